From an optimization exercise on the open Yosys and OpenROAD flow, aimed at small area, a short achievable clock period and few clock cycles; shortcuts taken in it are not production practice. Function was checked by simulation only, so behaviour that the tests miss may differ from the original. Runs are listed by start time; runs that overlapped did not see each other's results, and the first one shown may already differ from the original design. The series may have gaps, and a smaller design here may also do less where the tests do not look.

File: design/flow/config.mk
export PLATFORM = sky130hd
export DESIGN_NAME = lpt
export DESIGN_NICKNAME = lpt
export VERILOG_FILES = /design/flow/design.v
export SDC_FILE = /design/flow/constraint.sdc
export NUM_CORES = 4
export LEC_CHECK = 0
export CAP_MARGIN = 20
export CORE_MARGIN = 2
export CORE_UTILIZATION = 40
export PLACE_DENSITY = 0.6
export SLEW_MARGIN = 20
File: design/flow/constraint.sdc
create_clock -name core_clock -period 10.0 [get_ports {clk}]
set_input_delay 2.0000 -clock core_clock [delete_from_list [all_inputs] [get_ports {clk}]]
set_output_delay 2.0000 -clock core_clock [all_outputs]
set_load 0.01 [all_outputs]
File: design/flow/design.v
module lpt_calc (
    input  wire        clk,
    input  wire        rst,
    input  wire        start,      
    input  wire        op_calcp,   
    input  wire        w16,        
    input  wire [31:0] opa,        
    input  wire [31:0] opb,        
    input  wire        ack,        
    output wire        idle,       
    output wire        done,       
    output reg  [7:0]  fault,      
    output reg  [31:0] res0,
    output reg  [31:0] res1
);
    localparam [2:0] S_IDLE  = 3'd0,
                     S_SETUP = 3'd1,
                     S_MUL   = 3'd2,
                     S_DIV   = 3'd3,
                     S_CHKP  = 3'd4,
                     S_CHKT  = 3'd5,
                     S_DONE  = 3'd6;
    localparam [7:0] F_DIV0  = 8'h03,
                     F_CMP   = 8'h04,
                     F_COUNT = 8'h05;
    reg [2:0]  state;
    reg        is_p;
    reg        wide;
    reg [31:0] fval;
    reg [31:0] xval;      
    reg [2:0]  idx;       
    reg [6:0]  cnt;       
    reg [64:0] dq;        
    reg [43:0] rem;       
    reg [42:0] dsr;       
    assign done = (state == S_DONE);
    assign idle = (state == S_IDLE);
    reg [3:0] p_log2;
    reg [7:0] p_sel;
    reg       p_last;
    always @* begin
        p_log2 = 4'd0;
        p_sel  = 8'd1;
        p_last = 1'b0;
        if (!wide) begin
            case (idx)
                3'd0: begin p_log2 = 4'd0;  p_sel = 8'd1; end
                3'd1: begin p_log2 = 4'd3;  p_sel = 8'd2; end
                3'd2: begin p_log2 = 4'd5;  p_sel = 8'd3; end
                3'd3: begin p_log2 = 4'd6;  p_sel = 8'd4; end
                3'd4: begin p_log2 = 4'd7;  p_sel = 8'd5; end
                3'd5: begin p_log2 = 4'd8;  p_sel = 8'd6; end
                default: begin p_log2 = 4'd10; p_sel = 8'd7; p_last = 1'b1; end
            endcase
        end else begin
            case (idx)
                3'd0: begin p_log2 = 4'd0;  p_sel = 8'd1; end
                3'd1: begin p_log2 = 4'd3;  p_sel = 8'd2; end
                3'd2: begin p_log2 = 4'd6;  p_sel = 8'd3; end
                3'd3: begin p_log2 = 4'd8;  p_sel = 8'd4; end
                default: begin p_log2 = 4'd10; p_sel = 8'd5; p_last = 1'b1; end
            endcase
        end
    end
    wire [15:0] p_div = 16'd1 << p_log2;
    wire [43:0] trial   = {rem[42:0], dq[64]};
    wire        fits_ds = (trial >= {1'b0, dsr});
    wire [43:0] rem_nx  = fits_ds ? (trial - {1'b0, dsr}) : trial;
    wire [31:0] q32     = dq[31:0];
    wire [31:0] cmpv    = q32 - 32'd1;
    wire        cmp_ok  = (q32 != 32'd0) && (wide ? (cmpv <= 32'd65535) : (cmpv <= 32'd255));
    always @(posedge clk) begin
        if (rst) begin
            state <= S_IDLE;
            is_p  <= 1'b0;
            wide  <= 1'b0;
            fval  <= 32'd0;
            xval  <= 32'd0;
            idx   <= 3'd0;
            cnt   <= 7'd0;
            dq    <= 65'd0;
            rem   <= 44'd0;
            dsr   <= 43'd0;
            fault <= 8'd0;
            res0  <= 32'd0;
            res1  <= 32'd0;
        end else begin
            case (state)
                S_IDLE: begin
                    if (start) begin
                        is_p  <= op_calcp;
                        wide  <= w16;
                        fval  <= opa;
                        xval  <= opb;
                        idx   <= 3'd0;
                        fault <= 8'd0;
                        res0  <= 32'd0;
                        res1  <= 32'd0;
                        if (op_calcp) begin
                            if (opa == 32'd0) begin
                                fault <= F_DIV0;
                                state <= S_DONE;
                            end else begin
                                state <= S_SETUP;
                            end
                        end else begin
                            dq    <= 65'd0;
                            cnt   <= 7'd32;
                            state <= S_MUL;
                        end
                    end
                end
                S_SETUP: begin
                    dsr   <= {11'd0, fval} << (p_log2 + 4'd1);
                    dq    <= {xval, 33'd0};
                    rem   <= 44'd0;
                    cnt   <= 7'd32;
                    state <= S_DIV;
                end
                S_MUL: begin
                    dq   <= {dq[63:0], 1'b0} + (xval[31] ? {32'd0, fval, 1'b0} : 65'd0);
                    xval <= {xval[30:0], 1'b0};
                    cnt  <= cnt - 7'd1;
                    if (cnt == 7'd1) begin
                        dsr   <= 43'd1000;
                        rem   <= 44'd0;
                        cnt   <= 7'd65;
                        state <= S_DIV;
                    end
                end
                S_DIV: begin
                    rem <= rem_nx;
                    dq  <= {dq[63:0], fits_ds};
                    cnt <= cnt - 7'd1;
                    if (cnt == 7'd1)
                        state <= is_p ? S_CHKP : S_CHKT;
                end
                S_CHKP: begin
                    if (cmp_ok) begin
                        res0  <= cmpv;
                        res1  <= {p_div, 8'd0, p_sel};
                        state <= S_DONE;
                    end else if (p_last) begin
                        fault <= F_CMP;
                        state <= S_DONE;
                    end else begin
                        idx   <= idx + 3'd1;
                        state <= S_SETUP;
                    end
                end
                S_CHKT: begin
                    if (dq > 65'h7FFFFFFF) begin
                        fault <= F_COUNT;
                    end else begin
                        res0 <= dq[31:0];
                        res1 <= 32'd0;
                    end
                    state <= S_DONE;
                end
                S_DONE: begin
                    if (ack)
                        state <= S_IDLE;
                end
                default: state <= S_IDLE;
            endcase
        end
    end
endmodule
module lpt #(
    parameter integer CPU_CLOCK_HZ = 16000000
) (
    input  wire        clk,
    input  wire        rst,        
    input  wire        req,
    input  wire        we,
    input  wire [7:0]  addr,
    input  wire [1:0]  size,       
    input  wire [31:0] wdata,
    output wire        ready,
    output reg  [31:0] rdata,
    output wire [19:0] line
);
    localparam integer NLINES = 20;
    localparam [7:0] F_ILLEGAL = 8'h01, F_ACCESS = 8'h02, F_CMP    = 8'h04,
                     F_COUNT   = 8'h05, F_PIN    = 8'h06, F_NOTCFG = 8'h07,
                     F_NOCH    = 8'h08, F_UNDER  = 8'h09;
    localparam integer CMP2_Q  = CPU_CLOCK_HZ / (57600 * 2);
    localparam integer CMP1_Q  = CPU_CLOCK_HZ / (1800 * 2);
    localparam         CMP2_OK = (CMP2_Q >= 1) && (CMP2_Q <= 256);
    localparam         CMP1_OK = (CMP1_Q >= 1) && (CMP1_Q <= 65536);
    localparam integer CMP2_C  = CMP2_Q - 1;
    localparam integer CMP1_C  = CMP1_Q - 1;
    localparam [7:0]   CMP2_V  = CMP2_C[7:0];
    localparam [15:0]  CMP1_V  = CMP1_C[15:0];
    localparam [31:0]  TCOUNT_V   = 32'd5760;    
    localparam [7:0]   GATE_CYCLE = 8'd32;
    reg [31:0] arg0, arg1, res0, res1;
    reg [7:0]  fault;
    reg [1:0]  active_ch;
    reg        cfg1, ie1, mode1;
    reg [7:0]  pin1, psel1;
    reg [15:0] cmp1, ocr1, tcnt1;
    reg [31:0] budget1;
    reg        cfg2, ie2, mode2;
    reg [7:0]  pin2, psel2;
    reg [7:0]  cmp2, ocr2, tcnt2;
    reg [31:0] budget2;
    reg [31:0] tcount;
    reg [7:0]  gate;
    reg        sig_on;
    reg [NLINES-1:0] level;    
    assign line = level;
    wire bad_shape = (size != 2'b10) || (addr[1:0] != 2'b00) || (addr >= 8'h3C);
    wire wr_ok_reg = (addr == 8'h00) || (addr == 8'h04) || (addr == 8'h08);
    wire bad_acc   = bad_shape || (we && !wr_ok_reg);
    wire cmd_wr    = req && we && !bad_acc && (addr == 8'h00);
    wire [31:0] cmd = wdata;
    wire is_calcp  = ((cmd & 32'hFFFFFFEF) == 32'h1);
    wire is_calct  = (cmd == 32'h2);
    wire is_cfgc   = ((cmd & 32'hFFFF00FF) == 32'h3);
    wire is_cfgs   = ((cmd & 32'hFFFF00FF) == 32'h4);
    wire is_playc  = (cmd == 32'h5);
    wire is_plays  = (cmd == 32'h6);
    wire is_playsi = (cmd == 32'h7);
    wire is_stop   = (cmd == 32'h8);
    wire is_isplay = (cmd == 32'h9);
    wire [7:0] cmd_pin = cmd[15:8];
    wire long_cmd = cmd_wr && (fault == 8'd0) && (is_calcp || is_calct || is_plays);
    wire        calc_done;
    wire [7:0]  calc_fault;
    wire [31:0] calc_res0, calc_res1;
    wire        calc_idle;
    assign ready = long_cmd ? calc_done : 1'b1;
    wire   fire  = req && ready;
    lpt_calc u_calc (
        .clk      (clk),
        .rst      (rst),
        .start    (long_cmd && calc_idle),
        .op_calcp (is_calcp),
        .w16      (cmd[4]),
        .opa      (is_plays ? 32'd1800 : arg0),
        .opb      (is_plays ? arg0 : arg1),
        .ack      (fire || !long_cmd),
        .idle     (calc_idle),
        .done     (calc_done),
        .fault    (calc_fault),
        .res0     (calc_res0),
        .res1     (calc_res1)
    );
    always @* begin
        rdata = 32'd0;
        if (!bad_acc && !we) begin
            case (addr)
                8'h04: rdata = arg0;
                8'h08: rdata = arg1;
                8'h0C: rdata = res0;
                8'h10: rdata = res1;
                8'h14: rdata = {22'd0, mode2, mode1, (fault != 8'd0), sig_on,
                                active_ch, cfg2, cfg1, ie2, ie1};
                8'h18: rdata = {24'd0, fault};
                8'h1C: rdata = {pin1, psel1, ocr1};
                8'h20: rdata = {pin2, psel2, 8'd0, ocr2};
                8'h24: rdata = {16'd0, cmp1};
                8'h28: rdata = {24'd0, cmp2};
                8'h2C: rdata = tcount;
                8'h30: rdata = budget1;
                8'h34: rdata = budget2;
                8'h38: rdata = {24'd0, gate};
                default: rdata = 32'd0;
            endcase
        end
    end
    reg [31:0] n_arg0, n_arg1, n_res0, n_res1;
    reg [7:0]  n_fault;
    reg [1:0]  n_active;
    reg        n_cfg1, n_ie1, n_mode1;
    reg [7:0]  n_pin1, n_psel1;
    reg [15:0] n_cmp1, n_ocr1, n_tcnt1;
    reg [31:0] n_budget1;
    reg        n_cfg2, n_ie2, n_mode2;
    reg [7:0]  n_pin2, n_psel2;
    reg [7:0]  n_cmp2, n_ocr2, n_tcnt2;
    reg [31:0] n_budget2, n_tcount;
    reg [7:0]  n_gate;
    reg        n_sig;
    reg [NLINES-1:0] n_level;
    reg        ev1, ev2;
    reg [7:0]  hfault;
    wire [4:0] line1 = pin1[4:0];
    wire [4:0] line2 = pin2[4:0];
    always @* begin
        n_arg0 = arg0;   n_arg1 = arg1;   n_res0 = res0;   n_res1 = res1;
        n_fault = fault; n_active = active_ch;
        n_cfg1 = cfg1; n_ie1 = ie1; n_mode1 = mode1; n_pin1 = pin1; n_psel1 = psel1;
        n_cmp1 = cmp1; n_ocr1 = ocr1; n_budget1 = budget1;
        n_cfg2 = cfg2; n_ie2 = ie2; n_mode2 = mode2; n_pin2 = pin2; n_psel2 = psel2;
        n_cmp2 = cmp2; n_ocr2 = ocr2; n_budget2 = budget2;
        n_tcount = tcount; n_gate = gate; n_sig = sig_on;
        n_level = level;
        hfault = 8'd0;
        ev1 = 1'b0;
        n_tcnt1 = tcnt1;
        if (mode1) begin
            if (tcnt1 == ocr1) begin
                ev1 = 1'b1;
                n_tcnt1 = 16'd0;
            end else begin
                n_tcnt1 = tcnt1 + 16'd1;
            end
        end
        ev2 = 1'b0;
        n_tcnt2 = tcnt2;
        if (mode2) begin
            if (tcnt2 == ocr2) begin
                ev2 = 1'b1;
                n_tcnt2 = 8'd0;
            end else begin
                n_tcnt2 = tcnt2 + 8'd1;
            end
        end
        if (ev1 && ie1) begin
            if (budget1 != 32'd0) begin
                n_level[line1] = ~n_level[line1];
                if (!budget1[31])
                    n_budget1 = budget1 - 32'd1;
            end else begin
                n_ie1 = 1'b0;
                n_level[line1] = 1'b0;
            end
        end
        if (ev2 && ie2) begin
            if (gate != 8'd0) begin
                if (sig_on)
                    n_level[line2] = ~n_level[line2];
                if (!budget2[31] && budget2 != 32'd0) begin
                    n_budget2 = budget2 - 32'd1;
                    if (n_budget2 == 32'd0) begin
                        n_ie2 = 1'b0;
                        n_level[line2] = 1'b0;
                    end
                end
                n_gate = gate - 8'd1;
            end else if (budget2 == 32'h80000000) begin
                if (n_fault == 8'd0)
                    n_fault = F_UNDER;
            end else begin
                n_gate = GATE_CYCLE;
                n_budget2 = budget2 - 32'd1;
                n_sig = ~sig_on;
                if (n_sig)
                    n_level[line2] = ~n_level[line2];
                else
                    n_level[line2] = 1'b0;
            end
        end
        if (fire) begin
            if (bad_acc) begin
                hfault = F_ACCESS;
            end else if (we) begin
                case (addr)
                    8'h04: n_arg0 = wdata;
                    8'h08: n_arg1 = wdata;
                    8'h00: begin
                        if (n_fault == 8'd0) begin
                            if (is_calcp || is_calct) begin
                                if (calc_fault != 8'd0) begin
                                    hfault = calc_fault;
                                end else begin
                                    n_res0 = calc_res0;
                                    n_res1 = calc_res1;
                                end
                            end else if (is_cfgc) begin
                                if (cmd_pin >= 8'd20) begin
                                    hfault = F_PIN;
                                end else if (!CMP2_OK) begin
                                    hfault = F_CMP;
                                end else begin
                                    n_pin2    = cmd_pin;
                                    n_mode2   = 1'b1;
                                    n_psel2   = 8'd1;
                                    n_cmp2    = CMP2_V;
                                    n_tcount  = TCOUNT_V;
                                    n_cfg2    = 1'b1;
                                    n_active  = 2'd2;
                                end
                            end else if (is_cfgs) begin
                                if (cmd_pin >= 8'd20) begin
                                    hfault = F_PIN;
                                end else if (!CMP1_OK) begin
                                    hfault = F_CMP;
                                end else begin
                                    n_pin1    = cmd_pin;
                                    n_mode1   = 1'b1;
                                    n_psel1   = 8'd1;
                                    n_cmp1    = CMP1_V;
                                    n_cfg1    = 1'b1;
                                    n_active  = 2'd1;
                                end
                            end else if (is_playc) begin
                                if (!cfg2) begin
                                    hfault = F_NOTCFG;
                                end else begin
                                    n_ocr2    = cmp2;
                                    n_budget2 = tcount;
                                    n_gate    = GATE_CYCLE;
                                    n_sig     = 1'b1;
                                    n_ie2     = 1'b1;
                                end
                            end else if (is_plays) begin
                                if (!cfg1) begin
                                    hfault = F_NOTCFG;
                                end else if (calc_fault != 8'd0) begin
                                    hfault = F_COUNT;
                                end else begin
                                    n_ocr1    = cmp1;
                                    n_budget1 = calc_res0;
                                    n_ie1     = 1'b1;
                                end
                            end else if (is_playsi) begin
                                if (!cfg1) begin
                                    hfault = F_NOTCFG;
                                end else begin
                                    n_ocr1    = cmp1;
                                    n_budget1 = 32'hFFFFFFFF;
                                    n_ie1     = 1'b1;
                                end
                            end else if (is_stop) begin
                                if (active_ch == 2'd0) begin
                                    hfault = F_NOCH;
                                end else if (active_ch == 2'd1) begin
                                    n_ie1 = 1'b0;
                                    n_level[line1] = 1'b0;
                                end else begin
                                    n_ie2 = 1'b0;
                                    n_level[line2] = 1'b0;
                                end
                            end else if (is_isplay) begin
                                if (active_ch == 2'd0)
                                    hfault = F_NOCH;
                                else
                                    n_res0 = {31'd0, (active_ch == 2'd1) ? n_ie1 : n_ie2};
                            end else begin
                                hfault = F_ILLEGAL;
                            end
                        end
                    end
                    default: ;
                endcase
            end
            if (n_fault == 8'd0)
                n_fault = hfault;
        end
    end
    always @(posedge clk) begin
        if (rst) begin
            arg0 <= 32'd0; arg1 <= 32'd0; res0 <= 32'd0; res1 <= 32'd0;
            fault <= 8'd0; active_ch <= 2'd0;
            cfg1 <= 1'b0; ie1 <= 1'b0; mode1 <= 1'b0; pin1 <= 8'd0; psel1 <= 8'd0;
            cmp1 <= 16'd0; ocr1 <= 16'd0; tcnt1 <= 16'd0; budget1 <= 32'd0;
            cfg2 <= 1'b0; ie2 <= 1'b0; mode2 <= 1'b0; pin2 <= 8'd0; psel2 <= 8'd0;
            cmp2 <= 8'd0; ocr2 <= 8'd0; tcnt2 <= 8'd0; budget2 <= 32'd0;
            tcount <= 32'd0; gate <= 8'd0; sig_on <= 1'b0;
        end else begin
            level <= n_level;
            arg0 <= n_arg0; arg1 <= n_arg1; res0 <= n_res0; res1 <= n_res1;
            fault <= n_fault; active_ch <= n_active;
            cfg1 <= n_cfg1; ie1 <= n_ie1; mode1 <= n_mode1; pin1 <= n_pin1; psel1 <= n_psel1;
            cmp1 <= n_cmp1; ocr1 <= n_ocr1; tcnt1 <= n_tcnt1; budget1 <= n_budget1;
            cfg2 <= n_cfg2; ie2 <= n_ie2; mode2 <= n_mode2; pin2 <= n_pin2; psel2 <= n_psel2;
            cmp2 <= n_cmp2; ocr2 <= n_ocr2; tcnt2 <= n_tcnt2; budget2 <= n_budget2;
            tcount <= n_tcount; gate <= n_gate; sig_on <= n_sig;
        end
    end
endmodule
File: design/flow/run.sh
#!/bin/bash
# synth_recipe.tcl (not shown) runs the flow's synth.tcl, then flattens the netlist and writes it again
# the make line also repeats each setting of config.mk as NAME=value (left out here)
make -C /OpenROAD-flow-scripts/flow DESIGN_CONFIG=/design/flow/config.mk WORK_HOME=/design/flow/orfs CLKGATE_MAP_FILE= SYNTH_SCRIPT=/design/flow/synth_recipe.tcl finish
==> flow_summary.json, run 1 <==
{
  "wl_um": 136000,
  "route.met3.wl_um": 13400,
  "antenna_found_initial": 8,
  "hpwl_um": 99900,
  "met1_length_um": 60500,
  "synth_comb_area_leader": "simple AND/OR/NAND/NOR gates",
  "worst_pin_slew_ns": 1.18,
  "synthCells": 4545,
  "yosys.area_share.simple_pct": 24.8,
  "grt_pass1_wl_um": 203000,
  "setup-tns-final_ns": 0,
  "num_rows": 107,
  "post-cts-setup-buffers": 0,
  "first_pass_iters": 9,
  "hold_viol_final": 0,
  "drv_cap": 0,
  "io_pins": 99,
  "dieWidth_um": 297,
  "startpoint": "wdata[8]",
  "route.top_layer_used": "met5",
  "cp_data_arrival_time_ns": 5.54,
  "synth_edf_count": 20,
  "synth_cell_types": 102,
  "synth_top_area_cell": "dfxtp_1",
  "cts-root-buf": "clkbuf_16",
  "dieArea_sq_um": 88200,
  "cts_tree": "built",
  "clkSinkCount": 548,
  "synth_warnings": 2,
  "required_ns": 8.00,
  "outcome": "complete, no violations",
  "nNetsFinal": 4607,
  "grt_use_total_pct": 29.5,
  "syn_nets": 4699,
  "yosys_register_bits": 548,
  "clk_latency_ns": 0.64,
  "final_layout_size_suffix_gt1_share_pct": 6.02,
  "cts_resized": 0,
  "hp-class": "reg -> reg",
  "setup_viol": 0,
  "start_util_pct": 40.3,
  "report.final.slew_viol_count": 0,
  "holdBufCountCts": 0,
  "grt_pass1_vias": 31433,
  "yosysMostFrequentCell": "nand2_1",
  "drc": 0,
  "synthArstFlopShare_pct": 0,
  "synth_adder_area_share_pct": 3.98,
  "detail-route-antenna-nets": 0,
  "grt_max_degree": 101,
  "crit_path_start_kind": "input pin",
  "cts_max_level": 3,
  "fin_skew_ns": 0.0257,
  "synth_compound_area_share_pct": 24.2,
  "end_kind": "primary output",
  "synth_flop_cell": "dfxtp_1",
  "relSlewSlack_pct": 21.0,
  "min_period_ns": 7.54,
  "syn_area_per_cell_sq_um": 7.56,
  "netlist_area_sq_um": 34300,
  "synthMuxAreaShare_pct": 4.42,
  "routabilityCongestion": 1.01,
  "vias": 35027,
  "crit_fanout": 38,
  "seq_area_frac_synth_pct": 32.5,
  "crit_type": "in -> out",
  "dieHeight_um": 297,
  "cts_buffers": 67,
  "synth_common_cells": "nand2_1 (684), dfxtp_1 (528), nor2_1 (444)",
  "r2r-start": "ocr1[8]$_SDFFE_PP0P_",
  "finalCritPeriodShare_pct": 75.4,
  "synth_xor_area_share_pct": 4.90,
  "area_delta_synth_final_pct": 11.2,
  "clk_pin_slew_ns": 0.06,
  "holdCritStartpoint": "u_calc.res1[23]$_SDFFE_PP0P_",
  "rsz0062_at_grt": "no",
  "io_buffers": 98,
  "cts_buffer_depth": 3,
  "met2_wirelength_um": 57000,
  "synth_top_area_share_pct": 30.8,
  "vias_per_cell": 6.20,
  "first_iter_violations": 4843,
  "synth.area.top_cells": "dfxtp_1 (31%), nand2_1 (7.5%), a21oi_1 (6.1%), nor2_1 (4.9%), mux2i_1 (4.0%)",
  "core_area_sq_um": 85100,
  "grt_overflow_total": 0,
  "wl_per_cell_um": 24.0,
  "clock.fmax_mhz": 133
}
-- state kept, by name, indices dropped and copies added, names as in the netlist, 16 cells and up --
register and count:
budget1 32, u_calc.xval 32, u_calc.fval 32, u_calc.dsr 43
u_calc.dq 65, res0 32, tcnt1 16, u_calc.res1 19
res1 19, budget2 32, arg0 32, u_calc.rem 43
level 20, u_calc.res0 32, arg1 32
-- layer usage --
| metal | global-route usage (%) | vias to the layer above |
|---|---|---|
| met5 | 0.162 | - |
| li1 | - | 16352 |
| met4 | 10.2 | 2 |
| met3 | 7.08 | 279 |
| met1 | 42.4 | 16808 |
| met2 | 42.6 | 1586 |
-- kinds of logic after synthesis --
group           Yosys count
compound gates         1266
xor+xnor                192
fa+ha+maj               108
buf+inv                 450
flops                   548
mux                     147
simple gates           1834
-- critical path, stage by stage --
cell	delay, ns
clkdlybuf4s50_1	0.49
or4_1	0.67
or4_1	0.45
or4_4	0.59
nor2_2	0.13
buf_4	0.35
o211ai_1	0.29
clkdlybuf4s50_1	0.57
-- cells in the final DEF, fill, tap and decap left out, types with 48 or more instances in the layout --
| cell type | Yosys | layout |
|---|---|---|
| nand2_1 | 684 | 684 |
| dfxtp_1 | 528 | 528 |
| nor2_1 | 444 | 434 |
| a21oi_1 | 419 | 418 |
| o21ai_0 | 239 | 238 |
| nand3_1 | 193 | 192 |
| mux2i_1 | 136 | 136 |
| inv_1 | 121 | 120 |
| xnor2_1 | 109 | 108 |
| nor3_1 | 107 | 106 |
| ha_1 | 106 | 104 |
| a222oi_1 | 100 | 100 |
| clkdlybuf4s50_1 | 0 | 97 |
| xor2_1 | 83 | 82 |
| clkbuf_16 | 0 | 68 |
| buf_4 | 11 | 68 |
| a31oi_1 | 54 | 54 |
| nor4_1 | 54 | 53 |
| a22oi_1 | 51 | 51 |
| nand4_1 | 50 | 50 |
| and2_1 | 50 | 48 |
| a221oi_1 | 48 | 48 |
-- stage by stage --
step / std cells / hold slack [ns] / util [%] / worst slack [ns] / area, sq um
after floorplan: 4545 / 0.431 / - / 3.94 / 34300
after detailed placement: 5528 / 0.446 / 42.3 / 2.52 / 36000
after CTS: 5647 / 0.453 / 44.8 / 2.51 / 38200
after global placement: 5528 / 0.442 / 42.3 / 2.48 / 36000
final: 5654 / 0.451 / 44.9 / 2.46 / 38200
after global routing: 5648 / 0.467 / 44.8 / 2.35 / 38200
-- worst paths after layout --
kind	depth (start not counted)	end	slack, ns
max	8	ready	2.46
min	2	res1[23]$_SDFFE_PP0P_	0.45
max reg2reg	11	level[19]$_DFFE_PN_	5.02
min reg2reg	2	res1[23]$_SDFFE_PP0P_	0.45
-- final cells by class --
class	instances	area, sq um
clock inverters	31	278
repair buffers	166	1500
inverters	123	462
diodes	7	17.5
fillers	8681	46900
clock buffers	88	1860
well taps	1144	1430
flip-flops and latches	548	11200
multi-input cells	3547	21500
Testbench counts, summed over its fixed seeds: cycles 33,871.
Power of run 1 is not shown: the default activity estimate is doubtful for this run.
==> run 2, diff against run 1 <==
==> design/flow/design.v (replaced) <==
module lpt_calc (
    input  wire        clk,
    input  wire        rst,
    input  wire        start,      
    input  wire        go,         
    input  wire [1:0]  op,         
    input  wire        w16,        
    input  wire        wr0,        
    input  wire        wr1,        
    input  wire [31:0] wdata,
    input  wire [31:0] arg1,
    output wire        done,       
    output reg  [7:0]  fault,      
    output reg  [30:0] res0,       
    output reg  [2:0]  res_sel     
);
    localparam [1:0] S_IDLE = 2'd0, S_RUN = 2'd1, S_DONE = 2'd2;
    localparam [7:0] F_DIV0 = 8'h03, F_CMP = 8'h04, F_COUNT = 8'h05;
    reg  [1:0]  state;
    reg  [1:0]  opr;         
    reg         wide;
    reg  [33:0] acc;         
    reg  [31:0] dv;          
    reg  [5:0]  lz0, lz1;    
    reg  [31:0] m;           
    reg  [8:0]  z;           
    reg  [2:0]  cp;          
    reg         ovf;         
    reg         sgn;         
    reg  [4:0]  cnt;         
    reg         ex;          
    reg  [1:0]  fcode;       
    reg  [32:0] fqr;         
    reg  [8:0]  r5;          
    reg  [2:0]  bgc;         
    reg         bgf;         
    wire idle   = (state == S_IDLE);
    wire fin    = (state == S_DONE);
    assign done = fin;
    wire fq_rdy = (bgc == 3'd0);
    wire [31:0] sh_in = (wr0 || wr1) ? wdata : arg1;
    function [3:0] lzc8;
        input [7:0] x;
        begin
            casez (x)
                8'b1???????: lzc8 = 4'd0;
                8'b01??????: lzc8 = 4'd1;
                8'b001?????: lzc8 = 4'd2;
                8'b0001????: lzc8 = 4'd3;
                8'b00001???: lzc8 = 4'd4;
                8'b000001??: lzc8 = 4'd5;
                8'b0000001?: lzc8 = 4'd6;
                8'b00000001: lzc8 = 4'd7;
                default:     lzc8 = 4'd8;
            endcase
        end
    endfunction
    wire [3:0] lzb3 = lzc8(sh_in[31:24]);
    wire [3:0] lzb2 = lzc8(sh_in[23:16]);
    wire [3:0] lzb1 = lzc8(sh_in[15:8]);
    wire [3:0] lzb0 = lzc8(sh_in[7:0]);
    wire       nz3 = |sh_in[31:24];
    wire       nz2 = |sh_in[23:16];
    wire       nz1 = |sh_in[15:8];
    wire       nz0 = |sh_in[7:0];
    reg  [5:0] lz;
    always @* begin
        if (nz3)      lz = {3'd0, lzb3[2:0]};
        else if (nz2) lz = {3'd1, lzb2[2:0]};
        else if (nz1) lz = {3'd2, lzb1[2:0]};
        else if (nz0) lz = {3'd3, lzb0[2:0]};
        else          lz = 6'd32;
    end
    wire [4:0]  sh_amt = wr0 ? lz[4:0] : {lz[4:1], 1'b0};
    wire [31:0] sh_out = sh_in << sh_amt;
    reg  [2:0]  g5;
    always @* begin
        if      (lz >= 6'd20) g5 = 3'd4;
        else if (lz >= 6'd15) g5 = 3'd3;
        else if (lz >= 6'd10) g5 = 3'd2;
        else if (lz >= 6'd5)  g5 = 3'd1;
        else                  g5 = 3'd0;
    end
    reg  [32:0] fq_ld;
    always @* begin
        case (g5)
            3'd4: fq_ld = {1'b0, wdata} << 20;
            3'd3: fq_ld = {1'b0, wdata} << 15;
            3'd2: fq_ld = {1'b0, wdata} << 10;
            3'd1: fq_ld = {1'b0, wdata} << 5;
            default: fq_ld = {1'b0, wdata};
        endcase
    end
    function [9:0] d500;    
        input [8:0] r;
        input       b;
        reg   [10:0] t;
        begin
            t = {1'b0, r, b} - 11'd500;
            if (t[10]) d500 = {1'b0, r[7:0], b};
            else       d500 = {1'b1, t[8:0]};
        end
    endfunction
    wire [8:0]  br0 = bgf ? {1'b0, fqr[32:25]} : r5;
    wire [4:0]  bb  = bgf ? fqr[24:20] : fqr[32:28];
    wire [9:0]  bs0 = d500(br0,       bb[4]);
    wire [9:0]  bs1 = d500(bs0[8:0],  bb[3]);
    wire [9:0]  bs2 = d500(bs1[8:0],  bb[2]);
    wire [9:0]  bs3 = d500(bs2[8:0],  bb[1]);
    wire [9:0]  bs4 = d500(bs3[8:0],  bb[0]);
    wire [4:0]  bq  = {bs0[9], bs1[9], bs2[9], bs3[9], bs4[9]};
    wire [32:0] fqr_nx = bgf ? {fqr[19:0], 8'd0, bq} : {fqr[27:0], bq};
    wire [23:0] fq = fqr[23:0];
    wire [8:0]  fr = r5;
    wire [2:0] pidx = 3'd6 - cnt[2:0];
    reg  [1:0] pbits;
    always @* begin
        case (pidx)
            3'd1: pbits = 2'b11;
            3'd4: pbits = 2'b10;
            default: pbits = 2'b00;
        endcase
    end
    wire pl = (opr == 2'd2) && !idle;
    wire b1 = pl ? pbits[1] : acc[31];
    wire b2 = pl ? pbits[0] : acc[30];
    function [10:0] zstep;    
        input [8:0] zi;
        input       b;
        input [8:0] r;
        reg   [11:0] v, v1, v2;
        begin
            v  = {2'b0, zi, 1'b0} + (b ? {3'b0, r} : 12'd0);
            v1 = {2'b0, zi, 1'b0} + (b ? {3'b0, r} : 12'd0) - 12'd500;
            v2 = {2'b0, zi, 1'b0} + (b ? {3'b0, r} : 12'd0) - 12'd1000;
            if (!v2[11])      zstep = {2'd2, v2[8:0]};
            else if (!v1[11]) zstep = {2'd1, v1[8:0]};
            else              zstep = {2'd0, v[8:0]};
        end
    endfunction
    wire [10:0] zs1 = zstep(z, b1, fr);
    wire [10:0] zs2 = zstep(zs1[8:0], b2, fr);
    wire [2:0]  cnew = {zs1[10:9], 1'b0} + {1'b0, zs2[10:9]};
    wire [33:0] o1 = {1'b0, m[30:0], 2'b00};
    wire [33:0] o2 = {29'd0, cp, 2'b00};
    wire [33:0] o3 = b1 ? {9'd0, fq, 1'b0} : 34'd0;
    wire [33:0] o4 = b2 ? {10'd0, fq} : 34'd0;
    wire [33:0] s1  = o1 ^ o2 ^ o3;
    wire [33:0] c1  = {((o1 & o2) | (o1 & o3) | (o2 & o3)), 1'b0};
    wire [33:0] ys  = s1 ^ c1 ^ o4;
    wire [33:0] yc  = {((s1 & c1) | (s1 & o4) | (c1 & o4)), 1'b0};
    wire [33:0] ya  = fin ? {3'd0, m[30:0]} : ys;
    wire [33:0] yb  = fin ? {31'd0, cp} : yc;
    wire [33:0] ysum = ya + yb;
    wire [33:0] dvx = {2'b00, dv};
    wire [33:0] p1  = acc + (sgn ? dvx : ~dvx) + {33'd0, !sgn};
    wire        q1  = !p1[33];
    wire [33:0] pp1 = {p1[32:0], 1'b0};
    wire [33:0] p2  = pp1 + (q1 ? ~dvx : dvx) + {33'd0, q1};
    wire        q2  = !p2[33];
    wire [6:0]  t0     = {1'b0, lz0} - {1'b0, lz1};
    wire [6:0]  t0e    = {1'b0, lz0} - {1'b0, lz1[5:1], 1'b0};
    wire        a0z    = lz0[5];
    wire        cmp_bad = lz1[5] || t0[6] || (t0 == 7'd0) ||
                          (w16 ? (t0 >= 7'd29) : (t0 >= 7'd21));
    wire [4:0]  p_rest = t0e[5:1];
    wire [4:0]  t_rest = lz1[5] ? 5'd0 : (5'd15 - {1'b0, lz1[4:1]});
    wire [31:0] qf = ex ? {1'b0, m[31:1]} : m;
    reg  [31:0] qk;
    reg         pfound;
    reg  [2:0]  psel;
    reg  [16:0] qsel;
    reg         fits;
    integer k;
    always @* begin
        pfound = 1'b0;
        qk     = 32'd0;
        psel   = 3'd0;
        qsel   = 17'd0;
        fits   = 1'b0;
        for (k = 0; k < 7; k = k + 1) begin
            case (k)
                0: qk = qf >> 1;
                1: qk = qf >> 4;
                2: qk = wide ? (qf >> 7) : (qf >> 6);
                3: qk = wide ? (qf >> 9) : (qf >> 7);
                4: qk = wide ? (qf >> 11) : (qf >> 8);
                5: qk = qf >> 9;
                default: qk = qf >> 11;
            endcase
            if (wide)
                fits = (k < 5) && (qk[31:17] == 15'd0) && (qk[16:0] != 17'd0) &&
                       (!qk[16] || (qk[15:0] == 16'd0));
            else
                fits = (qk[31:9] == 23'd0) && (qk[8:0] != 9'd0) &&
                       (!qk[8] || (qk[7:0] == 8'd0));
            if (!pfound && fits) begin
                pfound = 1'b1;
                psel   = k + 1;
                qsel   = qk[16:0];
            end
        end
    end
    wire [16:0] cval = qsel - 17'd1;
    always @* begin
        fault   = 8'd0;
        res0    = 31'd0;
        res_sel = 3'd0;
        case (fcode)
            2'd1: fault = F_DIV0;
            2'd2: fault = F_CMP;
            default: begin
                if (opr == 2'd0) begin
                    if (!pfound) fault = F_CMP;
                    else begin
                        res0    = {14'd0, cval};
                        res_sel = psel;
                    end
                end else begin
                    if (ovf || (ysum[33:31] != 3'd0)) fault = F_COUNT;
                    else res0 = ysum[30:0];
                end
            end
        endcase
    end
    always @(posedge clk) begin
        if (rst) begin
            state <= S_IDLE;
            opr   <= 2'd0;
            wide  <= 1'b0;
            acc   <= 34'd0;
            dv    <= 32'd0;
            lz0   <= 6'd32;
            lz1   <= 6'd32;
            m     <= 32'd0;
            z     <= 9'd0;
            cp    <= 3'd0;
            ovf   <= 1'b0;
            sgn   <= 1'b0;
            cnt   <= 5'd0;
            ex    <= 1'b0;
            fcode <= 2'd0;
            fqr   <= 33'd0;
            r5    <= 9'd0;
            bgc   <= 3'd0;
            bgf   <= 1'b0;
        end else begin
            if (wr0) begin
                dv  <= sh_out;
                lz0 <= lz;
                fqr <= fq_ld;
                bgc <= 3'd5 - g5;
                bgf <= 1'b1;
            end else if (bgc != 3'd0) begin
                fqr <= fqr_nx;
                r5  <= bs4[8:0];
                bgc <= bgc - 3'd1;
                bgf <= 1'b0;
            end
            if (wr1) begin
                acc <= {2'b00, sh_out};
                lz1 <= lz;
            end
            case (state)
                S_IDLE: begin
                    if (start) begin
                        opr   <= op;
                        wide  <= w16;
                        fcode <= 2'd0;
                        ex    <= !t0e[0];
                        if (!go) begin
                            state <= S_DONE;
                        end else if (op == 2'd0) begin
                            if (a0z) begin
                                fcode <= 2'd1;
                                state <= S_DONE;
                            end else if (cmp_bad) begin
                                fcode <= 2'd2;
                                state <= S_DONE;
                            end else begin
                                acc <= {p2[32:0], 1'b0};
                                sgn <= !q2;
                                m   <= {m[29:0], q1, q2};
                                cnt <= p_rest;
                                state <= (p_rest == 5'd0) ? S_DONE : S_RUN;
                            end
                        end else if (fq_rdy) begin
                            if (op == 2'd2) begin
                                m   <= {8'd0, fq};
                                z   <= fr;
                                cnt <= 5'd5;
                            end else begin
                                acc <= {acc[31:0], 2'b00};
                                z   <= zs2[8:0];
                                cp  <= cnew;
                                m   <= {1'b0, ysum[30:0]};
                                ovf <= (ysum[33:31] != 3'd0);
                                cnt <= t_rest;
                            end
                            state <= (op == 2'd1 && t_rest == 5'd0) ? S_DONE : S_RUN;
                        end
                    end
                end
                S_RUN: begin
                    cnt <= cnt - 5'd1;
                    if (cnt == 5'd1)
                        state <= S_DONE;
                    if (opr == 2'd0) begin
                        acc <= {p2[32:0], 1'b0};
                        sgn <= !q2;
                        m   <= {m[29:0], q1, q2};
                    end else begin
                        acc <= {acc[31:0], 2'b00};
                        z   <= zs2[8:0];
                        cp  <= cnew;
                        m   <= {1'b0, ysum[30:0]};
                        ovf <= ovf || (ysum[33:31] != 3'd0);
                    end
                end
                S_DONE: begin
                    state <= S_IDLE;
                    if (!wr1)
                        acc <= {2'b00, sh_out};     
                    m     <= 32'd0;
                    z     <= 9'd0;
                    cp    <= 3'd0;
                    ovf   <= 1'b0;
                    sgn   <= 1'b0;
                end
                default: state <= S_IDLE;
            endcase
        end
    end
endmodule
module lpt #(
    parameter integer CPU_CLOCK_HZ = 16000000
) (
    input  wire        clk,
    input  wire        rst,        
    input  wire        req,
    input  wire        we,
    input  wire [7:0]  addr,
    input  wire [1:0]  size,       
    input  wire [31:0] wdata,
    output wire        ready,
    output reg  [31:0] rdata,
    output wire [19:0] line
);
    localparam integer NLINES = 20;
    localparam [3:0] F_ILLEGAL = 4'h1, F_ACCESS = 4'h2, F_COUNT  = 4'h5,
                     F_PIN     = 4'h6, F_NOTCFG = 4'h7, F_NOCH   = 4'h8;
    localparam integer CMP2_Q  = CPU_CLOCK_HZ / (57600 * 2);
    localparam integer CMP1_Q  = CPU_CLOCK_HZ / (1800 * 2);
    localparam integer CMP2_C  = CMP2_Q - 1;
    localparam integer CMP1_C  = CMP1_Q - 1;
    localparam [7:0]   CMP2_V  = CMP2_C[7:0];
    localparam [15:0]  CMP1_V  = CMP1_C[15:0];
    localparam [12:0]  TCOUNT_V   = 13'd5760;    
    localparam [5:0]   GATE_CYCLE = 6'd32;
    localparam [31:0]  PLAYS_MAX  = 32'd596523236;
    reg [31:0] arg0, arg1;
    reg [30:0] res0;            
    reg [2:0]  rsel;            
    reg        rwide;           
    reg [3:0]  fault;
    reg [1:0]  active_ch;
    reg        cfg1, ie1, ocr1_on;
    reg [4:0]  pin1;
    reg [12:0] tcnt1;
    reg [31:0] budget1;
    reg        cfg2, ie2, ocr2_on;
    reg [4:0]  pin2;
    reg [7:0]  tcnt2;
    reg [12:0] budget2;
    reg [5:0]  gate;
    reg        sig_on;
    reg [NLINES-1:0] level;    
    assign line = level;
    wire [15:0] ocr1 = ocr1_on ? CMP1_V : 16'd0;
    wire [7:0]  ocr2 = ocr2_on ? CMP2_V : 8'd0;
    reg [15:0] rp;
    always @* begin
        case (rsel)
            3'd1: rp = 16'd1;
            3'd2: rp = 16'd8;
            3'd3: rp = rwide ? 16'd64   : 16'd32;
            3'd4: rp = rwide ? 16'd256  : 16'd64;
            3'd5: rp = rwide ? 16'd1024 : 16'd128;
            3'd6: rp = 16'd256;
            3'd7: rp = 16'd1024;
            default: rp = 16'd0;
        endcase
    end
    wire bad_shape = (size != 2'b10) || (addr[1:0] != 2'b00) || (addr >= 8'h3C);
    wire wr_ok_reg = (addr == 8'h00) || (addr == 8'h04) || (addr == 8'h08);
    wire bad_acc   = bad_shape || (we && !wr_ok_reg);
    wire [31:0] cmd = wdata;
    wire is_calcp  = ((cmd & 32'hFFFFFFEF) == 32'h1);
    wire is_calct  = (cmd == 32'h2);
    wire is_cfgc   = ((cmd & 32'hFFFF00FF) == 32'h3);
    wire is_cfgs   = ((cmd & 32'hFFFF00FF) == 32'h4);
    wire is_playc  = (cmd == 32'h5);
    wire is_plays  = (cmd == 32'h6);
    wire is_playsi = (cmd == 32'h7);
    wire is_stop   = (cmd == 32'h8);
    wire is_isplay = (cmd == 32'h9);
    wire [7:0] cmd_pin = cmd[15:8];
    wire plays_big  = (arg0 >= PLAYS_MAX);
    wire plays_calc = cfg1 && !plays_big && (arg0 != 32'd0);
    wire long_cmd  = (fault == 4'd0) &&
                     (is_calcp || is_calct || (is_plays && plays_calc));
    wire may_long  = we && (addr == 8'h00) && (size == 2'b10) &&
                     ((wdata[3:0] == 4'h1) || (wdata[3:0] == 4'h2) ||
                      (wdata[3:0] == 4'h6));
    wire        calc_done;
    wire [7:0]  calc_fault;
    wire [30:0] calc_res0;
    wire [2:0]  calc_sel;
    assign ready = !may_long || calc_done;
    wire   fire  = req && ready;
    wire wr_arg0 = fire && we && !bad_acc && (addr[3:2] == 2'd1);
    wire wr_arg1 = fire && we && !bad_acc && (addr[3:2] == 2'd2);
    lpt_calc u_calc (
        .clk      (clk),
        .rst      (rst),
        .start    (req && may_long),
        .go       (long_cmd),
        .op       (is_calcp ? 2'd0 : is_calct ? 2'd1 : 2'd2),
        .w16      (cmd[4]),
        .wr0      (wr_arg0),
        .wr1      (wr_arg1),
        .wdata    (wdata),
        .arg1     (arg1),
        .done     (calc_done),
        .fault    (calc_fault),
        .res0     (calc_res0),
        .res_sel  (calc_sel)
    );
    always @* begin
        rdata = 32'd0;
        if (!bad_acc && !we) begin
            case (addr[5:2])
                4'h1: rdata = arg0;
                4'h2: rdata = arg1;
                4'h3: rdata = {1'b0, res0};
                4'h4: rdata = {rp, 8'd0, 5'd0, rsel};
                4'h5: rdata = {22'd0, cfg2, cfg1, (fault != 4'd0), sig_on,
                               active_ch, cfg2, cfg1, ie2, ie1};
                4'h6: rdata = {28'd0, fault};
                4'h7: rdata = {3'd0, pin1, 7'd0, cfg1, ocr1};
                4'h8: rdata = {3'd0, pin2, 7'd0, cfg2, 8'd0, ocr2};
                4'h9: rdata = {16'd0, cfg1 ? CMP1_V : 16'd0};
                4'hA: rdata = {24'd0, cfg2 ? CMP2_V : 8'd0};
                4'hB: rdata = {19'd0, cfg2 ? TCOUNT_V : 13'd0};
                4'hC: rdata = budget1;
                4'hD: rdata = {19'd0, budget2};
                4'hE: rdata = {26'd0, gate};
                default: rdata = 32'd0;
            endcase
        end
    end
    reg [31:0] n_arg0, n_arg1;
    reg [30:0] n_res0;
    reg [2:0]  n_rsel;
    reg        n_rwide;
    reg [3:0]  n_fault;
    reg [1:0]  n_active;
    reg        n_cfg1, n_ie1, n_ocr1_on;
    reg [4:0]  n_pin1;
    reg [12:0] n_tcnt1;
    reg [31:0] n_budget1;
    reg        n_cfg2, n_ie2, n_ocr2_on;
    reg [4:0]  n_pin2;
    reg [7:0]  n_tcnt2;
    reg [12:0] n_budget2;
    reg [5:0]  n_gate;
    reg        n_sig;
    reg [NLINES-1:0] n_level;
    reg        ev1, ev2;
    reg [3:0]  hfault;
    always @* begin
        n_arg0 = arg0;   n_arg1 = arg1;   n_res0 = res0;
        n_rsel = rsel;   n_rwide = rwide;
        n_fault = fault; n_active = active_ch;
        n_cfg1 = cfg1; n_ie1 = ie1; n_ocr1_on = ocr1_on; n_pin1 = pin1;
        n_budget1 = budget1;
        n_cfg2 = cfg2; n_ie2 = ie2; n_ocr2_on = ocr2_on; n_pin2 = pin2;
        n_budget2 = budget2;
        n_gate = gate; n_sig = sig_on;
        n_level = level;
        hfault = 4'd0;
        ev1 = 1'b0;
        n_tcnt1 = tcnt1;
        if (cfg1) begin
            if (tcnt1 == ocr1[12:0]) begin
                ev1 = 1'b1;
                n_tcnt1 = 13'd0;
            end else begin
                n_tcnt1 = tcnt1 + 13'd1;
            end
        end
        ev2 = 1'b0;
        n_tcnt2 = tcnt2;
        if (cfg2) begin
            if (tcnt2 == ocr2) begin
                ev2 = 1'b1;
                n_tcnt2 = 8'd0;
            end else begin
                n_tcnt2 = tcnt2 + 8'd1;
            end
        end
        if (ev1 && ie1) begin
            if (budget1 != 32'd0) begin
                n_level[pin1] = ~n_level[pin1];
                if (!budget1[31])
                    n_budget1 = budget1 - 32'd1;
            end else begin
                n_ie1 = 1'b0;
                n_level[pin1] = 1'b0;
            end
        end
        if (ev2 && ie2) begin
            if (gate != 6'd0) begin
                if (sig_on)
                    n_level[pin2] = ~n_level[pin2];
                n_budget2 = budget2 - 13'd1;
                if (budget2 == 13'd1) begin
                    n_ie2 = 1'b0;
                    n_level[pin2] = 1'b0;
                end
                n_gate = gate - 6'd1;
            end else begin
                n_gate = GATE_CYCLE;
                n_budget2 = budget2 - 13'd1;
                n_sig = ~sig_on;
                if (!sig_on)
                    n_level[pin2] = ~n_level[pin2];
                else
                    n_level[pin2] = 1'b0;
            end
        end
        if (fire) begin
            if (bad_acc) begin
                hfault = F_ACCESS;
            end else if (we) begin
                case (addr[3:2])
                    2'd1: n_arg0 = wdata;
                    2'd2: n_arg1 = wdata;
                    2'd0: begin
                        if (fault == 4'd0) begin
                            if (is_calcp || is_calct) begin
                                if (calc_fault != 8'd0) begin
                                    hfault = calc_fault[3:0];
                                end else begin
                                    n_res0  = calc_res0;
                                    n_rsel  = calc_sel;
                                    n_rwide = cmd[4];
                                end
                            end else if (is_cfgc) begin
                                if (cmd_pin >= 8'd20) begin
                                    hfault = F_PIN;
                                end else begin
                                    n_pin2    = cmd_pin[4:0];
                                    n_cfg2    = 1'b1;
                                    n_active  = 2'd2;
                                end
                            end else if (is_cfgs) begin
                                if (cmd_pin >= 8'd20) begin
                                    hfault = F_PIN;
                                end else begin
                                    n_pin1    = cmd_pin[4:0];
                                    n_cfg1    = 1'b1;
                                    n_active  = 2'd1;
                                end
                            end else if (is_playc) begin
                                if (!cfg2) begin
                                    hfault = F_NOTCFG;
                                end else begin
                                    n_ocr2_on = 1'b1;
                                    n_budget2 = TCOUNT_V;
                                    n_gate    = GATE_CYCLE;
                                    n_sig     = 1'b1;
                                    n_ie2     = 1'b1;
                                end
                            end else if (is_plays) begin
                                if (!cfg1) begin
                                    hfault = F_NOTCFG;
                                end else if (plays_big) begin
                                    hfault = F_COUNT;
                                end else begin
                                    n_ocr1_on = 1'b1;
                                    n_budget1 = {1'b0, plays_calc ? calc_res0 : 31'd0};
                                    n_ie1     = 1'b1;
                                end
                            end else if (is_playsi) begin
                                if (!cfg1) begin
                                    hfault = F_NOTCFG;
                                end else begin
                                    n_ocr1_on = 1'b1;
                                    n_budget1 = 32'hFFFFFFFF;
                                    n_ie1     = 1'b1;
                                end
                            end else if (is_stop) begin
                                if (active_ch == 2'd0) begin
                                    hfault = F_NOCH;
                                end else if (active_ch == 2'd1) begin
                                    n_ie1 = 1'b0;
                                    n_level[pin1] = 1'b0;
                                end else begin
                                    n_ie2 = 1'b0;
                                    n_level[pin2] = 1'b0;
                                end
                            end else if (is_isplay) begin
                                if (active_ch == 2'd0)
                                    hfault = F_NOCH;
                                else
                                    n_res0 = {30'd0, (active_ch == 2'd1) ? n_ie1 : n_ie2};
                            end else begin
                                hfault = F_ILLEGAL;
                            end
                        end
                    end
                    default: ;
                endcase
            end
            if (fault == 4'd0)
                n_fault = hfault;
        end
    end
    always @(posedge clk) begin
        if (rst) begin
            arg0 <= 32'd0; arg1 <= 32'd0; res0 <= 31'd0; rsel <= 3'd0; rwide <= 1'b0;
            fault <= 4'd0; active_ch <= 2'd0;
            cfg1 <= 1'b0; ie1 <= 1'b0; ocr1_on <= 1'b0; pin1 <= 5'd0;
            tcnt1 <= 13'd0; budget1 <= 32'd0;
            cfg2 <= 1'b0; ie2 <= 1'b0; ocr2_on <= 1'b0; pin2 <= 5'd0;
            tcnt2 <= 8'd0; budget2 <= 13'd0;
            gate <= 6'd0; sig_on <= 1'b0;
        end else begin
            level <= n_level;
            arg0 <= n_arg0; arg1 <= n_arg1; res0 <= n_res0; rsel <= n_rsel; rwide <= n_rwide;
            fault <= n_fault; active_ch <= n_active;
            cfg1 <= n_cfg1; ie1 <= n_ie1; ocr1_on <= n_ocr1_on; pin1 <= n_pin1;
            tcnt1 <= n_tcnt1; budget1 <= n_budget1;
            cfg2 <= n_cfg2; ie2 <= n_ie2; ocr2_on <= n_ocr2_on; pin2 <= n_pin2;
            tcnt2 <= n_tcnt2; budget2 <= n_budget2;
            gate <= n_gate; sig_on <= n_sig;
        end
    end
endmodule
==> run 2 against run 1 <==
  * Still clean
  * Cell area increased by 14%
  * Via count rose by 26%
  * Synthesized area up 17%
  * Critical path depth is 23 higher
  * First-iteration DRC count up 14%
  * Flip-flop and latch count is 151 lower
  * Maximum frequency down 11%
  * Register-to-register slack worse by 3.5 ns
  * Synthesized cell count is 24% higher
  * Sequential share of layout area fell by 11 points
  * Utilization shrank 1.1 points
  * Die area rose by 16%
  * Critical path type is now reg -> reg
==> flow_summary.json, run 2 <==
{
  "num_rows": 116,
  "first_iter_violations": 5528,
  "dieWidth_um": 320,
  "synthCells": 5640,
  "fin_util_pct": 43.7,
  "grt_use_total_pct": 31.7,
  "start_util_pct": 40.1,
  "timing.final.ws_setup_ns": 1.49,
  "yosysMostFrequentCell": "nand2_1",
  "synth_cell_types": 129,
  "synth_edf_count": 20,
  "mostFrequentLayoutCell": "nand2_1",
  "dieArea_sq_um": 103000,
  "worst_path_largest_cell_delay_ns": 0.67,
  "antenna_found_initial": 20,
  "final_cell_mix": "nand2_1 (692), nor2_1 (627), a21oi_1 (565)",
  "wl_per_cell_um": 24.9,
  "cp_data_arrival_time_ns": 8.96,
  "holdBufCountCts": 0,
  "seq_area_frac_synth_pct": 20.4,
  "end_kind": "flop",
  "io_buffers": 98,
  "cts_buffer_depth": 3,
  "required_ns": 10.45,
  "syn_nets": 5898,
  "cts_tree": "built",
  "hold_viol_final": 0,
  "synth_common_cells": "nand2_1 (694), nor2_1 (635), a21oi_1 (566)",
  "outcome": "complete, no violations",
  "cts_max_level": 2,
  "synthArstFlopShare_pct": 0,
  "cts_buffers": 47,
  "synth_warnings": 2,
  "nNetsFinal": 5747,
  "cp_num_buf_inv": 2,
  "vias_per_cell": 6.45,
  "detail-route-antenna-nets": 0,
  "reg_top3": "u_calc.acc (34), u_calc.fqr (33)",
  "min_period_ns": 8.51,
  "core_area_sq_um": 99700,
  "grt_overflow_total": 0,
  "crit_path_top_delay_cell": "xnor2_2",
  "area_delta_synth_final_pct": 8.92,
  "route.top_layer_used": "met5",
  "synth.area.top_cells": "dfxtp_1 (19%), a21oi_1 (7.1%), nand2_1 (6.5%), nor2_1 (6.0%), ha_1 (5.7%)",
  "fin_skew_ns": 0.0423,
  "cts-root-buf": "clkbuf_16",
  "relSlewSlack_pct": 22.0,
  "post-cts-setup-buffers": 0,
  "clkSinkCount": 397,
  "fillers": 10169,
  "clk_pin_slew_ns": 0.06,
  "route.met3.wl_um": 16600,
  "routabilityCongestion": 1.03,
  "first_pass_iters": 8,
  "clock.fmax_mhz": 117,
  "clk_latency_ns": 0.63,
  "vias": 44089,
  "wl_um": 170000,
  "met2_wirelength_um": 73200,
  "final_layout_size_suffix_gt1_share_pct": 6.30,
  "io_pins": 99,
  "crit_type": "reg -> reg",
  "setup_viol": 0,
  "cts_resized": 0,
  "dieHeight_um": 320,
  "netlist_area_sq_um": 40000,
  "setup-tns-final_ns": 0,
  "regMostFlops": "u_calc.acc",
  "worst_pin_slew_ns": 1.16,
  "grt_max_degree": 83,
  "rsz0062_at_grt": "no",
  "hold_slack_ns": 0.460,
  "synth_flop_cell": "dfxtp_1",
  "dp_slack_ns": 1.51,
  "met1_length_um": 69500,
  "synth_top_area_share_pct": 18.9,
  "cp_top_family": "compound AO/OA/AOI/OAI gates",
  "grt_pass1_wl_um": 255000,
  "yosys_register_bits": 397,
  "drc": 0,
  "grt_pass1_vias": 40403,
  "hp-class": "reg -> reg",
  "report.final.slew_viol_count": 0,
  "hpwl_um": 126000,
  "drv_cap": 0,
  "synth_top_area_cell": "dfxtp_1",
  "cp_common_cell": "a21oi_1",
  "crit_fanout": 29,
  "syn_area_per_cell_sq_um": 7.10,
  "crit_path_start_kind": "flop",
  "largest_reg_flops": 34,
  "finalCritPeriodShare_pct": 85.1
}
==> run 2: cell count changes after synthesis, sizes merged, moves of 45 or more <==
cell	before	now
nor2	446	638
dfxtp	528	377
a21oi	419	568
a211oi	34	127
a222oi	100	9
o21ai	247	327
ha	106	181
nor3	110	184
a22oi	51	124
clkbuf	268	337
nand3	194	128
inv	121	186
xnor2	109	162
and2	51	96
==> run 2: worst paths after layout <==
kind,startpoint,end,slack [ns],cells after the start
setup / recovery,u_calc.sgn$_SDFFE_PP0P_,u_calc.sgn$_SDFFE_PP0P_,1.49,31
hold / removal,u_calc.lz0[4]$_SDFFE_PP0P_,u_calc.lz0[4]$_SDFFE_PP0P_,0.46,2
setup reg to reg,u_calc.sgn$_SDFFE_PP0P_,u_calc.sgn$_SDFFE_PP0P_,1.49,31
hold reg to reg,u_calc.lz0[4]$_SDFFE_PP0P_,u_calc.lz0[4]$_SDFFE_PP0P_,0.46,2
==> run 2: tightest hold or removal path, delay by kind of cell (launching register included) <==
| kind | cells | cell delay, ns |
|---|---|---|
| compound gates | 1 | 0.05 |
| simple gates | 1 | 0.05 |
| flops | 1 | 0.31 |
==> run 2: cell type report <==
type | count | area [sq um] | share of cell area [%]
tap | 1298 | 1620 | 3.73
antenna | 7 | 17.5 | 0.0402
clock buffer | 70 | 1420 | 3.27
sequential | 397 | 8150 | 18.7
inverter | 189 | 709 | 1.63
clock inverter | 16 | 188 | 0.430
multi-input combinational | 4665 | 29800 | 68.4
timing repair buffer | 189 | 1670 | 3.83
==> run 2: stage by stage <==
step	area (sq um)	instances
final	43600	6831
after global routing	43600	6825
after global placement	41900	6737
after detailed placement	42000	6737
after floorplan	40000	5640
after CTS	43600	6823
==> run 2: cells by family (layout without fill, tap and decap cells) <==
kind of cell	count (synthesis)	count (layout)	share of synthesized area, %
AO/OA/AOI/OAI	1827	1827	30.0
XOR/XNOR	262	262	5.73
adder cells (fa/ha/maj)	213	213	7.23
buffers and inverters	578	464	5.60
flip-flops	397	397	20.4
multiplexers	209	209	5.87
other	0	7	0
AND/OR/NAND/NOR	2154	2154	25.3
==> run 2: metal layers <==
layer	GRT usage (%)	vias to the layer above
li1	-	20366
met5	0	-
met2	48.6	2427
met3	6.55	552
met4	16.9	22
met1	41.6	20722
Testbench counts for the RTL of run 2, summed over its fixed seeds: cycles 4,468.
Power of run 2 is not shown: default switching activity piles up to over one toggle a cycle in this logic, so the estimate is an artifact.
==> run 3, diff against run 2 <==
--- a/design/flow/design.v
+++ b/design/flow/design.v
@@ -32,3 +32,3 @@
     reg  [1:0]  fcode;       
-    reg  [32:0] fqr;         
+    reg  [31:0] fqr;         
     reg  [8:0]  r5;          
@@ -73,22 +73,9 @@
     end
-    wire [4:0]  sh_amt = wr0 ? lz[4:0] : {lz[4:1], 1'b0};
-    wire [31:0] sh_out = sh_in << sh_amt;
-    reg  [2:0]  g5;
-    always @* begin
-        if      (lz >= 6'd20) g5 = 3'd4;
-        else if (lz >= 6'd15) g5 = 3'd3;
-        else if (lz >= 6'd10) g5 = 3'd2;
-        else if (lz >= 6'd5)  g5 = 3'd1;
-        else                  g5 = 3'd0;
-    end
-    reg  [32:0] fq_ld;
-    always @* begin
-        case (g5)
-            3'd4: fq_ld = {1'b0, wdata} << 20;
-            3'd3: fq_ld = {1'b0, wdata} << 15;
-            3'd2: fq_ld = {1'b0, wdata} << 10;
-            3'd1: fq_ld = {1'b0, wdata} << 5;
-            default: fq_ld = {1'b0, wdata};
-        endcase
-    end
+    wire [31:0] sh16 = lz[4] ? {sh_in[15:0], 16'd0} : sh_in;
+    wire [31:0] sh8  = lz[3] ? {sh16[23:0], 8'd0}   : sh16;
+    wire [31:0] sh4  = lz[2] ? {sh8[27:0], 4'd0}    : sh8;
+    wire [31:0] sh2  = lz[1] ? {sh4[29:0], 2'd0}    : sh4;
+    wire [31:0] sh_out = (lz[0] && wr0) ? {sh2[30:0], 1'b0} : sh2;
+    wire        bg_small = (lz[5:2] >= 4'd6);
+    wire [2:0]  bg_cyc   = 3'd6 - lz[4:2];
     function [9:0] d500;    
@@ -96,48 +83,42 @@
         input       b;
-        reg   [10:0] t;
+        reg   [9:0] v, t;
+        reg         ge;
         begin
-            t = {1'b0, r, b} - 11'd500;
-            if (t[10]) d500 = {1'b0, r[7:0], b};
-            else       d500 = {1'b1, t[8:0]};
+            v  = {r, b};
+            ge = v[9] | (v[8] & v[7] & v[6] & v[5] & v[4] & (v[3] | v[2]));
+            t  = v - 10'd500;
+            d500 = ge ? {1'b1, t[8:0]} : {1'b0, v[8:0]};
         end
     endfunction
-    wire [8:0]  br0 = bgf ? {1'b0, fqr[32:25]} : r5;
-    wire [4:0]  bb  = bgf ? fqr[24:20] : fqr[32:28];
-    wire [9:0]  bs0 = d500(br0,       bb[4]);
-    wire [9:0]  bs1 = d500(bs0[8:0],  bb[3]);
-    wire [9:0]  bs2 = d500(bs1[8:0],  bb[2]);
-    wire [9:0]  bs3 = d500(bs2[8:0],  bb[1]);
-    wire [9:0]  bs4 = d500(bs3[8:0],  bb[0]);
-    wire [4:0]  bq  = {bs0[9], bs1[9], bs2[9], bs3[9], bs4[9]};
-    wire [32:0] fqr_nx = bgf ? {fqr[19:0], 8'd0, bq} : {fqr[27:0], bq};
+    wire [8:0]  br0 = bgf ? {1'b0, fqr[31:24]} : r5;
+    wire [3:0]  bb  = bgf ? fqr[23:20] : fqr[31:28];
+    wire [9:0]  bs0 = d500(br0,       bb[3]);
+    wire [9:0]  bs1 = d500(bs0[8:0],  bb[2]);
+    wire [9:0]  bs2 = d500(bs1[8:0],  bb[1]);
+    wire [9:0]  bs3 = d500(bs2[8:0],  bb[0]);
+    wire [3:0]  bq  = {bs0[9], bs1[9], bs2[9], bs3[9]};
+    wire [31:0] fqr_nx = bgf ? {fqr[19:0], 8'd0, bq} : {fqr[27:0], bq};
     wire [23:0] fq = fqr[23:0];
     wire [8:0]  fr = r5;
-    wire [2:0] pidx = 3'd6 - cnt[2:0];
-    reg  [1:0] pbits;
-    always @* begin
-        case (pidx)
-            3'd1: pbits = 2'b11;
-            3'd4: pbits = 2'b10;
-            default: pbits = 2'b00;
-        endcase
-    end
-    wire pl = (opr == 2'd2) && !idle;
-    wire b1 = pl ? pbits[1] : acc[31];
-    wire b2 = pl ? pbits[0] : acc[30];
+    wire b1 = acc[31];
+    wire b2 = acc[30];
+    wire [11:0] fr5  = {3'd0, fr} - 12'd500;
+    wire [11:0] fr10 = {3'd0, fr} - 12'd1000;
     function [10:0] zstep;    
-        input [8:0] zi;
-        input       b;
-        input [8:0] r;
-        reg   [11:0] v, v1, v2;
+        input [8:0]  zi;
+        input        b;
+        input [8:0]  r;
+        input [11:0] r5m, r10m;
+        reg   [11:0] v0, v1, v2;
         begin
-            v  = {2'b0, zi, 1'b0} + (b ? {3'b0, r} : 12'd0);
-            v1 = {2'b0, zi, 1'b0} + (b ? {3'b0, r} : 12'd0) - 12'd500;
-            v2 = {2'b0, zi, 1'b0} + (b ? {3'b0, r} : 12'd0) - 12'd1000;
+            v0 = {2'b0, zi, 1'b0} + (b ? {3'b0, r} : 12'd0);
+            v1 = {2'b0, zi, 1'b0} + (b ? r5m  : 12'hE0C);     
+            v2 = {2'b0, zi, 1'b0} + (b ? r10m : 12'hC18);     
             if (!v2[11])      zstep = {2'd2, v2[8:0]};
             else if (!v1[11]) zstep = {2'd1, v1[8:0]};
-            else              zstep = {2'd0, v[8:0]};
+            else              zstep = {2'd0, v0[8:0]};
         end
     endfunction
-    wire [10:0] zs1 = zstep(z, b1, fr);
-    wire [10:0] zs2 = zstep(zs1[8:0], b2, fr);
+    wire [10:0] zs1 = zstep(z, b1, fr, fr5, fr10);
+    wire [10:0] zs2 = zstep(zs1[8:0], b2, fr, fr5, fr10);
     wire [2:0]  cnew = {zs1[10:9], 1'b0} + {1'b0, zs2[10:9]};
@@ -165,41 +146,72 @@
                           (w16 ? (t0 >= 7'd29) : (t0 >= 7'd21));
-    wire [4:0]  p_rest = t0e[5:1];
-    wire [4:0]  t_rest = lz1[5] ? 5'd0 : (5'd15 - {1'b0, lz1[4:1]});
-    wire [31:0] qf = ex ? {1'b0, m[31:1]} : m;
-    reg  [31:0] qk;
-    reg         pfound;
-    reg  [2:0]  psel;
-    reg  [16:0] qsel;
-    reg         fits;
-    integer k;
-    always @* begin
-        pfound = 1'b0;
-        qk     = 32'd0;
-        psel   = 3'd0;
-        qsel   = 17'd0;
-        fits   = 1'b0;
-        for (k = 0; k < 7; k = k + 1) begin
-            case (k)
-                0: qk = qf >> 1;
-                1: qk = qf >> 4;
-                2: qk = wide ? (qf >> 7) : (qf >> 6);
-                3: qk = wide ? (qf >> 9) : (qf >> 7);
-                4: qk = wide ? (qf >> 11) : (qf >> 8);
-                5: qk = qf >> 9;
-                default: qk = qf >> 11;
-            endcase
-            if (wide)
-                fits = (k < 5) && (qk[31:17] == 15'd0) && (qk[16:0] != 17'd0) &&
-                       (!qk[16] || (qk[15:0] == 16'd0));
-            else
-                fits = (qk[31:9] == 23'd0) && (qk[8:0] != 9'd0) &&
-                       (!qk[8] || (qk[7:0] == 8'd0));
-            if (!pfound && fits) begin
-                pfound = 1'b1;
-                psel   = k + 1;
-                qsel   = qk[16:0];
+    function [7:0] ktab;      
+        input [6:0] x;        
+        input       w;
+        begin
+            if (x[6] || x == 7'd0)      ktab = {1'b1, 1'b0, 2'd3, 3'd1, 1'b0};
+            else if (!w) begin
+                if      (x <= 7'd3)     ktab = {1'b1, 1'b0, 2'd2, 3'd2, 1'b0};
+                else if (x <= 7'd5)     ktab = {1'b1, 1'b0, 2'd1, 3'd3, 1'b0};
+                else if (x == 7'd6)     ktab = {1'b1, 1'b0, 2'd1, 3'd4, 1'b0};
+                else if (x == 7'd7)     ktab = {1'b1, 1'b0, 2'd1, 3'd5, 1'b0};
+                else if (x == 7'd8)     ktab = {1'b1, 1'b0, 2'd2, 3'd6, 1'b0};
+                else if (x <= 7'd10)    ktab = {1'b1, 1'b1, 2'd0, 3'd7, 1'b0};
+                else                    ktab = 8'd0;
+            end else begin
+                if      (x <= 7'd3)     ktab = {1'b1, 1'b0, 2'd3, 3'd2, 1'b0};
+                else if (x <= 7'd6)     ktab = {1'b1, 1'b0, 2'd2, 3'd3, 1'b0};
+                else if (x <= 7'd8)     ktab = {1'b1, 1'b0, 2'd2, 3'd4, 1'b0};
+                else if (x <= 7'd10)    ktab = {1'b1, 1'b1, 2'd0, 3'd5, 1'b0};
+                else                    ktab = 8'd0;
             end
         end
+    endfunction
+    function [3:0] kval;
+        input [2:0] idx;
+        input       w;
+        begin
+            case (idx)
+                3'd1: kval = 4'd0;
+                3'd2: kval = 4'd3;
+                3'd3: kval = w ? 4'd6 : 4'd5;
+                3'd4: kval = w ? 4'd8 : 4'd6;
+                3'd5: kval = w ? 4'd10 : 4'd7;
+                3'd6: kval = 4'd8;
+                default: kval = 4'd10;
+            endcase
+        end
+    endfunction
+    wire [6:0]  xa  = t0 - (w16 ? 7'd17 : 7'd9);      
+    wire [6:0]  xb  = t0 - (w16 ? 7'd18 : 7'd10);     
+    wire [7:0]  kta = ktab(xa, w16);
+    wire [7:0]  ktb = ktab(xb, w16);
+    wire [5:0]  nsa = t0e[5:0] - {2'd0, kval(kta[3:1], w16)};    
+    wire [5:0]  nsb = t0e[5:0] - {2'd0, kval(ktb[3:1], w16)};
+    wire [4:0]  pra = nsa[5:1] - {4'd0, !nsa[0]};              
+    wire [4:0]  prb = nsb[5:1] - {4'd0, !nsb[0]};
+    wire        qt0 = lz1[0] ? q2 : q1;                        
+    wire [7:0]  ktc = qt0 ? kta : ktb;
+    wire [5:0]  nsc = qt0 ? nsa : nsb;
+    wire [4:0]  p_rest = qt0 ? pra : prb;
+    wire        p_end  = qt0 ? (pra == 5'd0 || !kta[7]) : (prb == 5'd0 || !ktb[7]);
+    reg         klast;
+    reg  [1:0]  kdelta;
+    reg  [2:0]  kidx;
+    wire [4:0]  t_rest = lz1[5] ? 5'd0 : (5'd15 - {1'b0, lz1[4:1]});
+    wire [17:0] q0  = ex ? m[18:1] : m[17:0];
+    wire        fit0 = (q0 != 18'd0) &&
+                       (wide ? (q0[17] == 1'b0 && (!q0[16] || q0[15:0] == 16'd0))
+                             : (q0[17:9] == 9'd0 && (!q0[8] || q0[7:0] == 8'd0)));
+    reg  [16:0] q1s;
+    always @* begin
+        case (kdelta)
+            2'd1: q1s = q0[17:1];
+            2'd2: q1s = {1'b0, q0[17:2]};
+            default: q1s = {2'b0, q0[17:3]};
+        endcase
     end
+    wire [16:0] qsel = fit0 ? q0[16:0] : q1s;
     wire [16:0] cval = qsel - 17'd1;
+    wire        pfound = fit0 || (!klast && q0 != 18'd0);
+    wire [2:0]  psel = fit0 ? kidx : (kidx + 3'd1);
     always @* begin
@@ -241,4 +253,7 @@
             ex    <= 1'b0;
+            klast <= 1'b0;
+            kdelta <= 2'd0;
+            kidx  <= 3'd0;
             fcode <= 2'd0;
-            fqr   <= 33'd0;
+            fqr   <= 32'd0;
             r5    <= 9'd0;
@@ -250,4 +265,10 @@
                 lz0 <= lz;
-                fqr <= fq_ld;
-                bgc <= 3'd5 - g5;
+                if (bg_small) begin
+                    fqr <= 32'd0;
+                    r5  <= {1'b0, wdata[7:0]};
+                    bgc <= 3'd0;
+                end else begin
+                    fqr <= sh4;
+                    bgc <= bg_cyc;
+                end
                 bgf <= 1'b1;
@@ -255,3 +276,3 @@
                 fqr <= fqr_nx;
-                r5  <= bs4[8:0];
+                r5  <= bs3[8:0];
                 bgc <= bgc - 3'd1;
@@ -269,3 +290,2 @@
                         fcode <= 2'd0;
-                        ex    <= !t0e[0];
                         if (!go) begin
@@ -284,3 +304,9 @@
                                 cnt <= p_rest;
-                                state <= (p_rest == 5'd0) ? S_DONE : S_RUN;
+                                ex  <= nsc[0];
+                                klast  <= ktc[6];
+                                kdelta <= ktc[5:4];
+                                kidx   <= ktc[3:1];
+                                if (!ktc[7])
+                                    fcode <= 2'd2;
+                                state <= p_end ? S_DONE : S_RUN;
                             end
@@ -290,2 +316,3 @@
                                 z   <= fr;
+                                acc <= {2'b00, 10'b11_00_00_10_00, 22'd0};
                                 cnt <= 5'd5;
@@ -478,2 +505,3 @@
     reg [NLINES-1:0] n_level;
+    reg        a1_tog, a1_clr, a2_tog, a2_clr, s1_clr, s2_clr;
     reg        ev1, ev2;
@@ -489,3 +517,4 @@
         n_gate = gate; n_sig = sig_on;
-        n_level = level;
+        a1_tog = 1'b0; a1_clr = 1'b0; a2_tog = 1'b0; a2_clr = 1'b0;
+        s1_clr = 1'b0; s2_clr = 1'b0;
         hfault = 4'd0;
@@ -513,3 +542,3 @@
             if (budget1 != 32'd0) begin
-                n_level[pin1] = ~n_level[pin1];
+                a1_tog = 1'b1;
                 if (!budget1[31])
@@ -518,3 +547,3 @@
                 n_ie1 = 1'b0;
-                n_level[pin1] = 1'b0;
+                a1_clr = 1'b1;
             end
@@ -524,3 +553,3 @@
                 if (sig_on)
-                    n_level[pin2] = ~n_level[pin2];
+                    a2_tog = 1'b1;
                 n_budget2 = budget2 - 13'd1;
@@ -528,3 +557,3 @@
                     n_ie2 = 1'b0;
-                    n_level[pin2] = 1'b0;
+                    a2_clr = 1'b1;
                 end
@@ -536,5 +565,5 @@
                 if (!sig_on)
-                    n_level[pin2] = ~n_level[pin2];
+                    a2_tog = 1'b1;
                 else
-                    n_level[pin2] = 1'b0;
+                    a2_clr = 1'b1;
             end
@@ -607,6 +636,6 @@
                                     n_ie1 = 1'b0;
-                                    n_level[pin1] = 1'b0;
+                                    s1_clr = 1'b1;
                                 end else begin
                                     n_ie2 = 1'b0;
-                                    n_level[pin2] = 1'b0;
+                                    s2_clr = 1'b1;
                                 end
@@ -628,2 +657,16 @@
         end
+    end
+    integer ln;
+    reg     lx;
+    always @* begin
+        for (ln = 0; ln < NLINES; ln = ln + 1) begin
+            lx = level[ln];
+            if (pin1 == ln)
+                lx = a1_clr ? 1'b0 : (lx ^ a1_tog);
+            if (pin2 == ln)
+                lx = a2_clr ? 1'b0 : (lx ^ a2_tog);
+            if (((pin1 == ln) && s1_clr) || ((pin2 == ln) && s2_clr))
+                lx = 1'b0;
+            n_level[ln] = lx;
+        end
     end
--- a/design/flow/config.mk
+++ b/design/flow/config.mk
@@ -9,4 +9,5 @@
 export CORE_MARGIN = 2
-export CORE_UTILIZATION = 40
-export PLACE_DENSITY = 0.6
+export CORE_UTILIZATION = 50
+export PLACE_DENSITY = 0.65
+export SETUP_SLACK_MARGIN = 2.5
 export SLEW_MARGIN = 20
==> run 3 against run 2 <==
  * Still clean
  * Highest routed layer unchanged
  * Cell area is 2.6% higher
  * Via count is 1.4% higher
  * Critical endpoint is now rdata[5]
  * Final cell count is 2.2% lower
  * Sequential share of layout area is 0.30 points lower
  * Utilization is 11 points higher
==> flow_summary.json, run 3 <==
{
  "outcome": "complete, no violations",
  "grt_max_degree": 131,
  "cts_buffers": 48,
  "seq_area_frac_synth_pct": 20.0,
  "num_rows": 105,
  "fillers": 8050,
  "wl_per_cell_um": 25.2,
  "r2r_setup_slack_ns": 2.98,
  "hpwl_um": 126000,
  "syn_nets": 5966,
  "crit_path_top_delay_cell": "clkdlybuf4s50_1",
  "finalCritPeriodShare_pct": 72.3,
  "min_period_ns": 7.23,
  "dpl_cell_area_sq_um": 42800,
  "first_iter_violations": 5453,
  "yosysMostFrequentCell": "nand2_1",
  "grt_overflow_total": 0,
  "yosys_register_bits": 401,
  "wl_um": 168000,
  "path_cells": "clkdlybuf4s50_1 > buf_4 > nand2b_1 > nor3_2 > buf_4 > a222oi_1 > a31oi_1 > clkdlybuf4s50_1",
  "drv_cap": 0,
  "fin_skew_ns": 0.0555,
  "synth_flop_cell": "dfxtp_1",
  "grt_pass1_vias": 40445,
  "hp-class": "reg -> reg",
  "cts_buffer_depth": 3,
  "vias": 44721,
  "stdcell_area_sq_um": 44700,
  "end_kind": "primary output",
  "synth_warnings": 2,
  "holdBufCountCts": 0,
  "core_area_sq_um": 81700,
  "routabilityCongestion": 1.04,
  "cts-root-buf": "clkbuf_16",
  "worst_pin_slew_ns": 1.16,
  "regMostFlops": "u_calc.acc",
  "hold_viol_final": 0,
  "io_buffers": 98,
  "grt_use_total_pct": 37.9,
  "synth_edf_count": 20,
  "relSlewSlack_pct": 22.2,
  "largest_reg_flops": 34,
  "r2r_cells": 28,
  "cp_data_arrival_time_ns": 5.23,
  "clkSinkCount": 401,
  "cts_max_level": 2,
  "rsz0062_at_grt": "no",
  "final_cells": 6683,
  "netlist_area_sq_um": 41100,
  "dp.cells": 6576,
  "crit_fanout": 29,
  "start_util_pct": 50.2,
  "setup-tns-final_ns": 0,
  "setup_viol": 0,
  "dp_slack_ns": 1.91,
  "area_delta_synth_final_pct": 9.01,
  "antenna_found_initial": 7,
  "synth_common_cells": "nand2_1 (634), a21oi_1 (623), nor2_1 (575)",
  "synth_top_area_cell": "dfxtp_1",
  "nNetsFinal": 5876,
  "first_pass_iters": 7,
  "hold_depth": 2,
  "grt_pass1_wl_um": 252000,
  "synth_cell_types": 125,
  "dieArea_sq_um": 84400,
  "timing.final.ws_setup_ns": 2.77,
  "detail-route-antenna-nets": 0,
  "clock.fmax_mhz": 138,
  "synthCells": 5661,
  "final_layout_size_suffix_gt1_share_pct": 7.01,
  "dieHeight_um": 291,
  "drc": 0,
  "crit_type": "in -> out",
  "required_ns": 8.00,
  "final_cell_mix": "nand2_1 (633), a21oi_1 (620), nor2_1 (565)",
  "cts_tree": "built",
  "clk_latency_ns": 0.64,
  "worst_path_largest_cell_delay_ns": 0.63,
  "clk_pin_slew_ns": 0.06,
  "io_pins": 99,
  "syn_area_per_cell_sq_um": 7.25,
  "dieWidth_um": 291,
  "synth_top_area_share_pct": 18.6,
  "synthArstFlopShare_pct": 0,
  "vias_per_cell": 6.69,
  "synth.area.top_cells": "dfxtp_1 (19%), a21oi_1 (7.6%), ha_1 (6.9%), nand2_1 (5.8%), nor2_1 (5.3%)",
  "mostFrequentLayoutCell": "nand2_1",
  "report.final.slew_viol_count": 0,
  "crit_path_start_kind": "input pin"
}
run 3: cell types whose count changed in the layout (fill, tap and decap cells not counted), sizes merged, moves of 19 or more:
cell / previous run / this run
xnor2: 162 / 188
a21oi: 568 / 626
o21a: 29 / 54
inv: 188 / 224
o21ai: 327 / 302
a22o: 25 / 47
a211oi: 127 / 89
ha: 181 / 225
mux2i: 154 / 196
nand2: 695 / 634
a21o: 54 / 79
nor2: 638 / 575
a22oi: 124 / 100
o22ai: 64 / 45
run 3: kinds of logic after synthesis:
group           synth area share, %
compound gates                 30.2
xor+xnor                       6.48
fa+ha+maj                      8.54
buf+inv                        5.42
flops                          20.0
mux                            6.42
simple gates                   22.9
run 3: stage by stage:
step / hold WS [ns] / util, %
floorplan: 0.433 / -
global placement: 0.441 / 52.4
detailed placement: 0.453 / 52.4
CTS: 0.460 / 54.5
global route: 0.485 / 54.8
finish: 0.458 / 54.8
run 3: final cells by class:
class | instances | area, sq um | area share, %
Clock inverter | 26 | 322 | 0.719
Timing Repair Buffer | 204 | 1820 | 4.07
Antenna cell | 4 | 10.0 | 0.0224
Sequential cell | 401 | 8240 | 18.4
Tap cell | 1070 | 1340 | 2.99
Multi-Input combinational cell | 4696 | 30800 | 68.9
Clock buffer | 62 | 1350 | 3.01
Inverter | 220 | 827 | 1.85
run 3: worst paths after layout:
kind | from | to
max | addr[2] | rdata[5]
min | u_calc.ex$_SDFFE_PP0P_ | u_calc.ex$_SDFFE_PP0P_
max reg2reg | u_calc.r5[4]$_SDFFE_PP0P_ | u_calc.z[4]$_SDFFE_PP0P_
min reg2reg | u_calc.ex$_SDFFE_PP0P_ | u_calc.ex$_SDFFE_PP0P_
run 3: per-layer routing:
metal / up-vias / part of all wire, % / track usage, %
li1: 20605 / - / -
met1: 21103 / 41 / 50.2
met2: 2475 / 43 / 58.5
met3: 534 / 10 / 6.55
met4: 4 / 6.3 / 20.6
met5: - / 0.017 / 0
run 3: worst max-delay path: cells and delay by family:
kind            cells  cell delay, ns
simple gates        2            0.76
buf+inv             4            1.79
compound gates      2            0.66
run 3: what timing repair did:
action                     in CTS  in global routing
setup endpoints to repair      22                 40
setup buffers                   0                 11
resized for setup               7                 24
pin swaps                       0                  4
cloned                          0                  1
Testbench counts for the RTL of run 3, summed over its fixed seeds: cycles 4,217.
Power of run 3 is not shown: the default activity estimate is doubtful for this run.
==> run 4, diff against run 3 <==
--- a/design/flow/design.v
+++ b/design/flow/design.v
@@ -16,3 +16,3 @@
 );
-    localparam [1:0] S_IDLE = 2'd0, S_RUN = 2'd1, S_DONE = 2'd2;
+    localparam [1:0] S_IDLE = 2'd0, S_RUN = 2'd1, S_FIX = 2'd2, S_DONE = 2'd3;
     localparam [7:0] F_DIV0 = 8'h03, F_CMP = 8'h04, F_COUNT = 8'h05;
@@ -21,3 +21,5 @@
     reg         wide;
-    reg  [33:0] acc;         
+    reg  [35:0] acc;         
+    reg  [35:0] rc;          
+    reg  [20:0] qm;          
     reg  [31:0] dv;          
@@ -28,5 +30,7 @@
     reg         ovf;         
-    reg         sgn;         
     reg  [4:0]  cnt;         
-    reg         ex;          
+    reg  [1:0]  ex;          
+    reg  [2:0]  kidx;        
+    reg  [1:0]  kd1, kd2;    
+    reg         kn1, kn2;    
     reg  [1:0]  fcode;       
@@ -124,19 +128,46 @@
     wire [2:0]  cnew = {zs1[10:9], 1'b0} + {1'b0, zs2[10:9]};
-    wire [33:0] o1 = {1'b0, m[30:0], 2'b00};
-    wire [33:0] o2 = {29'd0, cp, 2'b00};
-    wire [33:0] o3 = b1 ? {9'd0, fq, 1'b0} : 34'd0;
-    wire [33:0] o4 = b2 ? {10'd0, fq} : 34'd0;
-    wire [33:0] s1  = o1 ^ o2 ^ o3;
-    wire [33:0] c1  = {((o1 & o2) | (o1 & o3) | (o2 & o3)), 1'b0};
-    wire [33:0] ys  = s1 ^ c1 ^ o4;
-    wire [33:0] yc  = {((s1 & c1) | (s1 & o4) | (c1 & o4)), 1'b0};
-    wire [33:0] ya  = fin ? {3'd0, m[30:0]} : ys;
-    wire [33:0] yb  = fin ? {31'd0, cp} : yc;
-    wire [33:0] ysum = ya + yb;
-    wire [33:0] dvx = {2'b00, dv};
-    wire [33:0] p1  = acc + (sgn ? dvx : ~dvx) + {33'd0, !sgn};
-    wire        q1  = !p1[33];
-    wire [33:0] pp1 = {p1[32:0], 1'b0};
-    wire [33:0] p2  = pp1 + (q1 ? ~dvx : dvx) + {33'd0, q1};
-    wire        q2  = !p2[33];
+    wire [35:0] o1 = {3'd0, m[30:0], 2'b00};
+    wire [35:0] o2 = {31'd0, cp, 2'b00};
+    wire [35:0] o3 = b1 ? {11'd0, fq, 1'b0} : 36'd0;
+    wire [35:0] o4 = b2 ? {12'd0, fq} : 36'd0;
+    wire [35:0] s1  = o1 ^ o2 ^ o3;
+    wire [35:0] c1  = {((o1 & o2) | (o1 & o3) | (o2 & o3)), 1'b0};
+    wire [35:0] ys  = s1 ^ c1 ^ o4;
+    wire [35:0] yc  = {((s1 & c1) | (s1 & o4) | (c1 & o4)), 1'b0};
+    wire        fix = (state == S_FIX);
+    wire [35:0] ya  = fix ? acc : fin ? {5'd0, m[30:0]} : ys;
+    wire [35:0] yb  = fix ? rc  : fin ? {33'd0, cp} : yc;
+    wire [35:0] ysum = ya + yb;
+    function [78:0] srt;      
+        input [35:0] rs;
+        input [35:0] rcc;
+        input [31:0] d;
+        reg   [3:0]  t;
+        reg          pos, neg;
+        reg   [35:0] a, b, o;
+        begin
+            a   = {rs[34:0], 1'b0};
+            b   = {rcc[34:0], 1'b0};
+            t   = a[35:32] + b[35:32];
+            pos = !t[3];                      
+            neg = t[3] && (t != 4'hF);        
+            o   = pos ? ~{3'd0, d, 1'b0} : neg ? {3'd0, d, 1'b0} : 36'd0;
+            srt = {pos, neg, a ^ b ^ o,
+                   (((a & b) | (a & o) | (b & o)) << 1) | {35'd0, pos}, 5'd0};
+        end
+    endfunction
+    wire [78:0] sr1 = srt(acc, rc, dv);
+    wire [78:0] sr2 = srt(sr1[76:41], sr1[40:5], dv);
+    function [41:0] otf;      
+        input [20:0] q;
+        input [20:0] qmi;
+        input        pos, neg;
+        begin
+            if (pos)      otf = {q[19:0], 1'b1, q[19:0], 1'b0};
+            else if (neg) otf = {qmi[19:0], 1'b1, qmi[19:0], 1'b0};
+            else          otf = {q[19:0], 1'b0, qmi[19:0], 1'b1};
+        end
+    endfunction
+    wire [41:0] of1 = otf(m[20:0], qm, sr1[78], sr1[77]);
+    wire [41:0] of2 = otf(of1[41:21], of1[20:0], sr2[78], sr2[77]);
     wire [6:0]  t0     = {1'b0, lz0} - {1'b0, lz1};
@@ -144,5 +175,3 @@
     wire        a0z    = lz0[5];
-    wire        cmp_bad = lz1[5] || t0[6] || (t0 == 7'd0) ||
-                          (w16 ? (t0 >= 7'd29) : (t0 >= 7'd21));
-    function [7:0] ktab;      
+    function [9:0] ktab;      
         input [6:0] x;        
@@ -150,17 +179,17 @@
         begin
-            if (x[6] || x == 7'd0)      ktab = {1'b1, 1'b0, 2'd3, 3'd1, 1'b0};
-            else if (!w) begin
-                if      (x <= 7'd3)     ktab = {1'b1, 1'b0, 2'd2, 3'd2, 1'b0};
-                else if (x <= 7'd5)     ktab = {1'b1, 1'b0, 2'd1, 3'd3, 1'b0};
-                else if (x == 7'd6)     ktab = {1'b1, 1'b0, 2'd1, 3'd4, 1'b0};
-                else if (x == 7'd7)     ktab = {1'b1, 1'b0, 2'd1, 3'd5, 1'b0};
-                else if (x == 7'd8)     ktab = {1'b1, 1'b0, 2'd2, 3'd6, 1'b0};
-                else if (x <= 7'd10)    ktab = {1'b1, 1'b1, 2'd0, 3'd7, 1'b0};
-                else                    ktab = 8'd0;
-            end else begin
-                if      (x <= 7'd3)     ktab = {1'b1, 1'b0, 2'd3, 3'd2, 1'b0};
-                else if (x <= 7'd6)     ktab = {1'b1, 1'b0, 2'd2, 3'd3, 1'b0};
-                else if (x <= 7'd8)     ktab = {1'b1, 1'b0, 2'd2, 3'd4, 1'b0};
-                else if (x <= 7'd10)    ktab = {1'b1, 1'b1, 2'd0, 3'd5, 1'b0};
-                else                    ktab = 8'd0;
+            if (x[6] || x == 7'd0)      ktab = {1'b1, 3'd1, 2'd3, 2'd2, 1'b1, 1'b1};
+            else if (!w) begin            
+                if      (x <= 7'd3)     ktab = {1'b1, 3'd2, 2'd2, 2'd1, 1'b1, 1'b1};
+                else if (x <= 7'd5)     ktab = {1'b1, 3'd3, 2'd1, 2'd1, 1'b1, 1'b1};
+                else if (x == 7'd6)     ktab = {1'b1, 3'd4, 2'd1, 2'd1, 1'b1, 1'b1};
+                else if (x == 7'd7)     ktab = {1'b1, 3'd5, 2'd1, 2'd2, 1'b1, 1'b1};
+                else if (x == 7'd8)     ktab = {1'b1, 3'd6, 2'd2, 2'd0, 1'b1, 1'b0};
+                else if (x <= 7'd10)    ktab = {1'b1, 3'd7, 2'd0, 2'd0, 1'b0, 1'b0};
+                else                    ktab = 10'd0;
+            end else begin                
+                if      (x <= 7'd3)     ktab = {1'b1, 3'd2, 2'd3, 2'd2, 1'b1, 1'b1};
+                else if (x <= 7'd6)     ktab = {1'b1, 3'd3, 2'd2, 2'd2, 1'b1, 1'b1};
+                else if (x <= 7'd8)     ktab = {1'b1, 3'd4, 2'd2, 2'd0, 1'b1, 1'b0};
+                else if (x <= 7'd10)    ktab = {1'b1, 3'd5, 2'd0, 2'd0, 1'b0, 1'b0};
+                else                    ktab = 10'd0;
             end
@@ -183,35 +212,45 @@
     endfunction
-    wire [6:0]  xa  = t0 - (w16 ? 7'd17 : 7'd9);      
-    wire [6:0]  xb  = t0 - (w16 ? 7'd18 : 7'd10);     
-    wire [7:0]  kta = ktab(xa, w16);
-    wire [7:0]  ktb = ktab(xb, w16);
-    wire [5:0]  nsa = t0e[5:0] - {2'd0, kval(kta[3:1], w16)};    
-    wire [5:0]  nsb = t0e[5:0] - {2'd0, kval(ktb[3:1], w16)};
-    wire [4:0]  pra = nsa[5:1] - {4'd0, !nsa[0]};              
-    wire [4:0]  prb = nsb[5:1] - {4'd0, !nsb[0]};
-    wire        qt0 = lz1[0] ? q2 : q1;                        
-    wire [7:0]  ktc = qt0 ? kta : ktb;
-    wire [5:0]  nsc = qt0 ? nsa : nsb;
-    wire [4:0]  p_rest = qt0 ? pra : prb;
-    wire        p_end  = qt0 ? (pra == 5'd0 || !kta[7]) : (prb == 5'd0 || !ktb[7]);
-    reg         klast;
-    reg  [1:0]  kdelta;
-    reg  [2:0]  kidx;
+    wire [9:0]  kt8  = ktab(t0 - 7'd10, 1'b0);
+    wire [9:0]  kt16 = ktab(t0 - 7'd18, 1'b1);
+    wire [5:0]  ns8  = t0e[5:0] - {2'd0, kval(kt8[8:6], 1'b0)};
+    wire [5:0]  ns16 = t0e[5:0] - {2'd0, kval(kt16[8:6], 1'b1)};
+    wire        pbase = lz1[5] || t0[6] || (t0 == 7'd0);
+    wire        bad8  = pbase || !kt8[9];
+    wire        bad16 = pbase || !kt16[9];
+    wire [4:0]  rest8  = ns8[5:1]  + {4'd0, ns8[0]}  - 5'd1;      
+    wire [4:0]  rest16 = ns16[5:1] + {4'd0, ns16[0]} - 5'd1;
+    wire        one8   = (rest8 == 5'd0);
+    wire        one16  = (rest16 == 5'd0);
+    wire [9:0]  kt      = w16 ? kt16 : kt8;
+    wire        cmp_bad = w16 ? bad16 : bad8;
+    wire [4:0]  p_rest  = w16 ? rest16 : rest8;
+    wire        p_one   = w16 ? one16 : one8;
+    wire [5:0]  p_ex    = {5'd0, w16 ? ns16[0] : ns8[0]};
     wire [4:0]  t_rest = lz1[5] ? 5'd0 : (5'd15 - {1'b0, lz1[4:1]});
-    wire [17:0] q0  = ex ? m[18:1] : m[17:0];
-    wire        fit0 = (q0 != 18'd0) &&
-                       (wide ? (q0[17] == 1'b0 && (!q0[16] || q0[15:0] == 16'd0))
-                             : (q0[17:9] == 9'd0 && (!q0[8] || q0[7:0] == 8'd0)));
-    reg  [16:0] q1s;
+    reg  [17:0] q0;
     always @* begin
-        case (kdelta)
-            2'd1: q1s = q0[17:1];
-            2'd2: q1s = {1'b0, q0[17:2]};
-            default: q1s = {2'b0, q0[17:3]};
+        case (ex)
+            2'd1:    q0 = m[18:1];
+            2'd2:    q0 = m[19:2];
+            default: q0 = m[17:0];
         endcase
     end
-    wire [16:0] qsel = fit0 ? q0[16:0] : q1s;
+    function fitw;            
+        input [17:0] q;
+        input        w;
+        begin
+            if (w) fitw = (q != 18'd0) && !q[17] && (!q[16] || q[15:0] == 16'd0);
+            else   fitw = (q != 18'd0) && (q[17:9] == 9'd0) && (!q[8] || q[7:0] == 8'd0);
+        end
+    endfunction
+    wire [3:0]  dd2 = {2'd0, kd1} + {2'd0, kd2};
+    wire [17:0] q1  = q0 >> kd1;
+    wire [17:0] q2  = q0 >> dd2;
+    wire        fit0 = fitw(q0, wide);
+    wire        fit1 = kn1 && fitw(q1, wide);
+    wire        fit2 = kn2 && fitw(q2, wide);
+    wire [16:0] qsel = fit0 ? q0[16:0] : fit1 ? q1[16:0] : q2[16:0];
     wire [16:0] cval = qsel - 17'd1;
-    wire        pfound = fit0 || (!klast && q0 != 18'd0);
-    wire [2:0]  psel = fit0 ? kidx : (kidx + 3'd1);
+    wire        pfound = fit0 || fit1 || fit2;
+    wire [2:0]  psel = kidx + {1'b0, !fit0 && !fit1, !fit0 && fit1};
     always @* begin
@@ -231,3 +270,3 @@
                 end else begin
-                    if (ovf || (ysum[33:31] != 3'd0)) fault = F_COUNT;
+                    if (ovf || (ysum[35:31] != 5'd0)) fault = F_COUNT;
                     else res0 = ysum[30:0];
@@ -242,3 +281,5 @@
             wide  <= 1'b0;
-            acc   <= 34'd0;
+            acc   <= 36'd0;
+            rc    <= 36'd0;
+            qm    <= 21'd0;
             dv    <= 32'd0;
@@ -250,8 +291,9 @@
             ovf   <= 1'b0;
-            sgn   <= 1'b0;
             cnt   <= 5'd0;
-            ex    <= 1'b0;
-            klast <= 1'b0;
-            kdelta <= 2'd0;
+            ex    <= 2'd0;
             kidx  <= 3'd0;
+            kd1   <= 2'd0;
+            kd2   <= 2'd0;
+            kn1   <= 1'b0;
+            kn2   <= 1'b0;
             fcode <= 2'd0;
@@ -281,3 +323,3 @@
             if (wr1) begin
-                acc <= {2'b00, sh_out};
+                acc <= {4'd0, sh_out};
                 lz1 <= lz;
@@ -290,2 +332,8 @@
                         fcode <= 2'd0;
+                        ex    <= p_ex[1:0];
+                        kidx  <= kt[8:6];
+                        kd1   <= kt[5:4];
+                        kd2   <= kt[3:2];
+                        kn1   <= kt[1];
+                        kn2   <= kt[0];
                         if (!go) begin
@@ -300,13 +348,8 @@
                             end else begin
-                                acc <= {p2[32:0], 1'b0};
-                                sgn <= !q2;
-                                m   <= {m[29:0], q1, q2};
+                                acc <= sr2[76:41];
+                                rc  <= sr2[40:5];
+                                m   <= {11'd0, of2[41:21]};
+                                qm  <= of2[20:0];
                                 cnt <= p_rest;
-                                ex  <= nsc[0];
-                                klast  <= ktc[6];
-                                kdelta <= ktc[5:4];
-                                kidx   <= ktc[3:1];
-                                if (!ktc[7])
-                                    fcode <= 2'd2;
-                                state <= p_end ? S_DONE : S_RUN;
+                                state <= p_one ? S_FIX : S_RUN;
                             end
@@ -316,6 +359,6 @@
                                 z   <= fr;
-                                acc <= {2'b00, 10'b11_00_00_10_00, 22'd0};
+                                acc <= {4'd0, 10'b11_00_00_10_00, 22'd0};
                                 cnt <= 5'd5;
                             end else begin
-                                acc <= {acc[31:0], 2'b00};
+                                acc <= {acc[33:0], 2'b00};
                                 z   <= zs2[8:0];
@@ -323,3 +366,3 @@
                                 m   <= {1'b0, ysum[30:0]};
-                                ovf <= (ysum[33:31] != 3'd0);
+                                ovf <= (ysum[35:31] != 5'd0);
                                 cnt <= t_rest;
@@ -332,10 +375,11 @@
                     cnt <= cnt - 5'd1;
-                    if (cnt == 5'd1)
-                        state <= S_DONE;
                     if (opr == 2'd0) begin
-                        acc <= {p2[32:0], 1'b0};
-                        sgn <= !q2;
-                        m   <= {m[29:0], q1, q2};
+                        acc <= sr2[76:41];
+                        rc  <= sr2[40:5];
+                        m   <= {11'd0, of2[41:21]};
+                        qm  <= of2[20:0];
+                        if (cnt == 5'd1)
+                            state <= S_FIX;
                     end else begin
-                        acc <= {acc[31:0], 2'b00};
+                        acc <= {acc[33:0], 2'b00};
                         z   <= zs2[8:0];
@@ -343,5 +387,12 @@
                         m   <= {1'b0, ysum[30:0]};
-                        ovf <= ovf || (ysum[33:31] != 3'd0);
+                        ovf <= ovf || (ysum[35:31] != 5'd0);
+                        if (cnt == 5'd1)
+                            state <= S_DONE;
                     end
                 end
+                S_FIX: begin
+                    if (ysum[35])
+                        m <= {11'd0, qm};
+                    state <= S_DONE;
+                end
                 S_DONE: begin
@@ -349,3 +400,5 @@
                     if (!wr1)
-                        acc <= {2'b00, sh_out};     
+                        acc <= {4'd0, sh_out};      
+                    rc    <= 36'd0;
+                    qm    <= 21'd0;
                     m     <= 32'd0;
@@ -354,3 +407,2 @@
                     ovf   <= 1'b0;
-                    sgn   <= 1'b0;
                 end
--- a/design/flow/config.mk
+++ b/design/flow/config.mk
@@ -11,3 +11,3 @@
 export PLACE_DENSITY = 0.65
-export SETUP_SLACK_MARGIN = 2.5
+export SETUP_SLACK_MARGIN = 3.5
 export SLEW_MARGIN = 20
==> run 4 against run 3 <==
  * Setup slack improved by 0.73 ns
  * Via count grew 7.5%
  * Critical path depth down 1
  * Synthesized area up 4.9%
  * Clock skew is 0.011 ns lower
  * Die area is 4.8% higher
  * Critical path type unchanged
  * Critical endpoint is now rdata[21]
==> flow_summary.json, run 4 <==
{
  "r2r_cells": 19,
  "cts_buffer_depth": 3,
  "synth_common_cells": "nand2_1 (776), a21oi_1 (611), nor2_1 (540)",
  "crit_path_top_delay_cell": "or4_4",
  "clk_latency_ns": 0.70,
  "cts-root-buf": "clkbuf_16",
  "cts_tree": "built",
  "clock.fmax_mhz": 154,
  "vias": 48094,
  "worst_path_largest_cell_delay_ns": 0.61,
  "synthCells": 5948,
  "yosysMostFrequentCell": "nand2_1",
  "cp_num_buf_inv": 3,
  "finalCritPeriodShare_pct": 65.0,
  "path_cells": "clkdlybuf4s50_1 > or4_4 > nor2_1 > o2111ai_2 > buf_6 > a31oi_1 > clkdlybuf4s50_1",
  "holdBufCountCts": 0,
  "netlist_area_sq_um": 43100,
  "drv_cap": 0,
  "synth_top_area_cell": "dfxtp_1",
  "end_kind": "primary output",
  "first_pass_iters": 7,
  "synth_flop_cell": "dfxtp_1",
  "first_iter_violations": 6890,
  "seq_area_frac_synth_pct": 21.9,
  "start_util_pct": 50.5,
  "report.final.slew_viol_count": 0,
  "outcome": "complete, no violations",
  "cp_top_family": "buffers and inverters",
  "wl_um": 191000,
  "rsz0062_at_grt": "yes",
  "reg_top3": "u_calc.acc (36), u_calc.rc (35)",
  "final_cell_mix": "nand2_1 (770), a21oi_1 (601), nor2_1 (524)",
  "drc": 0,
  "dp.cells": 6891,
  "io_buffers": 98,
  "hpwl_um": 138000,
  "crit_fanout": 32,
  "core_area_sq_um": 85300,
  "min_period_ns": 6.50,
  "synth_top_area_share_pct": 20.5,
  "fin_skew_ns": 0.0441,
  "nNetsFinal": 6139,
  "mostFrequentLayoutCell": "nand2_1",
  "hold_viol_final": 0,
  "area_delta_synth_final_pct": 10.6,
  "largest_reg_flops": 36,
  "synth_cell_types": 106,
  "grt_pass1_vias": 44626,
  "grt_use_total_pct": 41.1,
  "grt_max_degree": 113,
  "final_layout_size_suffix_gt1_share_pct": 7.87,
  "io_pins": 99,
  "synthArstFlopShare_pct": 0,
  "yosys_register_bits": 461,
  "hold_depth": 2,
  "routabilityCongestion": 1.05,
  "wl_per_cell_um": 27.2,
  "synth.area.top_cells": "dfxtp_1 (21%), a21oi_1 (7.1%), nand2_1 (6.8%), mux2i_1 (4.9%), ha_1 (4.9%)",
  "setup-tns-final_ns": 0,
  "hp-class": "reg -> reg",
  "setup_viol": 0,
  "dieHeight_um": 297,
  "required_ns": 8.00,
  "synth_edf_count": 20,
  "crit_path_start_kind": "input pin",
  "syn_nets": 6263,
  "worst_pin_slew_ns": 1.27,
  "grt_overflow_total": 0,
  "cts_buffers": 55,
  "path_depth": 7,
  "regMostFlops": "u_calc.acc",
  "dieWidth_um": 297,
  "cp_data_arrival_time_ns": 4.50,
  "detail-route-antenna-nets": 0,
  "num_rows": 107,
  "grt_pass1_wl_um": 283000,
  "cp_common_cell": "clkdlybuf4s50_1",
  "crit_type": "in -> out",
  "relSlewSlack_pct": 14.4,
  "vias_per_cell": 6.85,
  "clk_pin_slew_ns": 0.06,
  "cts_max_level": 2,
  "antenna_found_initial": 8,
  "clkSinkCount": 461,
  "dieArea_sq_um": 88500,
  "synth_warnings": 2,
  "final_cells": 7017,
  "syn_area_per_cell_sq_um": 7.24
}
[run 4: cell count changes after synthesis, moves of 48 or more]
cell / delta
nand2_1: +142
or3_1: +83
o21ai_0: +111
a22oi_1: +48
ha_1: -58
xnor2_1: -66
dfxtp_1: +60
fa_1: +68
clkbuf_1: +94
[run 4: metal layers]
layer / up-vias / global-route usage (%) / wire length [um]
li1: 21412 / - / -
met1: 22711 / 52.1 / 71400
met2: 3193 / 62.6 / 81500
met3: 770 / 9.25 / 23000
met4: 8 / 26.9 / 15000
met5: - / 0 / 57
[run 4: final cells by class]
type | instances | area (sq um)
Sequential cell | 461 | 9450
Fill cell | 8193 | 37600
Timing Repair inverter | 1 | 7.51
Antenna cell | 2 | 5.00
Timing Repair Buffer | 239 | 2150
Clock inverter | 30 | 424
Clock buffer | 74 | 1540
Inverter | 239 | 916
Tap cell | 1144 | 1430
Multi-Input combinational cell | 4827 | 31700
[run 4: path summary, 6_finish.rpt]
check / startpoint / endpoint / slack (ns)
setup reg to reg: u_calc.fqr[2]$_SDFFE_PP0P_ / res0[2]$_SDFFE_PP0P_ / 3.66
hold reg to reg: u_calc.qm[19]$_SDFFE_PP0P_ / u_calc.qm[19]$_SDFFE_PP0P_ / 0.46
setup / recovery: addr[1] / rdata[21] / 3.50
hold / removal: u_calc.qm[19]$_SDFFE_PP0P_ / u_calc.qm[19]$_SDFFE_PP0P_ / 0.46
[run 4: logic make-up after synthesis]
logic type	count (synthesis)	synth area share [%]
compound gates	1935	28.8
xor+xnor	194	3.98
fa+ha+maj	269	9.59
buf+inv	662	5.91
flops	461	21.9
mux	257	6.27
simple gates	2170	23.5
[run 4: through the flow]
step	utilization [%]	hold WS (ns)	setup slack [ns]	area, sq um
after floorplan	-	0.424	3.64	43100
after global placement	52.7	0.442	2.18	45000
after detailed placement	52.7	0.453	2.11	45000
after CTS	55.4	0.461	3.48	47200
after global routing	55.9	0.482	3.47	47600
final	55.9	0.460	3.50	47600
[run 4: timing repair]
item	CTS	global route
cloned	2	2
setup endpoints to repair	279	223
pin swaps	2	7
setup buffers	4	12
resized for setup	76	73
endpoints found under the hold margin	0	0
[run 4: worst reg2reg max path, delay by kind of cell, from the launching register on]
kind	cells	cell delay (ns)
DFF	1	0.69
adders and majority gates	3	1.24
buffers and inverters	1	0.22
and+or+nand+nor	6	1.92
muxes	1	0.16
AOI/OAI and AO/OA	8	2.02
Testbench counts for the RTL of run 4, summed over its fixed seeds: cycles 4,399.
Power of run 4 is not shown: the default activity estimate is doubtful for this run.
==> run 5, diff against run 4 <==
==> design/flow/design.v: back to that of run 3 <==
--- a/design/flow/config.mk
+++ b/design/flow/config.mk
@@ -11,3 +11,3 @@
 export PLACE_DENSITY = 0.65
-export SETUP_SLACK_MARGIN = 3.5
+export SETUP_SLACK_MARGIN = 4
 export SLEW_MARGIN = 20
==> run 5 against run 4 <==
  * Highest routed layer unchanged
  * Maximum frequency increased by 2.6%
  * Synthesized cell count shrank 4.8%
  * Flip-flop and latch count shrank 60
  * Still clean
  * Largest cell class unchanged
  * Register-to-register slack about the same
  * Critical path depth grew 25
  * Clock-buffer cell count shrank 7
  * First-iteration DRC count shrank 19%
  * Synthesized area shrank 4.7%
==> flow_summary.json, run 5 <==
{
  "synth_flop_cell": "dfxtp_1",
  "drv_cap": 0,
  "grt_pass1_vias": 42224,
  "wl_per_cell_um": 25.8,
  "crit_path_start_kind": "flop",
  "crit_fanout": 6,
  "outcome": "complete, no violations",
  "wl_um": 177000,
  "holdCritStartpoint": "u_calc.lz0[0]$_SDFFE_PP0P_",
  "yosys.area_share.simple_pct": 22.9,
  "hp-class": "reg -> reg",
  "yosys_register_bits": 401,
  "drc": 0,
  "cp_data_arrival_time_ns": 6.82,
  "synth_warnings": 2,
  "cts_tree": "built",
  "fillers": 7585,
  "crit_path_top_delay_cell": "dfxtp_4",
  "synthArstFlopShare_pct": 0,
  "start_util_pct": 50.2,
  "synth_top_area_share_pct": 18.6,
  "finalCritPeriodShare_pct": 63.4,
  "synth_top_area_cell": "dfxtp_1",
  "setup_viol": 0,
  "netlist_area_sq_um": 41100,
  "mostFrequentLayoutCell": "nand2_1",
  "r2r_cells": 32,
  "holdPathEnd": "u_calc.lz0[0]$_SDFFE_PP0P_",
  "syn_nets": 5966,
  "required_ns": 10.47,
  "clkSinkCount": 401,
  "synthMuxAreaShare_pct": 6.42,
  "yosysMostFrequentCell": "nand2_1",
  "relSlewSlack_pct": 17.2,
  "grt_use_total_pct": 39.6,
  "cp_num_buf_inv": 7,
  "synth_xor_area_share_pct": 6.48,
  "core_area_sq_um": 81700,
  "dieWidth_um": 291,
  "synth_common_cells": "nand2_1 (634), a21oi_1 (623), nor2_1 (575)",
  "reg2reg_to": "u_calc.cnt[2]$_SDFFE_PP0P_",
  "crit_type": "reg -> reg",
  "num_rows": 105,
  "clk_latency_ns": 0.63,
  "nNetsFinal": 6043,
  "min_period_ns": 6.34,
  "cts-root-buf": "clkbuf_16",
  "final_layout_size_suffix_gt1_share_pct": 14.5,
  "hold_depth": 2,
  "vias_per_cell": 6.73,
  "hpwl_um": 128000,
  "area_delta_synth_final_pct": 18.3,
  "routabilityCongestion": 1.04,
  "vias": 46084,
  "holdBufCountCts": 0,
  "regMostFlops": "u_calc.acc",
  "clock.fmax_mhz": 158,
  "hold_viol_final": 0,
  "synth_comb_area_leader": "compound AO/OA/AOI/OAI gates",
  "detail-route-antenna-nets": 0,
  "r2r_setup_slack_ns": 3.66,
  "rsz0062_at_grt": "yes",
  "cts_max_level": 2,
  "first_iter_violations": 5569,
  "dieArea_sq_um": 84400,
  "r2r-start": "u_calc.sgn$_SDFFE_PP0P_",
  "synth_edf_count": 20,
  "grt_overflow_total": 0,
  "end_kind": "flop",
  "clk_pin_slew_ns": 0.06,
  "synthCells": 5661,
  "antenna_found_initial": 9,
  "worst_path_largest_cell_delay_ns": 0.47,
  "grt_max_degree": 68,
  "seq_area_frac_synth_pct": 20.0,
  "cts_buffer_depth": 3,
  "cts_buffers": 48,
  "final_cell_mix": "nand2_1 (620), a21oi_1 (579), nor2_1 (547)",
  "worst_pin_slew_ns": 1.23,
  "synth.area.top_cells": "dfxtp_1 (19%), a21oi_1 (7.6%), ha_1 (6.9%), nand2_1 (5.8%), nor2_1 (5.3%)",
  "setup-tns-final_ns": 0,
  "first_pass_iters": 8,
  "report.final.slew_viol_count": 0,
  "fin_util_pct": 59.4,
  "io_buffers": 98,
  "cp_top_family": "compound AO/OA/AOI/OAI gates",
  "dieHeight_um": 291,
  "io_pins": 99,
  "grt_pass1_wl_um": 263000,
  "synth_cell_types": 125,
  "synth_compound_area_share_pct": 30.2,
  "syn_area_per_cell_sq_um": 7.25,
  "fin_skew_ns": 0.0241,
  "largest_reg_flops": 34,
  "synth_adder_area_share_pct": 8.54
}
[run 5: cell types whose count changed after synthesis, sizes merged, moves of 35 or more]
cell    delta
nand2    -144
o21ai    -105
clkbuf    -94
or3       -84
fa        -68
xnor2     +68
dfxtp     -60
ha        +58
a22oi     -48
a21o      +35
xor2      +35
[run 5: worst max-delay path by stage]
stage                                    to  depth (start not counted)  slack, ns                     from
4_1_cts          u_calc.cnt[2]$_SDFFE_PP0P_                         31       3.70  u_calc.sgn$_SDFFE_PP0P_
3_5_place_dp   u_calc.state[1]$_SDFFE_PP0P_                         23       2.14                 wdata[4]
3_3_place_gp      u_calc.acc[20]$_SDFF_PP0_                         15       2.00                  addr[1]
6_report         u_calc.cnt[2]$_SDFFE_PP0P_                         32       3.66  u_calc.sgn$_SDFFE_PP0P_
2_1_floorplan  u_calc.state[1]$_SDFFE_PP0P_                         23       3.52                 wdata[4]
5_1_grt          u_calc.cnt[2]$_SDFFE_PP0P_                         33       3.43  u_calc.sgn$_SDFFE_PP0P_
[run 5: layout make-up]
cell class                      count  area, sq um  share of cell area, %
Clock buffer                       67         1370                   2.81
Antenna cell                        5         12.5                 0.0258
Tap cell                         1070         1340                   2.76
Inverter                          220          860                   1.77
Sequential cell                   401         8250                   17.0
Multi-Input combinational cell   4700        32900                   67.7
Clock inverter                     21          303                  0.623
Timing Repair Buffer              367         3570                   7.36
[run 5: per-stage QoR]
step | cells | setup WS, ns | cell area, sq um | hold slack (ns)
after floorplan | 5661 | 3.52 | 41200 | 0.433
after global placement | 6577 | 2.00 | 42900 | 0.455
after detailed placement | 6577 | 2.14 | 43000 | 0.455
after CTS | 6803 | 3.70 | 47500 | 0.475
after global routing | 6847 | 3.43 | 48600 | 0.497
final | 6851 | 3.66 | 48600 | 0.477
[run 5: per-layer routing]
metal | up-vias | routed length, um | track usage, %
met5 | - | 43 | 0
met4 | 6 | 12500 | 24.1
met3 | 620 | 17700 | 7.10
met2 | 2775 | 76800 | 61.3
met1 | 21717 | 69700 | 51.2
li1 | 20966 | - | -
[run 5: what timing repair did]
item                                   CTS  global route
gates cloned                             9             2
endpoints found under the hold margin    0             0
setup buffers                          129            41
resized for setup                      414           157
pin swaps                              126            54
setup endpoints to repair              305           251
[run 5: worst reg2reg max path, delay by kind of cell (launching register included)]
kind / cells / cell delay [ns]
XOR/XNOR: 5 / 0.82
multiplexers: 1 / 0.14
buffers and inverters: 7 / 1.03
AO/OA/AOI/OAI: 16 / 3.06
AND/OR/NAND/NOR: 1 / 0.15
flip-flops: 1 / 0.47
adder cells (fa/ha/maj): 2 / 0.52
[run 5: kinds of logic (layout without fill, tap and decap cells)]
kind of cell	count (synthesis)	count (layout)
AND/OR/NAND/NOR	2007	2007
AO/OA/AOI/OAI	1877	1881
buffers and inverters	564	675
flip-flops	401	401
XOR/XNOR	298	298
adder cells (fa/ha/maj)	260	260
multiplexers	254	254
other	0	5
Testbench counts for the RTL of run 5, summed over its fixed seeds: cycles 4,217.
Power of run 5 is not shown: the default activity estimate is doubtful for this run.
==> run 6, diff against run 5 <==
--- a/design/flow/design.v
+++ b/design/flow/design.v
@@ -12,2 +12,4 @@
     output wire        done,       
+    output wire        pl_rdy,     
+    output wire [30:0] pl_val,
     output reg  [7:0]  fault,      
@@ -40,2 +42,7 @@
     wire fq_rdy = (bgc == 3'd0);
+    reg  pg, pv;
+    wire pre1  = idle && fq_rdy && !pg;
+    wire pre2  = idle && fq_rdy && pg && !pv;
+    assign pl_rdy = pv;
+    assign pl_val = m[30:0];
     wire [31:0] sh_in = (wr0 || wr1) ? wdata : arg1;
@@ -121,11 +128,12 @@
     endfunction
-    wire [10:0] zs1 = zstep(z, b1, fr, fr5, fr10);
+    wire [8:0]  zin = idle ? 9'd0 : z;
+    wire [10:0] zs1 = zstep(zin, b1, fr, fr5, fr10);
     wire [10:0] zs2 = zstep(zs1[8:0], b2, fr, fr5, fr10);
     wire [2:0]  cnew = {zs1[10:9], 1'b0} + {1'b0, zs2[10:9]};
-    wire [33:0] o1 = {1'b0, m[30:0], 2'b00};
-    wire [33:0] o2 = {29'd0, cp, 2'b00};
-    wire [33:0] o3 = b1 ? {9'd0, fq, 1'b0} : 34'd0;
-    wire [33:0] o4 = b2 ? {10'd0, fq} : 34'd0;
+    wire [33:0] o1 = pre2 ? {fq[22:0], 11'd0} : idle ? 34'd0 : {1'b0, m[30:0], 2'b00};
+    wire [33:0] o2 = pre2 ? ~{2'd0, fq, 8'd0} : idle ? 34'd0 : {29'd0, cp, 2'b00};
+    wire [33:0] o3 = pre2 ? {7'd0, fq, 3'd0} : b1 ? {9'd0, fq, 1'b0} : 34'd0;
+    wire [33:0] o4 = pre2 ? {22'd0, z, cp} : b2 ? {10'd0, fq} : 34'd0;
     wire [33:0] s1  = o1 ^ o2 ^ o3;
-    wire [33:0] c1  = {((o1 & o2) | (o1 & o3) | (o2 & o3)), 1'b0};
+    wire [33:0] c1  = {((o1 & o2) | (o1 & o3) | (o2 & o3)), pre2};
     wire [33:0] ys  = s1 ^ c1 ^ o4;
@@ -135,2 +143,141 @@
     wire [33:0] ysum = ya + yb;
+    function [8:0] gtab;      
+        input [6:0] x;
+        begin
+            case (x)
+            7'd0: gtab = 9'd0;
+            7'd1: gtab = 9'd3;
+            7'd2: gtab = 9'd7;
+            7'd3: gtab = 9'd10;
+            7'd4: gtab = 9'd14;
+            7'd5: gtab = 9'd18;
+            7'd6: gtab = 9'd21;
+            7'd7: gtab = 9'd25;
+            7'd8: gtab = 9'd28;
+            7'd9: gtab = 9'd32;
+            7'd10: gtab = 9'd36;
+            7'd11: gtab = 9'd39;
+            7'd12: gtab = 9'd43;
+            7'd13: gtab = 9'd46;
+            7'd14: gtab = 9'd50;
+            7'd15: gtab = 9'd54;
+            7'd16: gtab = 9'd57;
+            7'd17: gtab = 9'd61;
+            7'd18: gtab = 9'd64;
+            7'd19: gtab = 9'd68;
+            7'd20: gtab = 9'd72;
+            7'd21: gtab = 9'd75;
+            7'd22: gtab = 9'd79;
+            7'd23: gtab = 9'd82;
+            7'd24: gtab = 9'd86;
+            7'd25: gtab = 9'd90;
+            7'd26: gtab = 9'd93;
+            7'd27: gtab = 9'd97;
+            7'd28: gtab = 9'd100;
+            7'd29: gtab = 9'd104;
+            7'd30: gtab = 9'd108;
+            7'd31: gtab = 9'd111;
+            7'd32: gtab = 9'd115;
+            7'd33: gtab = 9'd118;
+            7'd34: gtab = 9'd122;
+            7'd35: gtab = 9'd126;
+            7'd36: gtab = 9'd129;
+            7'd37: gtab = 9'd133;
+            7'd38: gtab = 9'd136;
+            7'd39: gtab = 9'd140;
+            7'd40: gtab = 9'd144;
+            7'd41: gtab = 9'd147;
+            7'd42: gtab = 9'd151;
+            7'd43: gtab = 9'd154;
+            7'd44: gtab = 9'd158;
+            7'd45: gtab = 9'd162;
+            7'd46: gtab = 9'd165;
+            7'd47: gtab = 9'd169;
+            7'd48: gtab = 9'd172;
+            7'd49: gtab = 9'd176;
+            7'd50: gtab = 9'd180;
+            7'd51: gtab = 9'd183;
+            7'd52: gtab = 9'd187;
+            7'd53: gtab = 9'd190;
+            7'd54: gtab = 9'd194;
+            7'd55: gtab = 9'd198;
+            7'd56: gtab = 9'd201;
+            7'd57: gtab = 9'd205;
+            7'd58: gtab = 9'd208;
+            7'd59: gtab = 9'd212;
+            7'd60: gtab = 9'd216;
+            7'd61: gtab = 9'd219;
+            7'd62: gtab = 9'd223;
+            7'd63: gtab = 9'd226;
+            7'd64: gtab = 9'd230;
+            7'd65: gtab = 9'd234;
+            7'd66: gtab = 9'd237;
+            7'd67: gtab = 9'd241;
+            7'd68: gtab = 9'd244;
+            7'd69: gtab = 9'd248;
+            7'd70: gtab = 9'd252;
+            7'd71: gtab = 9'd255;
+            7'd72: gtab = 9'd259;
+            7'd73: gtab = 9'd262;
+            7'd74: gtab = 9'd266;
+            7'd75: gtab = 9'd270;
+            7'd76: gtab = 9'd273;
+            7'd77: gtab = 9'd277;
+            7'd78: gtab = 9'd280;
+            7'd79: gtab = 9'd284;
+            7'd80: gtab = 9'd288;
+            7'd81: gtab = 9'd291;
+            7'd82: gtab = 9'd295;
+            7'd83: gtab = 9'd298;
+            7'd84: gtab = 9'd302;
+            7'd85: gtab = 9'd306;
+            7'd86: gtab = 9'd309;
+            7'd87: gtab = 9'd313;
+            7'd88: gtab = 9'd316;
+            7'd89: gtab = 9'd320;
+            7'd90: gtab = 9'd324;
+            7'd91: gtab = 9'd327;
+            7'd92: gtab = 9'd331;
+            7'd93: gtab = 9'd334;
+            7'd94: gtab = 9'd338;
+            7'd95: gtab = 9'd342;
+            7'd96: gtab = 9'd345;
+            7'd97: gtab = 9'd349;
+            7'd98: gtab = 9'd352;
+            7'd99: gtab = 9'd356;
+            7'd100: gtab = 9'd360;
+            7'd101: gtab = 9'd363;
+            7'd102: gtab = 9'd367;
+            7'd103: gtab = 9'd370;
+            7'd104: gtab = 9'd374;
+            7'd105: gtab = 9'd378;
+            7'd106: gtab = 9'd381;
+            7'd107: gtab = 9'd385;
+            7'd108: gtab = 9'd388;
+            7'd109: gtab = 9'd392;
+            7'd110: gtab = 9'd396;
+            7'd111: gtab = 9'd399;
+            7'd112: gtab = 9'd403;
+            7'd113: gtab = 9'd406;
+            7'd114: gtab = 9'd410;
+            7'd115: gtab = 9'd414;
+            7'd116: gtab = 9'd417;
+            7'd117: gtab = 9'd421;
+            7'd118: gtab = 9'd424;
+            7'd119: gtab = 9'd428;
+            7'd120: gtab = 9'd432;
+            7'd121: gtab = 9'd435;
+            7'd122: gtab = 9'd439;
+            7'd123: gtab = 9'd442;
+            7'd124: gtab = 9'd446;
+            default: gtab = 9'd0;
+            endcase
+        end
+    endfunction
+    wire        gj3  = (fr >= 9'd375);
+    wire        gj2  = (fr >= 9'd250);
+    wire        gj1  = (fr >= 9'd125);
+    wire [8:0]  gx   = fr - (gj3 ? 9'd375 : gj2 ? 9'd250 : gj1 ? 9'd125 : 9'd0);
+    wire [11:0] gval = {3'd0, gtab(gx[6:0])} +
+                       (gj3 ? 12'd1350 : gj2 ? 12'd900 : gj1 ? 12'd450 : 12'd0);
     wire [33:0] dvx = {2'b00, dv};
@@ -261,2 +408,4 @@
             bgf   <= 1'b0;
+            pg    <= 1'b0;
+            pv    <= 1'b0;
         end else begin
@@ -284,2 +433,12 @@
             end
+            if (wr0 || !idle) begin
+                pg <= 1'b0;
+                pv <= 1'b0;
+            end else if (pre1) begin
+                {z, cp} <= gval;
+                pg <= 1'b1;
+            end else if (pre2) begin
+                m  <= {1'b0, ysum[30:0]};
+                pv <= 1'b1;
+            end
             case (state)
@@ -302,3 +461,3 @@
                                 sgn <= !q2;
-                                m   <= {m[29:0], q1, q2};
+                                m   <= {30'd0, q1, q2};
                                 cnt <= p_rest;
@@ -312,17 +471,10 @@
                             end
-                        end else if (fq_rdy) begin
-                            if (op == 2'd2) begin
-                                m   <= {8'd0, fq};
-                                z   <= fr;
-                                acc <= {2'b00, 10'b11_00_00_10_00, 22'd0};
-                                cnt <= 5'd5;
-                            end else begin
-                                acc <= {acc[31:0], 2'b00};
-                                z   <= zs2[8:0];
-                                cp  <= cnew;
-                                m   <= {1'b0, ysum[30:0]};
-                                ovf <= (ysum[33:31] != 3'd0);
-                                cnt <= t_rest;
-                            end
-                            state <= (op == 2'd1 && t_rest == 5'd0) ? S_DONE : S_RUN;
+                        end else if (fq_rdy && !pre2) begin
+                            acc <= {acc[31:0], 2'b00};
+                            z   <= zs2[8:0];
+                            cp  <= cnew;
+                            m   <= {1'b0, ysum[30:0]};
+                            ovf <= (ysum[33:31] != 3'd0);
+                            cnt <= t_rest;
+                            state <= (t_rest == 5'd0) ? S_DONE : S_RUN;
                         end
@@ -436,7 +588,6 @@
     wire plays_calc = cfg1 && !plays_big && (arg0 != 32'd0);
-    wire long_cmd  = (fault == 4'd0) &&
-                     (is_calcp || is_calct || (is_plays && plays_calc));
-    wire may_long  = we && (addr == 8'h00) && (size == 2'b10) &&
-                     ((wdata[3:0] == 4'h1) || (wdata[3:0] == 4'h2) ||
-                      (wdata[3:0] == 4'h6));
+    wire long_cmd  = (fault == 4'd0) && (is_calcp || is_calct);
+    wire cmd_bus   = we && (addr == 8'h00) && (size == 2'b10);
+    wire may_long  = cmd_bus && ((wdata[3:0] == 4'h1) || (wdata[3:0] == 4'h2));
+    wire may_pl    = cmd_bus && (wdata[3:0] == 4'h6);
     wire        calc_done;
@@ -445,3 +596,5 @@
     wire [2:0]  calc_sel;
-    assign ready = !may_long || calc_done;
+    wire        calc_pl_rdy;
+    wire [30:0] calc_pl_val;
+    assign ready = (!may_long || calc_done) && (!may_pl || calc_pl_rdy);
     wire   fire  = req && ready;
@@ -454,3 +607,3 @@
         .go       (long_cmd),
-        .op       (is_calcp ? 2'd0 : is_calct ? 2'd1 : 2'd2),
+        .op       (is_calcp ? 2'd0 : 2'd1),
         .w16      (cmd[4]),
@@ -461,2 +614,4 @@
         .done     (calc_done),
+        .pl_rdy   (calc_pl_rdy),
+        .pl_val   (calc_pl_val),
         .fault    (calc_fault),
@@ -620,3 +775,3 @@
                                     n_ocr1_on = 1'b1;
-                                    n_budget1 = {1'b0, plays_calc ? calc_res0 : 31'd0};
+                                    n_budget1 = {1'b0, plays_calc ? calc_pl_val : 31'd0};
                                     n_ie1     = 1'b1;
--- a/design/flow/config.mk
+++ b/design/flow/config.mk
@@ -11,3 +11,3 @@
 export PLACE_DENSITY = 0.65
-export SETUP_SLACK_MARGIN = 4
+export SETUP_SLACK_MARGIN = 3.5
 export SLEW_MARGIN = 20
==> run 6 against run 5 <==
  * Cell area about the same
  * Hold slack got worse by 0.012 ns
  * Highest routed layer unchanged
  * Flip-flop and latch count increased by 1
  * Clock-buffer cell count decreased by 6
  * Synthesized area increased by 2.9%
  * Maximum frequency decreased by 2.7%
  * Utilization decreased by 1.4 points
  * Final cell count increased by 3.5%
  * Sequential share of layout area about the same
  * Setup slack got worse by 0.17 ns
==> flow_summary.json, run 6 <==
{
  "outcome": "complete, no violations",
  "vias": 46396,
  "yosys.area_share.simple_pct": 24.2,
  "synth_xor_area_share_pct": 7.23,
  "seq_area_frac_synth_pct": 19.5,
  "hp-class": "reg -> reg",
  "final_layout_size_suffix_gt1_share_pct": 11.3,
  "vias_per_cell": 6.54,
  "required_ns": 10.54,
  "hold_viol_final": 0,
  "synthCells": 5958,
  "mostFrequentLayoutCell": "nand2_1",
  "cp_common_cell": "buf_6",
  "grt_pass1_wl_um": 257000,
  "setup_viol": 0,
  "relSlewSlack_pct": 19.6,
  "report.final.slew_viol_count": 0,
  "fillers": 7881,
  "drv_cap": 0,
  "wl_per_cell_um": 24.3,
  "cts-root-buf": "clkbuf_16",
  "grt_use_total_pct": 37.8,
  "yosysMostFrequentCell": "nand2_1",
  "num_rows": 106,
  "crit_path_top_delay_cell": "dfxtp_4",
  "dieHeight_um": 295,
  "first_iter_violations": 4804,
  "crit_path_start_kind": "flop",
  "yosys_register_bits": 402,
  "start_util_pct": 50.5,
  "cts_buffer_depth": 3,
  "syn_area_per_cell_sq_um": 7.09,
  "clkSinkCount": 402,
  "synth_adder_area_share_pct": 9.59,
  "synth_top_area_cell": "dfxtp_1",
  "cts_tree": "built",
  "grt_max_degree": 92,
  "nNetsFinal": 6251,
  "rsz0062_at_grt": "yes",
  "met1_length_um": 71000,
  "largest_reg_flops": 34,
  "min_period_ns": 6.51,
  "regArea_sq_um": 8270,
  "grt_overflow_total": 0,
  "routabilityCongestion": 1.04,
  "netlist_area_sq_um": 42300,
  "synth_comb_area_leader": "compound AO/OA/AOI/OAI gates",
  "first_pass_iters": 9,
  "finalCritPeriodShare_pct": 65.1,
  "synth_top_area_share_pct": 18.1,
  "met2_wirelength_um": 74900,
  "multi_input_area_sq_um": 33300,
  "dieWidth_um": 295,
  "dieArea_sq_um": 86900,
  "clk_pin_slew_ns": 0.07,
  "synthMuxAreaShare_pct": 5.82,
  "holdBufCountCts": 0,
  "cp_data_arrival_time_ns": 7.06,
  "synth_compound_area_share_pct": 28.4,
  "timing.final.ws_setup_ns": 3.49,
  "synth_common_cells": "nand2_1 (773), nor2_1 (632), a21oi_1 (591)",
  "antenna_found_initial": 8,
  "synth_cell_types": 104,
  "synth_warnings": 2,
  "synth_edf_count": 20,
  "crit_type": "reg -> reg",
  "setup-tns-final_ns": 0,
  "cts_buffers": 49,
  "clk_latency_ns": 0.64,
  "route.top_layer_used": "met5",
  "io_buffers": 98,
  "wl_um": 172000,
  "io_pins": 99,
  "hpwl_um": 124000,
  "worst_path_largest_cell_delay_ns": 0.46,
  "final_cell_mix": "nand2_1 (758), nor2_1 (612), a21oi_1 (562)",
  "route.met3.wl_um": 15700,
  "dp_slack_ns": 1.43,
  "drc": 0,
  "grt_pass1_vias": 41783,
  "synth_flop_cell": "dfxtp_1",
  "fin_skew_ns": 0.0414,
  "synthArstFlopShare_pct": 0,
  "core_area_sq_um": 83700,
  "detail-route-antenna-nets": 0,
  "synth.area.top_cells": "dfxtp_1 (18%), ha_1 (7.1%), a21oi_1 (7.0%), nand2_1 (6.9%), nor2_1 (5.6%)",
  "worst_pin_slew_ns": 1.20,
  "crit_fanout": 7,
  "clock.fmax_mhz": 153,
  "regMostFlops": "u_calc.acc",
  "end_kind": "flop",
  "area_delta_synth_final_pct": 15.0,
  "syn_nets": 6295,
  "cts_max_level": 2
}
[run 6: cells by family after synthesis]
kind of cell | count (synthesis)
compound gates | 1862
xor+xnor | 347
fa+ha+maj | 293
buf+inv | 585
flops | 402
mux | 232
other cells | 1
simple gates | 2236
[run 6: final timing paths]
path / cells past startpoint / from / slack, ns / to
setup / recovery: 28 / u_calc.sgn$_SDFFE_PP0P_ / 3.49 / u_calc.state[0]$_SDFFE_PP0P_
hold / removal: 2 / res0[29]$_SDFFE_PP0P_ / 0.46 / res0[29]$_SDFFE_PP0P_
setup reg to reg: 28 / u_calc.sgn$_SDFFE_PP0P_ / 3.49 / u_calc.state[0]$_SDFFE_PP0P_
hold reg to reg: 2 / res0[29]$_SDFFE_PP0P_ / 0.46 / res0[29]$_SDFFE_PP0P_
[run 6: stage by stage]
step | instances | hold WS (ns) | util [%] | area [sq um]
after detailed placement | 6884 | 0.454 | 52.6 | 44000
after floorplan | 5958 | 0.425 | - | 42300
final | 7089 | 0.465 | 58.1 | 48600
after CTS | 7012 | 0.469 | 56.2 | 47000
after global routing | 7087 | 0.489 | 58.1 | 48600
after global placement | 6883 | 0.450 | 52.6 | 44000
[run 6: what timing repair did]
item	CTS	global route
cloned	7	4
endpoints found under the setup margin	194	182
pin swaps	25	86
setup buffers	31	71
resized for setup	175	227
[run 6: layout make-up]
cell class | instances | share of cell area, %
sequential | 402 | 17.0
clock inverter | 29 | 1.07
tap | 1134 | 2.92
timing repair buffer | 311 | 6.28
clock buffer | 61 | 2.76
antenna | 2 | 0.0103
multi-input combinational | 4973 | 68.6
inverter | 177 | 1.38
[run 6: worst max-delay path, delay by kind of cell, from the launching register on]
family / cells / cell delay, ns
adder cells (fa/ha/maj): 2 / 0.64
flip-flops: 1 / 0.46
buffers and inverters: 5 / 0.66
multiplexers: 1 / 0.33
XOR/XNOR: 4 / 0.72
AO/OA/AOI/OAI: 11 / 2.68
AND/OR/NAND/NOR: 5 / 0.86
[run 6: routing by layer]
layer | GRT usage [%] | vias up
met5 | 0 | -
met4 | 20.4 | 12
met3 | 6.06 | 544
met2 | 58.2 | 2485
met1 | 50.4 | 21853
li1 | - | 21502
Testbench counts for the RTL of run 6, summed over its fixed seeds: cycles 3,892.
Power of run 6 is not shown: default switching activity piles up to over one toggle a cycle in this logic, so the estimate is an artifact.
==> run 7, diff against run 6 <==
--- a/design/flow/config.mk
+++ b/design/flow/config.mk
@@ -9,4 +9,4 @@
 export CORE_MARGIN = 2
-export CORE_UTILIZATION = 50
-export PLACE_DENSITY = 0.65
+export CORE_UTILIZATION = 65
+export PLACE_DENSITY = 0.75
 export SETUP_SLACK_MARGIN = 3.5
==> run 7 against run 6 <==
  * Die area is 23% lower
  * Synthesized area unchanged
  * Sequential share of layout area up 0.38 points
  * Critical path depth is 22 lower
  * Maximum frequency about the same
  * Setup slack hardly changed
  * Clock-buffer cell count is the same
  * Global-route usage rose by 9.0 points
  * Clock skew is 0.015 ns higher
  * Highest routed layer unchanged
==> flow_summary.json, run 7 <==
{
  "setup_viol": 0,
  "first_iter_violations": 7134,
  "wl_per_cell_um": 24.5,
  "hpwl_um": 117000,
  "num_rows": 93,
  "synth.area.top_cells": "dfxtp_1 (18%), ha_1 (7.1%), a21oi_1 (7.0%), nand2_1 (6.9%), nor2_1 (5.6%)",
  "cp_data_arrival_time_ns": 4.51,
  "synth_cell_types": 104,
  "report.final.slew_viol_count": 0,
  "grt_max_degree": 174,
  "clk_latency_ns": 0.63,
  "antenna_found_initial": 6,
  "dieHeight_um": 259,
  "cts_tree": "built",
  "finalCritPeriodShare_pct": 65.1,
  "yosysMostFrequentCell": "nand2_1",
  "synth_top_area_cell": "dfxtp_1",
  "largest_reg_flops": 34,
  "grt_pass1_vias": 43184,
  "synth_flop_cell": "dfxtp_1",
  "relSlewSlack_pct": 16.0,
  "worst_pin_slew_ns": 1.26,
  "final_layout_size_suffix_gt1_share_pct": 10.4,
  "detail-route-antenna-nets": 0,
  "grt_pass1_wl_um": 250000,
  "yosys.area_share.simple_pct": 24.2,
  "wl_um": 166000,
  "r2r-start": "u_calc.sgn$_SDFFE_PP0P_",
  "setup-tns-final_ns": 0,
  "min_period_ns": 6.51,
  "dieWidth_um": 259,
  "regMostFlops": "u_calc.acc",
  "hold_slack_ns": 0.469,
  "io_pins": 99,
  "grt_overflow_total": 0,
  "clkSinkCount": 402,
  "syn_nets": 6295,
  "seq_area_frac_synth_pct": 19.5,
  "mostFrequentLayoutCell": "nand2_1",
  "cp_common_cell": "clkdlybuf4s50_1",
  "hold_viol_final": 0,
  "crit_path_top_delay_cell": "clkdlybuf4s50_1",
  "hp-class": "reg -> reg",
  "io_buffers": 98,
  "drc": 0,
  "fin_skew_ns": 0.0559,
  "crit_type": "in -> out",
  "crit_fanout": 15,
  "syn_area_per_cell_sq_um": 7.09,
  "synth_common_cells": "nand2_1 (773), nor2_1 (632), a21oi_1 (591)",
  "clk_pin_slew_ns": 0.06,
  "startpoint": "wdata[1]",
  "dieArea_sq_um": 67100,
  "dp_slack_ns": 1.66,
  "nNetsFinal": 6231,
  "synth_compound_area_share_pct": 28.4,
  "holdBufCountCts": 0,
  "synth_edf_count": 20,
  "holdCritStartpoint": "u_calc.lz0[0]$_SDFFE_PP0P_",
  "vias_per_cell": 7.07,
  "synth_warnings": 2,
  "synthMuxAreaShare_pct": 5.82,
  "routabilityCongestion": 1.10,
  "end_kind": "primary output",
  "outcome": "complete, no violations",
  "yosys_register_bits": 402,
  "cts_buffers": 47,
  "rsz0062_at_grt": "yes",
  "synthCells": 5958,
  "cts-root-buf": "clkbuf_16",
  "synth_adder_area_share_pct": 9.59,
  "timing.final.ws_setup_ns": 3.49,
  "first_pass_iters": 10,
  "fin_util_pct": 73.9,
  "crit_path_start_kind": "input pin",
  "clock.fmax_mhz": 154,
  "synth_top_area_share_pct": 18.1,
  "synth_xor_area_share_pct": 7.23,
  "required_ns": 8.00,
  "start_util_pct": 65.7,
  "worst_path_largest_cell_delay_ns": 0.91,
  "core_area_sq_um": 64300,
  "synthArstFlopShare_pct": 0,
  "netlist_area_sq_um": 42300,
  "path_cells": "clkdlybuf4s50_1 > nand2b_1 > o32a_1 > nor3_1 > inv_1 > clkdlybuf4s50_1",
  "synth_comb_area_leader": "compound AO/OA/AOI/OAI gates",
  "drv_cap": 0,
  "area_delta_synth_final_pct": 12.5,
  "final_cell_mix": "nand2_1 (761), nor2_1 (616), a21oi_1 (566)",
  "grt_use_total_pct": 46.8,
  "vias": 48001,
  "r2r_setup_slack_ns": 3.53,
  "cts_buffer_depth": 3,
  "cts_max_level": 2
}
[run 7: changes by cell type in the layout (fill, tap and decap cells not counted), moves of 5 or more]
cell	previous run	this run
bufinv_16	12	5
clkinv_2	4	11
ha_4	15	10
o21ai_2	16	11
o21ai_1	46	51
buf_4	174	154
buf_6	12	17
[run 7: layout make-up]
cell class | instances | area [sq um]
tap | 855 | 1070
clock inverter | 26 | 308
antenna | 1 | 2.50
inverter | 177 | 672
sequential | 402 | 8270
timing repair buffer | 290 | 2830
fill | 5097 | 16800
clock buffer | 61 | 1300
multi-input combinational | 4976 | 33100
[run 7: timing repair]
item                       4_1_cts  5_1_grt
setup endpoints to repair      175      186
pin swaps                       26       60
setup buffers                   38       55
resized for setup              124      225
cloned                           9        2
[run 7: critical path, delay by kind of cell]
family / cells / cell delay (ns)
simple gates: 2 / 0.56
compound gates: 1 / 0.36
buf+inv: 3 / 1.57
[run 7: path summary, 6_finish.rpt]
| kind | endpoint | depth (start not counted) |
|---|---|---|
| max reg2reg | u_calc.acc[33]$_SDFF_PP0_ | 30 |
| min | u_calc.lz0[0]$_SDFFE_PP0P_ | 2 |
| max | ready | 6 |
| min reg2reg | u_calc.lz0[0]$_SDFFE_PP0P_ | 2 |
[run 7: cell families (layout without fill, tap and decap cells)]
group,after synthesis,after routing
AOI/OAI and AO/OA,1862,1862
xor gates and xnor gates,347,348
adders and majority gates,293,293
buffers and inverters,585,554
DFF,402,402
muxes,232,232
other,1,2
and+or+nand+nor,2236,2240
[run 7: metrics by stage]
| stage | instances | area [sq um] |
|---|---|---|
| global route | 6787 | 47500 |
| global placement | 6595 | 43600 |
| CTS | 6729 | 46200 |
| finish | 6788 | 47500 |
| detailed placement | 6595 | 43600 |
| floorplan | 5958 | 42300 |
[run 7: metal layers]
metal	up-vias	track usage (%)	share of wire, %
li1	21462	-	-
met1	22185	60.3	37
met2	3513	70.5	42
met3	835	9.94	13
met4	6	31.1	7.9
met5	-	0	0.024
Power of run 7 is left out for the same reason.
==> run 8, diff against run 7 <==
--- a/design/flow/design.v
+++ b/design/flow/design.v
@@ -12,2 +12,4 @@
     output wire        done,       
+    output wire        commit,     
+    output wire        wide,       
     output wire        pl_rdy,     
@@ -22,3 +24,6 @@
     reg  [1:0]  opr;         
-    reg         wide;
+    reg         wide_r;
+    reg         early;       
+    reg         didgo;       
+    reg         stale;       
     reg  [33:0] acc;         
@@ -40,3 +45,5 @@
     wire fin    = (state == S_DONE);
-    assign done = fin;
+    assign done   = (state == S_RUN && cnt == 5'd1) || (fin && !early);
+    assign commit = fin && didgo;
+    assign wide   = wide_r;
     wire fq_rdy = (bgc == 3'd0);
@@ -140,5 +147,4 @@
     wire [33:0] yc  = {((s1 & c1) | (s1 & o4) | (c1 & o4)), 1'b0};
-    wire [33:0] ya  = fin ? {3'd0, m[30:0]} : ys;
-    wire [33:0] yb  = fin ? {31'd0, cp} : yc;
-    wire [33:0] ysum = ya + yb;
+    wire [33:0] ysum = ys + yc;
+    wire [31:0] yfin = {1'b0, m[30:0]} + {29'd0, cp};
     function [8:0] gtab;      
@@ -349,3 +355,3 @@
     wire        fit0 = (q0 != 18'd0) &&
-                       (wide ? (q0[17] == 1'b0 && (!q0[16] || q0[15:0] == 16'd0))
+                       (wide_r ? (q0[17] == 1'b0 && (!q0[16] || q0[15:0] == 16'd0))
                              : (q0[17:9] == 9'd0 && (!q0[8] || q0[7:0] == 8'd0)));
@@ -378,4 +384,4 @@
                 end else begin
-                    if (ovf || (ysum[33:31] != 3'd0)) fault = F_COUNT;
-                    else res0 = ysum[30:0];
+                    if (ovf || yfin[31]) fault = F_COUNT;
+                    else res0 = yfin[30:0];
                 end
@@ -388,3 +394,6 @@
             opr   <= 2'd0;
-            wide  <= 1'b0;
+            wide_r <= 1'b0;
+            early <= 1'b0;
+            didgo <= 1'b0;
+            stale <= 1'b0;
             acc   <= 34'd0;
@@ -433,2 +442,6 @@
             end
+            if (wr1 || ((fin || idle) && !wr0))
+                stale <= 1'b0;
+            if ((fin || idle) && stale && !wr0 && !wr1)
+                acc <= {2'b00, sh_out};
             if (wr0 || !idle) begin
@@ -445,6 +458,8 @@
                 S_IDLE: begin
-                    if (start) begin
+                    if (start && !stale) begin
                         opr   <= op;
-                        wide  <= w16;
+                        wide_r <= w16;
                         fcode <= 2'd0;
+                        early <= 1'b0;
+                        didgo <= go;
                         if (!go) begin
@@ -460,2 +475,3 @@
                                 acc <= {p2[32:0], 1'b0};
+                                stale <= 1'b1;
                                 sgn <= !q2;
@@ -473,2 +489,3 @@
                             acc <= {acc[31:0], 2'b00};
+                            stale <= 1'b1;
                             z   <= zs2[8:0];
@@ -484,4 +501,6 @@
                     cnt <= cnt - 5'd1;
-                    if (cnt == 5'd1)
+                    if (cnt == 5'd1) begin
                         state <= S_DONE;
+                        early <= 1'b1;
+                    end
                     if (opr == 2'd0) begin
@@ -500,4 +519,2 @@
                     state <= S_IDLE;
-                    if (!wr1)
-                        acc <= {2'b00, sh_out};     
                     m     <= 32'd0;
@@ -559,15 +576,2 @@
     wire [7:0]  ocr2 = ocr2_on ? CMP2_V : 8'd0;
-    reg [15:0] rp;
-    always @* begin
-        case (rsel)
-            3'd1: rp = 16'd1;
-            3'd2: rp = 16'd8;
-            3'd3: rp = rwide ? 16'd64   : 16'd32;
-            3'd4: rp = rwide ? 16'd256  : 16'd64;
-            3'd5: rp = rwide ? 16'd1024 : 16'd128;
-            3'd6: rp = 16'd256;
-            3'd7: rp = 16'd1024;
-            default: rp = 16'd0;
-        endcase
-    end
     wire bad_shape = (size != 2'b10) || (addr[1:0] != 2'b00) || (addr >= 8'h3C);
@@ -593,2 +597,4 @@
     wire        calc_done;
+    wire        calc_commit;
+    wire        calc_wide;
     wire [7:0]  calc_fault;
@@ -614,2 +620,4 @@
         .done     (calc_done),
+        .commit   (calc_commit),
+        .wide     (calc_wide),
         .pl_rdy   (calc_pl_rdy),
@@ -620,2 +628,21 @@
     );
+    wire        c_flt   = calc_commit && (calc_fault != 8'd0);
+    wire        c_res   = calc_commit && (calc_fault == 8'd0);
+    wire [3:0]  fault_c = (c_flt && fault == 4'd0) ? calc_fault[3:0] : fault;
+    wire [30:0] res0_c  = c_res ? calc_res0 : res0;
+    wire [2:0]  rsel_c  = c_res ? calc_sel  : rsel;
+    wire        rwide_c = c_res ? calc_wide : rwide;
+    reg [15:0] rp;
+    always @* begin
+        case (rsel_c)
+            3'd1: rp = 16'd1;
+            3'd2: rp = 16'd8;
+            3'd3: rp = rwide_c ? 16'd64   : 16'd32;
+            3'd4: rp = rwide_c ? 16'd256  : 16'd64;
+            3'd5: rp = rwide_c ? 16'd1024 : 16'd128;
+            3'd6: rp = 16'd256;
+            3'd7: rp = 16'd1024;
+            default: rp = 16'd0;
+        endcase
+    end
     always @* begin
@@ -626,7 +653,7 @@
                 4'h2: rdata = arg1;
-                4'h3: rdata = {1'b0, res0};
-                4'h4: rdata = {rp, 8'd0, 5'd0, rsel};
-                4'h5: rdata = {22'd0, cfg2, cfg1, (fault != 4'd0), sig_on,
+                4'h3: rdata = {1'b0, res0_c};
+                4'h4: rdata = {rp, 8'd0, 5'd0, rsel_c};
+                4'h5: rdata = {22'd0, cfg2, cfg1, (fault_c != 4'd0), sig_on,
                                active_ch, cfg2, cfg1, ie2, ie1};
-                4'h6: rdata = {28'd0, fault};
+                4'h6: rdata = {28'd0, fault_c};
                 4'h7: rdata = {3'd0, pin1, 7'd0, cfg1, ocr1};
@@ -664,5 +691,5 @@
     always @* begin
-        n_arg0 = arg0;   n_arg1 = arg1;   n_res0 = res0;
-        n_rsel = rsel;   n_rwide = rwide;
-        n_fault = fault; n_active = active_ch;
+        n_arg0 = arg0;   n_arg1 = arg1;   n_res0 = res0_c;
+        n_rsel = rsel_c; n_rwide = rwide_c;
+        n_fault = fault_c; n_active = active_ch;
         n_cfg1 = cfg1; n_ie1 = ie1; n_ocr1_on = ocr1_on; n_pin1 = pin1;
@@ -733,11 +760,4 @@
                     2'd0: begin
-                        if (fault == 4'd0) begin
+                        if (fault_c == 4'd0) begin
                             if (is_calcp || is_calct) begin
-                                if (calc_fault != 8'd0) begin
-                                    hfault = calc_fault[3:0];
-                                end else begin
-                                    n_res0  = calc_res0;
-                                    n_rsel  = calc_sel;
-                                    n_rwide = cmd[4];
-                                end
                             end else if (is_cfgc) begin
@@ -809,3 +829,3 @@
             end
-            if (fault == 4'd0)
+            if (fault_c == 4'd0)
                 n_fault = hfault;
--- a/design/flow/config.mk
+++ b/design/flow/config.mk
@@ -9,4 +9,4 @@
 export CORE_MARGIN = 2
-export CORE_UTILIZATION = 65
-export PLACE_DENSITY = 0.75
+export CORE_UTILIZATION = 50
+export PLACE_DENSITY = 0.65
 export SETUP_SLACK_MARGIN = 3.5
==> run 8 against run 7 <==
  * Flip-flop and latch count up 3
  * Via count up 0.49%
  * Still clean
  * Utilization down 15 points
  * Synthesized area up 2.0%
  * Largest cell class unchanged
  * Maximum frequency down 1.2%
  * Final cell count up 6.9%
  * Critical path type is now reg -> out
  * Synthesized cell count up 1.5%
==> flow_summary.json, run 8 <==
{
  "grt_max_degree": 159,
  "clock.fmax_mhz": 152,
  "dpl_cell_area_sq_um": 45300,
  "min_period_ns": 6.60,
  "cts_buffer_depth": 3,
  "netlist_area_sq_um": 43100,
  "start_util_pct": 50.5,
  "dieHeight_um": 298,
  "dieWidth_um": 298,
  "clk_latency_ns": 0.65,
  "finalCritPeriodShare_pct": 66.0,
  "setup_viol": 0,
  "final_cell_mix": "nand2_1 (720), nor2_1 (617), a21oi_1 (592)",
  "vias_per_cell": 6.65,
  "routabilityCongestion": 1.03,
  "synth_flop_cell": "dfxtp_1",
  "worst_path_largest_cell_delay_ns": 0.54,
  "end_kind": "primary output",
  "crit_fanout": 13,
  "first_iter_violations": 6590,
  "crit_path_start_kind": "flop",
  "synthCells": 6047,
  "io_pins": 99,
  "synthArstFlopShare_pct": 0,
  "cp_common_cell": "mux2_2",
  "route.met3.wl_um": 20000,
  "io_buffers": 98,
  "cts-root-buf": "clkbuf_16",
  "hp-class": "reg -> reg",
  "path_cells": "buf_12 > mux2_2 > and3_1 > o21bai_1 > a21oi_2 > o21bai_4 > buf_4 > bufbuf_16 > mux2_2 > nor4b_4 > xor2_1 > o22ai_2 > a22oi_2 > o21a_1 > nor2_1 > clkdlybuf4s50_1",
  "num_rows": 107,
  "synth_top_area_cell": "dfxtp_1",
  "synth_edf_count": 20,
  "cts_tree": "built",
  "core_area_sq_um": 85300,
  "synth.area.top_cells": "dfxtp_1 (18%), a21oi_1 (7.2%), ha_1 (7.0%), nand2_1 (6.4%), nor2_1 (5.5%)",
  "hpwl_um": 131000,
  "yosys_register_bits": 405,
  "rsz0062_at_grt": "yes",
  "grt_pass1_wl_um": 267000,
  "seq_area_frac_synth_pct": 19.3,
  "synth_top_area_share_pct": 17.9,
  "cts_max_level": 2,
  "drc": 0,
  "cp_data_arrival_time_ns": 4.60,
  "stdcell_area_sq_um": 50100,
  "required_ns": 8.00,
  "clk_pin_slew_ns": 0.06,
  "grt_overflow_total": 0,
  "crit_path_top_delay_cell": "clkdlybuf4s50_1",
  "hold_viol_final": 0,
  "dieArea_sq_um": 88600,
  "detail-route-antenna-nets": 0,
  "wl_per_cell_um": 24.9,
  "route.top_layer_used": "met5",
  "final_layout_size_suffix_gt1_share_pct": 12.8,
  "cts_buffers": 50,
  "synth_warnings": 2,
  "report.final.slew_viol_count": 0,
  "grt_pass1_vias": 43270,
  "met2_wirelength_um": 78300,
  "synth_common_cells": "nand2_1 (734), nor2_1 (636), a21oi_1 (620)",
  "outcome": "complete, no violations",
  "regMostFlops": "u_calc.acc",
  "fin_util_pct": 58.7,
  "wl_um": 181000,
  "clkSinkCount": 405,
  "first_pass_iters": 10,
  "synth_cell_types": 113,
  "vias": 48234,
  "largest_reg_flops": 34,
  "area_delta_synth_final_pct": 16.2,
  "crit_type": "reg -> out",
  "nNetsFinal": 6413,
  "syn_area_per_cell_sq_um": 7.13,
  "grt_use_total_pct": 38.3,
  "cp_num_buf_inv": 4,
  "worst_pin_slew_ns": 1.17,
  "syn_nets": 6386,
  "relSlewSlack_pct": 21.8,
  "fillers": 8047,
  "antenna_found_initial": 8,
  "hold_slack_ns": 0.482,
  "cp_top_family": "buffers and inverters",
  "setup-tns-final_ns": 0,
  "yosysMostFrequentCell": "nand2_1",
  "mostFrequentLayoutCell": "nand2_1",
  "drv_cap": 0,
  "fin_skew_ns": 0.0352,
  "met1_length_um": 74500
}
==> run 8: worst paths after layout <==
| path | startpoint | endpoint | slack [ns] | depth (start not counted) |
|---|---|---|---|---|
| hold reg to reg | u_calc.lz0[0]$_SDFFE_PP0P_ | u_calc.lz0[0]$_SDFFE_PP0P_ | 0.48 | 2 |
| setup reg to reg | u_calc.sgn$_SDFFE_PP0P_ | u_calc.cnt[0]$_SDFFE_PP0P_ | 3.42 | 29 |
| setup / recovery | u_calc.ex$_SDFFE_PP0P_ | rdata[13] | 3.40 | 16 |
| hold / removal | u_calc.lz0[0]$_SDFFE_PP0P_ | u_calc.lz0[0]$_SDFFE_PP0P_ | 0.48 | 2 |
==> run 8: timing repair <==
item	CTS	global route
endpoints found under the setup margin	184	122
gates resized for setup	224	230
pin swaps	51	97
setup buffers	59	73
hold buffers	0	0
gates cloned	5	5
==> run 8: per-layer routing <==
metal	global-route usage, %	vias up
li1	-	22017
met1	53.2	22958
met2	58.2	2754
met3	7.15	497
met4	15.3	8
met5	0	-
==> run 8: area by class of cell <==
class	instances	area (sq um)	area share (%)
multi-input combinational	5013	34300	68.4
antenna	2	5.00	0.00999
tap	1144	1430	2.86
clock buffer	66	1470	2.93
sequential	405	8360	16.7
inverter	256	970	1.94
clock inverter	24	297	0.592
timing repair buffer	348	3280	6.56
==> run 8: per-stage QoR <==
step / setup slack (ns) / instances
after detailed placement: 1.81 / 7024
after global routing: 3.17 / 7257
after floorplan: 3.53 / 6047
final: 3.40 / 7258
after CTS: 3.21 / 7178
after global placement: 2.01 / 7024
==> run 8: kinds of logic (layout without fill, tap and decap cells) <==
logic type / after synthesis / count (layout) / synth area share [%]
adders and majority gates: 296 / 296 / 9.50
AOI/OAI and AO/OA: 1859 / 1860 / 27.9
other: 1 / 3 / 0.00870
xor gates and xnor gates: 344 / 344 / 7.11
buffers and inverters: 630 / 694 / 5.55
muxes: 244 / 244 / 5.96
and+or+nand+nor: 2268 / 2268 / 24.7
DFF: 405 / 405 / 19.3
==> run 8: worst register-to-register path: cells and delay by family, from the launching register on <==
| kind | cells | cell delay [ns] |
|---|---|---|
| compound gates | 15 | 3.12 |
| xor+xnor | 5 | 1.00 |
| buf+inv | 5 | 0.86 |
| fa+ha+maj | 2 | 0.75 |
| flops | 1 | 0.37 |
| mux | 1 | 0.30 |
| simple gates | 1 | 0.10 |
Testbench counts for the RTL of run 8, summed over its fixed seeds: cycles 3,613.
Power of run 8 is not shown: the default activity estimate is doubtful for this run.
==> run 9, diff against run 8 <==
--- a/design/flow/design.v
+++ b/design/flow/design.v
@@ -31,5 +31,5 @@
     reg  [5:0]  lz0, lz1;    
-    reg  [31:0] m;           
-    reg  [8:0]  z;           
-    reg  [2:0]  cp;          
+    reg  [32:0] m;           
+    reg  [6:0]  z;           
+    reg  [3:0]  cp;          
     reg         ovf;         
@@ -40,3 +40,3 @@
     reg  [31:0] fqr;         
-    reg  [8:0]  r5;          
+    reg  [6:0]  r5;          
     reg  [2:0]  bgc;         
@@ -49,5 +49,5 @@
     wire fq_rdy = (bgc == 3'd0);
-    reg  pg, pv;
-    wire pre1  = idle && fq_rdy && !pg;
-    wire pre2  = idle && fq_rdy && pg && !pv;
+    reg  pv, cwait, wr1q;
+    reg  gv;                 
+    wire pre2  = idle && fq_rdy && gv && !pv && !cwait && !wr1q;
     assign pl_rdy = pv;
@@ -91,9 +91,20 @@
     wire [31:0] sh2  = lz[1] ? {sh4[29:0], 2'd0}    : sh4;
-    wire [31:0] sh_out = (lz[0] && wr0) ? {sh2[30:0], 1'b0} : sh2;
+    wire [31:0] sh_out = lz[0] ? {sh2[30:0], 1'b0} : sh2;
     wire        bg_small = (lz[5:2] >= 4'd6);
     wire [2:0]  bg_cyc   = 3'd6 - lz[4:2];
-    function [9:0] d500;    
-        input [8:0] r;
+    function [8:0] d125_8;
+        input [7:0] v;
+        reg   [7:0] t1, t2;
+        begin
+            t1 = v - 8'd125;
+            t2 = v - 8'd250;
+            if (v >= 8'd250)      d125_8 = {2'd2, t2[6:0]};
+            else if (v >= 8'd125) d125_8 = {2'd1, t1[6:0]};
+            else                  d125_8 = {2'd0, v[6:0]};
+        end
+    endfunction
+    function [7:0] d125;      
+        input [6:0] r;
         input       b;
-        reg   [9:0] v, t;
+        reg   [7:0] v, t;
         reg         ge;
@@ -101,189 +112,111 @@
             v  = {r, b};
-            ge = v[9] | (v[8] & v[7] & v[6] & v[5] & v[4] & (v[3] | v[2]));
-            t  = v - 10'd500;
-            d500 = ge ? {1'b1, t[8:0]} : {1'b0, v[8:0]};
+            ge = v[7] | (v[6] & v[5] & v[4] & v[3] & v[2] & (v[1] | v[0]));
+            t  = v - 8'd125;
+            d125 = ge ? {1'b1, t[6:0]} : {1'b0, v[6:0]};
         end
     endfunction
-    wire [8:0]  br0 = bgf ? {1'b0, fqr[31:24]} : r5;
+    wire [8:0]  bp0 = d125_8(fqr[31:24]);
+    wire [6:0]  br0 = bgf ? bp0[6:0] : r5;
     wire [3:0]  bb  = bgf ? fqr[23:20] : fqr[31:28];
-    wire [9:0]  bs0 = d500(br0,       bb[3]);
-    wire [9:0]  bs1 = d500(bs0[8:0],  bb[2]);
-    wire [9:0]  bs2 = d500(bs1[8:0],  bb[1]);
-    wire [9:0]  bs3 = d500(bs2[8:0],  bb[0]);
-    wire [3:0]  bq  = {bs0[9], bs1[9], bs2[9], bs3[9]};
-    wire [31:0] fqr_nx = bgf ? {fqr[19:0], 8'd0, bq} : {fqr[27:0], bq};
-    wire [23:0] fq = fqr[23:0];
-    wire [8:0]  fr = r5;
-    wire b1 = acc[31];
-    wire b2 = acc[30];
-    wire [11:0] fr5  = {3'd0, fr} - 12'd500;
-    wire [11:0] fr10 = {3'd0, fr} - 12'd1000;
-    function [10:0] zstep;    
-        input [8:0]  zi;
-        input        b;
-        input [8:0]  r;
-        input [11:0] r5m, r10m;
-        reg   [11:0] v0, v1, v2;
-        begin
-            v0 = {2'b0, zi, 1'b0} + (b ? {3'b0, r} : 12'd0);
-            v1 = {2'b0, zi, 1'b0} + (b ? r5m  : 12'hE0C);     
-            v2 = {2'b0, zi, 1'b0} + (b ? r10m : 12'hC18);     
-            if (!v2[11])      zstep = {2'd2, v2[8:0]};
-            else if (!v1[11]) zstep = {2'd1, v1[8:0]};
-            else              zstep = {2'd0, v0[8:0]};
-        end
-    endfunction
-    wire [8:0]  zin = idle ? 9'd0 : z;
-    wire [10:0] zs1 = zstep(zin, b1, fr, fr5, fr10);
-    wire [10:0] zs2 = zstep(zs1[8:0], b2, fr, fr5, fr10);
-    wire [2:0]  cnew = {zs1[10:9], 1'b0} + {1'b0, zs2[10:9]};
-    wire [33:0] o1 = pre2 ? {fq[22:0], 11'd0} : idle ? 34'd0 : {1'b0, m[30:0], 2'b00};
-    wire [33:0] o2 = pre2 ? ~{2'd0, fq, 8'd0} : idle ? 34'd0 : {29'd0, cp, 2'b00};
-    wire [33:0] o3 = pre2 ? {7'd0, fq, 3'd0} : b1 ? {9'd0, fq, 1'b0} : 34'd0;
-    wire [33:0] o4 = pre2 ? {22'd0, z, cp} : b2 ? {10'd0, fq} : 34'd0;
-    wire [33:0] s1  = o1 ^ o2 ^ o3;
-    wire [33:0] c1  = {((o1 & o2) | (o1 & o3) | (o2 & o3)), pre2};
-    wire [33:0] ys  = s1 ^ c1 ^ o4;
-    wire [33:0] yc  = {((s1 & c1) | (s1 & o4) | (c1 & o4)), 1'b0};
-    wire [33:0] ysum = ys + yc;
-    wire [31:0] yfin = {1'b0, m[30:0]} + {29'd0, cp};
-    function [8:0] gtab;      
-        input [6:0] x;
+    wire [7:0]  bs0 = d125(br0,       bb[3]);
+    wire [7:0]  bs1 = d125(bs0[6:0],  bb[2]);
+    wire [7:0]  bs2 = d125(bs1[6:0],  bb[1]);
+    wire [7:0]  bs3 = d125(bs2[6:0],  bb[0]);
+    wire [3:0]  bq  = {bs0[7], bs1[7], bs2[7], bs3[7]};
+    wire [31:0] fqr_nx = bgf ? {fqr[19:0], 6'd0, bp0[8:7], bq} : {fqr[27:0], bq};
+    wire [8:0]  bsm = d125_8(wdata[7:0]);
+    wire [25:0] fq = fqr[25:0];
+    wire [6:0]  fr = r5;
+    wire [15:0] ga = {fr, 9'd0};
+    wire [15:0] gb = {5'd0, fr, 4'd0};
+    wire [15:0] gc = {9'd0, fr};
+    wire [15:0] gd = ~{7'd0, fr, 2'd0};
+    wire [15:0] ge = ~{3'd0, fr, 6'd0};
+    wire [15:0] gs1 = ga ^ gb ^ gc;
+    wire [15:0] gc1 = {((ga & gb) | (ga & gc) | (gb & gc)), 1'b1};    
+    wire [15:0] gs2 = gd ^ ge ^ gs1;
+    wire [15:0] gc2 = {((gd & ge) | (gd & gs1) | (ge & gs1)), 1'b1};   
+    wire [15:0] gs3 = gc1 ^ gs2 ^ gc2;
+    wire [15:0] gc3 = {((gc1 & gs2) | (gc1 & gc2) | (gs2 & gc2)), 1'b0};
+    wire [15:0] g461 = gs3 + gc3;
+    reg  [8:0]  gval;        
+    reg  [1:0]  tpad;
+    reg  [4:0]  t_rest;      
+    reg  [1:0]  tpad_nx;
+    reg  [4:0]  trest_nx;
+    always @* begin
+        if      (lz <= 6'd1)  trest_nx = 5'd10;
+        else if (lz <= 6'd4)  trest_nx = 5'd9;
+        else if (lz <= 6'd7)  trest_nx = 5'd8;
+        else if (lz <= 6'd10) trest_nx = 5'd7;
+        else if (lz <= 6'd13) trest_nx = 5'd6;
+        else if (lz <= 6'd16) trest_nx = 5'd5;
+        else if (lz <= 6'd19) trest_nx = 5'd4;
+        else if (lz <= 6'd22) trest_nx = 5'd3;
+        else if (lz <= 6'd25) trest_nx = 5'd2;
+        else if (lz <= 6'd28) trest_nx = 5'd1;
+        else                  trest_nx = 5'd0;
+        if      (lz == 6'd2 || lz == 6'd5 || lz == 6'd8 || lz == 6'd11 ||
+                 lz == 6'd14 || lz == 6'd17 || lz == 6'd20 || lz == 6'd23 ||
+                 lz == 6'd26 || lz == 6'd29)
+            tpad_nx = 2'd0;
+        else if (lz == 6'd0 || lz == 6'd3 || lz == 6'd6 || lz == 6'd9 ||
+                 lz == 6'd12 || lz == 6'd15 || lz == 6'd18 || lz == 6'd21 ||
+                 lz == 6'd24 || lz == 6'd27 || lz == 6'd30)
+            tpad_nx = 2'd1;
+        else
+            tpad_nx = 2'd2;
+    end
+    wire [2:0]  tb = !idle           ? acc[31:29] :
+                     (tpad == 2'd2)  ? {2'b00, acc[31]} :
+                     (tpad == 2'd1)  ? {1'b0, acc[31:30]} : acc[31:29];
+    wire [33:0] acc_t = !idle          ? {acc[30:0], 3'b000} :
+                        (tpad == 2'd2) ? {acc[32:0], 1'b0} :
+                        (tpad == 2'd1) ? {acc[31:0], 2'b00} : {acc[30:0], 3'b000};
+    wire [9:0]  fr3 = {3'd0, fr} + {2'd0, fr, 1'b0};
+    wire [9:0]  fr5 = {3'd0, fr} + {1'd0, fr, 2'b0};
+    wire [9:0]  fr7 = {fr, 3'b0} - {3'd0, fr};
+    reg  [9:0]  dfr;
+    always @* begin
+        case (tb)
+            3'd1: dfr = {3'd0, fr};
+            3'd2: dfr = {2'd0, fr, 1'b0};
+            3'd3: dfr = fr3;
+            3'd4: dfr = {1'd0, fr, 2'b0};
+            3'd5: dfr = fr5;
+            3'd6: dfr = {fr3[8:0], 1'b0};
+            3'd7: dfr = fr7;
+            default: dfr = 10'd0;
+        endcase
+    end
+    wire [6:0]  zin = idle ? 7'd0 : z;
+    wire [10:0] zv  = {1'b0, zin, 3'b000} + {1'b0, dfr};
+    function [11:0] csub;     
+        input [10:0] v;
+        input [10:0] c;
+        reg   [11:0] t;
         begin
-            case (x)
-            7'd0: gtab = 9'd0;
-            7'd1: gtab = 9'd3;
-            7'd2: gtab = 9'd7;
-            7'd3: gtab = 9'd10;
-            7'd4: gtab = 9'd14;
-            7'd5: gtab = 9'd18;
-            7'd6: gtab = 9'd21;
-            7'd7: gtab = 9'd25;
-            7'd8: gtab = 9'd28;
-            7'd9: gtab = 9'd32;
-            7'd10: gtab = 9'd36;
-            7'd11: gtab = 9'd39;
-            7'd12: gtab = 9'd43;
-            7'd13: gtab = 9'd46;
-            7'd14: gtab = 9'd50;
-            7'd15: gtab = 9'd54;
-            7'd16: gtab = 9'd57;
-            7'd17: gtab = 9'd61;
-            7'd18: gtab = 9'd64;
-            7'd19: gtab = 9'd68;
-            7'd20: gtab = 9'd72;
-            7'd21: gtab = 9'd75;
-            7'd22: gtab = 9'd79;
-            7'd23: gtab = 9'd82;
-            7'd24: gtab = 9'd86;
-            7'd25: gtab = 9'd90;
-            7'd26: gtab = 9'd93;
-            7'd27: gtab = 9'd97;
-            7'd28: gtab = 9'd100;
-            7'd29: gtab = 9'd104;
-            7'd30: gtab = 9'd108;
-            7'd31: gtab = 9'd111;
-            7'd32: gtab = 9'd115;
-            7'd33: gtab = 9'd118;
-            7'd34: gtab = 9'd122;
-            7'd35: gtab = 9'd126;
-            7'd36: gtab = 9'd129;
-            7'd37: gtab = 9'd133;
-            7'd38: gtab = 9'd136;
-            7'd39: gtab = 9'd140;
-            7'd40: gtab = 9'd144;
-            7'd41: gtab = 9'd147;
-            7'd42: gtab = 9'd151;
-            7'd43: gtab = 9'd154;
-            7'd44: gtab = 9'd158;
-            7'd45: gtab = 9'd162;
-            7'd46: gtab = 9'd165;
-            7'd47: gtab = 9'd169;
-            7'd48: gtab = 9'd172;
-            7'd49: gtab = 9'd176;
-            7'd50: gtab = 9'd180;
-            7'd51: gtab = 9'd183;
-            7'd52: gtab = 9'd187;
-            7'd53: gtab = 9'd190;
-            7'd54: gtab = 9'd194;
-            7'd55: gtab = 9'd198;
-            7'd56: gtab = 9'd201;
-            7'd57: gtab = 9'd205;
-            7'd58: gtab = 9'd208;
-            7'd59: gtab = 9'd212;
-            7'd60: gtab = 9'd216;
-            7'd61: gtab = 9'd219;
-            7'd62: gtab = 9'd223;
-            7'd63: gtab = 9'd226;
-            7'd64: gtab = 9'd230;
-            7'd65: gtab = 9'd234;
-            7'd66: gtab = 9'd237;
-            7'd67: gtab = 9'd241;
-            7'd68: gtab = 9'd244;
-            7'd69: gtab = 9'd248;
-            7'd70: gtab = 9'd252;
-            7'd71: gtab = 9'd255;
-            7'd72: gtab = 9'd259;
-            7'd73: gtab = 9'd262;
-            7'd74: gtab = 9'd266;
-            7'd75: gtab = 9'd270;
-            7'd76: gtab = 9'd273;
-            7'd77: gtab = 9'd277;
-            7'd78: gtab = 9'd280;
-            7'd79: gtab = 9'd284;
-            7'd80: gtab = 9'd288;
-            7'd81: gtab = 9'd291;
-            7'd82: gtab = 9'd295;
-            7'd83: gtab = 9'd298;
-            7'd84: gtab = 9'd302;
-            7'd85: gtab = 9'd306;
-            7'd86: gtab = 9'd309;
-            7'd87: gtab = 9'd313;
-            7'd88: gtab = 9'd316;
-            7'd89: gtab = 9'd320;
-            7'd90: gtab = 9'd324;
-            7'd91: gtab = 9'd327;
-            7'd92: gtab = 9'd331;
-            7'd93: gtab = 9'd334;
-            7'd94: gtab = 9'd338;
-            7'd95: gtab = 9'd342;
-            7'd96: gtab = 9'd345;
-            7'd97: gtab = 9'd349;
-            7'd98: gtab = 9'd352;
-            7'd99: gtab = 9'd356;
-            7'd100: gtab = 9'd360;
-            7'd101: gtab = 9'd363;
-            7'd102: gtab = 9'd367;
-            7'd103: gtab = 9'd370;
-            7'd104: gtab = 9'd374;
-            7'd105: gtab = 9'd378;
-            7'd106: gtab = 9'd381;
-            7'd107: gtab = 9'd385;
-            7'd108: gtab = 9'd388;
-            7'd109: gtab = 9'd392;
-            7'd110: gtab = 9'd396;
-            7'd111: gtab = 9'd399;
-            7'd112: gtab = 9'd403;
-            7'd113: gtab = 9'd406;
-            7'd114: gtab = 9'd410;
-            7'd115: gtab = 9'd414;
-            7'd116: gtab = 9'd417;
-            7'd117: gtab = 9'd421;
-            7'd118: gtab = 9'd424;
-            7'd119: gtab = 9'd428;
-            7'd120: gtab = 9'd432;
-            7'd121: gtab = 9'd435;
-            7'd122: gtab = 9'd439;
-            7'd123: gtab = 9'd442;
-            7'd124: gtab = 9'd446;
-            default: gtab = 9'd0;
-            endcase
+            t = {1'b0, v} - {1'b0, c};
+            csub = t[11] ? {1'b0, v} : {1'b1, t[10:0]};
         end
     endfunction
-    wire        gj3  = (fr >= 9'd375);
-    wire        gj2  = (fr >= 9'd250);
-    wire        gj1  = (fr >= 9'd125);
-    wire [8:0]  gx   = fr - (gj3 ? 9'd375 : gj2 ? 9'd250 : gj1 ? 9'd125 : 9'd0);
-    wire [11:0] gval = {3'd0, gtab(gx[6:0])} +
-                       (gj3 ? 12'd1350 : gj2 ? 12'd900 : gj1 ? 12'd450 : 12'd0);
+    wire [11:0] zd3 = csub(zv, 11'd1000);
+    wire [11:0] zd2 = csub(zd3[10:0], 11'd500);
+    wire [11:0] zd1 = csub(zd2[10:0], 11'd250);
+    wire [11:0] zd0 = csub(zd1[10:0], 11'd125);
+    wire [3:0]  cnew = {zd3[11], zd2[11], zd1[11], zd0[11]};
+    wire [6:0]  znew = zd0[6:0];
+    wire [36:0] o1 = pre2 ? {2'd0, fq, 9'd0} : idle ? 37'd0 : {1'b0, m[32:0], 3'b000};
+    wire [36:0] o2 = pre2 ? ~{5'd0, fq, 6'd0} : idle ? 37'd0 : {30'd0, cp, 3'b000};
+    wire [36:0] o3 = pre2 ? {10'd0, fq, 1'b0} : tb[2] ? {9'd0, fq, 2'b00} : 37'd0;
+    wire [36:0] o4 = (!pre2 && tb[1]) ? {10'd0, fq, 1'b0} : 37'd0;
+    wire [36:0] o5 = pre2 ? {28'd0, gval} : tb[0] ? {11'd0, fq} : 37'd0;
+    wire [36:0] s1  = o1 ^ o2 ^ o3;
+    wire [36:0] c1  = {((o1 & o2) | (o1 & o3) | (o2 & o3)), pre2};
+    wire [36:0] s2  = s1 ^ c1 ^ o4;
+    wire [36:0] c2  = {((s1 & c1) | (s1 & o4) | (c1 & o4)), 1'b0};
+    wire [36:0] ys  = s2 ^ c2 ^ o5;
+    wire [36:0] yc  = {((s2 & c2) | (s2 & o5) | (c2 & o5)), 1'b0};
+    wire [36:0] ysum = ys + yc;
+    wire [33:0] yfin = {1'b0, m} + {30'd0, cp};
     wire [33:0] dvx = {2'b00, dv};
@@ -295,3 +228,3 @@
     wire [6:0]  t0     = {1'b0, lz0} - {1'b0, lz1};
-    wire [6:0]  t0e    = {1'b0, lz0} - {1'b0, lz1[5:1], 1'b0};
+    wire [6:0]  t0e    = {1'b0, lz0} - {1'b0, lz1};
     wire        a0z    = lz0[5];
@@ -344,3 +277,3 @@
     wire [4:0]  prb = nsb[5:1] - {4'd0, !nsb[0]};
-    wire        qt0 = lz1[0] ? q2 : q1;                        
+    wire        qt0 = q1;                                      
     wire [7:0]  ktc = qt0 ? kta : ktb;
@@ -352,3 +285,2 @@
     reg  [2:0]  kidx;
-    wire [4:0]  t_rest = lz1[5] ? 5'd0 : (5'd15 - {1'b0, lz1[4:1]});
     wire [17:0] q0  = ex ? m[18:1] : m[17:0];
@@ -384,4 +316,4 @@
                 end else begin
-                    if (ovf || yfin[31]) fault = F_COUNT;
-                    else res0 = yfin[30:0];
+                    if (ovf || yfin[33]) fault = F_COUNT;
+                    else res0 = yfin[32:2];
                 end
@@ -402,5 +334,7 @@
             lz1   <= 6'd32;
+            tpad  <= 2'd0;
+            t_rest <= 5'd0;
             m     <= 32'd0;
-            z     <= 9'd0;
-            cp    <= 3'd0;
+            z     <= 7'd0;
+            cp    <= 4'd0;
             ovf   <= 1'b0;
@@ -414,7 +348,10 @@
             fqr   <= 32'd0;
-            r5    <= 9'd0;
+            r5    <= 7'd0;
             bgc   <= 3'd0;
             bgf   <= 1'b0;
-            pg    <= 1'b0;
             pv    <= 1'b0;
+            cwait <= 1'b0;
+            wr1q  <= 1'b0;
+            gval  <= 9'd0;
+            gv    <= 1'b1;
         end else begin
@@ -424,4 +361,4 @@
                 if (bg_small) begin
-                    fqr <= 32'd0;
-                    r5  <= {1'b0, wdata[7:0]};
+                    fqr <= {30'd0, bsm[8:7]};
+                    r5  <= bsm[6:0];
                     bgc <= 3'd0;
@@ -434,3 +371,3 @@
                 fqr <= fqr_nx;
-                r5  <= bs3[8:0];
+                r5  <= bs3[6:0];
                 bgc <= bgc - 3'd1;
@@ -441,2 +378,4 @@
                 lz1 <= lz;
+                tpad   <= tpad_nx;
+                t_rest <= trest_nx;
             end
@@ -446,10 +385,10 @@
                 acc <= {2'b00, sh_out};
+            cwait <= idle && start && go && (op == 2'd1) && !fq_rdy;
+            wr1q  <= wr1;
+            gval  <= g461[15:7];
+            gv    <= !wr0 && (bgc == 3'd0);
             if (wr0 || !idle) begin
-                pg <= 1'b0;
                 pv <= 1'b0;
-            end else if (pre1) begin
-                {z, cp} <= gval;
-                pg <= 1'b1;
             end else if (pre2) begin
-                m  <= {1'b0, ysum[30:0]};
+                m  <= {2'b0, ysum[30:0]};
                 pv <= 1'b1;
@@ -488,8 +427,8 @@
                         end else if (fq_rdy && !pre2) begin
-                            acc <= {acc[31:0], 2'b00};
+                            acc <= acc_t;
                             stale <= 1'b1;
-                            z   <= zs2[8:0];
+                            z   <= znew;
                             cp  <= cnew;
-                            m   <= {1'b0, ysum[30:0]};
-                            ovf <= (ysum[33:31] != 3'd0);
+                            m   <= ysum[32:0];
+                            ovf <= (ysum[36:33] != 4'd0);
                             cnt <= t_rest;
@@ -510,7 +449,7 @@
                     end else begin
-                        acc <= {acc[31:0], 2'b00};
-                        z   <= zs2[8:0];
+                        acc <= acc_t;
+                        z   <= znew;
                         cp  <= cnew;
-                        m   <= {1'b0, ysum[30:0]};
-                        ovf <= ovf || (ysum[33:31] != 3'd0);
+                        m   <= ysum[32:0];
+                        ovf <= ovf || (ysum[36:33] != 4'd0);
                     end
@@ -520,4 +459,4 @@
                     m     <= 32'd0;
-                    z     <= 9'd0;
-                    cp    <= 3'd0;
+                    z     <= 7'd0;
+                    cp    <= 4'd0;
                     ovf   <= 1'b0;
--- a/design/flow/config.mk
+++ b/design/flow/config.mk
@@ -11,3 +11,3 @@
 export PLACE_DENSITY = 0.65
-export SETUP_SLACK_MARGIN = 3.5
+export SETUP_SLACK_MARGIN = 2.5
 export SLEW_MARGIN = 20
==> run 9 against run 8 <==
  * Still clean
  * Wire length is 1.2% higher
  * Via count is 0.23% higher
  * Synthesized cell count is 2.0% higher
  * Maximum frequency is 11% lower
  * Clock-buffer cell count is 4 higher
  * Critical endpoint is now rdata[7]
  * Largest cell class unchanged
  * Highest routed layer unchanged
==> flow_summary.json, run 9 <==
{
  "cp_num_buf_inv": 4,
  "synth_top_area_cell": "dfxtp_1",
  "syn_nets": 6574,
  "seq_area_frac_synth_pct": 19.5,
  "path_cells": "ha_1 > a31oi_1 > o21bai_1 > a21oi_2 > nor4_2 > buf_4 > nand4_1 > nor4_4 > nand4_1 > nor4_2 > buf_4 > a31oi_4 > nand3_4 > buf_4 > a221oi_1 > nor3_2 > a211oi_1 > nor2_1 > clkdlybuf4s50_1",
  "hold_viol_final": 0,
  "crit_path_top_delay_cell": "a221oi_1",
  "yosys_register_bits": 421,
  "synth_top_area_share_pct": 18.2,
  "mostFrequentLayoutCell": "nand2_1",
  "cp_top_family": "compound AO/OA/AOI/OAI gates",
  "grt_overflow_total": 0,
  "io_pins": 99,
  "detail-route-antenna-nets": 0,
  "crit_path_start_kind": "flop",
  "cts_buffer_depth": 3,
  "final_cell_mix": "nand2_1 (778), nor2_1 (659), a21oi_1 (551)",
  "hpwl_um": 137000,
  "grt_pass1_wl_um": 272000,
  "routabilityCongestion": 1.03,
  "cts_tree": "built",
  "dieHeight_um": 301,
  "first_pass_iters": 9,
  "clkSinkCount": 421,
  "grt_use_total_pct": 38.6,
  "io_buffers": 98,
  "report.final.slew_viol_count": 0,
  "cp_data_arrival_time_ns": 5.41,
  "drc": 0,
  "fin_util_pct": 57.0,
  "start_util_pct": 50.3,
  "synth_common_cells": "nand2_1 (781), nor2_1 (671), a21oi_1 (578)",
  "clk_pin_slew_ns": 0.06,
  "synthCells": 6168,
  "cts_buffers": 52,
  "grt_pass1_vias": 43807,
  "rsz0062_at_grt": "yes",
  "clk_latency_ns": 0.66,
  "end_kind": "primary output",
  "synth_warnings": 2,
  "largest_reg_flops": 34,
  "crit_fanout": 9,
  "netlist_area_sq_um": 44200,
  "clock.fmax_mhz": 135,
  "relSlewSlack_pct": 17.9,
  "synth_flop_cell": "dfxtp_1",
  "hp-class": "reg -> reg",
  "final_layout_size_suffix_gt1_share_pct": 9.94,
  "outcome": "complete, no violations",
  "synth.area.top_cells": "dfxtp_1 (18%), ha_1 (7.7%), nand2_1 (6.6%), a21oi_1 (6.5%), nor2_1 (5.7%)",
  "synth_cell_types": 100,
  "drv_cap": 0,
  "dieWidth_um": 301,
  "nNetsFinal": 6545,
  "dp.cells": 7152,
  "setup-tns-final_ns": 0,
  "area_delta_synth_final_pct": 13.4,
  "num_rows": 109,
  "cts_max_level": 2,
  "r2r_setup_slack_ns": 2.68,
  "synth_edf_count": 20,
  "dieArea_sq_um": 90800,
  "syn_area_per_cell_sq_um": 7.17,
  "min_period_ns": 7.41,
  "vias_per_cell": 6.58,
  "antenna_found_initial": 8,
  "worst_path_largest_cell_delay_ns": 0.55,
  "cp_common_cell": "buf_4",
  "fin_skew_ns": 0.0498,
  "finalCritPeriodShare_pct": 74.1,
  "regMostFlops": "u_calc.acc",
  "final_cells": 7344,
  "grt_max_degree": 95,
  "wl_um": 183000,
  "wl_per_cell_um": 24.9,
  "core_area_sq_um": 88000,
  "reg_top3": "u_calc.acc (34), u_calc.m (33)",
  "worst_pin_slew_ns": 1.22,
  "yosysMostFrequentCell": "nand2_1",
  "first_iter_violations": 6011,
  "vias": 48343,
  "setup_viol": 0,
  "required_ns": 8.00,
  "cts-root-buf": "clkbuf_16",
  "fillers": 8523,
  "crit_type": "reg -> out",
  "synthArstFlopShare_pct": 0
}
## run 9: cell count changes after synthesis, moves of 22 or more
cell      delta
a211oi_1    -29
nor2_1      +35
ha_1        +31
a21oi_1     -42
a31oi_1     +22
fa_1        +36
nand2_1     +47
## run 9: metrics by stage
step	hold WS, ns	worst slack, ns	instance area, sq um
after detailed placement	0.451	0.854	46300
after global routing	0.498	2.39	50100
after CTS	0.466	2.50	48800
final	0.469	2.59	50100
after floorplan	0.417	2.52	44300
after global placement	0.445	1.13	46200
## run 9: cell families after synthesis
group,count (synthesis),synth area share (%)
simple gates,2319,23.9
compound gates,1800,26.4
buf+inv,674,5.79
flops,421,19.5
fa+ha+maj,362,11.7
xor+xnor,354,7.11
mux,237,5.57
other cells,1,0.00848
## run 9: path summary, 6_finish.rpt
kind	cells after the start	endpoint	startpoint
worst max-delay path	19	rdata[7]	u_calc.m[1]$_SDFF_PP0_
worst min-delay path	2	u_calc.lz1[4]$_SDFFE_PP0P_	u_calc.lz1[4]$_SDFFE_PP0P_
worst max register to register	33	u_calc.m[0]$_SDFF_PP0_	u_calc.sgn$_SDFFE_PP0P_
worst min register to register	2	u_calc.lz1[4]$_SDFFE_PP0P_	u_calc.lz1[4]$_SDFFE_PP0P_
## run 9: repair_timing
action,4_1_cts,5_1_grt
gates resized for setup,113,176
pin swaps,28,64
setup endpoints to repair,168,113
setup buffers,35,54
hold buffers,0,0
cloned,4,5
## run 9: final cells by class
type | count | area [sq um] | area share, %
multi-input combinational | 5078 | 34400 | 68.6
sequential | 421 | 8650 | 17.3
timing repair buffer | 307 | 2800 | 5.59
clock buffer | 70 | 1480 | 2.95
tap | 1165 | 1460 | 2.91
inverter | 279 | 1060 | 2.12
clock inverter | 23 | 293 | 0.584
antenna | 1 | 2.50 | 0.00499
## run 9: routing by layer
layer | up-vias | global-route usage (%) | share of wire (%)
met5 | - | 0 | 0.071
met4 | 16 | 17.4 | 5.5
met3 | 532 | 7.66 | 10
met2 | 2545 | 59.4 | 43
met1 | 23091 | 52.1 | 41
li1 | 22159 | - | -
## run 9: worst min-delay path: stages, from the launching register on
cell,delay (ns)
dfxtp_1,0.31
nand2_1,0.05
a21oi_1,0.06
Testbench counts for the RTL of run 9, summed over its fixed seeds: cycles 3,309.
Power of run 9 is not shown: the default activity estimate is doubtful for this run.
==> run 10, diff against run 9 <==
--- a/design/flow/design.v
+++ b/design/flow/design.v
@@ -31,5 +31,5 @@
     reg  [5:0]  lz0, lz1;    
-    reg  [32:0] m;           
-    reg  [6:0]  z;           
-    reg  [3:0]  cp;          
+    reg  [31:0] m;           
+    reg  [8:0]  z;           
+    reg  [2:0]  cp;          
     reg         ovf;         
@@ -40,3 +40,3 @@
     reg  [31:0] fqr;         
-    reg  [6:0]  r5;          
+    reg  [8:0]  r5;          
     reg  [2:0]  bgc;         
@@ -49,5 +49,5 @@
     wire fq_rdy = (bgc == 3'd0);
-    reg  pv, cwait, wr1q;
-    reg  gv;                 
-    wire pre2  = idle && fq_rdy && gv && !pv && !cwait && !wr1q;
+    reg  pg, pv;
+    wire pre1  = idle && fq_rdy && !pg;
+    wire pre2  = idle && fq_rdy && pg && !pv;
     assign pl_rdy = pv;
@@ -94,17 +94,6 @@
     wire [2:0]  bg_cyc   = 3'd6 - lz[4:2];
-    function [8:0] d125_8;
-        input [7:0] v;
-        reg   [7:0] t1, t2;
-        begin
-            t1 = v - 8'd125;
-            t2 = v - 8'd250;
-            if (v >= 8'd250)      d125_8 = {2'd2, t2[6:0]};
-            else if (v >= 8'd125) d125_8 = {2'd1, t1[6:0]};
-            else                  d125_8 = {2'd0, v[6:0]};
-        end
-    endfunction
-    function [7:0] d125;      
-        input [6:0] r;
+    function [9:0] d500;    
+        input [8:0] r;
         input       b;
-        reg   [7:0] v, t;
+        reg   [9:0] v, t;
         reg         ge;
@@ -112,111 +101,190 @@
             v  = {r, b};
-            ge = v[7] | (v[6] & v[5] & v[4] & v[3] & v[2] & (v[1] | v[0]));
-            t  = v - 8'd125;
-            d125 = ge ? {1'b1, t[6:0]} : {1'b0, v[6:0]};
+            ge = v[9] | (v[8] & v[7] & v[6] & v[5] & v[4] & (v[3] | v[2]));
+            t  = v - 10'd500;
+            d500 = ge ? {1'b1, t[8:0]} : {1'b0, v[8:0]};
         end
     endfunction
-    wire [8:0]  bp0 = d125_8(fqr[31:24]);
-    wire [6:0]  br0 = bgf ? bp0[6:0] : r5;
+    wire [8:0]  br0 = bgf ? {1'b0, fqr[31:24]} : r5;
     wire [3:0]  bb  = bgf ? fqr[23:20] : fqr[31:28];
-    wire [7:0]  bs0 = d125(br0,       bb[3]);
-    wire [7:0]  bs1 = d125(bs0[6:0],  bb[2]);
-    wire [7:0]  bs2 = d125(bs1[6:0],  bb[1]);
-    wire [7:0]  bs3 = d125(bs2[6:0],  bb[0]);
-    wire [3:0]  bq  = {bs0[7], bs1[7], bs2[7], bs3[7]};
-    wire [31:0] fqr_nx = bgf ? {fqr[19:0], 6'd0, bp0[8:7], bq} : {fqr[27:0], bq};
-    wire [8:0]  bsm = d125_8(wdata[7:0]);
-    wire [25:0] fq = fqr[25:0];
-    wire [6:0]  fr = r5;
-    wire [15:0] ga = {fr, 9'd0};
-    wire [15:0] gb = {5'd0, fr, 4'd0};
-    wire [15:0] gc = {9'd0, fr};
-    wire [15:0] gd = ~{7'd0, fr, 2'd0};
-    wire [15:0] ge = ~{3'd0, fr, 6'd0};
-    wire [15:0] gs1 = ga ^ gb ^ gc;
-    wire [15:0] gc1 = {((ga & gb) | (ga & gc) | (gb & gc)), 1'b1};    
-    wire [15:0] gs2 = gd ^ ge ^ gs1;
-    wire [15:0] gc2 = {((gd & ge) | (gd & gs1) | (ge & gs1)), 1'b1};   
-    wire [15:0] gs3 = gc1 ^ gs2 ^ gc2;
-    wire [15:0] gc3 = {((gc1 & gs2) | (gc1 & gc2) | (gs2 & gc2)), 1'b0};
-    wire [15:0] g461 = gs3 + gc3;
-    reg  [8:0]  gval;        
-    reg  [1:0]  tpad;
-    reg  [4:0]  t_rest;      
-    reg  [1:0]  tpad_nx;
-    reg  [4:0]  trest_nx;
-    always @* begin
-        if      (lz <= 6'd1)  trest_nx = 5'd10;
-        else if (lz <= 6'd4)  trest_nx = 5'd9;
-        else if (lz <= 6'd7)  trest_nx = 5'd8;
-        else if (lz <= 6'd10) trest_nx = 5'd7;
-        else if (lz <= 6'd13) trest_nx = 5'd6;
-        else if (lz <= 6'd16) trest_nx = 5'd5;
-        else if (lz <= 6'd19) trest_nx = 5'd4;
-        else if (lz <= 6'd22) trest_nx = 5'd3;
-        else if (lz <= 6'd25) trest_nx = 5'd2;
-        else if (lz <= 6'd28) trest_nx = 5'd1;
-        else                  trest_nx = 5'd0;
-        if      (lz == 6'd2 || lz == 6'd5 || lz == 6'd8 || lz == 6'd11 ||
-                 lz == 6'd14 || lz == 6'd17 || lz == 6'd20 || lz == 6'd23 ||
-                 lz == 6'd26 || lz == 6'd29)
-            tpad_nx = 2'd0;
-        else if (lz == 6'd0 || lz == 6'd3 || lz == 6'd6 || lz == 6'd9 ||
-                 lz == 6'd12 || lz == 6'd15 || lz == 6'd18 || lz == 6'd21 ||
-                 lz == 6'd24 || lz == 6'd27 || lz == 6'd30)
-            tpad_nx = 2'd1;
-        else
-            tpad_nx = 2'd2;
-    end
-    wire [2:0]  tb = !idle           ? acc[31:29] :
-                     (tpad == 2'd2)  ? {2'b00, acc[31]} :
-                     (tpad == 2'd1)  ? {1'b0, acc[31:30]} : acc[31:29];
-    wire [33:0] acc_t = !idle          ? {acc[30:0], 3'b000} :
-                        (tpad == 2'd2) ? {acc[32:0], 1'b0} :
-                        (tpad == 2'd1) ? {acc[31:0], 2'b00} : {acc[30:0], 3'b000};
-    wire [9:0]  fr3 = {3'd0, fr} + {2'd0, fr, 1'b0};
-    wire [9:0]  fr5 = {3'd0, fr} + {1'd0, fr, 2'b0};
-    wire [9:0]  fr7 = {fr, 3'b0} - {3'd0, fr};
-    reg  [9:0]  dfr;
-    always @* begin
-        case (tb)
-            3'd1: dfr = {3'd0, fr};
-            3'd2: dfr = {2'd0, fr, 1'b0};
-            3'd3: dfr = fr3;
-            3'd4: dfr = {1'd0, fr, 2'b0};
-            3'd5: dfr = fr5;
-            3'd6: dfr = {fr3[8:0], 1'b0};
-            3'd7: dfr = fr7;
-            default: dfr = 10'd0;
-        endcase
-    end
-    wire [6:0]  zin = idle ? 7'd0 : z;
-    wire [10:0] zv  = {1'b0, zin, 3'b000} + {1'b0, dfr};
-    function [11:0] csub;     
-        input [10:0] v;
-        input [10:0] c;
-        reg   [11:0] t;
+    wire [9:0]  bs0 = d500(br0,       bb[3]);
+    wire [9:0]  bs1 = d500(bs0[8:0],  bb[2]);
+    wire [9:0]  bs2 = d500(bs1[8:0],  bb[1]);
+    wire [9:0]  bs3 = d500(bs2[8:0],  bb[0]);
+    wire [3:0]  bq  = {bs0[9], bs1[9], bs2[9], bs3[9]};
+    wire [31:0] fqr_nx = bgf ? {fqr[19:0], 8'd0, bq} : {fqr[27:0], bq};
+    wire [23:0] fq = fqr[23:0];
+    wire [8:0]  fr = r5;
+    wire podd = idle && lz1[0];
+    wire b1 = podd ? 1'b0 : acc[31];
+    wire b2 = podd ? acc[31] : acc[30];
+    wire [11:0] fr5  = {3'd0, fr} - 12'd500;
+    wire [11:0] fr10 = {3'd0, fr} - 12'd1000;
+    function [10:0] zstep;    
+        input [8:0]  zi;
+        input        b;
+        input [8:0]  r;
+        input [11:0] r5m, r10m;
+        reg   [11:0] v0, v1, v2;
+        begin
+            v0 = {2'b0, zi, 1'b0} + (b ? {3'b0, r} : 12'd0);
+            v1 = {2'b0, zi, 1'b0} + (b ? r5m  : 12'hE0C);     
+            v2 = {2'b0, zi, 1'b0} + (b ? r10m : 12'hC18);     
+            if (!v2[11])      zstep = {2'd2, v2[8:0]};
+            else if (!v1[11]) zstep = {2'd1, v1[8:0]};
+            else              zstep = {2'd0, v0[8:0]};
+        end
+    endfunction
+    wire [8:0]  zin = idle ? 9'd0 : z;
+    wire [10:0] zs1 = zstep(zin, b1, fr, fr5, fr10);
+    wire [10:0] zs2 = zstep(zs1[8:0], b2, fr, fr5, fr10);
+    wire [2:0]  cnew = {zs1[10:9], 1'b0} + {1'b0, zs2[10:9]};
+    wire [33:0] o1 = pre2 ? {fq[22:0], 11'd0} : idle ? 34'd0 : {1'b0, m[30:0], 2'b00};
+    wire [33:0] o2 = pre2 ? ~{2'd0, fq, 8'd0} : idle ? 34'd0 : {29'd0, cp, 2'b00};
+    wire [33:0] o3 = pre2 ? {7'd0, fq, 3'd0} : b1 ? {9'd0, fq, 1'b0} : 34'd0;
+    wire [33:0] o4 = pre2 ? {22'd0, z, cp} : b2 ? {10'd0, fq} : 34'd0;
+    wire [33:0] s1  = o1 ^ o2 ^ o3;
+    wire [33:0] c1  = {((o1 & o2) | (o1 & o3) | (o2 & o3)), pre2};
+    wire [33:0] ys  = s1 ^ c1 ^ o4;
+    wire [33:0] yc  = {((s1 & c1) | (s1 & o4) | (c1 & o4)), 1'b0};
+    wire [33:0] ysum = ys + yc;
+    wire [31:0] yfin = {1'b0, m[30:0]} + {29'd0, cp};
+    function [8:0] gtab;      
+        input [6:0] x;
         begin
-            t = {1'b0, v} - {1'b0, c};
-            csub = t[11] ? {1'b0, v} : {1'b1, t[10:0]};
+            case (x)
+            7'd0: gtab = 9'd0;
+            7'd1: gtab = 9'd3;
+            7'd2: gtab = 9'd7;
+            7'd3: gtab = 9'd10;
+            7'd4: gtab = 9'd14;
+            7'd5: gtab = 9'd18;
+            7'd6: gtab = 9'd21;
+            7'd7: gtab = 9'd25;
+            7'd8: gtab = 9'd28;
+            7'd9: gtab = 9'd32;
+            7'd10: gtab = 9'd36;
+            7'd11: gtab = 9'd39;
+            7'd12: gtab = 9'd43;
+            7'd13: gtab = 9'd46;
+            7'd14: gtab = 9'd50;
+            7'd15: gtab = 9'd54;
+            7'd16: gtab = 9'd57;
+            7'd17: gtab = 9'd61;
+            7'd18: gtab = 9'd64;
+            7'd19: gtab = 9'd68;
+            7'd20: gtab = 9'd72;
+            7'd21: gtab = 9'd75;
+            7'd22: gtab = 9'd79;
+            7'd23: gtab = 9'd82;
+            7'd24: gtab = 9'd86;
+            7'd25: gtab = 9'd90;
+            7'd26: gtab = 9'd93;
+            7'd27: gtab = 9'd97;
+            7'd28: gtab = 9'd100;
+            7'd29: gtab = 9'd104;
+            7'd30: gtab = 9'd108;
+            7'd31: gtab = 9'd111;
+            7'd32: gtab = 9'd115;
+            7'd33: gtab = 9'd118;
+            7'd34: gtab = 9'd122;
+            7'd35: gtab = 9'd126;
+            7'd36: gtab = 9'd129;
+            7'd37: gtab = 9'd133;
+            7'd38: gtab = 9'd136;
+            7'd39: gtab = 9'd140;
+            7'd40: gtab = 9'd144;
+            7'd41: gtab = 9'd147;
+            7'd42: gtab = 9'd151;
+            7'd43: gtab = 9'd154;
+            7'd44: gtab = 9'd158;
+            7'd45: gtab = 9'd162;
+            7'd46: gtab = 9'd165;
+            7'd47: gtab = 9'd169;
+            7'd48: gtab = 9'd172;
+            7'd49: gtab = 9'd176;
+            7'd50: gtab = 9'd180;
+            7'd51: gtab = 9'd183;
+            7'd52: gtab = 9'd187;
+            7'd53: gtab = 9'd190;
+            7'd54: gtab = 9'd194;
+            7'd55: gtab = 9'd198;
+            7'd56: gtab = 9'd201;
+            7'd57: gtab = 9'd205;
+            7'd58: gtab = 9'd208;
+            7'd59: gtab = 9'd212;
+            7'd60: gtab = 9'd216;
+            7'd61: gtab = 9'd219;
+            7'd62: gtab = 9'd223;
+            7'd63: gtab = 9'd226;
+            7'd64: gtab = 9'd230;
+            7'd65: gtab = 9'd234;
+            7'd66: gtab = 9'd237;
+            7'd67: gtab = 9'd241;
+            7'd68: gtab = 9'd244;
+            7'd69: gtab = 9'd248;
+            7'd70: gtab = 9'd252;
+            7'd71: gtab = 9'd255;
+            7'd72: gtab = 9'd259;
+            7'd73: gtab = 9'd262;
+            7'd74: gtab = 9'd266;
+            7'd75: gtab = 9'd270;
+            7'd76: gtab = 9'd273;
+            7'd77: gtab = 9'd277;
+            7'd78: gtab = 9'd280;
+            7'd79: gtab = 9'd284;
+            7'd80: gtab = 9'd288;
+            7'd81: gtab = 9'd291;
+            7'd82: gtab = 9'd295;
+            7'd83: gtab = 9'd298;
+            7'd84: gtab = 9'd302;
+            7'd85: gtab = 9'd306;
+            7'd86: gtab = 9'd309;
+            7'd87: gtab = 9'd313;
+            7'd88: gtab = 9'd316;
+            7'd89: gtab = 9'd320;
+            7'd90: gtab = 9'd324;
+            7'd91: gtab = 9'd327;
+            7'd92: gtab = 9'd331;
+            7'd93: gtab = 9'd334;
+            7'd94: gtab = 9'd338;
+            7'd95: gtab = 9'd342;
+            7'd96: gtab = 9'd345;
+            7'd97: gtab = 9'd349;
+            7'd98: gtab = 9'd352;
+            7'd99: gtab = 9'd356;
+            7'd100: gtab = 9'd360;
+            7'd101: gtab = 9'd363;
+            7'd102: gtab = 9'd367;
+            7'd103: gtab = 9'd370;
+            7'd104: gtab = 9'd374;
+            7'd105: gtab = 9'd378;
+            7'd106: gtab = 9'd381;
+            7'd107: gtab = 9'd385;
+            7'd108: gtab = 9'd388;
+            7'd109: gtab = 9'd392;
+            7'd110: gtab = 9'd396;
+            7'd111: gtab = 9'd399;
+            7'd112: gtab = 9'd403;
+            7'd113: gtab = 9'd406;
+            7'd114: gtab = 9'd410;
+            7'd115: gtab = 9'd414;
+            7'd116: gtab = 9'd417;
+            7'd117: gtab = 9'd421;
+            7'd118: gtab = 9'd424;
+            7'd119: gtab = 9'd428;
+            7'd120: gtab = 9'd432;
+            7'd121: gtab = 9'd435;
+            7'd122: gtab = 9'd439;
+            7'd123: gtab = 9'd442;
+            7'd124: gtab = 9'd446;
+            default: gtab = 9'd0;
+            endcase
         end
     endfunction
-    wire [11:0] zd3 = csub(zv, 11'd1000);
-    wire [11:0] zd2 = csub(zd3[10:0], 11'd500);
-    wire [11:0] zd1 = csub(zd2[10:0], 11'd250);
-    wire [11:0] zd0 = csub(zd1[10:0], 11'd125);
-    wire [3:0]  cnew = {zd3[11], zd2[11], zd1[11], zd0[11]};
-    wire [6:0]  znew = zd0[6:0];
-    wire [36:0] o1 = pre2 ? {2'd0, fq, 9'd0} : idle ? 37'd0 : {1'b0, m[32:0], 3'b000};
-    wire [36:0] o2 = pre2 ? ~{5'd0, fq, 6'd0} : idle ? 37'd0 : {30'd0, cp, 3'b000};
-    wire [36:0] o3 = pre2 ? {10'd0, fq, 1'b0} : tb[2] ? {9'd0, fq, 2'b00} : 37'd0;
-    wire [36:0] o4 = (!pre2 && tb[1]) ? {10'd0, fq, 1'b0} : 37'd0;
-    wire [36:0] o5 = pre2 ? {28'd0, gval} : tb[0] ? {11'd0, fq} : 37'd0;
-    wire [36:0] s1  = o1 ^ o2 ^ o3;
-    wire [36:0] c1  = {((o1 & o2) | (o1 & o3) | (o2 & o3)), pre2};
-    wire [36:0] s2  = s1 ^ c1 ^ o4;
-    wire [36:0] c2  = {((s1 & c1) | (s1 & o4) | (c1 & o4)), 1'b0};
-    wire [36:0] ys  = s2 ^ c2 ^ o5;
-    wire [36:0] yc  = {((s2 & c2) | (s2 & o5) | (c2 & o5)), 1'b0};
-    wire [36:0] ysum = ys + yc;
-    wire [33:0] yfin = {1'b0, m} + {30'd0, cp};
+    wire        gj3  = (fr >= 9'd375);
+    wire        gj2  = (fr >= 9'd250);
+    wire        gj1  = (fr >= 9'd125);
+    wire [8:0]  gx   = fr - (gj3 ? 9'd375 : gj2 ? 9'd250 : gj1 ? 9'd125 : 9'd0);
+    wire [11:0] gval = {3'd0, gtab(gx[6:0])} +
+                       (gj3 ? 12'd1350 : gj2 ? 12'd900 : gj1 ? 12'd450 : 12'd0);
     wire [33:0] dvx = {2'b00, dv};
@@ -285,2 +353,4 @@
     reg  [2:0]  kidx;
+    wire [5:0]  t_h    = 6'd33 - {1'b0, lz1[4:0]};
+    wire [4:0]  t_rest = lz1[5] ? 5'd0 : (t_h[5:1] - 5'd1);
     wire [17:0] q0  = ex ? m[18:1] : m[17:0];
@@ -316,4 +386,4 @@
                 end else begin
-                    if (ovf || yfin[33]) fault = F_COUNT;
-                    else res0 = yfin[32:2];
+                    if (ovf || yfin[31]) fault = F_COUNT;
+                    else res0 = yfin[30:0];
                 end
@@ -334,7 +404,5 @@
             lz1   <= 6'd32;
-            tpad  <= 2'd0;
-            t_rest <= 5'd0;
             m     <= 32'd0;
-            z     <= 7'd0;
-            cp    <= 4'd0;
+            z     <= 9'd0;
+            cp    <= 3'd0;
             ovf   <= 1'b0;
@@ -348,10 +416,7 @@
             fqr   <= 32'd0;
-            r5    <= 7'd0;
+            r5    <= 9'd0;
             bgc   <= 3'd0;
             bgf   <= 1'b0;
+            pg    <= 1'b0;
             pv    <= 1'b0;
-            cwait <= 1'b0;
-            wr1q  <= 1'b0;
-            gval  <= 9'd0;
-            gv    <= 1'b1;
         end else begin
@@ -361,4 +426,4 @@
                 if (bg_small) begin
-                    fqr <= {30'd0, bsm[8:7]};
-                    r5  <= bsm[6:0];
+                    fqr <= 32'd0;
+                    r5  <= {1'b0, wdata[7:0]};
                     bgc <= 3'd0;
@@ -371,3 +436,3 @@
                 fqr <= fqr_nx;
-                r5  <= bs3[6:0];
+                r5  <= bs3[8:0];
                 bgc <= bgc - 3'd1;
@@ -378,4 +443,2 @@
                 lz1 <= lz;
-                tpad   <= tpad_nx;
-                t_rest <= trest_nx;
             end
@@ -385,10 +448,10 @@
                 acc <= {2'b00, sh_out};
-            cwait <= idle && start && go && (op == 2'd1) && !fq_rdy;
-            wr1q  <= wr1;
-            gval  <= g461[15:7];
-            gv    <= !wr0 && (bgc == 3'd0);
             if (wr0 || !idle) begin
+                pg <= 1'b0;
                 pv <= 1'b0;
+            end else if (pre1) begin
+                {z, cp} <= gval;
+                pg <= 1'b1;
             end else if (pre2) begin
-                m  <= {2'b0, ysum[30:0]};
+                m  <= {1'b0, ysum[30:0]};
                 pv <= 1'b1;
@@ -427,8 +490,8 @@
                         end else if (fq_rdy && !pre2) begin
-                            acc <= acc_t;
+                            acc <= lz1[0] ? {acc[32:0], 1'b0} : {acc[31:0], 2'b00};
                             stale <= 1'b1;
-                            z   <= znew;
+                            z   <= zs2[8:0];
                             cp  <= cnew;
-                            m   <= ysum[32:0];
-                            ovf <= (ysum[36:33] != 4'd0);
+                            m   <= {1'b0, ysum[30:0]};
+                            ovf <= (ysum[33:31] != 3'd0);
                             cnt <= t_rest;
@@ -449,7 +512,7 @@
                     end else begin
-                        acc <= acc_t;
-                        z   <= znew;
+                        acc <= {acc[31:0], 2'b00};
+                        z   <= zs2[8:0];
                         cp  <= cnew;
-                        m   <= ysum[32:0];
-                        ovf <= ovf || (ysum[36:33] != 4'd0);
+                        m   <= {1'b0, ysum[30:0]};
+                        ovf <= ovf || (ysum[33:31] != 3'd0);
                     end
@@ -459,4 +522,4 @@
                     m     <= 32'd0;
-                    z     <= 7'd0;
-                    cp    <= 4'd0;
+                    z     <= 9'd0;
+                    cp    <= 3'd0;
                     ovf   <= 1'b0;
--- a/design/flow/config.mk
+++ b/design/flow/config.mk
@@ -11,3 +11,3 @@
 export PLACE_DENSITY = 0.65
-export SETUP_SLACK_MARGIN = 2.5
+export SETUP_SLACK_MARGIN = 3.5
 export SLEW_MARGIN = 20
==> run 10 against run 9 <==
  * Still clean on timing, DRC and antenna
  * Maximum frequency up 11%
  * Utilization up 1.2 points
  * Flip-flop and latch count down 16
  * Die area down 1.6%
  * Synthesized cell count down 1.6%
  * Cell area up 0.41%
  * Via count up 1.8%
  * Final cell count down 1.2%
  * Wire length up 2.9%
  * Setup slack better by 0.73 ns
  * Clock skew down 0.017 ns
  * Global-route usage up 0.80 points
  * Critical path type is now in -> out
  * Highest routed layer unchanged
==> flow_summary.json, run 10 <==
{
  "outcome": "complete, no violations",
  "worst_pin_slew_ns": 1.08,
  "crit_type": "in -> out",
  "hpwl_um": 134000,
  "regMostFlops": "u_calc.acc",
  "dieWidth_um": 299,
  "hold_slack_ns": 0.474,
  "detail-route-antenna-nets": 0,
  "antenna_found_initial": 5,
  "cp_data_arrival_time_ns": 4.68,
  "dieHeight_um": 299,
  "area_delta_synth_final_pct": 15.8,
  "clkSinkCount": 405,
  "grt_pass1_vias": 44405,
  "min_period_ns": 6.68,
  "crit_path_start_kind": "input pin",
  "synth_top_area_share_pct": 17.7,
  "synth_flop_cell": "dfxtp_1",
  "rsz0062_at_grt": "yes",
  "final_layout_size_suffix_gt1_share_pct": 13.2,
  "end_kind": "primary output",
  "worst_path_largest_cell_delay_ns": 0.85,
  "cp_num_buf_inv": 3,
  "cts_buffers": 51,
  "fin_util_pct": 58.2,
  "clk_pin_slew_ns": 0.06,
  "drc": 0,
  "crit_fanout": 32,
  "core_area_sq_um": 86500,
  "largest_reg_flops": 34,
  "report.final.slew_viol_count": 0,
  "hold_viol_final": 0,
  "final_cell_mix": "nand2_1 (715), nor2_1 (585), a21oi_1 (562)",
  "crit_path_top_delay_cell": "a222oi_1",
  "routabilityCongestion": 1.06,
  "wl_per_cell_um": 25.9,
  "synthArstFlopShare_pct": 0,
  "synth_top_area_cell": "dfxtp_1",
  "yosysMostFrequentCell": "nand2_1",
  "first_iter_violations": 7089,
  "synth.area.top_cells": "dfxtp_1 (18%), ha_1 (6.9%), a21oi_1 (6.8%), nand2_1 (6.3%), nor2_1 (5.3%)",
  "fin_skew_ns": 0.0325,
  "cts-root-buf": "clkbuf_16",
  "relSlewSlack_pct": 27.7,
  "timing.final.ws_setup_ns": 3.32,
  "vias": 49231,
  "mostFrequentLayoutCell": "nand2_1",
  "dp_slack_ns": 1.87,
  "seq_area_frac_synth_pct": 19.1,
  "cts_tree": "built",
  "wl_um": 188000,
  "synth_edf_count": 20,
  "io_buffers": 98,
  "syn_nets": 6413,
  "clk_latency_ns": 0.64,
  "nNetsFinal": 6402,
  "grt_use_total_pct": 39.4,
  "holdBufCountCts": 0,
  "dieArea_sq_um": 89300,
  "finalCritPeriodShare_pct": 66.8,
  "path_cells": "clkdlybuf4s15_2 > nor3_2 > buf_6 > a222oi_1 > o211ai_1 > a21oi_1 > nor2_1 > clkdlybuf4s50_1",
  "hp-class": "reg -> reg",
  "num_rows": 108,
  "setup-tns-final_ns": 0,
  "clock.fmax_mhz": 150,
  "grt_overflow_total": 0,
  "synth_warnings": 2,
  "syn_area_per_cell_sq_um": 7.16,
  "cts_buffer_depth": 3,
  "vias_per_cell": 6.78,
  "start_util_pct": 50.3,
  "yosys_register_bits": 405,
  "required_ns": 8.00,
  "cp_top_family": "compound AO/OA/AOI/OAI gates",
  "setup_viol": 0,
  "fillers": 8225,
  "first_pass_iters": 10,
  "io_pins": 99,
  "synth_common_cells": "nand2_1 (735), nor2_1 (612), a21oi_1 (594)",
  "grt_max_degree": 156,
  "synth_cell_types": 110,
  "drv_cap": 0,
  "synthCells": 6071,
  "cts_max_level": 2,
  "grt_pass1_wl_um": 277000,
  "netlist_area_sq_um": 43500
}
## run 10: layout make-up
type	count	area, sq um	area share (%)
Antenna cell	1	2.50	0.00497
Clock buffer	74	1490	2.95
Clock inverter	21	288	0.572
Inverter	244	970	1.93
Multi-Input combinational cell	5028	34600	68.7
Sequential cell	405	8380	16.6
Tap cell	1155	1450	2.87
Timing Repair Buffer	328	3170	6.29
Timing Repair inverter	2	12.5	0.0249
## run 10: cell families after synthesis
logic type	share of synthesized area [%]
multiplexers	5.65
buffers and inverters	5.70
flip-flops	19.1
other	0.00863
AO/OA/AOI/OAI	29.3
XOR/XNOR	7.21
adder cells (fa/ha/maj)	9.49
AND/OR/NAND/NOR	23.6
## run 10: layer usage
metal,wire length [um],vias up,GRT usage (%),share of wire [%]
li1,-,22223,-,-
met1,74400,23096,52.3,40
met2,79800,3207,59.8,42
met3,20500,701,7.60,11
met4,13500,4,22.5,7.1
met5,28,-,0,0.015
## run 10: per-stage QoR
stage,cell area [sq um],std cells
2_1_floorplan,43700,6071
3_3_place_gp,45400,7026
3_5_place_dp,45400,7026
4_1_cts,48400,7166
5_1_grt,50300,7258
6_report,50300,7258
## run 10: final timing paths
check                                              from                        end  slack (ns)  cells after the start
worst max-delay path                            addr[4]                  rdata[26]        3.32                      8
worst min-delay path               arg0[9]$_SDFFE_PP0P_       arg0[9]$_SDFFE_PP0P_        0.47                      2
worst max register to register  u_calc.sgn$_SDFFE_PP0P_  u_calc.acc[27]$_SDFF_PP0_        3.55                     27
worst min register to register     arg0[9]$_SDFFE_PP0P_       arg0[9]$_SDFFE_PP0P_        0.47                      2
## run 10: tightest hold or removal path: cells and delay by family (launching register included)
family             cells  cell delay, ns
DFF                    1            0.32
and+or+nand+nor        1            0.06
AOI/OAI and AO/OA      1            0.05
## run 10: what timing repair did
action                                  CTS  global route
pin swaps                                40            94
endpoints found under the setup margin  175           135
endpoints found under the hold margin     0             0
cloned                                    5            11
setup buffers                            40            80
resized for setup                       249           275
Testbench counts for the RTL of run 10, summed over its fixed seeds: cycles 3,568.
Power of run 10 is not shown: the default activity estimate is doubtful for this run.

re-timing with driven ports:
Ports are ideal in the flow. The routed layouts listed here were re-timed in OpenROAD. Step 1: set_driving_cell puts a clkbuf_16 on clk and a buf_2 on each other input, an assumption about the parent block. Step 2 also shifts input and output timing later by t, the mid clock arrival at the registers, as if the neighbouring blocks saw the same clock. a / b / c = no drivers / after step 1 / after step 2; a / b = the first two.
run | t, ns | slack for setup (ns) | clock arrival spread, ns
run 1 | 0.698 | 2.455 / 2.426 / 2.426 | 0.031 / 0.031
run 2 | 0.675 | 1.489 / 1.489 / 1.489 | 0.042 / 0.042
run 3 | 0.685 | 2.766 / 2.735 / 2.109 | 0.056 / 0.056
run 4 | 0.749 | 3.497 / 3.476 / 2.916 | 0.044 / 0.044
run 5 | 0.691 | 3.659 / 3.659 / 3.054 | 0.025 / 0.024
run 6 | 0.689 | 3.485 / 3.485 / 2.966 | 0.043 / 0.043
run 7 | 0.674 | 3.486 / 3.455 / 2.921 | 0.056 / 0.056
run 8 | 0.698 | 3.404 / 3.337 / 2.878 | 0.036 / 0.035
run 9 | 0.716 | 2.590 / 2.515 / 2.071 | 0.054 / 0.053
run 10 | 0.706 | 3.323 / 3.176 / 2.861 | 0.034 / 0.035
After both steps setup and hold are still met in every run listed. The setup slack of run 3, which loses most, moves by -0.031 ns with the drivers and by -0.657 ns with both steps.
